This design comes from an exercise in tuning for small area, a short achievable clock period and few clock cycles per item on the open sky130 flow, not from production work.
Where RTL was checked, it was by simulation tests only, not by an equivalence proof against the original.
Runs are listed by start time; runs that overlapped did not see each other's results, and the first one shown may already differ from the original design.
Not every run is shown, and edits may drop behaviour that the tests do not exercise.
Only the layout flow was run in runs 2 and 3; the RTL was not checked for function there.
Power figures rest on the tool's default switching activity, not on a simulated workload.

`design/flow/config.mk`:
```
export PLATFORM = sky130hd
export DESIGN_NAME = smolbit_arith
export DESIGN_NICKNAME = smolbit_arith
export VERILOG_FILES = /design/flow/design.v
export SDC_FILE = /design/flow/constraint.sdc
export NUM_CORES = 4
export LEC_CHECK = 0
export CAP_MARGIN = 20
export CORE_MARGIN = 2
export CORE_UTILIZATION = 40
export SLEW_MARGIN = 20
```
`design/flow/run.sh`:
```
#!/bin/bash
# synth_recipe.tcl (not shown) runs the flow's synth.tcl, then flattens the netlist and writes it again
# the make line also repeats each setting of config.mk as NAME=value (left out here)
make -C /OpenROAD-flow-scripts/flow DESIGN_CONFIG=/design/flow/config.mk WORK_HOME=/design/flow/orfs CLKGATE_MAP_FILE= SYNTH_SCRIPT=/design/flow/synth_recipe.tcl finish
```
`design/flow/constraint.sdc`:
```
create_clock -name core_clock -period 8.0 [get_ports {clk}]
set_input_delay 1.6000 -clock core_clock [delete_from_list [all_inputs] [get_ports {clk}]]
set_output_delay 1.6000 -clock core_clock [all_outputs]
set_load 0.01 [all_outputs]
```
`design/flow/design.v`:
```
module smolbit_mul (
    input  wire        clk,
    input  wire        rst,
    input  wire        start,
    input  wire [31:0] a,
    input  wire [31:0] b,
    output reg         done,
    output wire [63:0] p
);
    reg [63:0] prod;    
    reg [31:0] mcand;
    reg [4:0]  cnt;
    reg        busy;
    wire [32:0] sum = {1'b0, prod[63:32]} + (prod[0] ? {1'b0, mcand} : 33'd0);
    assign p = prod;
    always @(posedge clk) begin
        done <= 1'b0;
        if (rst) begin
            busy <= 1'b0;
            cnt  <= 5'd0;
        end else if (start) begin
            prod  <= {32'd0, b};
            mcand <= a;
            cnt   <= 5'd0;
            busy  <= 1'b1;
        end else if (busy) begin
            prod <= {sum, prod[31:1]};
            cnt  <= cnt + 5'd1;
            if (cnt == 5'd31) begin
                busy <= 1'b0;
                done <= 1'b1;
            end
        end
    end
endmodule
module smolbit_div (
    input  wire        clk,
    input  wire        rst,
    input  wire        start,
    input  wire [31:0] dividend,
    input  wire [31:0] divisor,
    output reg         done,
    output wire [31:0] quotient
);
    reg [31:0] rem;
    reg [31:0] quo;     
    reg [31:0] dvsr;
    reg [4:0]  cnt;
    reg        busy;
    wire [32:0] shifted = {rem, quo[31]};
    wire [32:0] trial   = shifted - {1'b0, dvsr};
    assign quotient = quo;
    always @(posedge clk) begin
        done <= 1'b0;
        if (rst) begin
            busy <= 1'b0;
            cnt  <= 5'd0;
        end else if (start) begin
            rem  <= 32'd0;
            quo  <= dividend;
            dvsr <= divisor;
            cnt  <= 5'd0;
            busy <= 1'b1;
        end else if (busy) begin
            if (!trial[32]) begin
                rem <= trial[31:0];
                quo <= {quo[30:0], 1'b1};
            end else begin
                rem <= shifted[31:0];
                quo <= {quo[30:0], 1'b0};
            end
            cnt <= cnt + 5'd1;
            if (cnt == 5'd31) begin
                busy <= 1'b0;
                done <= 1'b1;
            end
        end
    end
endmodule
module smolbit_arith (
    input  wire        clk,
    input  wire        rst,
    input  wire        in_valid,
    output wire        in_ready,
    input  wire [2:0]  in_mode,
    input  wire [31:0] in_a,
    input  wire [31:0] in_b,
    output reg         out_valid,
    output reg  [31:0] out_result
);
    localparam [2:0] M_ADD = 3'd0, M_SUB = 3'd1, M_MUL = 3'd2, M_DIV = 3'd3,
                     M_MOV = 3'd4, M_LDI = 3'd5, M_POW = 3'd6, M_ROOT = 3'd7;
    localparam [2:0] S_IDLE     = 3'd0,
                     S_MUL      = 3'd1,   
                     S_DIV      = 3'd2,   
                     S_POW      = 3'd3,   
                     S_RT_TRIAL = 3'd4,   
                     S_RT_MUL   = 3'd5;   
    reg [2:0]  state;
    reg [31:0] u, v;
    reg [31:0] acc;         
    reg [4:0]  cnt;         
    reg [15:0] root;        
    reg [3:0]  bitk;        
    assign in_ready = (state == S_IDLE);
    reg         mul_start;
    reg  [31:0] mul_a, mul_b;
    wire        mul_done;
    wire [63:0] mul_p;
    reg         div_start;
    wire        div_done;
    wire [31:0] div_q;
    smolbit_mul u_mul (
        .clk(clk), .rst(rst), .start(mul_start), .a(mul_a), .b(mul_b),
        .done(mul_done), .p(mul_p)
    );
    smolbit_div u_div (
        .clk(clk), .rst(rst), .start(div_start), .dividend(u), .divisor(v),
        .done(div_done), .quotient(div_q)
    );
    wire [15:0] cand     = root | (16'd1 << bitk);
    wire        too_big  = (mul_p[63:32] != 32'd0) || (mul_p[31:0] > u);
    always @(posedge clk) begin
        out_valid <= 1'b0;
        mul_start <= 1'b0;
        div_start <= 1'b0;
        if (rst) begin
            state <= S_IDLE;
        end else begin
            case (state)
            S_IDLE: begin
                if (in_valid) begin
                    u <= in_a;
                    v <= in_b;
                    case (in_mode)
                    M_ADD: begin out_result <= in_a + in_b; out_valid <= 1'b1; end
                    M_SUB: begin out_result <= in_a - in_b; out_valid <= 1'b1; end
                    M_MOV, M_LDI: begin out_result <= in_b; out_valid <= 1'b1; end
                    M_MUL: begin
                        mul_a     <= in_a;
                        mul_b     <= in_b;
                        mul_start <= 1'b1;
                        state     <= S_MUL;
                    end
                    M_DIV: begin
                        if (in_b == 32'd0) begin
                            out_result <= 32'd0;
                            out_valid  <= 1'b1;
                        end else begin
                            div_start <= 1'b1;
                            state     <= S_DIV;
                        end
                    end
                    M_POW: begin
                        if (in_b >= 32'd16) begin
                            out_result <= 32'd0;
                            out_valid  <= 1'b1;
                        end else if (in_b == 32'd0) begin
                            out_result <= 32'd1;
                            out_valid  <= 1'b1;
                        end else begin
                            mul_a     <= 32'd1;
                            mul_b     <= in_a;
                            mul_start <= 1'b1;
                            cnt       <= in_b[4:0];
                            state     <= S_POW;
                        end
                    end
                    default: begin  
                        if (in_b == 32'd0 || in_a == 32'd0) begin
                            out_result <= 32'd0;
                            out_valid  <= 1'b1;
                        end else if (in_b == 32'd1) begin
                            out_result <= in_a;
                            out_valid  <= 1'b1;
                        end else if (in_b >= 32'd32) begin
                            out_result <= 32'd1;
                            out_valid  <= 1'b1;
                        end else begin
                            root  <= 16'd0;
                            bitk  <= 4'd15;
                            state <= S_RT_TRIAL;
                        end
                    end
                    endcase
                end
            end
            S_MUL: begin
                if (mul_done) begin
                    out_result <= mul_p[31:0];
                    out_valid  <= 1'b1;
                    state      <= S_IDLE;
                end
            end
            S_DIV: begin
                if (div_done) begin
                    out_result <= div_q;
                    out_valid  <= 1'b1;
                    state      <= S_IDLE;
                end
            end
            S_POW: begin
                if (mul_done) begin
                    if (cnt == 5'd1) begin
                        out_result <= mul_p[31:0];
                        out_valid  <= 1'b1;
                        state      <= S_IDLE;
                    end else begin
                        mul_a     <= mul_p[31:0];
                        mul_b     <= u;
                        mul_start <= 1'b1;
                        cnt       <= cnt - 5'd1;
                    end
                end
            end
            S_RT_TRIAL: begin
                mul_a     <= 32'd1;
                mul_b     <= {16'd0, cand};
                mul_start <= 1'b1;
                cnt       <= v[4:0];
                state     <= S_RT_MUL;
            end
            S_RT_MUL: begin
                if (mul_done) begin
                    if (too_big || cnt == 5'd1) begin
                        if (!too_big)
                            root <= cand;
                        if (bitk == 4'd0) begin
                            out_result <= {16'd0, too_big ? root : cand};
                            out_valid  <= 1'b1;
                            state      <= S_IDLE;
                        end else begin
                            bitk  <= bitk - 4'd1;
                            state <= S_RT_TRIAL;
                        end
                    end else begin
                        mul_a     <= mul_p[31:0];
                        mul_b     <= {16'd0, cand};
                        mul_start <= 1'b1;
                        cnt       <= cnt - 5'd1;
                    end
                end
            end
            default: state <= S_IDLE;
            endcase
        end
    end
endmodule
```
==> results of run 1 <==
where the power goes:
| group | total, W | internal [W] | switching [W] |
|---|---|---|---|
| Sequential | 0.00288 | 0.00272 | 0.000157 |
| Clock | 0.00217 | 0.00130 | 0.000867 |
| Combinational | 0.00197 | 0.000758 | 0.00122 |
| Total | 0.00702 | 0.00478 | 0.00224 |
worst max-delay path, delay by kind of cell:
family | cells | cell delay [ps]
AND/OR/NAND/NOR | 4 | 1240
buffers and inverters | 3 | 930
AO/OA/AOI/OAI | 9 | 2120
adder cells (fa/ha/maj) | 1 | 390
XOR/XNOR | 2 | 370
path summary, 6_finish.rpt:
kind,from,end,slack (ps),cells past startpoint
hold reg to reg,v[19]$_DFFE_PP_,u_div.dvsr[19]$_DFFE_PP_,410,0
hold / removal,v[19]$_DFFE_PP_,u_div.dvsr[19]$_DFFE_PP_,410,0
setup reg to reg,u_mul.prod[58]$_SDFFCE_PP0P_,mul_a[25]$_DFFE_PP_,3050,11
setup / recovery,in_mode[1],out_result[31]$_DFFE_PP_,1640,19
synth_stat cells, drive strengths merged, types with 6 or more instances:
library cell | count | area (um^2)
edfxtp | 377 | 11300
a21oi | 171 | 856
nor2 | 162 | 608
ha | 140 | 1750
nand2 | 121 | 454
inv | 100 | 375
o21ai | 86 | 430
clkbuf | 80 | 302
xnor2 | 67 | 587
mux2i | 66 | 661
mux2 | 63 | 709
a21o | 50 | 375
xor2 | 49 | 429
a221oi | 46 | 422
and2 | 46 | 288
o22ai | 36 | 225
a22o | 31 | 272
nand3 | 31 | 155
nor3 | 30 | 161
nor2b | 26 | 163
nand2b | 24 | 150
nor4 | 23 | 144
o21a | 21 | 158
dfxtp | 20 | 400
nand4 | 20 | 125
buf | 18 | 85.1
o221ai | 17 | 149
a211oi | 16 | 120
o31ai | 12 | 90.1
and3 | 11 | 68.8
o22a | 11 | 96.3
or2 | 11 | 68.8
a221o | 10 | 100
o21bai | 10 | 75.1
a31oi | 9 | 56.3
o211ai | 7 | 52.6
or3 | 6 | 42.5
per-layer routing:
layer  wire, um  share of wire, %
met5          0                 0
met4       2330               3.4
met3       4560               6.7
met2      31400                46
met1      29400                43
cell usage in the layout, fill, tap and decap left out, types with 9 or more instances in the layout:
cell | synthesis | final
mux2i_1 | 66 | 66
a221oi_1 | 43 | 43
nand2_1 | 121 | 121
or2_2 | 11 | 11
a211oi_1 | 16 | 16
a22o_1 | 31 | 31
o22a_1 | 11 | 11
o22ai_1 | 36 | 36
a221o_1 | 10 | 10
nor2b_1 | 26 | 23
o21bai_1 | 10 | 10
nand2b_1 | 24 | 24
o31ai_1 | 12 | 12
nand3_1 | 31 | 31
and2_1 | 45 | 44
a21oi_1 | 171 | 170
o21a_1 | 21 | 20
ha_1 | 140 | 140
o21ai_0 | 83 | 83
xor2_1 | 49 | 49
buf_4 | 1 | 28
nor3_1 | 29 | 29
xnor2_1 | 67 | 66
inv_1 | 99 | 99
clkinv_1 | 1 | 9
a21o_1 | 50 | 50
clkbuf_16 | 0 | 47
nor2_1 | 162 | 154
a31oi_1 | 9 | 9
and3_1 | 11 | 11
edfxtp_1 | 377 | 377
clkdlybuf4s50_1 | 0 | 103
nand4_1 | 20 | 20
o221ai_1 | 17 | 17
mux2_2 | 63 | 63
nor4_1 | 23 | 23
dfxtp_1 | 20 | 18
cells by family (layout without fill, tap and decap cells):
group                      count (synthesis)  after routing  share of synthesized area (%)
adders and majority gates                143            143                           7.83
DFF                                      397            397                           50.7
muxes                                    129            129                           5.92
xor gates and xnor gates                 116            116                           4.39
buffers and inverters                    199            316                           3.31
AOI/OAI and AO/OA                        578            578                           16.7
and+or+nand+nor                          529            529                           11.1
final cells by class:
type,instances,area share (%)
well taps,765,3.60
clock buffers,53,4.51
multi-input cells,1495,40.4
inverters,101,1.43
repair buffers,132,4.73
clock inverters,30,1.27
flip-flops and latches,397,44.1
stage by stage:
| step | instances | setup slack (ps) | util, % | hold WS [ps] |
|---|---|---|---|---|
| finish | 2973 | 1640 | 46.2 | 407 |
| global route | 2973 | 1230 | 46.2 | 421 |
| CTS | 2972 | 1770 | 46.2 | 417 |
| floorplan | 2091 | 1080 | - | 400 |
| detailed placement | 2889 | 1180 | 43.5 | 405 |
| global placement | 2889 | 1170 | 43.5 | 400 |
registers in the layout, summed over array words and instances (netlist names), 3 cells and up:
name,flops
root,16
u_div.quo,32
u,32
u_div.dvsr,32
u_mul.mcand,32
out_result,32
mul_b,32
cnt,5
u_mul.prod,64
mul_a,32
state,3
u_div.cnt,5
u_mul.cnt,5
v,32
bitk,4
u_div.rem,32
==> run summary, run 1 <==
CP Data Required Time=8310 ps; static leakage=around 10 nW; ratio of cells with drive above 1 in the final layout=under 10%; antenna cells=0; DRC=0; Max Freq=157 MHz; Clock Sinks=between 300 and 400; initial antenna violation count=2; met1 usage=30.3%; post-synthesis register bit count=~400; Syn-to-layout area delta=14.9%; met2 Use GR=between 30% and 40%; die area=between 50,000 and 60,000 um^2; total power draw=0.00702 W; design area=26,600 um^2; Ys Warns=3; Synth Flop Type=edfxtp_1; maximum vdd ir drop=0.000277 V; Total GRT Usage=22.5%; CTS tree=done; post-CTS sizing=0; Seq/Total Area, Yosys=50.7%; GRT busiest layer=met2; Root Driver=clkbuf_16; Post-CTS Setup Bufs=0; Syn Area/Cell=11.1 um^2; relative slew slack=26.6%; initial core utilization=40.3%; crit path kind=in -> reg; CTS Buffer Depth=3; hold buffer count at CTS=0; setup TNS=0 ps; CTS Buf Count=46; final net count=2,386; Pwr Density=264 nW/um^2; FFs w/ async S/R, synth=0%; Post-synth EDFFs=377; worst-path fanout max=27; vias in the first global route=17,100; drt wl/cell=22.8 um; area of the multi-input gates=10,700 um^2; worst skew pair latency=580 ps; Worst-Margin Slew=1100 ps; crit-path max cell delay=roughly 730 ps; critical path arrival=6660 ps; Max stage delay cell, worst path=and2_0; final hold vios=0; final setup fails=0; Core ar.=57,500 um^2; crit start category=input pin; Register Area=11,700 um^2; largest net degree at the start of global routing=69; GP Congestion=0.899; drt total wl=67,700 um; maxcap violations=0; Fill cells=between 5,000 and 6,000; post-DP HPWL=47,400 um; vias per cell=5.88; GRT overflow=0; clock-pin slew on the worst setup and hold paths=60 ps; cells after synthesis=2,091; Tmin final=approximately 6400 ps; post-route ant nets=0; Pins Over Slew Limit=0; Most Frequent Cell on Critical Path=a21oi_1; Worst Setup End Kind=flop; H-tree Lvls=2; drt pass-1 iters=6; drt initial violations=1,667; Area after DPL=25,000 um^2; met3 Use GR=under 10%; first-pass GRT wire length=102,000 um; unrepaired setup endpoints after global routing=no; number of top-level pins=104; Rows=88; Worst Skew=30.7 ps; Post-Syn Area=23,100 um^2; die extent in x=roughly 240 um; status=complete, no violations; height of the die=244 um; syn_nets=2,304; vias=17,500; IO buf count=103; CP Cell Sequence=clkdlybuf4s50_1, buf_4, nor2_2, buf_4, and2_0, a21oi_1, xnor2_1, ha_1, and3_1, and3_1, a21oi_1, o21ai_0, a31o_2, a21oi_1, o31ai_1, a221oi_1, o21ai_0, xnor2_1, o22ai_1; min-delay worst type=reg -> reg; Synth cell types=75; Final period util=about four fifths
Testbench counts, summed over its fixed seeds: cycles 810,610, ops 3,200.
==> inputs of run 2 (changes only) <==
==> design/flow/design.v (replaced) <==
module smolbit_mul #(parameter R = 8) (
    input  wire [31:0]   a,
    input  wire [31:0]   x,
    input  wire [R-1:0]  d,
    input  wire          inv,
    output wire [32+R:0] mac
);
    wire [31:0] xi = x ^ {32{inv}};
    assign mac = {{(R+1){1'b0}}, a} + xi * d + {{(32+R){1'b0}}, inv};
endmodule
module smolbit_div (
    input  wire [31:0] u,
    input  wire [4:0]  v,
    output wire [3:0]  k
);
    reg [4:0] l;
    integer i;
    always @* begin
        l = 5'd0;
        for (i = 0; i < 32; i = i + 1)
            if (u[i]) l = i[4:0];
    end
    wire [4:0] q = l / v;
    assign k = q[3:0];
endmodule
module smolbit_arith (
    input  wire        clk,
    input  wire        rst,
    input  wire        in_valid,
    output wire        in_ready,
    input  wire [2:0]  in_mode,
    input  wire [31:0] in_a,
    input  wire [31:0] in_b,
    output reg         out_valid,
    output wire [31:0] out_result
);
    localparam integer R  = 8;           
    localparam integer ND = 32 / R;      
    localparam integer DW = (ND > 4) ? 3 : 2;
    localparam [2:0] M_ADD = 3'd0, M_SUB = 3'd1, M_MUL = 3'd2, M_DIV = 3'd3,
                     M_MOV = 3'd4, M_LDI = 3'd5, M_POW = 3'd6, M_ROOT = 3'd7;
    localparam [2:0] S_IDLE  = 3'd0,
                     S_FAST  = 3'd1,   
                     S_MUL   = 3'd2,   
                     S_DALN  = 3'd3,   
                     S_DSUB  = 3'd4,   
                     S_RINIT = 3'd5,   
                     S_RSET  = 3'd6,   
                     S_RMUL  = 3'd7;   
    reg [2:0]    st;
    reg [31:0]   u, v, x, acc;
    reg          afirst;      
    reg          useu;        
    reg          subf;        
    reg          ispow;
    reg          ph;          
    reg [1:0]    nb;          
    reg [2:0]    e;           
    reg [4:0]    deg;         
    reg [DW-1:0] di;          
    reg [4:0]    cnt;         
    reg [3:0]    j;           
    reg          sgn;         
    reg          tval, tfail, pchk, xlost, ovf;
    assign out_result = acc;
    wire [31:0] addend = useu ? u : (afirst ? 32'd0 : acc);
    wire [31:0] vm = (st == S_RMUL) ? {16'd0, v[15:0]} : v;
    reg  [DW-1:0] lastd;
    integer t;
    always @* begin
        lastd = {DW{1'b0}};
        for (t = 1; t < ND; t = t + 1)
            if (vm[t*R +: R] != {R{1'b0}}) lastd = t[DW-1:0];
    end
    wire         last  = (di == lastd);
    wire [R-1:0] digit = v >> (di * R);
    reg  [R-1:0] d;
    reg          inv;
    always @* begin
        case (st)
        S_MUL, S_RMUL: begin d = digit; inv = 1'b0; end
        S_DSUB:        begin d = 1;     inv = ~sgn; end
        default:       begin d = 1;     inv = subf; end
        endcase
    end
    wire [32+R:0] mac;
    smolbit_mul #(.R(R)) u_mac (.a(addend), .x(x), .d(d), .inv(inv), .mac(mac));
    wire        xgtu = x > u;
    wire [3:0]  k0;
    smolbit_div u_k (.u(u), .v(deg), .k(k0));
    wire        pass  = tval & ~tfail & ~ovf & ~xgtu;
    wire [15:0] rn    = pass ? v[15:0] : v[31:16];
    wire [3:0]  jm    = j - 4'd1;
    wire [15:0] candn = rn | (16'd1 << jm);
    wire        ovfn  = ovf | (mac[32+R:32] != 0) | (xlost & (digit != 0));
    wire        sgnn  = sgn ^ inv ^ mac[32];
    reg fin;
    always @* begin
        case (st)
        S_FAST:  fin = 1'b1;
        S_MUL:   fin = last & (~ispow | ((ph | ~e[2]) & (nb == 2'd1)));
        S_DSUB:  fin = (cnt == 5'd0);
        S_RSET:  fin = (j == 4'd0);
        default: fin = 1'b0;
        endcase
    end
    assign in_ready = (st == S_IDLE) | fin;
    wire accept = in_valid & in_ready;
    function automatic [DW:0] ndig(input [31:0] w);
        integer i;
        begin
            ndig = 0;
            for (i = 0; i < ND; i = i + 1)
                if (w[i*R +: R] != {R{1'b0}}) ndig = i + 1;
        end
    endfunction
    wire swap = ndig(in_a) < ndig(in_b);
    wire b_zero = (in_b == 32'd0);
    wire b_one  = (in_b == 32'd1);
    wire b_ge16 = (in_b[31:4] != 28'd0);
    wire b_ge32 = (in_b[31:5] != 27'd0);
    wire a_zero = (in_a == 32'd0);
    always @(posedge clk) begin
        out_valid <= 1'b0;
        if (rst) begin
            st <= S_IDLE;
        end else begin
            out_valid <= fin;
            case (st)
            S_FAST: begin
                acc <= mac[31:0];
            end
            S_MUL: begin
                acc    <= mac[31:0];
                afirst <= 1'b0;
                if (!last) begin
                    x  <= x << R;
                    di <= di + 1'b1;
                end else if (ispow) begin
                    di     <= 0;
                    afirst <= 1'b1;
                    x      <= mac[31:0];
                    if (!ph && e[2]) begin
                        v  <= u;
                        ph <= 1'b1;
                    end else begin
                        v  <= mac[31:0];
                        ph <= 1'b0;
                        e  <= {e[1:0], 1'b0};
                        nb <= nb - 2'd1;
                    end
                end
            end
            S_DALN: begin
                acc <= 32'd0;
                if (!xgtu && !x[31]) begin
                    x   <= x << 1;
                    cnt <= cnt + 5'd1;
                end else begin
                    st  <= S_DSUB;
                end
            end
            S_DSUB: begin
                u   <= mac[31:0];
                sgn <= sgnn;
                acc <= {acc[30:0], ~sgnn};
                x   <= x >> 1;
                cnt <= cnt - 5'd1;
            end
            S_RINIT: begin
                v[31:16] <= 16'd1 << k0;
                j        <= k0;
                tval     <= 1'b0;
                st       <= S_RSET;
            end
            S_RSET: begin
                if (j == 4'd0) begin
                    acc <= {16'd0, rn};
                end else begin
                    v      <= {rn, candn};
                    x      <= {16'd0, candn};
                    j      <= jm;
                    cnt    <= deg - 5'd1;
                    tval   <= 1'b1;
                    tfail  <= 1'b0;
                    pchk   <= 1'b0;
                    afirst <= 1'b1;
                    di     <= 0;
                    xlost  <= 1'b0;
                    ovf    <= 1'b0;
                    st     <= S_RMUL;
                end
            end
            S_RMUL: begin
                acc    <= mac[31:0];
                afirst <= 1'b0;
                if (di == 0 && pchk && (ovf || xgtu)) begin
                    tfail <= 1'b1;
                    st    <= S_RSET;
                end else if (last) begin
                    x <= mac[31:0];
                    ovf <= ovfn;
                    if (cnt == 5'd1) begin
                        st <= S_RSET;
                    end else begin
                        cnt    <= cnt - 5'd1;
                        afirst <= 1'b1;
                        pchk   <= 1'b1;
                        di     <= 0;
                        xlost  <= 1'b0;
                    end
                end else begin
                    x     <= x << R;
                    di    <= di + 1'b1;
                    ovf   <= ovfn;
                    xlost <= xlost | (x[31:32-R] != 0);
                end
            end
            default: ;
            endcase
            if (fin)
                st <= S_IDLE;
            if (accept) begin
                u      <= in_a;
                afirst <= 1'b1;
                di     <= 0;
                subf   <= 1'b0;
                useu   <= 1'b0;
                ispow  <= 1'b0;
                st     <= S_FAST;
                x      <= in_b;
                case (in_mode)
                M_ADD: useu <= 1'b1;
                M_SUB: begin useu <= 1'b1; subf <= 1'b1; end
                M_MUL: begin
                    st <= S_MUL;
                    x  <= swap ? in_b : in_a;
                    v  <= swap ? in_a : in_b;
                end
                M_DIV: begin
                    if (b_zero) begin
                        x <= 32'd0;
                    end else begin
                        st   <= S_DALN;
                        useu <= 1'b1;
                        sgn  <= 1'b0;
                        cnt  <= 5'd0;
                    end
                end
                M_POW: begin
                    if (b_ge16)      x <= 32'd0;
                    else if (b_zero) x <= 32'd1;
                    else if (b_one)  x <= in_a;
                    else begin
                        st    <= S_MUL;
                        ispow <= 1'b1;
                        ph    <= 1'b0;
                        x     <= in_a;
                        v     <= in_a;
                        if (in_b[3]) begin
                            nb <= 2'd3; e <= in_b[2:0];
                        end else if (in_b[2]) begin
                            nb <= 2'd2; e <= {in_b[1:0], 1'b0};
                        end else begin
                            nb <= 2'd1; e <= {in_b[0], 2'b00};
                        end
                    end
                end
                M_ROOT: begin
                    if (b_zero || a_zero) x <= 32'd0;
                    else if (b_one)       x <= in_a;
                    else if (b_ge32)      x <= 32'd1;
                    else begin
                        st  <= S_RINIT;
                        deg <= in_b[4:0];
                    end
                end
                default: ;    
                endcase
            end
        end
    end
endmodule
==> run 2 against run 1 <==
Net effect: design area increased by 15%; now fails the layout checks on negative setup slack; fmax decreased by 22%; largest power group is now combinational logic; count of clock-buffer cells in the layout decreased by 35; cell count increased by 34%.
==> run summary, run 2 <==
status=failed layout checks; SO Viols=negative setup slack; post-synthesis register bit count=164; most common cell after layout, fill and taps aside=buf_4; CTS tree=done; Seq/Total Area, Yosys=20.8%; crit-path max cell delay=approximately 550 ps; drt wl/cell=27.6 um; total power draw=0.00953 W; Pins Over Slew Limit=0; setup TNS=-1370 ps; min-delay worst type=reg -> reg; crit start category=flop; syn_nets=approximately 3,200; cells after synthesis=2,804; drt total wl=110,000 um; static leakage=12.4 nW; final hold vios=0; Max stage delay cell, worst path=fa_1; Pwr Density=312 nW/um^2; Post-synth EDFFs=160; pre-CTS setup slack=-572 ps; Final WS setup=-194 ps; initial core utilization=40.6%; Synth cell types=105; CTS Buf Count=17; Tmin final=about 8200 ps; Clock Sinks=164; drt initial violations=2,797; first-pass GRT wire length=160,000 um; maximum vdd ir drop=0.000186 V; vias in the first global route=24,900; FFs w/ async S/R, synth=0%; die area=60,800 um^2; initial antenna violation count=1; unrepaired setup endpoints after global routing=yes; antenna cells=0; crit path kind=reg -> reg; final setup fails=15; Syn-to-layout area delta=29.7%; CP Data Required Time=slightly above 8000 ps; IO buf count=103; most common cell in the netlist=nand2_1; Total GRT Usage=35.8%; Rows=88; Max Freq=122 MHz; CTS Buffer Depth=2; fin util=52.7%; final net count=3,606; GRT overflow=0; GP Congestion=1.04; vias=24,900; post-DP HPWL=around 87,000 um; Most Frequent Cell on Critical Path=buf_4; top cell type's share of synthesized area=20.4%; Root Driver=clkbuf_16; Post-Syn Area=23,500 um^2; clock-pin slew on the worst setup and hold paths=70 ps; maxcap violations=0; worst skew pair latency=470 ps; Final period util=102%; ratio of cells with drive above 1 in the final layout=22.7%; Worst Setup End Kind=flop; worst-path fanout max=7; largest net degree at the start of global routing=57; relative slew slack=26.3%; Syn Area/Cell=8.39 um^2; Ys Warns=2; Worst Skew=14.1 ps; vias per cell=about 6.3; DRC=0; commonest cells in the synthesized netlist=403 x nand2_1, 267 x nor2_1, 240 x inv_1; Core ar.=57,900 um^2; drt pass-1 iters=8; leading area contributor after synthesis=edfxtp_1; commonest non-fill, non-tap cells in the layout=384 x buf_4, 381 x nand2_1, 254 x nor2_1; Synth Flop Type=edfxtp_1; post-route ant nets=0; H-tree Lvls=4; Fill cells=~5,400; top post-synthesis cells by area=edfxtp_1 20%, fa_1 15%, ha_1 8.1%; number of top-level pins=104; critical path arrival=between 8000 and 9000 ps; Worst-Margin Slew=1100 ps; die extent in x=247 um; height of the die=between 200 and 250 um
-- run 2: cell count changes after synthesis, moves of 18 or more --
cell / delta
edfxtp_1: -217
a31oi_1: +18
o21ai_0: +36
mux2i_1: -37
inv_1: +141
nand2_1: +282
a22oi_1: +49
nor2_1: +105
buf_2: +24
fa_1: +179
and2_1: -31
mux2_2: -50
-- run 2: layer usage --
layer  GRT usage (%)  routed length [um]
met1            45.1               41900
met2            56.6               49200
met5               0                  13
met4            21.0                7730
met3            7.36               11000
-- run 2: worst paths after layout --
kind,to,start,cells past startpoint,slack [ps]
max,ovf$_SDFFCE_PN0P_,st[2]$_SDFFE_PP0P_,40,-190
min,acc[30]$_DFFE_PP_,acc[29]$_DFFE_PP_,1,630
max reg2reg,ovf$_SDFFCE_PN0P_,st[2]$_SDFFE_PP0P_,40,-190
min reg2reg,acc[30]$_DFFE_PP_,acc[29]$_DFFE_PP_,1,630
-- run 2: worst max-delay path: cells and delay by family, from the launching register on --
family,cells,cell delay [ps]
flops,1,320
simple gates,7,1100
compound gates,12,1850
buf+inv,12,1570
fa+ha+maj,6,2620
xor+xnor,3,450
-- run 2: area by class of cell --
type / instances / area, um^2 / share of cell area (%)
multi-input combinational: 2253 / 18700 / 61.4
inverter: 243 / 915 / 3.00
sequential: 164 / 4890 / 16.0
clock buffer: 18 / 429 / 1.41
tap: 765 / 957 / 3.14
timing repair buffer: 522 / 4440 / 14.6
clock inverter: 13 / 159 / 0.521
-- run 2: cells by family (layout without fill, tap and decap cells) --
kind of cell | after synthesis | after routing | synth area share [%]
AOI/OAI and AO/OA | 790 | 790 | 23.5
xor gates and xnor gates | 137 | 137 | 5.16
adders and majority gates | 335 | 335 | 23.6
buffers and inverters | 387 | 796 | 6.49
DFF | 164 | 164 | 20.8
muxes | 50 | 50 | 2.62
and+or+nand+nor | 941 | 941 | 17.8
-- run 2: power by group --
part	switching [W]	leakage (nW)	internal (W)
Sequential	0.000253	1.56	0.00121
Clock	0.000392	0.273	0.000488
Combinational	0.00391	10.5	0.00327
Total	0.00456	12.4	0.00497
-- run 2: what timing repair did --
item,CTS,global route
gates cloned,1,0
hold buffers,0,0
pin swaps,29,102
resized for setup,75,180
endpoints found under the hold margin,0,0
setup buffers,19,32
setup endpoints to repair,51,51
-- run 2: metrics by stage --
| step | cells | cell area [um^2] | hold WS, ps |
|---|---|---|---|
| floorplan | 2804 | 23900 | 583 |
| global placement | 3902 | 28200 | 614 |
| detailed placement | 3902 | 28200 | 618 |
| CTS | 3952 | 29400 | 636 |
| global route | 3978 | 30500 | 652 |
| finish | 3978 | 30500 | 631 |
==> inputs of run 3 (changes only) <==
--- a/design/flow/design.v
+++ b/design/flow/design.v
@@ -35,5 +35,5 @@
     output wire [31:0] out_result
 );
-    localparam integer R  = 8;           
+    localparam integer R  = 4;           
     localparam integer ND = 32 / R;      
     localparam integer DW = (ND > 4) ? 3 : 2;
==> run 3 against run 2 <==
Net effect: the run now finishes clean; register-to-register slack improved by 520 ps; flip-flop and latch count increased by 1; clock skew increased by 2.6 ps; first-iteration DRC count increased by 13%; core utilization decreased by 5.4 points; via count decreased by 16%; worst setup slack improved by 520 ps; cell count decreased by 22%; die area decreased by 17%; critical path depth decreased by 10; design area decreased by 26%.
==> run summary, run 3 <==
antenna cells=0; commonest cells in the synthesized netlist=341 x nand2_1, 170 x a21oi_1, 167 x o21ai_0; CTS Buf Count=17; crit-path max cell delay=~560 ps; Final period util=95.9%; commonest non-fill, non-tap cells in the layout=341 x nand2_1, 167 x a21oi_1, 166 x o21ai_0; ratio of cells with drive above 1 in the final layout=between 10% and 20%; Syn-to-layout area delta=16.4%; Worst Skew=16.6 ps; CP Data Required Time=8190 ps; clock-pin slew on the worst setup and hold paths=roughly 80 ps; first-pass GRT wire length=132,000 um; Worst Setup End Kind=flop; Post-synth EDFFs=161; initial core utilization=40.6%; DRC=0; Ys Warns=2; Synth cell types=88; hold buffer count at CTS=0; drt pass-1 iters=7; final hold vios=0; final setup fails=0; CTS Buffer Depth=2; status=complete, no violations; worst skew pair latency=around 470 ps; Max stage delay cell, worst path=fa_1; CTS tree=done; FFs w/ async S/R, synth=0%; Rows=80; drt wl/cell=28.9 um; Seq/Total Area, Yosys=25.3%; number of top-level pins=104; Root Driver=clkbuf_16; post-synthesis register bit count=165; top post-synthesis cells by area=edfxtp_1 25%, ha_1 8.7%, nand2_1 6.6%; syn_nets=2,630; maxcap violations=0; GP Congestion=1.04; H-tree Lvls=4; Synth Flop Type=edfxtp_1; drt total wl=90,000 um; Worst-Margin Slew=1220 ps; GRT overflow=0; drt initial violations=roughly 3,200; top cell type's share of synthesized area=24.9%; Register Area=4920 um^2; relative slew slack=roughly 16%; Tmin final=7670 ps; most common cell after layout, fill and taps aside=nand2_1; vias per cell=6.68; crit path kind=reg -> reg; final net count=2,758; leading area contributor after synthesis=edfxtp_1; crit start category=flop; cells after synthesis=roughly 2,400; post-DP HPWL=70,100 um; vias in the first global route=19,800; die extent in x=between 200 and 250 um; Syn Area/Cell=a little over 8 um^2; Core ar.=between 40,000 and 50,000 um^2; critical path arrival=7860 ps; Total GRT Usage=35.4%; post-route ant nets=0; height of the die=approximately 220 um; Pins Over Slew Limit=0; area of the multi-input gates=13,700 um^2; min-delay worst type=reg -> reg; most common cell in the netlist=nand2_1; Post-Syn Area=19,400 um^2; Most Frequent Cell on Critical Path=buf_4; IO buf count=roughly 100; vias=roughly 21,000; largest net degree at the start of global routing=45; WHS=607 ps; Fill cells=4,705; initial antenna violation count=2; worst-path fanout max=19; Max Freq=~130 MHz; Clock Sinks=approximately 170; die area=~50,000 um^2
## run 3: changes by cell type after synthesis, sizes merged, moves of 16 or more
| cell | delta |
|---|---|
| buf | -22 |
| fa | -120 |
| ha | -18 |
| a21o | -19 |
| nor2 | -128 |
| a21oi | -19 |
| o211ai | +16 |
| inv | -95 |
| o21ai | +40 |
| nor2b | +21 |
| nand2 | -61 |
| xnor2 | -25 |
## run 3: metal layers
layer	GRT usage [%]	vias to the layer above	routed length, um
met5	0	-	11
met4	16.3	2	4860
met3	6.47	256	9760
met2	53.7	1394	38600
met1	48.8	10100	36800
li1	-	9089	-
## run 3: path summary, 6_finish.rpt
| kind | cells past startpoint | startpoint | endpoint | slack, ps |
|---|---|---|---|---|
| hold / removal | 2 | acc[30]$_DFFE_PP_ | acc[31]$_DFFE_PP_ | 610 |
| hold reg to reg | 2 | acc[30]$_DFFE_PP_ | acc[31]$_DFFE_PP_ | 610 |
| setup reg to reg | 30 | di[0]$_SDFFCE_PP0P_ | x[28]$_DFFE_PP_ | 330 |
| setup / recovery | 30 | di[0]$_SDFFCE_PP0P_ | x[28]$_DFFE_PP_ | 330 |
## run 3: cell families (layout without fill, tap and decap cells)
family / count (synthesis) / after routing / share of synthesized area (%)
multiplexers: 53 / 53 / 3.32
adder cells (fa/ha/maj): 197 / 197 / 15.1
XOR/XNOR: 103 / 103 / 4.64
buffers and inverters: 284 / 425 / 5.64
flip-flops: 165 / 165 / 25.3
AND/OR/NAND/NOR: 748 / 748 / 17.9
AO/OA/AOI/OAI: 813 / 813 / 28.2
## run 3: per-stage QoR
| stage | instances | TNS (ps) | instance area [um^2] | setup slack [ps] | utilization, % |
|---|---|---|---|---|---|
| 3_3_place_gp | 3075 | 0 | 21800 | 87.4 | 45.5 |
| 2_1_floorplan | 2363 | 0 | 19400 | 427 | - |
| 5_1_grt | 3119 | -78.8 | 22600 | -35.2 | 47.2 |
| 3_5_place_dp | 3075 | 0 | 21800 | 25.4 | 45.5 |
| 4_1_cts | 3107 | 0 | 22400 | 88.4 | 46.8 |
| 6_report | 3119 | 0 | 22600 | 328 | 47.2 |
## run 3: repair_timing
action | 4_1_cts | 5_1_grt
setup endpoints to repair | 4 | 44
pin swaps | 0 | 4
gates resized for setup | 1 | 23
setup buffers | 0 | 12
## run 3: worst max-delay path: cells and delay by family (launching register included)
family                     cells  cell delay, ps
AOI/OAI and AO/OA             11            2380
adders and majority gates      4            1770
buffers and inverters          6            1050
and+or+nand+nor                4             810
muxes                          3             690
DFF                            1             390
xor gates and xnor gates       2             300
## run 3: final cells by class
class                   count  share of cell area (%)
clock buffers              17                    1.88
clock inverters            15                   0.731
inverters                 148                    2.46
multi-input cells        1914                    60.5
flip-flops and latches    165                    21.8
well taps                 615                    3.40
repair buffers            245                    9.29
Power of run 3 is not shown: the default activity estimate is doubtful for this run.
==> inputs of run 4 (changes only) <==
==> design/flow/design.v (replaced) <==
module smolbit_mul #(parameter R = 8) (
    input  wire [31:0]  a,
    input  wire [32:0]  x,
    input  wire [R-1:0] d,
    input  wire         inv,
    output wire [32:0]  mac
);
    wire [32:0] xi = x ^ {33{inv}};
    assign mac = {1'b0, a} + xi * d + {32'd0, inv};
endmodule
module smolbit_div (
    input  wire [4:0] l,
    input  wire [4:0] v,
    output reg  [3:0] k
);
    always @* begin
        case ({v, l})
        10'd66: k = 4'd1;
        10'd67: k = 4'd1;
        10'd68: k = 4'd2;
        10'd69: k = 4'd2;
        10'd70: k = 4'd3;
        10'd71: k = 4'd3;
        10'd72: k = 4'd4;
        10'd73: k = 4'd4;
        10'd74: k = 4'd5;
        10'd75: k = 4'd5;
        10'd76: k = 4'd6;
        10'd77: k = 4'd6;
        10'd78: k = 4'd7;
        10'd79: k = 4'd7;
        10'd80: k = 4'd8;
        10'd81: k = 4'd8;
        10'd82: k = 4'd9;
        10'd83: k = 4'd9;
        10'd84: k = 4'd10;
        10'd85: k = 4'd10;
        10'd86: k = 4'd11;
        10'd87: k = 4'd11;
        10'd88: k = 4'd12;
        10'd89: k = 4'd12;
        10'd90: k = 4'd13;
        10'd91: k = 4'd13;
        10'd92: k = 4'd14;
        10'd93: k = 4'd14;
        10'd94: k = 4'd15;
        10'd95: k = 4'd15;
        10'd99: k = 4'd1;
        10'd100: k = 4'd1;
        10'd101: k = 4'd1;
        10'd102: k = 4'd2;
        10'd103: k = 4'd2;
        10'd104: k = 4'd2;
        10'd105: k = 4'd3;
        10'd106: k = 4'd3;
        10'd107: k = 4'd3;
        10'd108: k = 4'd4;
        10'd109: k = 4'd4;
        10'd110: k = 4'd4;
        10'd111: k = 4'd5;
        10'd112: k = 4'd5;
        10'd113: k = 4'd5;
        10'd114: k = 4'd6;
        10'd115: k = 4'd6;
        10'd116: k = 4'd6;
        10'd117: k = 4'd7;
        10'd118: k = 4'd7;
        10'd119: k = 4'd7;
        10'd120: k = 4'd8;
        10'd121: k = 4'd8;
        10'd122: k = 4'd8;
        10'd123: k = 4'd9;
        10'd124: k = 4'd9;
        10'd125: k = 4'd9;
        10'd126: k = 4'd10;
        10'd127: k = 4'd10;
        10'd132: k = 4'd1;
        10'd133: k = 4'd1;
        10'd134: k = 4'd1;
        10'd135: k = 4'd1;
        10'd136: k = 4'd2;
        10'd137: k = 4'd2;
        10'd138: k = 4'd2;
        10'd139: k = 4'd2;
        10'd140: k = 4'd3;
        10'd141: k = 4'd3;
        10'd142: k = 4'd3;
        10'd143: k = 4'd3;
        10'd144: k = 4'd4;
        10'd145: k = 4'd4;
        10'd146: k = 4'd4;
        10'd147: k = 4'd4;
        10'd148: k = 4'd5;
        10'd149: k = 4'd5;
        10'd150: k = 4'd5;
        10'd151: k = 4'd5;
        10'd152: k = 4'd6;
        10'd153: k = 4'd6;
        10'd154: k = 4'd6;
        10'd155: k = 4'd6;
        10'd156: k = 4'd7;
        10'd157: k = 4'd7;
        10'd158: k = 4'd7;
        10'd159: k = 4'd7;
        10'd165: k = 4'd1;
        10'd166: k = 4'd1;
        10'd167: k = 4'd1;
        10'd168: k = 4'd1;
        10'd169: k = 4'd1;
        10'd170: k = 4'd2;
        10'd171: k = 4'd2;
        10'd172: k = 4'd2;
        10'd173: k = 4'd2;
        10'd174: k = 4'd2;
        10'd175: k = 4'd3;
        10'd176: k = 4'd3;
        10'd177: k = 4'd3;
        10'd178: k = 4'd3;
        10'd179: k = 4'd3;
        10'd180: k = 4'd4;
        10'd181: k = 4'd4;
        10'd182: k = 4'd4;
        10'd183: k = 4'd4;
        10'd184: k = 4'd4;
        10'd185: k = 4'd5;
        10'd186: k = 4'd5;
        10'd187: k = 4'd5;
        10'd188: k = 4'd5;
        10'd189: k = 4'd5;
        10'd190: k = 4'd6;
        10'd191: k = 4'd6;
        10'd198: k = 4'd1;
        10'd199: k = 4'd1;
        10'd200: k = 4'd1;
        10'd201: k = 4'd1;
        10'd202: k = 4'd1;
        10'd203: k = 4'd1;
        10'd204: k = 4'd2;
        10'd205: k = 4'd2;
        10'd206: k = 4'd2;
        10'd207: k = 4'd2;
        10'd208: k = 4'd2;
        10'd209: k = 4'd2;
        10'd210: k = 4'd3;
        10'd211: k = 4'd3;
        10'd212: k = 4'd3;
        10'd213: k = 4'd3;
        10'd214: k = 4'd3;
        10'd215: k = 4'd3;
        10'd216: k = 4'd4;
        10'd217: k = 4'd4;
        10'd218: k = 4'd4;
        10'd219: k = 4'd4;
        10'd220: k = 4'd4;
        10'd221: k = 4'd4;
        10'd222: k = 4'd5;
        10'd223: k = 4'd5;
        10'd231: k = 4'd1;
        10'd232: k = 4'd1;
        10'd233: k = 4'd1;
        10'd234: k = 4'd1;
        10'd235: k = 4'd1;
        10'd236: k = 4'd1;
        10'd237: k = 4'd1;
        10'd238: k = 4'd2;
        10'd239: k = 4'd2;
        10'd240: k = 4'd2;
        10'd241: k = 4'd2;
        10'd242: k = 4'd2;
        10'd243: k = 4'd2;
        10'd244: k = 4'd2;
        10'd245: k = 4'd3;
        10'd246: k = 4'd3;
        10'd247: k = 4'd3;
        10'd248: k = 4'd3;
        10'd249: k = 4'd3;
        10'd250: k = 4'd3;
        10'd251: k = 4'd3;
        10'd252: k = 4'd4;
        10'd253: k = 4'd4;
        10'd254: k = 4'd4;
        10'd255: k = 4'd4;
        10'd264: k = 4'd1;
        10'd265: k = 4'd1;
        10'd266: k = 4'd1;
        10'd267: k = 4'd1;
        10'd268: k = 4'd1;
        10'd269: k = 4'd1;
        10'd270: k = 4'd1;
        10'd271: k = 4'd1;
        10'd272: k = 4'd2;
        10'd273: k = 4'd2;
        10'd274: k = 4'd2;
        10'd275: k = 4'd2;
        10'd276: k = 4'd2;
        10'd277: k = 4'd2;
        10'd278: k = 4'd2;
        10'd279: k = 4'd2;
        10'd280: k = 4'd3;
        10'd281: k = 4'd3;
        10'd282: k = 4'd3;
        10'd283: k = 4'd3;
        10'd284: k = 4'd3;
        10'd285: k = 4'd3;
        10'd286: k = 4'd3;
        10'd287: k = 4'd3;
        10'd297: k = 4'd1;
        10'd298: k = 4'd1;
        10'd299: k = 4'd1;
        10'd300: k = 4'd1;
        10'd301: k = 4'd1;
        10'd302: k = 4'd1;
        10'd303: k = 4'd1;
        10'd304: k = 4'd1;
        10'd305: k = 4'd1;
        10'd306: k = 4'd2;
        10'd307: k = 4'd2;
        10'd308: k = 4'd2;
        10'd309: k = 4'd2;
        10'd310: k = 4'd2;
        10'd311: k = 4'd2;
        10'd312: k = 4'd2;
        10'd313: k = 4'd2;
        10'd314: k = 4'd2;
        10'd315: k = 4'd3;
        10'd316: k = 4'd3;
        10'd317: k = 4'd3;
        10'd318: k = 4'd3;
        10'd319: k = 4'd3;
        10'd330: k = 4'd1;
        10'd331: k = 4'd1;
        10'd332: k = 4'd1;
        10'd333: k = 4'd1;
        10'd334: k = 4'd1;
        10'd335: k = 4'd1;
        10'd336: k = 4'd1;
        10'd337: k = 4'd1;
        10'd338: k = 4'd1;
        10'd339: k = 4'd1;
        10'd340: k = 4'd2;
        10'd341: k = 4'd2;
        10'd342: k = 4'd2;
        10'd343: k = 4'd2;
        10'd344: k = 4'd2;
        10'd345: k = 4'd2;
        10'd346: k = 4'd2;
        10'd347: k = 4'd2;
        10'd348: k = 4'd2;
        10'd349: k = 4'd2;
        10'd350: k = 4'd3;
        10'd351: k = 4'd3;
        10'd363: k = 4'd1;
        10'd364: k = 4'd1;
        10'd365: k = 4'd1;
        10'd366: k = 4'd1;
        10'd367: k = 4'd1;
        10'd368: k = 4'd1;
        10'd369: k = 4'd1;
        10'd370: k = 4'd1;
        10'd371: k = 4'd1;
        10'd372: k = 4'd1;
        10'd373: k = 4'd1;
        10'd374: k = 4'd2;
        10'd375: k = 4'd2;
        10'd376: k = 4'd2;
        10'd377: k = 4'd2;
        10'd378: k = 4'd2;
        10'd379: k = 4'd2;
        10'd380: k = 4'd2;
        10'd381: k = 4'd2;
        10'd382: k = 4'd2;
        10'd383: k = 4'd2;
        10'd396: k = 4'd1;
        10'd397: k = 4'd1;
        10'd398: k = 4'd1;
        10'd399: k = 4'd1;
        10'd400: k = 4'd1;
        10'd401: k = 4'd1;
        10'd402: k = 4'd1;
        10'd403: k = 4'd1;
        10'd404: k = 4'd1;
        10'd405: k = 4'd1;
        10'd406: k = 4'd1;
        10'd407: k = 4'd1;
        10'd408: k = 4'd2;
        10'd409: k = 4'd2;
        10'd410: k = 4'd2;
        10'd411: k = 4'd2;
        10'd412: k = 4'd2;
        10'd413: k = 4'd2;
        10'd414: k = 4'd2;
        10'd415: k = 4'd2;
        10'd429: k = 4'd1;
        10'd430: k = 4'd1;
        10'd431: k = 4'd1;
        10'd432: k = 4'd1;
        10'd433: k = 4'd1;
        10'd434: k = 4'd1;
        10'd435: k = 4'd1;
        10'd436: k = 4'd1;
        10'd437: k = 4'd1;
        10'd438: k = 4'd1;
        10'd439: k = 4'd1;
        10'd440: k = 4'd1;
        10'd441: k = 4'd1;
        10'd442: k = 4'd2;
        10'd443: k = 4'd2;
        10'd444: k = 4'd2;
        10'd445: k = 4'd2;
        10'd446: k = 4'd2;
        10'd447: k = 4'd2;
        10'd462: k = 4'd1;
        10'd463: k = 4'd1;
        10'd464: k = 4'd1;
        10'd465: k = 4'd1;
        10'd466: k = 4'd1;
        10'd467: k = 4'd1;
        10'd468: k = 4'd1;
        10'd469: k = 4'd1;
        10'd470: k = 4'd1;
        10'd471: k = 4'd1;
        10'd472: k = 4'd1;
        10'd473: k = 4'd1;
        10'd474: k = 4'd1;
        10'd475: k = 4'd1;
        10'd476: k = 4'd2;
        10'd477: k = 4'd2;
        10'd478: k = 4'd2;
        10'd479: k = 4'd2;
        10'd495: k = 4'd1;
        10'd496: k = 4'd1;
        10'd497: k = 4'd1;
        10'd498: k = 4'd1;
        10'd499: k = 4'd1;
        10'd500: k = 4'd1;
        10'd501: k = 4'd1;
        10'd502: k = 4'd1;
        10'd503: k = 4'd1;
        10'd504: k = 4'd1;
        10'd505: k = 4'd1;
        10'd506: k = 4'd1;
        10'd507: k = 4'd1;
        10'd508: k = 4'd1;
        10'd509: k = 4'd1;
        10'd510: k = 4'd2;
        10'd511: k = 4'd2;
        10'd528: k = 4'd1;
        10'd529: k = 4'd1;
        10'd530: k = 4'd1;
        10'd531: k = 4'd1;
        10'd532: k = 4'd1;
        10'd533: k = 4'd1;
        10'd534: k = 4'd1;
        10'd535: k = 4'd1;
        10'd536: k = 4'd1;
        10'd537: k = 4'd1;
        10'd538: k = 4'd1;
        10'd539: k = 4'd1;
        10'd540: k = 4'd1;
        10'd541: k = 4'd1;
        10'd542: k = 4'd1;
        10'd543: k = 4'd1;
        10'd561: k = 4'd1;
        10'd562: k = 4'd1;
        10'd563: k = 4'd1;
        10'd564: k = 4'd1;
        10'd565: k = 4'd1;
        10'd566: k = 4'd1;
        10'd567: k = 4'd1;
        10'd568: k = 4'd1;
        10'd569: k = 4'd1;
        10'd570: k = 4'd1;
        10'd571: k = 4'd1;
        10'd572: k = 4'd1;
        10'd573: k = 4'd1;
        10'd574: k = 4'd1;
        10'd575: k = 4'd1;
        10'd594: k = 4'd1;
        10'd595: k = 4'd1;
        10'd596: k = 4'd1;
        10'd597: k = 4'd1;
        10'd598: k = 4'd1;
        10'd599: k = 4'd1;
        10'd600: k = 4'd1;
        10'd601: k = 4'd1;
        10'd602: k = 4'd1;
        10'd603: k = 4'd1;
        10'd604: k = 4'd1;
        10'd605: k = 4'd1;
        10'd606: k = 4'd1;
        10'd607: k = 4'd1;
        10'd627: k = 4'd1;
        10'd628: k = 4'd1;
        10'd629: k = 4'd1;
        10'd630: k = 4'd1;
        10'd631: k = 4'd1;
        10'd632: k = 4'd1;
        10'd633: k = 4'd1;
        10'd634: k = 4'd1;
        10'd635: k = 4'd1;
        10'd636: k = 4'd1;
        10'd637: k = 4'd1;
        10'd638: k = 4'd1;
        10'd639: k = 4'd1;
        10'd660: k = 4'd1;
        10'd661: k = 4'd1;
        10'd662: k = 4'd1;
        10'd663: k = 4'd1;
        10'd664: k = 4'd1;
        10'd665: k = 4'd1;
        10'd666: k = 4'd1;
        10'd667: k = 4'd1;
        10'd668: k = 4'd1;
        10'd669: k = 4'd1;
        10'd670: k = 4'd1;
        10'd671: k = 4'd1;
        10'd693: k = 4'd1;
        10'd694: k = 4'd1;
        10'd695: k = 4'd1;
        10'd696: k = 4'd1;
        10'd697: k = 4'd1;
        10'd698: k = 4'd1;
        10'd699: k = 4'd1;
        10'd700: k = 4'd1;
        10'd701: k = 4'd1;
        10'd702: k = 4'd1;
        10'd703: k = 4'd1;
        10'd726: k = 4'd1;
        10'd727: k = 4'd1;
        10'd728: k = 4'd1;
        10'd729: k = 4'd1;
        10'd730: k = 4'd1;
        10'd731: k = 4'd1;
        10'd732: k = 4'd1;
        10'd733: k = 4'd1;
        10'd734: k = 4'd1;
        10'd735: k = 4'd1;
        10'd759: k = 4'd1;
        10'd760: k = 4'd1;
        10'd761: k = 4'd1;
        10'd762: k = 4'd1;
        10'd763: k = 4'd1;
        10'd764: k = 4'd1;
        10'd765: k = 4'd1;
        10'd766: k = 4'd1;
        10'd767: k = 4'd1;
        10'd792: k = 4'd1;
        10'd793: k = 4'd1;
        10'd794: k = 4'd1;
        10'd795: k = 4'd1;
        10'd796: k = 4'd1;
        10'd797: k = 4'd1;
        10'd798: k = 4'd1;
        10'd799: k = 4'd1;
        10'd825: k = 4'd1;
        10'd826: k = 4'd1;
        10'd827: k = 4'd1;
        10'd828: k = 4'd1;
        10'd829: k = 4'd1;
        10'd830: k = 4'd1;
        10'd831: k = 4'd1;
        10'd858: k = 4'd1;
        10'd859: k = 4'd1;
        10'd860: k = 4'd1;
        10'd861: k = 4'd1;
        10'd862: k = 4'd1;
        10'd863: k = 4'd1;
        10'd891: k = 4'd1;
        10'd892: k = 4'd1;
        10'd893: k = 4'd1;
        10'd894: k = 4'd1;
        10'd895: k = 4'd1;
        10'd924: k = 4'd1;
        10'd925: k = 4'd1;
        10'd926: k = 4'd1;
        10'd927: k = 4'd1;
        10'd957: k = 4'd1;
        10'd958: k = 4'd1;
        10'd959: k = 4'd1;
        10'd990: k = 4'd1;
        10'd991: k = 4'd1;
        10'd1023: k = 4'd1;
        default: k = 4'd0;
        endcase
    end
endmodule
module smolbit_log2 (
    input  wire [31:0] w,
    output reg  [4:0]  l
);
    integer i;
    always @* begin
        l = 5'd0;
        for (i = 0; i < 32; i = i + 1)
            if (w[i]) l = i[4:0];
    end
endmodule
module smolbit_arith (
    input  wire        clk,
    input  wire        rst,
    input  wire        in_valid,
    output wire        in_ready,
    input  wire [2:0]  in_mode,
    input  wire [31:0] in_a,
    input  wire [31:0] in_b,
    output reg         out_valid,
    output wire [31:0] out_result
);
    localparam integer R  = 8;           
    localparam integer ND = 32 / R;      
    localparam integer DW = (ND > 8) ? 4 : (ND > 4) ? 3 : 2;
    localparam integer SM = R - 1;       
    localparam [2:0] M_ADD = 3'd0, M_SUB = 3'd1, M_MUL = 3'd2, M_DIV = 3'd3,
                     M_MOV = 3'd4, M_LDI = 3'd5, M_POW = 3'd6, M_ROOT = 3'd7;
    localparam [2:0] S_IDLE  = 3'd0,
                     S_FAST  = 3'd1,   
                     S_MUL   = 3'd2,   
                     S_DALN  = 3'd3,   
                     S_DSUB  = 3'd4,   
                     S_RSET  = 3'd6,   
                     S_RMUL  = 3'd7;   
    reg [2:0]    st;
    reg [31:0]   u, v, acc;
    reg [32:0]   x;
    reg          afirst;      
    reg          useu;        
    reg          usedig;      
    reg [R-1:0]  dk;
    reg          inv;
    reg          ispow;
    reg          ph;          
    reg [1:0]    nb;          
    reg [2:0]    e;           
    reg [4:0]    deg;         
    reg [4:0]    la;          
    reg [5:0]    sd;          
    reg [DW-1:0] di;          
    reg [4:0]    cnt;         
    reg [3:0]    j;           
    reg [3:0]    kc;          
    reg          sgn;         
    reg          rfirst, tfail, pchk, big, ovl, pc, ovf;
    assign out_result = acc;
    wire [31:0] addend = useu ? u : (afirst ? 32'd0 : acc);
    wire [15:0] ohj  = 16'd1 << j;
    wire [15:0] cand = v[15:0] | ohj;                        
    wire        inroot = (st == S_RMUL);
    wire [31:0] mpl  = inroot ? {16'd0, cand} : v;           
    reg  [DW-1:0] lastd;
    integer t;
    always @* begin
        lastd = {DW{1'b0}};
        for (t = 1; t < ND; t = t + 1)
            if (mpl[t*R +: R] != {R{1'b0}}) lastd = t[DW-1:0];
    end
    wire         last  = (di == lastd);
    reg  [R-1:0] digit;
    always @* begin
        digit = mpl[R-1:0];
        for (t = 1; t < ND; t = t + 1)
            if (di == t) digit = mpl[t*R +: R];
    end
    wire [R-1:0] d = usedig ? digit : dk;
    wire [32:0] mac;
    smolbit_mul #(.R(R)) u_mac (.a(addend), .x(x), .d(d), .inv(inv), .mac(mac));
    wire        xgtu = x > {1'b0, u};
    wire [3:0]  k0;
    smolbit_div u_k (.l(la), .v(deg), .k(k0));
    wire        pass  = rfirst | (~tfail & ~ovf & ~xgtu);
    wire [3:0]  jj    = rfirst ? k0 : j;
    wire [15:0] ohjj  = rfirst ? (16'd1 << k0) : ohj;
    wire [15:0] rn    = pass ? (v[15:0] | ohjj) : v[15:0];
    wire [15:0] candn = rn | (ohjj >> 1);
    wire [4:0]  lx;
    smolbit_log2 u_lx (.w(x[31:0]), .l(lx));
    wire [5:0]  lsum  = {1'b0, lx} + {2'b00, kc};
    wire        big_n  = (di == 0) ? (lsum == 6'd31) : big;
    wire        ovl_n  = (di == 0) ? lsum[5] : ovl;
    wire        pc_n   = (di == 0) ? mac[32] : (mac[32] ^ pc);
    wire        ovfn   = ovl_n | (big_n & pc_n);
    wire        sgnn  = sgn ^ mac[32];
    wire [5:0]  sdn   = sd - {3'd0, dsh(sd)};
    function automatic [2:0] dsh(input [5:0] s);
        dsh = (s > SM) ? SM[2:0] : s[2:0];
    endfunction
    reg fin;
    always @* begin
        case (st)
        S_FAST:  fin = 1'b1;
        S_MUL:   fin = last & (~ispow | ((ph | ~e[2]) & (nb == 2'd1)));
        S_DALN:  fin = sd[5];
        S_DSUB:  fin = (cnt == 5'd0);
        S_RSET:  fin = (jj == 4'd0);
        default: fin = 1'b0;
        endcase
    end
    assign in_ready = (st == S_IDLE) | fin;
    wire accept = in_valid & in_ready;
    function automatic [DW:0] ndig(input [31:0] w);
        integer i;
        begin
            ndig = 0;
            for (i = 0; i < ND; i = i + 1)
                if (w[i*R +: R] != {R{1'b0}}) ndig = i + 1;
        end
    endfunction
    wire swap = ndig(in_a) < ndig(in_b);
    wire [4:0] la_in, lb_in;
    smolbit_log2 u_la (.w(in_a), .l(la_in));
    smolbit_log2 u_lb (.w(in_b), .l(lb_in));
    wire [5:0] sd_in = {1'b0, la_in} - {1'b0, lb_in};
    wire b_zero = (in_b == 32'd0);
    wire b_one  = (in_b == 32'd1);
    wire b_ge16 = (in_b[31:4] != 28'd0);
    wire b_ge32 = (in_b[31:5] != 27'd0);
    wire a_zero = (in_a == 32'd0);
    reg [2:0]   st_n;
    reg         u_en, v_en, x_en, acc_en;
    reg [31:0]  u_n, v_n, acc_n;
    reg [32:0]  x_n;
    reg         afirst_n, useu_n, usedig_n, inv_n;
    reg [R-1:0] dk_n;
    always @* begin
        st_n = st;
        u_en = 1'b0; v_en = 1'b0; x_en = 1'b0; acc_en = 1'b0;
        u_n = in_a; v_n = 32'd0; x_n = 33'd0; acc_n = mac[31:0];
        afirst_n = afirst; useu_n = useu; usedig_n = usedig; inv_n = inv; dk_n = dk;
        case (st)
        S_FAST: begin
            acc_en = 1'b1;
        end
        S_MUL: begin
            acc_en   = 1'b1;
            afirst_n = 1'b0;
            if (!last) begin
                x_en = 1'b1; x_n = {x[32-R:0], {R{1'b0}}};
            end else if (ispow) begin
                afirst_n = 1'b1;
                x_en = 1'b1; x_n = {1'b0, mac[31:0]};
                v_en = 1'b1;
                v_n  = (!ph && e[2]) ? u : mac[31:0];
            end
        end
        S_DALN: begin
            acc_en = 1'b1; acc_n = 32'd0;
            x_en = 1'b1; x_n = {1'b0, mac[31:0]};
            dk_n = {{(R-1){1'b0}}, 1'b1} << dsh(sdn);
            if (sdn == 6'd0) begin
                st_n = S_DSUB; useu_n = 1'b1; afirst_n = 1'b0;
                dk_n = 1; inv_n = 1'b1;
            end
        end
        S_DSUB: begin
            u_en = 1'b1; u_n = mac[31:0];
            acc_en = 1'b1; acc_n = {acc[30:0], ~sgnn};
            x_en = 1'b1; x_n = {1'b0, x[32:1]};
            inv_n = ~sgnn;
        end
        S_RSET: begin
            if (jj == 4'd0) begin
                acc_en = 1'b1; acc_n = {16'd0, rn};
            end else begin
                v_en = 1'b1; v_n = {16'd0, rn};
                x_en = 1'b1; x_n = {17'd0, candn};
                afirst_n = 1'b1;
                st_n = S_RMUL;
            end
        end
        S_RMUL: begin
            acc_en   = 1'b1;
            afirst_n = 1'b0;
            if (di == 0 && pchk && (ovf || xgtu)) begin
                st_n = S_RSET;
            end else if (last) begin
                x_en = 1'b1; x_n = {1'b0, mac[31:0]};
                afirst_n = 1'b1;
                if (cnt == 5'd1) st_n = S_RSET;
            end else begin
                x_en = 1'b1; x_n = {x[32-R:0], {R{1'b0}}};
            end
        end
        default: ;
        endcase
        if (fin) st_n = S_IDLE;
        if (accept) begin
            u_en = 1'b1; u_n = in_a;
            x_en = 1'b1; x_n = {1'b0, in_b};
            afirst_n = 1'b1; useu_n = 1'b0; usedig_n = 1'b0; inv_n = 1'b0;
            dk_n = 1;
            st_n = S_FAST;
            case (in_mode)
            M_ADD: useu_n = 1'b1;
            M_SUB: begin useu_n = 1'b1; inv_n = 1'b1; end
            M_MUL: begin
                st_n = S_MUL; usedig_n = 1'b1;
                x_n  = {1'b0, swap ? in_b : in_a};
                v_en = 1'b1; v_n = swap ? in_a : in_b;
            end
            M_DIV: begin
                if (b_zero)        dk_n = 0;
                else if (sd_in[5]) dk_n = 0;             
                else begin
                    st_n = S_DALN;
                    dk_n = {{(R-1){1'b0}}, 1'b1} << dsh(sd_in);
                end
            end
            M_POW: begin
                if (b_ge16)      dk_n = 0;
                else if (b_zero) begin dk_n = 0; inv_n = 1'b1; end
                else if (b_one)  begin dk_n = 0; useu_n = 1'b1; end
                else begin
                    st_n = S_MUL; usedig_n = 1'b1;
                    x_n  = {1'b0, in_a};
                    v_en = 1'b1; v_n = in_a;
                end
            end
            M_ROOT: begin
                if (b_zero || a_zero) dk_n = 0;
                else if (b_one)  begin dk_n = 0; useu_n = 1'b1; end
                else if (b_ge32) begin dk_n = 0; inv_n = 1'b1; end
                else begin
                    st_n = S_RSET; usedig_n = 1'b1;
                    v_en = 1'b1; v_n = 32'd0;
                end
            end
            default: ;    
            endcase
        end
    end
    always @(posedge clk) begin
        if (u_en)   u   <= u_n;
        if (v_en)   v   <= v_n;
        if (x_en)   x   <= x_n;
        if (acc_en) acc <= acc_n;
        afirst <= afirst_n;
        useu   <= useu_n;
        usedig <= usedig_n;
        inv    <= inv_n;
        dk     <= dk_n;
        if (rst) begin
            st        <= S_IDLE;
            out_valid <= 1'b0;
        end else begin
            st        <= st_n;
            out_valid <= fin;
        end
        case (st)
        S_MUL: if (last && ispow) begin
            di <= 0;
            if (!ph && e[2]) ph <= 1'b1;
            else begin ph <= 1'b0; e <= {e[1:0], 1'b0}; nb <= nb - 2'd1; end
        end else di <= di + 1'b1;
        S_DALN: begin
            sd  <= sdn;
            cnt <= cnt + {2'b00, dsh(sd)};
        end
        S_DSUB: begin
            sgn <= sgnn;
            cnt <= cnt - 5'd1;
        end
        S_RSET: begin
            rfirst <= 1'b0;
            j      <= jj - 4'd1;
            kc     <= rfirst ? k0 : kc;
            cnt    <= deg - 5'd1;
            tfail  <= 1'b0;
            pchk   <= 1'b0;
            di     <= 0;
            ovf    <= 1'b0;
            big    <= 1'b0;
        end
        S_RMUL: begin
            big <= big_n;
            ovl <= ovl_n;
            pc  <= pc_n;
            if (di == 0 && pchk && (ovf || xgtu)) begin
                tfail <= 1'b1;
            end else if (last) begin
                di   <= 0;
                pchk <= 1'b1;
                ovf  <= ovfn;
                cnt  <= cnt - 5'd1;
            end else begin
                di <= di + 1'b1;
            end
        end
        default: ;
        endcase
        if (accept) begin
            di  <= 0;
            ph  <= 1'b0;
            cnt <= 5'd0;
            sgn <= 1'b0;
            sd  <= sd_in;
            la  <= la_in;
            deg <= in_b[4:0];
            rfirst <= 1'b1;
            ispow <= (in_mode == M_POW);
            if (in_b[3]) begin
                nb <= 2'd3; e <= in_b[2:0];
            end else if (in_b[2]) begin
                nb <= 2'd2; e <= {in_b[1:0], 1'b0};
            end else begin
                nb <= 2'd1; e <= {in_b[0], 2'b00};
            end
        end
    end
endmodule
==> run 4 against run 3 <==
Net effect: design area up 13%; critical endpoint is now x[25]$_DFFE_PP_; critical path depth down 3; routed wire length down 2.6%; global-route usage down 6.1 points; register-to-register slack better by 90 ps.
==> run summary, run 4 <==
status=complete, no violations; Pins Over Slew Limit=0; post-route ant nets=0; Met2 Wirelength=39,800 um; vias per cell=slightly above 6; initial core utilization=just over 40%; cells after synthesis=2,691; Largest register FFs=33; reg-to-reg endpoint=x[25]$_DFFE_PP_; clock-pin slew on the worst setup and hold paths=roughly 80 ps; top cell type's share of synthesized area=23.0%; post-synthesis register bit count=195; GP Congestion=0.960; most common cell after layout, fill and taps aside=nand2_1; FFs w/ async S/R, synth=0%; CTS Buffer Depth=2; Core ar.=56,600 um^2; final setup fails=0; routed wl met3=7160 um; die area=between 50,000 and 60,000 um^2; drt total wl=87,700 um; commonest cells in the synthesized netlist=312 x nand2_1, 291 x inv_1, 233 x nor2_1; crit-path max cell delay=around 560 ps; CTS Buf Count=17; Max Freq=132 MHz; Synth cell types=90; DRC=0; FF-to-FF setup slack=420 ps; worst-path fanout max=35; height of the die=about 240 um; R2R cell count=27; post-DP HPWL=69,400 um; syn_nets=3,057; Syn Area/Cell=around 8.5 um^2; Worst R2R Start=di[0]$_SDFFE_PP0P_; Root Driver=clkbuf_16; crit start category=flop; initial antenna violation count=0; ratio of cells with drive above 1 in the final layout=under 10%; top post-synthesis cells by area=edfxtp_1 23%, fa_1 17%, ha_1 5.4%; number of top-level pins=between 100 and 150; CP Data Required Time=8200 ps; CTS tree=done; drt pass-1 iters=9; GRT overflow=0; Syn-to-layout area delta=11.2%; most common cell in the netlist=nand2_1; first-pass GRT wire length=132,000 um; Top Metal Used=met4; Total GRT Usage=29.3%; critical path arrival=~8000 ps; final hold vios=0; Seq/Total Area, Yosys=24.6%; Max stage delay cell, worst path=or4b_1; Post-Syn Area=23,000 um^2; IO buf count=103; Worst-Margin Slew=999 ps; drt wl/cell=~25 um; Rows=87; Post-synth EDFFs=around 180; Hold Path Stages=2; Tmin final=approximately 7600 ps; Worst Setup End Kind=flop; final net count=~3,100; die extent in x=244 um; routed metal-1 wire length=around 37,000 um; Worst Skew=around 18 ps; H-tree Lvls=4; Final period util=94.8%; Hold Crit Start=sgn$_SDFFE_PP0P_; vias in the first global route=between 20,000 and 25,000; min-delay worst type=reg -> reg; Clock Sinks=195; Synth Flop Type=edfxtp_1; drt initial violations=2,710; setup TNS=0 ps; worst hold endpoint=sgn$_SDFFE_PP0P_; relative slew slack=31.5%; maxcap violations=0; worst skew pair latency=480 ps; Ys Warns=3; Top reg by flops=x; unrepaired setup endpoints after global routing=no; leading area contributor after synthesis=edfxtp_1; largest net degree at the start of global routing=70; crit path kind=reg -> reg; commonest non-fill, non-tap cells in the layout=311 x nand2_1, 291 x inv_1, 229 x nor2_1; vias=21,400
## run 4: changes by cell type in the layout (fill, tap and decap cells not counted), moves of 35 or more
| cell | delta |
|---|---|
| nor2_1 | +99 |
| ha_1 | -36 |
| buf_4 | -62 |
| inv_1 | +146 |
| a221oi_1 | -35 |
| a22oi_1 | +48 |
| fa_1 | +135 |
| o21ai_0 | -47 |
## run 4: layout make-up
class / instances / area (um^2)
diodes: 2 / 5.00
clock buffers: 21 / 450
clock inverters: 11 / 82.6
fillers: 5687 / 31000
inverters: 292 / 1100
multi-input cells: 2034 / 15600
flip-flops and latches: 195 / 5670
well taps: 756 / 946
repair buffers: 185 / 1680
## run 4: worst max path at each step
stage	from	end	slack, ps	depth (start not counted)
after floorplan	di[0]$_SDFFE_PP0P_	u[26]$_DFFE_PP_	1040	26
after global placement	di[0]$_SDFFE_PP0P_	acc[0]$_DFFE_PP_	390	26
after detailed placement	di[0]$_SDFFE_PP0P_	acc[0]$_DFFE_PP_	220	26
after CTS	di[0]$_SDFFE_PP0P_	acc[0]$_DFFE_PP_	190	26
after global routing	di[0]$_SDFFE_PP0P_	u[26]$_DFFE_PP_	6	27
final	di[0]$_SDFFE_PP0P_	x[25]$_DFFE_PP_	420	27
## run 4: cell families after synthesis
family                   share of synthesized area, %
AND/OR/NAND/NOR                                  17.3
adder cells (fa/ha/maj)                          22.8
multiplexers                                     2.21
XOR/XNOR                                         4.40
buffers and inverters                            7.81
AO/OA/AOI/OAI                                    20.8
flip-flops                                       24.6
## run 4: critical path, delay by kind of cell (launching register included)
kind	cells	cell delay, ps
AOI/OAI and AO/OA	9	2070
buffers and inverters	6	680
DFF	1	480
adders and majority gates	6	2390
and+or+nand+nor	5	1370
xor gates and xnor gates	1	290
## run 4: timing repair
item / CTS / global route
endpoints found under the setup margin: 0 / 20
setup buffers: 0 / 3
resized for setup: 0 / 5
endpoints found under the hold margin: 0 / 0
hold buffers: 0 / 0
## run 4: per-stage QoR
| stage | hold slack, ps | utilization, % | setup WS [ps] | cells | area, um^2 |
|---|---|---|---|---|---|
| floorplan | 455 | - | 1040 | 2691 | 23000 |
| global placement | 479 | 44.1 | 385 | 3458 | 25000 |
| detailed placement | 505 | 44.1 | 218 | 3459 | 25000 |
| CTS | 518 | 45.1 | 191 | 3491 | 25500 |
| global route | 533 | 45.2 | 5.72 | 3494 | 25600 |
| finish | 520 | 45.2 | 416 | 3496 | 25600 |
## run 4: routing by layer
metal | GRT usage, % | vias up
met3 | 3.00 | 144
met5 | 0 | -
li1 | - | 9532
met1 | 41.1 | 10600
met2 | 46.6 | 1114
met4 | 11.1 | 0
Testbench counts for the RTL of run 4, summed over its fixed seeds: cycles 14,946, ops 3,200.
Power of run 4 is not shown: default switching activity piles up to over one toggle a cycle in this logic, so the estimate is an artifact.
==> inputs of run 5 (changes only) <==
--- a/design/flow/design.v
+++ b/design/flow/design.v
@@ -523,9 +523,9 @@
     reg [31:0]   u, v, acc;
     reg [32:0]   x;
+    reg [R-1:0]  dq;          
+    reg          inv;         
     reg          afirst;      
     reg          useu;        
-    reg          usedig;      
-    reg [R-1:0]  dk;
-    reg          inv;
+    reg          msel;        
     reg          ispow;
     reg          ph;          
@@ -543,9 +543,11 @@
     assign out_result = acc;
     wire [31:0] addend = useu ? u : (afirst ? 32'd0 : acc);
+    wire [32:0] mac;
+    smolbit_mul #(.R(R)) u_mac (.a(addend), .x(x), .d(dq), .inv(inv), .mac(mac));
     wire [15:0] ohj  = 16'd1 << j;
     wire [15:0] cand = v[15:0] | ohj;                        
-    wire        inroot = (st == S_RMUL);
-    wire [31:0] mpl  = inroot ? {16'd0, cand} : v;           
+    wire [31:0] mpl  = (st == S_RMUL) ? {16'd0, cand} : (msel ? u : v);
     reg  [DW-1:0] lastd;
+    reg  [R-1:0]  dnext;
     integer t;
     always @* begin
@@ -555,13 +557,10 @@
     end
     wire         last  = (di == lastd);
-    reg  [R-1:0] digit;
+    wire [DW-1:0] din  = last ? {DW{1'b0}} : di + 1'b1;
     always @* begin
-        digit = mpl[R-1:0];
+        dnext = mpl[R-1:0];
         for (t = 1; t < ND; t = t + 1)
-            if (di == t) digit = mpl[t*R +: R];
+            if (din == t) dnext = mpl[t*R +: R];
     end
-    wire [R-1:0] d = usedig ? digit : dk;
-    wire [32:0] mac;
-    smolbit_mul #(.R(R)) u_mac (.a(addend), .x(x), .d(d), .inv(inv), .mac(mac));
     wire        xgtu = x > {1'b0, u};
     wire [3:0]  k0;
@@ -572,16 +571,18 @@
     wire [15:0] rn    = pass ? (v[15:0] | ohjj) : v[15:0];
     wire [15:0] candn = rn | (ohjj >> 1);
+    wire        rdone = rfirst ? (la < deg) : (j == 4'd0);
     wire [4:0]  lx;
     smolbit_log2 u_lx (.w(x[31:0]), .l(lx));
-    wire [5:0]  lsum  = {1'b0, lx} + {2'b00, kc};
+    wire [5:0]  lsum   = {1'b0, lx} + {2'b00, kc};
     wire        big_n  = (di == 0) ? (lsum == 6'd31) : big;
     wire        ovl_n  = (di == 0) ? lsum[5] : ovl;
     wire        pc_n   = (di == 0) ? mac[32] : (mac[32] ^ pc);
     wire        ovfn   = ovl_n | (big_n & pc_n);
-    wire        sgnn  = sgn ^ mac[32];
-    wire [5:0]  sdn   = sd - {3'd0, dsh(sd)};
+    wire        abort  = (di == 0) & pchk & (ovf | xgtu);
     function automatic [2:0] dsh(input [5:0] s);
         dsh = (s > SM) ? SM[2:0] : s[2:0];
     endfunction
+    wire        sgnn = sgn ^ mac[32];
+    wire [5:0]  sdn  = sd - {3'd0, dsh(sd)};
     reg fin;
     always @* begin
@@ -589,7 +590,6 @@
         S_FAST:  fin = 1'b1;
         S_MUL:   fin = last & (~ispow | ((ph | ~e[2]) & (nb == 2'd1)));
-        S_DALN:  fin = sd[5];
         S_DSUB:  fin = (cnt == 5'd0);
-        S_RSET:  fin = (jj == 4'd0);
+        S_RSET:  fin = rdone;
         default: fin = 1'b0;
         endcase
@@ -605,5 +605,5 @@
         end
     endfunction
-    wire swap = ndig(in_a) < ndig(in_b);
+    wire swap = (in_b[31:16] != 16'd0) & (in_a[31:16] == 16'd0);
     wire [4:0] la_in, lb_in;
     smolbit_log2 u_la (.w(in_a), .l(la_in));
@@ -619,11 +619,12 @@
     reg [31:0]  u_n, v_n, acc_n;
     reg [32:0]  x_n;
-    reg         afirst_n, useu_n, usedig_n, inv_n;
-    reg [R-1:0] dk_n;
+    reg [R-1:0] dq_n;
+    reg         afirst_n, useu_n, inv_n, msel_n;
     always @* begin
         st_n = st;
         u_en = 1'b0; v_en = 1'b0; x_en = 1'b0; acc_en = 1'b0;
-        u_n = in_a; v_n = 32'd0; x_n = 33'd0; acc_n = mac[31:0];
-        afirst_n = afirst; useu_n = useu; usedig_n = usedig; inv_n = inv; dk_n = dk;
+        u_n = mac[31:0]; v_n = {16'd0, rn}; x_n = {1'b0, mac[31:0]}; acc_n = mac[31:0];
+        dq_n = dnext;
+        afirst_n = afirst; useu_n = useu; inv_n = inv; msel_n = msel;
         case (st)
         S_FAST: begin
@@ -637,31 +638,36 @@
             end else if (ispow) begin
                 afirst_n = 1'b1;
-                x_en = 1'b1; x_n = {1'b0, mac[31:0]};
-                v_en = 1'b1;
-                v_n  = (!ph && e[2]) ? u : mac[31:0];
+                x_en = 1'b1;
+                u_en = 1'b1;
+                if (!ph && e[2]) begin
+                    msel_n = 1'b0; dq_n = v[R-1:0];
+                end else begin
+                    msel_n = 1'b1; dq_n = mac[R-1:0];
+                end
             end
         end
         S_DALN: begin
             acc_en = 1'b1; acc_n = 32'd0;
-            x_en = 1'b1; x_n = {1'b0, mac[31:0]};
-            dk_n = {{(R-1){1'b0}}, 1'b1} << dsh(sdn);
+            x_en = 1'b1;
+            dq_n = {{(R-1){1'b0}}, 1'b1} << dsh(sdn);
             if (sdn == 6'd0) begin
-                st_n = S_DSUB; useu_n = 1'b1; afirst_n = 1'b0;
-                dk_n = 1; inv_n = 1'b1;
+                st_n = S_DSUB; useu_n = 1'b1; afirst_n = 1'b0; inv_n = 1'b1;
             end
         end
         S_DSUB: begin
-            u_en = 1'b1; u_n = mac[31:0];
+            u_en = 1'b1;
             acc_en = 1'b1; acc_n = {acc[30:0], ~sgnn};
             x_en = 1'b1; x_n = {1'b0, x[32:1]};
             inv_n = ~sgnn;
+            dq_n = 1;
         end
         S_RSET: begin
-            if (jj == 4'd0) begin
+            if (rdone) begin
                 acc_en = 1'b1; acc_n = {16'd0, rn};
             end else begin
-                v_en = 1'b1; v_n = {16'd0, rn};
+                v_en = 1'b1;
                 x_en = 1'b1; x_n = {17'd0, candn};
                 afirst_n = 1'b1;
+                dq_n = candn[R-1:0];
                 st_n = S_RMUL;
             end
@@ -670,8 +676,8 @@
             acc_en   = 1'b1;
             afirst_n = 1'b0;
-            if (di == 0 && pchk && (ovf || xgtu)) begin
+            if (abort) begin
                 st_n = S_RSET;
             end else if (last) begin
-                x_en = 1'b1; x_n = {1'b0, mac[31:0]};
+                x_en = 1'b1;
                 afirst_n = 1'b1;
                 if (cnt == 5'd1) st_n = S_RSET;
@@ -686,6 +692,6 @@
             u_en = 1'b1; u_n = in_a;
             x_en = 1'b1; x_n = {1'b0, in_b};
-            afirst_n = 1'b1; useu_n = 1'b0; usedig_n = 1'b0; inv_n = 1'b0;
-            dk_n = 1;
+            afirst_n = 1'b1; useu_n = 1'b0; inv_n = 1'b0; msel_n = 1'b0;
+            dq_n = 1;
             st_n = S_FAST;
             case (in_mode)
@@ -693,32 +699,36 @@
             M_SUB: begin useu_n = 1'b1; inv_n = 1'b1; end
             M_MUL: begin
-                st_n = S_MUL; usedig_n = 1'b1;
+                st_n = S_MUL;
                 x_n  = {1'b0, swap ? in_b : in_a};
-                v_en = 1'b1; v_n = swap ? in_a : in_b;
+                v_en = 1'b1; v_n = in_b;
+                msel_n = swap;
+                dq_n = swap ? in_a[R-1:0] : in_b[R-1:0];
             end
             M_DIV: begin
-                if (b_zero)        dk_n = 0;
-                else if (sd_in[5]) dk_n = 0;             
+                if (b_zero)        dq_n = 0;
+                else if (sd_in[5]) dq_n = 0;             
                 else begin
                     st_n = S_DALN;
-                    dk_n = {{(R-1){1'b0}}, 1'b1} << dsh(sd_in);
+                    dq_n = {{(R-1){1'b0}}, 1'b1} << dsh(sd_in);
                 end
             end
             M_POW: begin
-                if (b_ge16)      dk_n = 0;
-                else if (b_zero) begin dk_n = 0; inv_n = 1'b1; end
-                else if (b_one)  begin dk_n = 0; useu_n = 1'b1; end
+                if (b_ge16)      dq_n = 0;
+                else if (b_zero) begin dq_n = 0; inv_n = 1'b1; end
+                else if (b_one)  begin dq_n = 0; useu_n = 1'b1; end
                 else begin
-                    st_n = S_MUL; usedig_n = 1'b1;
+                    st_n = S_MUL;
                     x_n  = {1'b0, in_a};
                     v_en = 1'b1; v_n = in_a;
+                    msel_n = 1'b1;
+                    dq_n = in_a[R-1:0];
                 end
             end
             M_ROOT: begin
-                if (b_zero || a_zero) dk_n = 0;
-                else if (b_one)  begin dk_n = 0; useu_n = 1'b1; end
-                else if (b_ge32) begin dk_n = 0; inv_n = 1'b1; end
+                if (b_zero || a_zero) dq_n = 0;
+                else if (b_one)  begin dq_n = 0; useu_n = 1'b1; end
+                else if (b_ge32) begin dq_n = 0; inv_n = 1'b1; end
                 else begin
-                    st_n = S_RSET; usedig_n = 1'b1;
+                    st_n = S_RSET;
                     v_en = 1'b1; v_n = 32'd0;
                 end
@@ -733,9 +743,9 @@
         if (x_en)   x   <= x_n;
         if (acc_en) acc <= acc_n;
+        dq     <= dq_n;
         afirst <= afirst_n;
         useu   <= useu_n;
-        usedig <= usedig_n;
         inv    <= inv_n;
-        dk     <= dk_n;
+        msel   <= msel_n;
         if (rst) begin
             st        <= S_IDLE;
@@ -762,5 +772,5 @@
             rfirst <= 1'b0;
             j      <= jj - 4'd1;
-            kc     <= rfirst ? k0 : kc;
+            if (rfirst) kc <= k0;
             cnt    <= deg - 5'd1;
             tfail  <= 1'b0;
@@ -768,5 +778,4 @@
             di     <= 0;
             ovf    <= 1'b0;
-            big    <= 1'b0;
         end
         S_RMUL: begin
@@ -774,5 +783,5 @@
             ovl <= ovl_n;
             pc  <= pc_n;
-            if (di == 0 && pchk && (ovf || xgtu)) begin
+            if (abort) begin
                 tfail <= 1'b1;
             end else if (last) begin
==> run 5 against run 4 <==
Net effect: still clean on timing, DRC and antenna; critical path depth fell by 5; global-route usage is 4.0 points higher; synthesized area increased by 1.5%; register-to-register slack gained 320 ps; critical path type unchanged; critical endpoint is now x[28]$_DFFE_PP_; largest cell class unchanged.
==> run summary, run 5 <==
status=complete, no violations; worst hold endpoint=di[1]$_SDFFE_PP0P_; Rows=88; leading area contributor after synthesis=edfxtp_1; H-tree Lvls=4; post-route non-filler standard cell count=3,596; R2R cell count=22; die area=60,300 um^2; Synth Flop Type=edfxtp_1; top cell type's share of synthesized area=21.6%; crit-path max cell delay=730 ps; unrepaired setup endpoints after global routing=no; FF-to-FF setup slack=730 ps; CP Cell Sequence=buf_4, xor2_1, nand2_1, fa_1, inv_1, fa_1, inv_1, fa_1, inv_1, fa_1, ha_1, o21ai_0, a21oi_1, o41ai_1, buf_4, a211oi_1, o21ai_0, o21bai_1, a21oi_1, xnor2_1, a21oi_1, a31oi_1; commonest cells in the synthesized netlist=385 x nand2_1, 289 x inv_1, 197 x fa_1; vias=22,800; hold buffer count at CTS=0; final hold vios=0; post-CTS sizing=0; Syn-to-layout area delta=10.6%; final setup fails=0; Tmin final=7270 ps; maxcap violations=0; Ys Warns=3; fin util=44.7%; initial antenna violation count=2; height of the die=246 um; Hold Crit Start=di[1]$_SDFFE_PP0P_; worst skew pair latency=490 ps; clock-pin slew on the worst setup and hold paths=about 80 ps; Max stage delay cell, worst path=edfxtp_1; cells after synthesis=around 2,800; min-delay worst type=reg -> reg; Clock Sinks=195; GP Congestion=0.999; die extent in x=between 200 and 250 um; Syn Area/Cell=8.38 um^2; FFs w/ async S/R, synth=0%; most common cell after layout, fill and taps aside=nand2_1; Stages on worst setup path=22; Total GRT Usage=33.3%; Largest register FFs=33; ratio of cells with drive above 1 in the final layout=4.73%; post-synthesis register bit count=195; final net count=about 3,200; DRC=0; drt initial violations=3,121; largest net degree at the start of global routing=80; drt pass-1 iters=8; Synth cell types=85; initial core utilization=40.4%; Pins Over Slew Limit=0; post-DP HPWL=about 80,000 um; Final period util=90.9%; setup TNS=0 ps; Post-CTS Setup Bufs=0; vias per cell=6.35; CTS Buffer Depth=2; number of top-level pins=104; top post-synthesis cells by area=edfxtp_1 22%, fa_1 17%, nand2_1 6.2%; reg-to-reg endpoint=x[28]$_DFFE_PP_; vias in the first global route=22,000; placed insts=between 3,000 and 4,000; first-pass GRT wire length=between 100,000 and 150,000 um; critical path's top delay family=adder cells; Max Freq=138 MHz; CP Data Required Time=8330 ps; Seq/Total Area, Yosys=23.9%; relative slew slack=30.9%; Fill cells=5,775; Worst Skew=17.0 ps; crit start category=flop; Top reg by flops=x; syn_nets=roughly 3,200; crit path kind=reg -> reg; Hold Path Stages=2; Most Frequent Cell on Critical Path=fa_1; area of the multi-input gates=16,100 um^2; commonest non-fill, non-tap cells in the layout=384 x nand2_1, 289 x inv_1, 197 x fa_1; worst-path fanout max=30; crit path buf inv count=5; drt total wl=approximately 100,000 um; Post-synth EDFFs=168; Register Area=roughly 5600 um^2; CTS Buf Count=17; post-route ant nets=0; Post-Syn Area=around 23,000 um^2; critical path arrival=around 7600 ps; drt wl/cell=28.0 um; Core ar.=57,700 um^2; Root Driver=clkbuf_16; Worst-Margin Slew=1030 ps; IO buf count=103; GRT overflow=0; Worst Setup End Kind=flop; CTS tree=done; Worst R2R Start=inv$_DFFE_PP_; most common cell in the netlist=nand2_1
==> run 5: worst max-delay path by stage <==
stage	from	to
global route	inv$_DFFE_PP_	x[28]$_DFFE_PP_
CTS	inv$_DFFE_PP_	x[28]$_DFFE_PP_
detailed placement	in_b[3]	dq[3]$_DFF_P_
global placement	in_b[3]	dq[6]$_DFF_P_
finish	inv$_DFFE_PP_	x[28]$_DFFE_PP_
floorplan	inv$_DFFE_PP_	x[30]$_DFFE_PP_
==> run 5: per-stage QoR <==
step	hold slack, ps	worst slack [ps]	area, um^2
6_report	494	732	25800
5_1_grt	520	296	25800
4_1_cts	499	733	25800
3_5_place_dp	486	671	25200
3_3_place_gp	485	740	25200
2_1_floorplan	445	1500	23300
==> run 5: layout make-up <==
| cell class | instances | share of cell area, % |
|---|---|---|
| clock buffer | 17 | 1.65 |
| multi-input combinational | 2141 | 62.2 |
| antenna | 1 | 0.00969 |
| inverter | 293 | 4.31 |
| sequential | 195 | 21.6 |
| clock inverter | 15 | 0.582 |
| tap | 765 | 3.71 |
| timing repair buffer | 169 | 5.91 |
==> run 5: layer usage <==
metal	vias up	global-route usage, %	part of all wire (%)
met4	0	9.93	3.1
met2	1388	49.6	43
met1	11400	47.9	43
met3	180	7.58	11
met5	-	0	0
li1	9923	-	-
==> run 5: cell families (layout without fill, tap and decap cells) <==
logic type	Yosys count	after routing	synth area share, %
xor+xnor	92	92	3.45
simple gates	926	926	18.5
mux	46	46	2.23
compound gates	779	779	22.2
buf+inv	449	494	7.39
fa+ha+maj	298	298	22.3
flops	195	195	23.9
other cells	0	1	0
==> run 5: worst reg2reg max path: cells and delay by family (launching register included) <==
family | cells | cell delay (ps)
flip-flops | 1 | 730
adder cells (fa/ha/maj) | 5 | 2320
AND/OR/NAND/NOR | 1 | 160
AO/OA/AOI/OAI | 9 | 2060
buffers and inverters | 5 | 820
XOR/XNOR | 2 | 1060
Testbench counts for the RTL of run 5, summed over its fixed seeds: cycles 14,980, ops 3,200.
Power of run 5 is left out for the same reason.
==> inputs of run 6 (changes only) <==
--- a/design/flow/config.mk
+++ b/design/flow/config.mk
@@ -9,3 +9,4 @@
 export CORE_MARGIN = 2
 export CORE_UTILIZATION = 40
+export SETUP_SLACK_MARGIN = 2.0
 export SLEW_MARGIN = 20
==> run 6 against run 5 <==
Net effect: hold slack lost 12 ps; die area is the same; clock skew grew 0.53 ps; still clean; synthesized area is the same; highest routed layer unchanged; first-iteration DRC count shrank 4.9%; sequential share of layout area shrank 1.3 points; non-clock buffer count grew 53; design area grew 6.3%; via count grew 0.68%.
==> run summary, run 6 <==
number of top-level pins=~100; initial core utilization=40.4%; vias in the first global route=21,900; status=complete, no violations; critical path arrival=6230 ps; GRT overflow=0; worst skew pair latency=490 ps; post-route ant nets=0; Seq/Total Area, Yosys=23.9%; Post-Syn Area=about 23,000 um^2; Max stage delay cell, worst path=fa_1; hold buffer count at CTS=0; Fill cells=5,600; most common cell in the netlist=nand2_1; unrepaired setup endpoints after global routing=yes; drt total wl=approximately 97,000 um; worst-path fanout max=7; Ys Warns=3; top post-synthesis cells by area=edfxtp_1 22%, fa_1 17%, nand2_1 6.2%; commonest cells in the synthesized netlist=385 x nand2_1, 289 x inv_1, 197 x fa_1; CP Data Required Time=8210 ps; Top reg by flops=x; H-tree Lvls=4; commonest non-fill, non-tap cells in the layout=380 x nand2_1, 284 x inv_1, 193 x fa_1; final net count=3,235; Syn Area/Cell=approximately 8.4 um^2; Pins Over Slew Limit=0; FFs w/ async S/R, synth=0%; Syn-to-layout area delta=17.6%; drt initial violations=2,969; maxcap violations=0; GP Congestion=1.06; crit-path max cell delay=530 ps; initial antenna violation count=2; Worst Skew=17.5 ps; Root Driver=clkbuf_16; ratio of cells with drive above 1 in the final layout=a little over a tenth; vias=about 23,000; Core ar.=slightly below 60,000 um^2; IO buf count=103; CTS Buffer Depth=2; clock-pin slew on the worst setup and hold paths=80 ps; final setup fails=0; Worst Setup End Kind=flop; post-DP HPWL=75,200 um; most common cell after layout, fill and taps aside=nand2_1; antenna cells=0; largest net degree at the start of global routing=101; Post-synth EDFFs=~170; Synth Flop Type=edfxtp_1; Largest register FFs=33; setup TNS=0 ps; top cell type's share of synthesized area=21.6%; Max Freq=about 170 MHz; leading area contributor after synthesis=edfxtp_1; crit path kind=reg -> reg; vias per cell=about 6.3; syn_nets=between 3,000 and 4,000; post-synthesis register bit count=195; cells after synthesis=2,785; Most Frequent Cell on Critical Path=fa_1; Synth cell types=85; Worst-Margin Slew=1140 ps; min-delay worst type=reg -> reg; final hold vios=0; height of the die=246 um; crit start category=flop; drt wl/cell=26.7 um; Final period util=75.3%; die extent in x=approximately 250 um; DRC=0; Total GRT Usage=32.0%; CTS tree=done; drt pass-1 iters=6; first-pass GRT wire length=143,000 um; CTS Buf Count=17; Rows=88; Clock Sinks=195; Tmin final=6020 ps; FF-to-FF setup slack=roughly 2000 ps; die area=60,300 um^2; relative slew slack=between 20% and 30%
## run 6: repair_timing
action | 4_1_cts | 5_1_grt
pin swaps | 11 | 56
gates cloned | 2 | 0
setup endpoints to repair | 73 | 82
gates resized for setup | 81 | 102
setup buffers | 17 | 38
## run 6: final cells by class
class                      instances  area [um^2]  area share [%]
multi-input combinational       2141        17100            62.4
sequential                       195         5590            20.4
timing repair buffer             222         2080            7.58
inverter                         293         1110            4.05
tap                              765          957            3.49
clock buffer                      17          425            1.55
clock inverter                    15          138           0.502
## run 6: kinds of logic (layout without fill, tap and decap cells)
logic type	Yosys count	count (layout)	share of synthesized area [%]
compound gates	779	779	22.2
buf+inv	449	547	7.39
flops	195	195	23.9
mux	46	46	2.23
xor+xnor	92	92	3.45
fa+ha+maj	298	298	22.3
simple gates	926	926	18.5
## run 6: worst max-delay path: cells and delay by family (launching register included)
family | cells | cell delay (ps)
adders and majority gates | 5 | 2380
and+or+nand+nor | 2 | 250
AOI/OAI and AO/OA | 8 | 1430
buffers and inverters | 7 | 790
DFF | 1 | 420
xor gates and xnor gates | 3 | 440
## run 6: worst paths after layout
check / startpoint / to / depth (start not counted)
min: di[1]$_SDFFE_PP0P_ / di[1]$_SDFFE_PP0P_ / 2
min reg2reg: di[1]$_SDFFE_PP0P_ / di[1]$_SDFFE_PP0P_ / 2
max reg2reg: inv$_DFFE_PP_ / inv$_DFFE_PP_ / 25
max: inv$_DFFE_PP_ / inv$_DFFE_PP_ / 25
## run 6: layer usage
layer  routed length [um]  global-route usage, %
met5                    0                      0
met4                 3370                   10.5
met3                11000                   7.04
met2                42200                   47.9
met1                40900                   45.6
## run 6: metrics by stage
stage	hold slack, ps	utilization, %	std cells	setup slack (ps)	area (um^2)
2_1_floorplan	445	-	2785	2010	23400
3_3_place_gp	469	43.8	3559	1030	25300
3_5_place_dp	472	43.8	3559	965	25300
4_1_cts	483	46.0	3610	1920	26600
5_1_grt	527	47.6	3648	1800	27400
6_report	482	47.6	3648	1980	27400
Power of run 6 is left out for the same reason.
==> inputs of run 7 (changes only) <==
--- a/design/flow/design.v
+++ b/design/flow/design.v
@@ -509,5 +509,5 @@
     localparam integer R  = 8;           
     localparam integer ND = 32 / R;      
-    localparam integer DW = (ND > 8) ? 4 : (ND > 4) ? 3 : 2;
+    localparam integer DW = 2;           
     localparam integer SM = R - 1;       
     localparam [2:0] M_ADD = 3'd0, M_SUB = 3'd1, M_MUL = 3'd2, M_DIV = 3'd3,
@@ -533,12 +533,11 @@
     reg [2:0]    e;           
     reg [4:0]    deg;         
-    reg [4:0]    la;          
+    reg [3:0]    kc;          
     reg [5:0]    sd;          
     reg [DW-1:0] di;          
     reg [4:0]    cnt;         
     reg [3:0]    j;           
-    reg [3:0]    kc;          
     reg          sgn;         
-    reg          rfirst, tfail, pchk, big, ovl, pc, ovf;
+    reg          spec, pchk, big, ovl, pc, ovf;
     assign out_result = acc;
     wire [31:0] addend = useu ? u : (afirst ? 32'd0 : acc);
@@ -548,28 +547,22 @@
     wire [15:0] cand = v[15:0] | ohj;                        
     wire [31:0] mpl  = (st == S_RMUL) ? {16'd0, cand} : (msel ? u : v);
-    reg  [DW-1:0] lastd;
-    reg  [R-1:0]  dnext;
-    integer t;
-    always @* begin
-        lastd = {DW{1'b0}};
-        for (t = 1; t < ND; t = t + 1)
-            if (mpl[t*R +: R] != {R{1'b0}}) lastd = t[DW-1:0];
-    end
-    wire         last  = (di == lastd);
-    wire [DW-1:0] din  = last ? {DW{1'b0}} : di + 1'b1;
-    always @* begin
-        dnext = mpl[R-1:0];
-        for (t = 1; t < ND; t = t + 1)
-            if (din == t) dnext = mpl[t*R +: R];
-    end
-    wire        xgtu = x > {1'b0, u};
-    wire [3:0]  k0;
-    smolbit_div u_k (.l(la), .v(deg), .k(k0));
-    wire        pass  = rfirst | (~tfail & ~ovf & ~xgtu);
-    wire [3:0]  jj    = rfirst ? k0 : j;
-    wire [15:0] ohjj  = rfirst ? (16'd1 << k0) : ohj;
-    wire [15:0] rn    = pass ? (v[15:0] | ohjj) : v[15:0];
-    wire [15:0] candn = rn | (ohjj >> 1);
-    wire        rdone = rfirst ? (la < deg) : (j == 4'd0);
+    wire [DW-1:0] lastd = (mpl[31:24] != 8'd0) ? 2'd3 : (mpl[23:16] != 8'd0) ? 2'd2 :
+                          (mpl[15:8]  != 8'd0) ? 2'd1 : 2'd0;
+    wire         sq    = ispow & msel;                       
+    wire         last  = sq ? (di == {1'b0, lastd != 2'd0}) : (di == lastd);
+    wire [DW-1:0] din  = last ? 2'd0 : di + 2'd1;
+    wire [R-1:0] dnext = mpl[din*R +: R];
+    wire        agtu = acc > u;
+    wire        ok    = ~ovf & ~agtu;                        
+    wire        rsl   = (st == S_RSET);                      
+    wire        rchk  = (st == S_RMUL) & (di == 0);
+    wire        fix   = rchk & spec & ok;                    
+    wire        abt   = rchk & pchk & ~ok;                   
+    wire        lastm = (st == S_RMUL) & ~fix & ~abt & last & (cnt == 5'd1);
+    wire [15:0] rn    = v[15:0] | (fix ? (ohj << 1) : 16'd0) | ((rsl & ok) ? ohj : 16'd0);
+    wire [3:0]  jn    = fix ? j : j - 4'd1;
+    wire [15:0] candn = rn | (16'd1 << jn);
+    wire        rdone = rsl | (abt & (j == 4'd0));
+    wire        rnext = fix | ((abt | lastm) & (j != 4'd0));
     wire [4:0]  lx;
     smolbit_log2 u_lx (.w(x[31:0]), .l(lx));
@@ -579,5 +572,4 @@
     wire        pc_n   = (di == 0) ? mac[32] : (mac[32] ^ pc);
     wire        ovfn   = ovl_n | (big_n & pc_n);
-    wire        abort  = (di == 0) & pchk & (ovf | xgtu);
     function automatic [2:0] dsh(input [5:0] s);
         dsh = (s > SM) ? SM[2:0] : s[2:0];
@@ -591,5 +583,5 @@
         S_MUL:   fin = last & (~ispow | ((ph | ~e[2]) & (nb == 2'd1)));
         S_DSUB:  fin = (cnt == 5'd0);
-        S_RSET:  fin = rdone;
+        S_RSET, S_RMUL: fin = rdone;
         default: fin = 1'b0;
         endcase
@@ -597,12 +589,4 @@
     assign in_ready = (st == S_IDLE) | fin;
     wire accept = in_valid & in_ready;
-    function automatic [DW:0] ndig(input [31:0] w);
-        integer i;
-        begin
-            ndig = 0;
-            for (i = 0; i < ND; i = i + 1)
-                if (w[i*R +: R] != {R{1'b0}}) ndig = i + 1;
-        end
-    endfunction
     wire swap = (in_b[31:16] != 16'd0) & (in_a[31:16] == 16'd0);
     wire [4:0] la_in, lb_in;
@@ -610,4 +594,8 @@
     smolbit_log2 u_lb (.w(in_b), .l(lb_in));
     wire [5:0] sd_in = {1'b0, la_in} - {1'b0, lb_in};
+    wire [3:0]  k_in;
+    smolbit_div u_k (.l(la_in), .v(in_b[4:0]), .k(k_in));
+    wire [15:0] rn_in    = 16'd1 << k_in;
+    wire [15:0] cand_in  = rn_in | (rn_in >> 1);
     wire b_zero = (in_b == 32'd0);
     wire b_one  = (in_b == 32'd1);
@@ -615,14 +603,19 @@
     wire b_ge32 = (in_b[31:5] != 27'd0);
     wire a_zero = (in_a == 32'd0);
+    localparam [2:0] X_LD = 3'd1, X_SHL = 3'd2, X_SQ2 = 3'd3, X_SHR = 3'd4, X_CAND = 3'd5;
+    localparam [1:0] A_MAC = 2'd0, A_ZERO = 2'd1, A_Q = 2'd2, A_RN = 2'd3;
+    reg [2:0]   xs;           
+    reg         xin, xa, xsq; 
+    reg         u_en, uin;    
+    reg         v_en;         
+    reg         acc_en;
+    reg [1:0]   as;
     reg [2:0]   st_n;
-    reg         u_en, v_en, x_en, acc_en;
-    reg [31:0]  u_n, v_n, acc_n;
-    reg [32:0]  x_n;
     reg [R-1:0] dq_n;
     reg         afirst_n, useu_n, inv_n, msel_n;
     always @* begin
         st_n = st;
-        u_en = 1'b0; v_en = 1'b0; x_en = 1'b0; acc_en = 1'b0;
-        u_n = mac[31:0]; v_n = {16'd0, rn}; x_n = {1'b0, mac[31:0]}; acc_n = mac[31:0];
+        xs = 3'd0; xin = 1'b0; xa = 1'b0; xsq = 1'b0;
+        u_en = 1'b0; uin = 1'b0; v_en = 1'b0; acc_en = 1'b0; as = A_MAC;
         dq_n = dnext;
         afirst_n = afirst; useu_n = useu; inv_n = inv; msel_n = msel;
@@ -635,19 +628,19 @@
             afirst_n = 1'b0;
             if (!last) begin
-                x_en = 1'b1; x_n = {x[32-R:0], {R{1'b0}}};
+                xs = sq ? X_SQ2 : X_SHL;
             end else if (ispow) begin
                 afirst_n = 1'b1;
-                x_en = 1'b1;
+                xs = X_LD;
                 u_en = 1'b1;
                 if (!ph && e[2]) begin
                     msel_n = 1'b0; dq_n = v[R-1:0];
                 end else begin
-                    msel_n = 1'b1; dq_n = mac[R-1:0];
+                    msel_n = 1'b1; dq_n = mac[R-1:0]; xsq = 1'b1;
                 end
             end
         end
         S_DALN: begin
-            acc_en = 1'b1; acc_n = 32'd0;
-            x_en = 1'b1;
+            acc_en = 1'b1; as = A_ZERO;
+            xs = X_LD;
             dq_n = {{(R-1){1'b0}}, 1'b1} << dsh(sdn);
             if (sdn == 6'd0) begin
@@ -657,31 +650,27 @@
         S_DSUB: begin
             u_en = 1'b1;
-            acc_en = 1'b1; acc_n = {acc[30:0], ~sgnn};
-            x_en = 1'b1; x_n = {1'b0, x[32:1]};
+            acc_en = 1'b1; as = A_Q;
+            xs = X_SHR;
             inv_n = ~sgnn;
             dq_n = 1;
         end
-        S_RSET: begin
-            if (rdone) begin
-                acc_en = 1'b1; acc_n = {16'd0, rn};
-            end else begin
+        S_RSET, S_RMUL: begin
+            acc_en = (st == S_RMUL) | rdone;
+            as     = rdone ? A_RN : A_MAC;
+            afirst_n = 1'b0;
+            if (rnext) begin
                 v_en = 1'b1;
-                x_en = 1'b1; x_n = {17'd0, candn};
+                xs = X_CAND;
                 afirst_n = 1'b1;
                 dq_n = candn[R-1:0];
                 st_n = S_RMUL;
-            end
-        end
-        S_RMUL: begin
-            acc_en   = 1'b1;
-            afirst_n = 1'b0;
-            if (abort) begin
-                st_n = S_RSET;
-            end else if (last) begin
-                x_en = 1'b1;
-                afirst_n = 1'b1;
-                if (cnt == 5'd1) st_n = S_RSET;
-            end else begin
-                x_en = 1'b1; x_n = {x[32-R:0], {R{1'b0}}};
+            end else if (st == S_RMUL) begin
+                if (last) begin
+                    xs = X_LD;
+                    afirst_n = 1'b1;
+                    if (cnt == 5'd1) st_n = S_RSET;      
+                end else begin
+                    xs = X_SHL;
+                end
             end
         end
@@ -690,6 +679,6 @@
         if (fin) st_n = S_IDLE;
         if (accept) begin
-            u_en = 1'b1; u_n = in_a;
-            x_en = 1'b1; x_n = {1'b0, in_b};
+            u_en = 1'b1; uin = 1'b1;
+            xs = X_LD; xin = 1'b1; xa = 1'b0; xsq = 1'b0;
             afirst_n = 1'b1; useu_n = 1'b0; inv_n = 1'b0; msel_n = 1'b0;
             dq_n = 1;
@@ -700,6 +689,6 @@
             M_MUL: begin
                 st_n = S_MUL;
-                x_n  = {1'b0, swap ? in_b : in_a};
-                v_en = 1'b1; v_n = in_b;
+                xa = ~swap;
+                v_en = 1'b1;
                 msel_n = swap;
                 dq_n = swap ? in_a[R-1:0] : in_b[R-1:0];
@@ -719,6 +708,6 @@
                 else begin
                     st_n = S_MUL;
-                    x_n  = {1'b0, in_a};
-                    v_en = 1'b1; v_n = in_a;
+                    xa = 1'b1; xsq = 1'b1;
+                    v_en = 1'b1;
                     msel_n = 1'b1;
                     dq_n = in_a[R-1:0];
@@ -726,10 +715,12 @@
             end
             M_ROOT: begin
+                xs = X_CAND;
+                v_en = 1'b1;
                 if (b_zero || a_zero) dq_n = 0;
                 else if (b_one)  begin dq_n = 0; useu_n = 1'b1; end
-                else if (b_ge32) begin dq_n = 0; inv_n = 1'b1; end
+                else if (b_ge32 || k_in == 4'd0) begin dq_n = 0; inv_n = 1'b1; end
                 else begin
-                    st_n = S_RSET;
-                    v_en = 1'b1; v_n = 32'd0;
+                    st_n = S_RMUL;
+                    dq_n = cand_in[R-1:0];
                 end
             end
@@ -738,9 +729,33 @@
         end
     end
+    wire [31:0] xsrc = xin ? (xa ? in_a : in_b) : mac[31:0];
+    wire [32:0] xld  = xsq ? {xsrc[31:8], 1'b0, xsrc[7:0]} : {1'b0, xsrc};
+    reg  [32:0] x_n;
+    always @* begin
+        case (xs)
+        X_SHL:   x_n = {x[32-R:0], {R{1'b0}}};
+        X_SQ2:   x_n = {x[24:17], 1'b0, x[16:9], 16'd0};
+        X_SHR:   x_n = {1'b0, x[32:1]};
+        X_CAND:  x_n = {17'd0, accept ? cand_in : candn};
+        default: x_n = xld;
+        endcase
+    end
+    wire [31:0] v_n = accept ? ((in_mode == M_POW)  ? in_a :
+                                (in_mode == M_ROOT) ? {16'd0, rn_in} : in_b)
+                             : {16'd0, rn};
+    reg [31:0] acc_n;
+    always @* begin
+        case (as)
+        A_ZERO:  acc_n = 32'd0;
+        A_Q:     acc_n = {acc[30:0], ~sgnn};
+        A_RN:    acc_n = {16'd0, rn};
+        default: acc_n = mac[31:0];
+        endcase
+    end
     always @(posedge clk) begin
-        if (u_en)   u   <= u_n;
-        if (v_en)   v   <= v_n;
-        if (x_en)   x   <= x_n;
-        if (acc_en) acc <= acc_n;
+        if (u_en)       u   <= uin ? in_a : mac[31:0];
+        if (v_en)       v   <= v_n;
+        if (xs != 3'd0) x   <= x_n;
+        if (acc_en)     acc <= acc_n;
         dq     <= dq_n;
         afirst <= afirst_n;
@@ -769,27 +784,25 @@
             cnt <= cnt - 5'd1;
         end
-        S_RSET: begin
-            rfirst <= 1'b0;
-            j      <= jj - 4'd1;
-            if (rfirst) kc <= k0;
-            cnt    <= deg - 5'd1;
-            tfail  <= 1'b0;
-            pchk   <= 1'b0;
-            di     <= 0;
-            ovf    <= 1'b0;
-        end
-        S_RMUL: begin
+        S_RSET, S_RMUL: begin
             big <= big_n;
             ovl <= ovl_n;
             pc  <= pc_n;
-            if (abort) begin
-                tfail <= 1'b1;
-            end else if (last) begin
+            if (rnext) begin
+                j    <= jn;
+                cnt  <= deg - 5'd1;
                 di   <= 0;
-                pchk <= 1'b1;
-                ovf  <= ovfn;
-                cnt  <= cnt - 5'd1;
-            end else begin
-                di <= di + 1'b1;
+                pchk <= 1'b0;
+                spec <= lastm;                
+                if (lastm) ovf <= ovfn;
+            end else if (st == S_RMUL) begin
+                spec <= 1'b0;
+                if (last) begin
+                    di   <= 0;
+                    pchk <= 1'b1;
+                    ovf  <= ovfn;
+                    cnt  <= cnt - 5'd1;
+                end else begin
+                    di <= di + 1'b1;
+                end
             end
         end
@@ -799,10 +812,12 @@
             di  <= 0;
             ph  <= 1'b0;
-            cnt <= 5'd0;
+            cnt <= (in_mode == M_ROOT) ? in_b[4:0] - 5'd1 : 5'd0;
             sgn <= 1'b0;
             sd  <= sd_in;
-            la  <= la_in;
             deg <= in_b[4:0];
-            rfirst <= 1'b1;
+            kc  <= k_in;
+            j   <= k_in - 4'd1;
+            spec   <= 1'b0;
+            pchk   <= 1'b0;
             ispow <= (in_mode == M_POW);
             if (in_b[3]) begin
==> run 7 against run 6 <==
Net effect: hold slack got worse by 5.5 ps; synthesized cell count increased by 5.1%; register-to-register slack got worse by 380 ps; cell count increased by 5.9%; count of clock-buffer cells in the layout increased by 1; flip-flop and latch count decreased by 10.
==> run summary, run 7 <==
status=complete, no violations; Root Driver=clkbuf_16; min-delay worst type=reg -> reg; largest net degree at the start of global routing=73; CTS tree=done; critical path's top delay family=adder cells; Ys Warns=3; Syn Area/Cell=8.28 um^2; H-tree Lvls=4; FF-to-FF setup slack=1600 ps; worst hold endpoint=ph$_SDFFE_PP0P_; Post-synth EDFFs=166; unrepaired setup endpoints after global routing=yes; Max Freq=156 MHz; die extent in x=around 250 um; final net count=3,434; FFs w/ async S/R, synth=0%; R2R cell count=26; maxcap violations=0; Pins Over Slew Limit=0; vias=24,800; CTS Buf Count=17; leading area contributor after synthesis=edfxtp_1; drt initial violations=between 3,000 and 4,000; drt pass-1 iters=6; fin util=48.7%; ratio of cells with drive above 1 in the final layout=15.3%; Max stage delay cell, worst path=fa_1; Largest register FFs=33; Most Frequent Cell on Critical Path=fa_1; commonest non-fill, non-tap cells in the layout=359 x nand2_1, 276 x inv_1, 209 x a21oi_1; cells after synthesis=2,927; commonest cells in the synthesized netlist=368 x nand2_1, 279 x inv_1, 221 x a21oi_1; Worst R2R Start=inv$_DFFE_PP_; Syn-to-layout area delta=20.8%; Hold Path Stages=2; DRC=0; initial core utilization=40.3%; die area=approximately 63,000 um^2; vias in the first global route=23,600; Seq/Total Area, Yosys=approximately 22%; Rows=90; crit-path max cell delay=540 ps; Clock Sinks=185; Worst-Margin Slew=991 ps; worst skew pair latency=510 ps; drt wl/cell=28.7 um; Core ar.=around 60,000 um^2; WHS=477 ps; syn_nets=3,297; initial antenna violation count=4; post-synthesis register bit count=185; post-DP HPWL=86,100 um; crit path kind=reg -> reg; top post-synthesis cells by area=edfxtp_1 21%, fa_1 16%, nand2_1 5.7%; drt total wl=111,000 um; Tmin final=6400 ps; final setup fails=0; height of the die=between 200 and 300 um; IO buf count=103; final hold vios=0; area of the multi-input gates=18,600 um^2; worst-path fanout max=8; Hold Crit Start=ph$_SDFFE_PP0P_; Worst Setup SP=inv$_DFFE_PP_; relative slew slack=around 34%; vias per cell=6.43; post-route ant nets=0; first-pass GRT wire length=159,000 um; Area after DPL=26,200 um^2; Worst Skew=between 15 and 20 ps; Top reg by flops=x; most common cell after layout, fill and taps aside=nand2_1; Final period util=80.0%; critical path arrival=6620 ps; Total GRT Usage=34.4%; setup TNS=0 ps; clock-pin slew on the worst setup and hold paths=80 ps; reg-to-reg endpoint=x[30]$_DFFE_PP_; number of top-level pins=~100; GRT overflow=0; Fill cells=5,764; CP Data Required Time=8220 ps; Worst Setup End Kind=flop; design area=between 20,000 and 30,000 um^2; most common cell in the netlist=nand2_1; crit start category=flop; CTS Buffer Depth=2; Synth Flop Type=edfxtp_1; Post-Syn Area=about 24,000 um^2; GP Congestion=1.01; crit path buf inv count=8; Register Area=5370 um^2; top cell type's share of synthesized area=20.6%; Synth cell types=a little under 100
run 7: per-stage QoR:
stage	worst slack, ps	std cells
global placement	794	3719
global route	1460	3859
CTS	1790	3813
floorplan	2000	2927
detailed placement	748	3719
finish	1600	3862
run 7: how the worst max path moves through the flow:
stage,end,cells after the start
floorplan,x[28]$_DFFE_PP_,22
detailed placement,dq[5]$_DFF_P_,18
finish,x[30]$_DFFE_PP_,26
global route,x[30]$_DFFE_PP_,26
global placement,x[30]$_DFFE_PP_,21
CTS,x[26]$_DFFE_PP_,25
run 7: final cells by class:
type                    count  area share, %
diodes                      3         0.0256
clock buffers              18           1.47
clock inverters            14          0.389
inverters                 285           3.68
multi-input cells        2295           63.6
flip-flops and latches    185           18.3
well taps                 782           3.34
repair buffers            280           9.14
run 7: layer usage:
layer / part of all wire, % / global-route usage (%) / vias up / wire (um)
li1: - / - / 10700 / -
met2: 44 / 52.2 / 1585 / 48600
met1: 41 / 47.5 / 12300 / 45000
met4: 4.1 / 12.2 / 8 / 4510
met3: 11 / 8.45 / 248 / 12600
met5: 0.052 / 0 / - / 58
run 7: worst min-delay path: stages (launching register included):
cell	delay (ps)
dfxtp_1	310
inv_1	60
a21oi_1	60
run 7: kinds of logic after synthesis:
kind of cell | Yosys count | synth area share (%)
xor gates and xnor gates | 96 | 3.53
and+or+nand+nor | 1046 | 20.9
buffers and inverters | 450 | 7.30
AOI/OAI and AO/OA | 760 | 20.7
adders and majority gates | 301 | 21.6
muxes | 89 | 3.87
DFF | 185 | 22.1
run 7: what timing repair did:
action	in CTS	in global routing
hold buffers	0	0
resized for setup	175	148
setup buffers	59	44
endpoints found under the setup margin	100	103
cloned	3	2
pin swaps	63	55
Testbench counts for the RTL of run 7, summed over its fixed seeds: cycles 13,077, ops 3,200.
Power of run 7 is left out for the same reason.
==> inputs of run 8 (changes only) <==
--- a/design/flow/design.v
+++ b/design/flow/design.v
@@ -1,11 +1,10 @@
 module smolbit_mul #(parameter R = 8) (
-    input  wire [31:0]  a,
+    input  wire [32:0]  a,
     input  wire [32:0]  x,
     input  wire [R-1:0] d,
-    input  wire         inv,
+    input  wire         cin,
     output wire [32:0]  mac
 );
-    wire [32:0] xi = x ^ {33{inv}};
-    assign mac = {1'b0, a} + xi * d + {32'd0, inv};
+    assign mac = a + x * d + {32'd0, cin};
 endmodule
 module smolbit_div (
@@ -524,5 +523,5 @@
     reg [32:0]   x;
     reg [R-1:0]  dq;          
-    reg          inv;         
+    reg          cin;         
     reg          afirst;      
     reg          useu;        
@@ -538,10 +537,12 @@
     reg [4:0]    cnt;         
     reg [3:0]    j;           
-    reg          sgn;         
+    reg          s32;         
+    reg          cpl;         
     reg          spec, pchk, big, ovl, pc, ovf;
     assign out_result = acc;
-    wire [31:0] addend = useu ? u : (afirst ? 32'd0 : acc);
+    reg         ainv;
+    wire [32:0] addend = (useu ? {s32, u} : (afirst ? 33'd0 : {1'b0, acc})) ^ {33{ainv}};
     wire [32:0] mac;
-    smolbit_mul #(.R(R)) u_mac (.a(addend), .x(x), .d(dq), .inv(inv), .mac(mac));
+    smolbit_mul #(.R(R)) u_mac (.a(addend), .x(x), .d(dq), .cin(cin), .mac(mac));
     wire [15:0] ohj  = 16'd1 << j;
     wire [15:0] cand = v[15:0] | ohj;                        
@@ -575,5 +576,6 @@
         dsh = (s > SM) ? SM[2:0] : s[2:0];
     endfunction
-    wire        sgnn = sgn ^ mac[32];
+    wire        cpln = ~(cpl ^ s32);          
+    wire        qbit = cpln ^ ~mac[32];       
     wire [5:0]  sdn  = sd - {3'd0, dsh(sd)};
     reg fin;
@@ -613,5 +615,5 @@
     reg [2:0]   st_n;
     reg [R-1:0] dq_n;
-    reg         afirst_n, useu_n, inv_n, msel_n;
+    reg         afirst_n, useu_n, cin_n, msel_n, xnb;
     always @* begin
         st_n = st;
@@ -619,5 +621,5 @@
         u_en = 1'b0; uin = 1'b0; v_en = 1'b0; acc_en = 1'b0; as = A_MAC;
         dq_n = dnext;
-        afirst_n = afirst; useu_n = useu; inv_n = inv; msel_n = msel;
+        afirst_n = afirst; useu_n = useu; cin_n = cin; msel_n = msel; xnb = 1'b0;
         case (st)
         S_FAST: begin
@@ -645,5 +647,5 @@
             dq_n = {{(R-1){1'b0}}, 1'b1} << dsh(sdn);
             if (sdn == 6'd0) begin
-                st_n = S_DSUB; useu_n = 1'b1; afirst_n = 1'b0; inv_n = 1'b1;
+                st_n = S_DSUB; useu_n = 1'b1; afirst_n = 1'b0;
             end
         end
@@ -652,5 +654,4 @@
             acc_en = 1'b1; as = A_Q;
             xs = X_SHR;
-            inv_n = ~sgnn;
             dq_n = 1;
         end
@@ -681,10 +682,10 @@
             u_en = 1'b1; uin = 1'b1;
             xs = X_LD; xin = 1'b1; xa = 1'b0; xsq = 1'b0;
-            afirst_n = 1'b1; useu_n = 1'b0; inv_n = 1'b0; msel_n = 1'b0;
+            afirst_n = 1'b1; useu_n = 1'b0; cin_n = 1'b0; msel_n = 1'b0;
             dq_n = 1;
             st_n = S_FAST;
             case (in_mode)
             M_ADD: useu_n = 1'b1;
-            M_SUB: begin useu_n = 1'b1; inv_n = 1'b1; end
+            M_SUB: begin useu_n = 1'b1; cin_n = 1'b1; xnb = 1'b1; end
             M_MUL: begin
                 st_n = S_MUL;
@@ -704,5 +705,5 @@
             M_POW: begin
                 if (b_ge16)      dq_n = 0;
-                else if (b_zero) begin dq_n = 0; inv_n = 1'b1; end
+                else if (b_zero) begin dq_n = 0; cin_n = 1'b1; end
                 else if (b_one)  begin dq_n = 0; useu_n = 1'b1; end
                 else begin
@@ -719,5 +720,5 @@
                 if (b_zero || a_zero) dq_n = 0;
                 else if (b_one)  begin dq_n = 0; useu_n = 1'b1; end
-                else if (b_ge32 || k_in == 4'd0) begin dq_n = 0; inv_n = 1'b1; end
+                else if (b_ge32 || k_in == 4'd0) begin dq_n = 0; cin_n = 1'b1; end
                 else begin
                     st_n = S_RMUL;
@@ -729,5 +730,5 @@
         end
     end
-    wire [31:0] xsrc = xin ? (xa ? in_a : in_b) : mac[31:0];
+    wire [31:0] xsrc = xin ? (xa ? in_a : (in_b ^ {32{xnb}})) : mac[31:0];
     wire [32:0] xld  = xsq ? {xsrc[31:8], 1'b0, xsrc[7:0]} : {1'b0, xsrc};
     reg  [32:0] x_n;
@@ -748,5 +749,5 @@
         case (as)
         A_ZERO:  acc_n = 32'd0;
-        A_Q:     acc_n = {acc[30:0], ~sgnn};
+        A_Q:     acc_n = {acc[30:0], qbit};
         A_RN:    acc_n = {16'd0, rn};
         default: acc_n = mac[31:0];
@@ -761,5 +762,6 @@
         afirst <= afirst_n;
         useu   <= useu_n;
-        inv    <= inv_n;
+        cin    <= cin_n;
+        ainv   <= ~rst & (st_n == S_DSUB) & ~(st == S_DSUB ? mac[32] : 1'b0);
         msel   <= msel_n;
         if (rst) begin
@@ -781,5 +783,6 @@
         end
         S_DSUB: begin
-            sgn <= sgnn;
+            s32 <= mac[32];
+            cpl <= cpln;
             cnt <= cnt - 5'd1;
         end
@@ -813,5 +816,6 @@
             ph  <= 1'b0;
             cnt <= (in_mode == M_ROOT) ? in_b[4:0] - 5'd1 : 5'd0;
-            sgn <= 1'b0;
+            s32 <= 1'b0;
+            cpl <= 1'b0;
             sd  <= sd_in;
             deg <= in_b[4:0];
--- a/design/flow/config.mk
+++ b/design/flow/config.mk
@@ -9,4 +9,4 @@
 export CORE_MARGIN = 2
 export CORE_UTILIZATION = 40
-export SETUP_SLACK_MARGIN = 2.0
+export SETUP_SLACK_MARGIN = 3.0
 export SLEW_MARGIN = 20
==> run 8 against run 7 <==
Net effect: largest cell class unchanged; flip-flop and latch count rose by 2; non-clock buffer count grew 51; first-iteration DRC count fell by 6.3%; critical path type unchanged; sequential share of layout area is 0.40 points lower; via count barely moved; routed wire length grew 0.76%; still clean; die area is 0.16% higher; count of clock-buffer cells in the layout shrank 1; worst setup slack got worse by 4.7 ps; fmax hardly changed; critical path depth decreased by 2; cell count rose by 1.1%.
==> run summary, run 8 <==
Hold Path Stages=2; drt total wl=112,000 um; final net count=3,480; worst hold endpoint=ph$_SDFFE_PP0P_; maxcap violations=0; Final period util=between 80 and 90%; CP Data Required Time=8200 ps; final setup fails=0; Hold Crit Start=ph$_SDFFE_PP0P_; height of the die=approximately 250 um; Clock Sinks=about 190; status=complete, no violations; critical path arrival=6600 ps; antenna cells=0; syn_nets=between 3,000 and 4,000; crit path kind=reg -> reg; most common cell in the netlist=nand2_1; Worst-Margin Slew=1250 ps; final hold vios=0; CTS tree=done; cells after synthesis=2,950; Largest register FFs=33; worst skew pair latency=480 ps; post-DP HPWL=83,600 um; vias per cell=6.36; Synth cell types=97; drt wl/cell=28.6 um; FFs w/ async S/R, synth=0%; reg-to-reg endpoint=ovf$_DFFE_PP_; post-route ant nets=0; initial core utilization=40.4%; first-pass GRT wire length=164,000 um; relative slew slack=16.0%; R2R cell count=24; Tmin final=6410 ps; Worst Skew=15.0 ps; Post-Syn Area=24,300 um^2; largest net degree at the start of global routing=116; vias in the first global route=24,400; drt initial violations=2,890; GP Congestion=about 1; commonest cells in the synthesized netlist=402 x nand2_1, 289 x inv_1, 201 x a21oi_1; CTS Buffer Depth=2; worst-path fanout max=6; Root Driver=clkbuf_16; top cell type's share of synthesized area=between 20% and 30%; IO buf count=103; leading area contributor after synthesis=edfxtp_1; Seq/Total Area, Yosys=between 20% and 30%; Worst R2R Start=useu$_SDFFCE_PN1P_; unrepaired setup endpoints after global routing=yes; Total GRT Usage=35.1%; Core ar.=60,100 um^2; DRC=0; FF-to-FF setup slack=1590 ps; Syn Area/Cell=8.23 um^2; top post-synthesis cells by area=edfxtp_1 21%, fa_1 16%, nand2_1 6.2%; die extent in x=~250 um; drt pass-1 iters=6; Synth Flop Type=edfxtp_1; ratio of cells with drive above 1 in the final layout=between 20% and 30%; Pins Over Slew Limit=0; Worst Setup End Kind=flop; Ys Warns=3; commonest non-fill, non-tap cells in the layout=380 x nand2_1, 279 x inv_1, 193 x fa_1; CTS Buf Count=17; Post-synth EDFFs=166; number of top-level pins=~100; GRT overflow=0; initial antenna violation count=1; Syn-to-layout area delta=24.3%; H-tree Lvls=4; most common cell after layout, fill and taps aside=nand2_1; Top reg by flops=x; hold buffer count at CTS=0; setup TNS=0 ps; Rows=90; vias=24,800; min-delay worst type=reg -> reg; crit start category=flop; post-synthesis register bit count=187; clock-pin slew on the worst setup and hold paths=80 ps; Max Freq=~160 MHz; die area=62,700 um^2
## run 8: kinds of logic after synthesis
kind of cell             after synthesis  synth area share (%)
AO/OA/AOI/OAI                        801                  22.2
XOR/XNOR                             136                  4.91
adder cells (fa/ha/maj)              300                  21.5
buffers and inverters                485                  7.82
flip-flops                           187                  22.3
multiplexers                          37                  1.68
AND/OR/NAND/NOR                     1004                  19.7
## run 8: area by class of cell
class	count	area, um^2
Sequential cell	187	5410
Clock inverter	15	196
Fill cell	5770	29900
Timing Repair Buffer	331	2920
Inverter	293	1120
Tap cell	782	978
Clock buffer	17	425
Multi-Input combinational cell	2281	19100
## run 8: what timing repair did
item,in CTS,in global routing
pin swaps,144,99
cloned,4,0
resized for setup,349,239
setup buffers,129,38
setup endpoints to repair,261,183
## run 8: routing by layer
metal / up-vias / global-route usage [%] / share of wire (%)
met3: 282 / 6.75 / 9.8
met1: 12400 / 47.8 / 41
met2: 1506 / 54.2 / 44
li1: 10700 / - / -
met4: 0 / 15.8 / 5.2
met5: - / 0 / 0
## run 8: through the flow
stage / cell area (um^2) / hold slack [ps] / utilization, % / std cells / setup slack [ps]
3_3_place_gp: 26400 / 459 / 43.9 / 3703 / 895
5_1_grt: 30200 / 516 / 50.2 / 3906 / 1370
3_5_place_dp: 26400 / 478 / 43.9 / 3703 / 933
6_report: 30200 / 491 / 50.2 / 3906 / 1590
2_1_floorplan: 24800 / 445 / - / 2950 / 2280
4_1_cts: 29400 / 493 / 48.9 / 3868 / 1720
## run 8: critical path, stage by stage, from the launching register on
cell	delay [ps]
edfxtp_1	500
buf_4	200
buf_4	160
nor2_4	150
buf_4	190
buf_12	120
a22oi_1	90
xor2_1	220
fa_1	570
inv_1	60
fa_1	500
inv_1	60
fa_1	540
inv_1	60
fa_1	440
ha_1	380
a21o_1	200
a21oi_1	170
o21ai_0	130
a311oi_2	360
o21ai_1	150
a21oi_2	260
xnor2_4	160
xnor2_2	180
a21o_1	260
## run 8: how the worst max path moves through the flow
stage | startpoint | endpoint | slack (ps) | cells past startpoint
floorplan | useu$_SDFFCE_PN1P_ | acc[0]$_DFFE_PP_ | 2280 | 23
global placement | useu$_SDFFCE_PN1P_ | x[29]$_DFFE_PP_ | 900 | 21
detailed placement | useu$_SDFFCE_PN1P_ | x[29]$_DFFE_PP_ | 930 | 21
CTS | useu$_SDFFCE_PN1P_ | ovf$_DFFE_PP_ | 1720 | 24
global route | useu$_SDFFCE_PN1P_ | ovf$_DFFE_PP_ | 1370 | 24
finish | useu$_SDFFCE_PN1P_ | ovf$_DFFE_PP_ | 1590 | 24
Testbench counts for the RTL of run 8, summed over its fixed seeds: cycles 13,077, ops 3,200.
Power of run 8 is left out for the same reason.
==> inputs of run 9 (changes only) <==
--- a/design/flow/design.v
+++ b/design/flow/design.v
@@ -532,5 +532,5 @@
     reg [2:0]    e;           
     reg [4:0]    deg;         
-    reg [3:0]    kc;          
+    reg [4:0]    la;          
     reg [5:0]    sd;          
     reg [DW-1:0] di;          
@@ -539,5 +539,5 @@
     reg          s32;         
     reg          cpl;         
-    reg          spec, pchk, big, ovl, pc, ovf;
+    reg          rfirst, spec, pchk, big, ovl, pc, ovf;
     assign out_result = acc;
     reg         ainv;
@@ -555,18 +555,22 @@
     wire [R-1:0] dnext = mpl[din*R +: R];
     wire        agtu = acc > u;
+    wire [3:0]  k0;
+    smolbit_div u_k (.l(la), .v(deg), .k(k0));
     wire        ok    = ~ovf & ~agtu;                        
-    wire        rsl   = (st == S_RSET);                      
+    wire        rsf   = (st == S_RSET) &  rfirst;            
+    wire        rsl   = (st == S_RSET) & ~rfirst;            
     wire        rchk  = (st == S_RMUL) & (di == 0);
     wire        fix   = rchk & spec & ok;                    
     wire        abt   = rchk & pchk & ~ok;                   
     wire        lastm = (st == S_RMUL) & ~fix & ~abt & last & (cnt == 5'd1);
-    wire [15:0] rn    = v[15:0] | (fix ? (ohj << 1) : 16'd0) | ((rsl & ok) ? ohj : 16'd0);
-    wire [3:0]  jn    = fix ? j : j - 4'd1;
+    wire [15:0] rn    = (rsf ? 16'd0 : v[15:0]) | (rsf ? (16'd1 << k0) : 16'd0) |
+                        (fix ? (ohj << 1) : 16'd0) | ((rsl & ok) ? ohj : 16'd0);
+    wire [3:0]  jn    = rsf ? k0 - 4'd1 : (fix ? j : j - 4'd1);
     wire [15:0] candn = rn | (16'd1 << jn);
-    wire        rdone = rsl | (abt & (j == 4'd0));
-    wire        rnext = fix | ((abt | lastm) & (j != 4'd0));
+    wire        rdone = rsf ? (la < deg) : (rsl | (abt & (j == 4'd0)));
+    wire        rnext = (rsf & ~rdone) | fix | ((abt | lastm) & (j != 4'd0));
     wire [4:0]  lx;
     smolbit_log2 u_lx (.w(x[31:0]), .l(lx));
-    wire [5:0]  lsum   = {1'b0, lx} + {2'b00, kc};
+    wire [5:0]  lsum   = {1'b0, lx} + {2'b00, k0};
     wire        big_n  = (di == 0) ? (lsum == 6'd31) : big;
     wire        ovl_n  = (di == 0) ? lsum[5] : ovl;
@@ -596,8 +600,4 @@
     smolbit_log2 u_lb (.w(in_b), .l(lb_in));
     wire [5:0] sd_in = {1'b0, la_in} - {1'b0, lb_in};
-    wire [3:0]  k_in;
-    smolbit_div u_k (.l(la_in), .v(in_b[4:0]), .k(k_in));
-    wire [15:0] rn_in    = 16'd1 << k_in;
-    wire [15:0] cand_in  = rn_in | (rn_in >> 1);
     wire b_zero = (in_b == 32'd0);
     wire b_one  = (in_b == 32'd1);
@@ -716,12 +716,10 @@
             end
             M_ROOT: begin
-                xs = X_CAND;
-                v_en = 1'b1;
                 if (b_zero || a_zero) dq_n = 0;
                 else if (b_one)  begin dq_n = 0; useu_n = 1'b1; end
-                else if (b_ge32 || k_in == 4'd0) begin dq_n = 0; cin_n = 1'b1; end
+                else if (b_ge32) begin dq_n = 0; cin_n = 1'b1; end
                 else begin
-                    st_n = S_RMUL;
-                    dq_n = cand_in[R-1:0];
+                    st_n = S_RSET;
+                    v_en = 1'b1;
                 end
             end
@@ -738,10 +736,10 @@
         X_SQ2:   x_n = {x[24:17], 1'b0, x[16:9], 16'd0};
         X_SHR:   x_n = {1'b0, x[32:1]};
-        X_CAND:  x_n = {17'd0, accept ? cand_in : candn};
+        X_CAND:  x_n = {17'd0, candn};
         default: x_n = xld;
         endcase
     end
-    wire [31:0] v_n = accept ? ((in_mode == M_POW)  ? in_a :
-                                (in_mode == M_ROOT) ? {16'd0, rn_in} : in_b)
+    wire        vroot0 = accept & (in_mode == M_ROOT);
+    wire [31:0] v_n = accept ? ((in_mode == M_POW) ? in_a : (vroot0 ? 32'd0 : in_b))
                              : {16'd0, rn};
     reg [31:0] acc_n;
@@ -788,4 +786,5 @@
         end
         S_RSET, S_RMUL: begin
+            rfirst <= 1'b0;
             big <= big_n;
             ovl <= ovl_n;
@@ -815,11 +814,11 @@
             di  <= 0;
             ph  <= 1'b0;
-            cnt <= (in_mode == M_ROOT) ? in_b[4:0] - 5'd1 : 5'd0;
+            cnt <= 5'd0;
             s32 <= 1'b0;
             cpl <= 1'b0;
             sd  <= sd_in;
+            la  <= la_in;
             deg <= in_b[4:0];
-            kc  <= k_in;
-            j   <= k_in - 4'd1;
+            rfirst <= 1'b1;
             spec   <= 1'b0;
             pchk   <= 1'b0;
--- a/design/flow/config.mk
+++ b/design/flow/config.mk
@@ -9,4 +9,4 @@
 export CORE_MARGIN = 2
 export CORE_UTILIZATION = 40
-export SETUP_SLACK_MARGIN = 3.0
+export SETUP_SLACK_MARGIN = 2.0
 export SLEW_MARGIN = 20
==> run 9 against run 8 <==
Net effect: flip-flop and latch count grew 6; cell count shrank 4.7%; still clean; die area shrank 1.7%; sequential share of layout area grew 2.0 points; global-route usage shrank 2.8 points.
==> run summary, run 9 <==
top cell type's share of synthesized area=20.4%; Clock Sinks=193; crit path kind=reg -> reg; design area=roughly 28,000 um^2; worst skew pair latency=~480 ps; largest net degree at the start of global routing=between 70 and 80; Top reg by flops=x; reg-to-reg endpoint=ovf$_DFFE_PP_; Final WS setup=1640 ps; drt wl/cell=26.9 um; Seq/Total Area, Yosys=23.0%; FF-to-FF setup slack=1640 ps; H-tree Lvls=4; syn_nets=3,271; worst-path fanout max=17; critical path's top delay family=adder cells; Ys Warns=3; pre-CTS setup slack=1040 ps; post-DP HPWL=76,100 um; GP Congestion=1.03; Most Frequent Cell on Critical Path=fa_1; Stages on worst setup path=22; DRC=0; vias in the first global route=roughly 22,000; die area=just over 60,000 um^2; initial core utilization=40.5%; most common cell after layout, fill and taps aside=nand2_1; commonest cells in the synthesized netlist=393 x nand2_1, 284 x inv_1, 211 x a21oi_1; die extent in x=roughly 250 um; height of the die=248 um; R2R cell count=22; Hold Path Stages=2; top post-synthesis cells by area=edfxtp_1 20%, fa_1 17%, nand2_1 6.2%; drt total wl=100,000 um; clock-pin slew on the worst setup and hold paths=80 ps; crit start category=flop; hold buffer count at CTS=0; Rows=89; leading area contributor after synthesis=edfxtp_1; Fill cells=between 5,000 and 6,000; Pins Over Slew Limit=0; CTS tree=done; Root Driver=clkbuf_16; relative slew slack=25.9%; setup TNS=0 ps; Core ar.=~59,000 um^2; Worst Skew=17.0 ps; area of the multi-input gates=17,400 um^2; Worst-Margin Slew=between 1000 and 1500 ps; final hold vios=0; Post-Syn Area=23,900 um^2; Synth cell types=89; cells after synthesis=2,899; first-pass GRT wire length=about 150,000 um; Total GRT Usage=between 30 and 40%; drt initial violations=3,090; status=complete, no violations; initial antenna violation count=2; ratio of cells with drive above 1 in the final layout=between 10 and 15%; FFs w/ async S/R, synth=0%; critical path arrival=roughly 6600 ps; Syn Area/Cell=8.24 um^2; vias per cell=6.28; Worst Setup End Kind=flop; unrepaired setup endpoints after global routing=yes; vias=23,400; final net count=between 3,000 and 4,000; Tmin final=about 6400 ps; maxcap violations=0; Synth Flop Type=edfxtp_1; crit path buf inv count=6; number of top-level pins=~100; Register Area=5500 um^2; Final period util=79.5%; Max stage delay cell, worst path=fa_1; drt pass-1 iters=8; post-synthesis register bit count=193; Worst R2R Start=useu$_SDFFCE_PN1P_; Max Freq=between 150 and 200 MHz; IO buf count=roughly 100; crit-path max cell delay=550 ps; CP Cell Sequence=buf_6, bufbuf_16, a22oi_2, xor2_1, fa_1, inv_1, fa_1, inv_1, fa_1, inv_1, fa_1, ha_1, nand3_1, o41ai_4, a2111oi_2, or3_4, o221ai_2, a21oi_2, xnor2_1, buf_4, xnor2_2, a21o_1; Post-synth EDFFs=162; Syn-to-layout area delta=15.5%; final setup fails=0; commonest non-fill, non-tap cells in the layout=389 x nand2_1, 277 x inv_1, 197 x nor2_1; Hold Crit Start=pchk$_SDFFE_PP0P_; GRT overflow=0; Area after DPL=25,600 um^2; most common cell in the netlist=nand2_1; CP Data Required Time=between 8000 and 9000 ps; post-route ant nets=0; worst hold endpoint=pchk$_SDFFE_PP0P_; min-delay worst type=reg -> reg; CTS Buffer Depth=2; Largest register FFs=33; CTS Buf Count=17
## run 9: stage by stage
| stage | hold slack, ps | std cells | utilization (%) |
|---|---|---|---|
| after floorplan | 429 | 2899 | - |
| after global placement | 446 | 3632 | 43.4 |
| after CTS | 467 | 3699 | 45.9 |
| after global routing | 488 | 3721 | 46.7 |
| after detailed placement | 452 | 3632 | 43.4 |
| final | 466 | 3724 | 46.7 |
## run 9: layer usage
metal,vias up,global-route usage [%],share of wire [%]
met5,-,0,0.012
met4,2,12.0,4.2
met3,228,6.02,11
met2,1491,49.3,44
met1,11500,45.5,41
li1,10200,-,-
## run 9: kinds of logic (layout without fill, tap and decap cells)
group	Yosys count	after routing	synth area share (%)
and+or+nand+nor	992	993	19.4
AOI/OAI and AO/OA	750	750	20.9
buffers and inverters	485	533	7.96
adders and majority gates	308	308	22.3
DFF	193	193	23.0
xor gates and xnor gates	133	133	4.88
muxes	38	38	1.60
other	0	3	0
## run 9: layout make-up
class	instances	area share (%)
Multi-Input combinational cell	2222	62.9
Sequential cell	193	19.9
Timing Repair Buffer	213	7.53
Inverter	288	3.95
Tap cell	773	3.51
Clock buffer	17	1.54
Clock inverter	15	0.545
Antenna cell	3	0.0272
## run 9: worst max-delay path by stage
stage	from	endpoint	slack (ps)
after global placement	useu$_SDFFCE_PN1P_	acc[0]$_DFFE_PP_	1210
after detailed placement	useu$_SDFFCE_PN1P_	acc[0]$_DFFE_PP_	1040
after CTS	useu$_SDFFCE_PN1P_	acc[0]$_DFFE_PP_	1580
after global routing	useu$_SDFFCE_PN1P_	ovf$_DFFE_PP_	1480
final	useu$_SDFFCE_PN1P_	ovf$_DFFE_PP_	1640
after floorplan	useu$_SDFFCE_PN1P_	acc[0]$_DFFE_PP_	2000
## run 9: tightest hold or removal path: cells and delay by family, from the launching register on
family	cells	cell delay (ps)
buffers and inverters	1	50
flip-flops	1	320
AO/OA/AOI/OAI	1	50
## run 9: what timing repair did
item	CTS	global route
gates resized for setup	101	84
cloned	4	1
setup buffers	31	21
endpoints found under the setup margin	39	60
pin swaps	46	70
Testbench counts for the RTL of run 9, summed over its fixed seeds: cycles 13,349, ops 3,200.
Power of run 9 is left out for the same reason.
==> inputs of run 10 (changes only) <==
--- a/design/flow/design.v
+++ b/design/flow/design.v
@@ -1,10 +1,11 @@
 module smolbit_mul #(parameter R = 8) (
-    input  wire [32:0]  a,
+    input  wire [31:0]  a,
     input  wire [32:0]  x,
     input  wire [R-1:0] d,
-    input  wire         cin,
+    input  wire         inv,
     output wire [32:0]  mac
 );
-    assign mac = a + x * d + {32'd0, cin};
+    wire [32:0] xi = x ^ {33{inv}};
+    assign mac = {1'b0, a} + xi * d + {32'd0, inv};
 endmodule
 module smolbit_div (
@@ -523,5 +524,5 @@
     reg [32:0]   x;
     reg [R-1:0]  dq;          
-    reg          cin;         
+    reg          inv;         
     reg          afirst;      
     reg          useu;        
@@ -537,12 +538,10 @@
     reg [4:0]    cnt;         
     reg [3:0]    j;           
-    reg          s32;         
-    reg          cpl;         
+    reg          sgn;         
     reg          rfirst, spec, pchk, big, ovl, pc, ovf;
     assign out_result = acc;
-    reg         ainv;
-    wire [32:0] addend = (useu ? {s32, u} : (afirst ? 33'd0 : {1'b0, acc})) ^ {33{ainv}};
+    wire [31:0] addend = useu ? u : (afirst ? 32'd0 : acc);
     wire [32:0] mac;
-    smolbit_mul #(.R(R)) u_mac (.a(addend), .x(x), .d(dq), .cin(cin), .mac(mac));
+    smolbit_mul #(.R(R)) u_mac (.a(addend), .x(x), .d(dq), .inv(inv), .mac(mac));
     wire [15:0] ohj  = 16'd1 << j;
     wire [15:0] cand = v[15:0] | ohj;                        
@@ -580,6 +579,5 @@
         dsh = (s > SM) ? SM[2:0] : s[2:0];
     endfunction
-    wire        cpln = ~(cpl ^ s32);          
-    wire        qbit = cpln ^ ~mac[32];       
+    wire        sgnn = sgn ^ mac[32];
     wire [5:0]  sdn  = sd - {3'd0, dsh(sd)};
     reg fin;
@@ -615,5 +613,5 @@
     reg [2:0]   st_n;
     reg [R-1:0] dq_n;
-    reg         afirst_n, useu_n, cin_n, msel_n, xnb;
+    reg         afirst_n, useu_n, inv_n, msel_n;
     always @* begin
         st_n = st;
@@ -621,5 +619,5 @@
         u_en = 1'b0; uin = 1'b0; v_en = 1'b0; acc_en = 1'b0; as = A_MAC;
         dq_n = dnext;
-        afirst_n = afirst; useu_n = useu; cin_n = cin; msel_n = msel; xnb = 1'b0;
+        afirst_n = afirst; useu_n = useu; inv_n = inv; msel_n = msel;
         case (st)
         S_FAST: begin
@@ -647,5 +645,5 @@
             dq_n = {{(R-1){1'b0}}, 1'b1} << dsh(sdn);
             if (sdn == 6'd0) begin
-                st_n = S_DSUB; useu_n = 1'b1; afirst_n = 1'b0;
+                st_n = S_DSUB; useu_n = 1'b1; afirst_n = 1'b0; inv_n = 1'b1;
             end
         end
@@ -654,4 +652,5 @@
             acc_en = 1'b1; as = A_Q;
             xs = X_SHR;
+            inv_n = ~sgnn;
             dq_n = 1;
         end
@@ -682,10 +681,10 @@
             u_en = 1'b1; uin = 1'b1;
             xs = X_LD; xin = 1'b1; xa = 1'b0; xsq = 1'b0;
-            afirst_n = 1'b1; useu_n = 1'b0; cin_n = 1'b0; msel_n = 1'b0;
+            afirst_n = 1'b1; useu_n = 1'b0; inv_n = 1'b0; msel_n = 1'b0;
             dq_n = 1;
             st_n = S_FAST;
             case (in_mode)
             M_ADD: useu_n = 1'b1;
-            M_SUB: begin useu_n = 1'b1; cin_n = 1'b1; xnb = 1'b1; end
+            M_SUB: begin useu_n = 1'b1; inv_n = 1'b1; end
             M_MUL: begin
                 st_n = S_MUL;
@@ -705,5 +704,5 @@
             M_POW: begin
                 if (b_ge16)      dq_n = 0;
-                else if (b_zero) begin dq_n = 0; cin_n = 1'b1; end
+                else if (b_zero) begin dq_n = 0; inv_n = 1'b1; end
                 else if (b_one)  begin dq_n = 0; useu_n = 1'b1; end
                 else begin
@@ -718,5 +717,5 @@
                 if (b_zero || a_zero) dq_n = 0;
                 else if (b_one)  begin dq_n = 0; useu_n = 1'b1; end
-                else if (b_ge32) begin dq_n = 0; cin_n = 1'b1; end
+                else if (b_ge32) begin dq_n = 0; inv_n = 1'b1; end
                 else begin
                     st_n = S_RSET;
@@ -728,5 +727,5 @@
         end
     end
-    wire [31:0] xsrc = xin ? (xa ? in_a : (in_b ^ {32{xnb}})) : mac[31:0];
+    wire [31:0] xsrc = xin ? (xa ? in_a : in_b) : mac[31:0];
     wire [32:0] xld  = xsq ? {xsrc[31:8], 1'b0, xsrc[7:0]} : {1'b0, xsrc};
     reg  [32:0] x_n;
@@ -747,5 +746,5 @@
         case (as)
         A_ZERO:  acc_n = 32'd0;
-        A_Q:     acc_n = {acc[30:0], qbit};
+        A_Q:     acc_n = {acc[30:0], ~sgnn};
         A_RN:    acc_n = {16'd0, rn};
         default: acc_n = mac[31:0];
@@ -760,6 +759,5 @@
         afirst <= afirst_n;
         useu   <= useu_n;
-        cin    <= cin_n;
-        ainv   <= ~rst & (st_n == S_DSUB) & ~(st == S_DSUB ? mac[32] : 1'b0);
+        inv    <= inv_n;
         msel   <= msel_n;
         if (rst) begin
@@ -781,6 +779,5 @@
         end
         S_DSUB: begin
-            s32 <= mac[32];
-            cpl <= cpln;
+            sgn <= sgnn;
             cnt <= cnt - 5'd1;
         end
@@ -815,6 +812,5 @@
             ph  <= 1'b0;
             cnt <= 5'd0;
-            s32 <= 1'b0;
-            cpl <= 1'b0;
+            sgn <= 1'b0;
             sd  <= sd_in;
             la  <= la_in;
==> run 10 against run 9 <==
Net effect: synthesized cell count decreased by 4.7%; core utilization increased by 1.3 points; sequential share of layout area decreased by 0.23 points; via count decreased by 2.8%.
==> run summary, run 10 <==
status=complete, no violations; Syn Area/Cell=~8.4 um^2; final setup fails=0; hold buffer count at CTS=0; final net count=3,242; Clock Sinks=191; H-tree Lvls=4; Max Freq=157 MHz; Pins Over Slew Limit=0; most common cell in the netlist=nand2_1; WHS=between 500 and 600 ps; critical path arrival=~6700 ps; commonest cells in the synthesized netlist=361 x nand2_1, 282 x inv_1, 197 x fa_1; IO buf count=103; FFs w/ async S/R, synth=0%; Post-synth EDFFs=162; cells after synthesis=2,762; Synth cell types=85; Worst Setup SP=inv$_DFFE_PP_; crit path kind=reg -> reg; most common cell after layout, fill and taps aside=nand2_1; FF-to-FF setup slack=around 1600 ps; Worst Skew=around 24 ps; CTS Buf Count=17; min-delay worst type=reg -> reg; Fill cells=5,502; drt total wl=97,600 um; CTS Buffer Depth=2; maxcap violations=0; post-synthesis register bit count=191; CP Data Required Time=8300 ps; commonest non-fill, non-tap cells in the layout=349 x nand2_1, 273 x inv_1, 194 x nor2_1; relative slew slack=22.2%; Final WS setup=1610 ps; Seq/Total Area, Yosys=23.4%; Ys Warns=3; Worst-Margin Slew=1160 ps; Core ar.=57,600 um^2; number of top-level pins=104; R2R cell count=23; Worst R2R Start=inv$_DFFE_PP_; die area=60,100 um^2; drt wl/cell=about 27 um; leading area contributor after synthesis=edfxtp_1; top post-synthesis cells by area=edfxtp_1 21%, fa_1 17%, nand2_1 5.8%; Tmin final=about 6400 ps; vias=22,700; post-DP HPWL=74,900 um; Rows=88; GRT overflow=0; crit start category=flop; clock-pin slew on the worst setup and hold paths=90 ps; Top reg by flops=x; ratio of cells with drive above 1 in the final layout=12.6%; CP endpoint=x[31]$_DFFE_PP_; reg-to-reg endpoint=x[31]$_DFFE_PP_; largest net degree at the start of global routing=153; Final period util=79.8%; syn_nets=3,135; die extent in x=245 um; CTS tree=done; Post-Syn Area=23,300 um^2; pre-CTS setup slack=534 ps; top cell type's share of synthesized area=a little over a fifth; Synth Flop Type=edfxtp_1; unrepaired setup endpoints after global routing=yes; height of the die=245 um; initial antenna violation count=0; worst-path fanout max=6; Syn-to-layout area delta=18.8%; GP Congestion=just over 1; final hold vios=0; Root Driver=clkbuf_16; vias in the first global route=between 20,000 and 25,000; post-route ant nets=0; Total GRT Usage=32.0%; setup TNS=0 ps; Worst Setup End Kind=flop; initial core utilization=40.4%; drt pass-1 iters=8; worst skew pair latency=480 ps; Largest register FFs=33; drt initial violations=2,871; Hold Path Stages=2; vias per cell=6.23; DRC=0; first-pass GRT wire length=144,000 um
[run 10: changes by cell type after synthesis, moves of 11 or more]
cell,delta
mux2_2,+17
a21oi_1,-30
clkbuf_1,-26
buf_2,-11
a22oi_1,+19
o31ai_1,+17
o22ai_1,-11
nand2_1,-32
o21a_1,+19
xnor2_1,-39
[run 10: worst max-delay path, cell delays in order, from the launching register on]
cell and delay (ps):
edfxtp_1 450, buf_12 170, buf_12 130, buf_12 120, xor2_4 260, nand2_1 110, fa_1 510, fa_1 590
inv_2 50, fa_1 500, fa_2 470, ha_4 310, inv_4 30, o21a_1 200, o21a_1 220, o31a_1 290
o211ai_1 300, nand2_1 140, a211o_4 380, o31ai_4 270, xor2_2 230, nand2_1 100, o21a_1 180, o221ai_2 200
[run 10: cells by family (layout without fill, tap and decap cells)]
family | after synthesis | in the layout | synth area share, %
XOR/XNOR | 97 | 97 | 3.65
AND/OR/NAND/NOR | 929 | 930 | 18.7
flip-flops | 191 | 191 | 23.4
multiplexers | 67 | 67 | 3.14
AO/OA/AOI/OAI | 729 | 729 | 21.0
buffers and inverters | 443 | 562 | 7.31
adder cells (fa/ha/maj) | 306 | 306 | 22.8
other | 0 | 1 | 0
[run 10: repair_timing]
action | CTS | global route
pin swaps | 48 | 72
setup buffers | 46 | 36
cloned | 0 | 1
gates resized for setup | 109 | 110
setup endpoints to repair | 89 | 57
[run 10: layout make-up]
type,instances,area (um^2),area share [%]
Tap cell,765,957,3.46
Clock buffer,18,439,1.59
Clock inverter,14,170,0.616
Antenna cell,1,2.50,0.00905
Sequential cell,191,5450,19.7
Multi-Input combinational cell,2129,17300,62.4
Timing Repair Buffer,246,2300,8.31
Inverter,284,1070,3.88
[run 10: stage by stage]
| step | cells | cell area (um^2) | util (%) |
|---|---|---|---|
| finish | 3648 | 27600 | 48.0 |
| floorplan | 2762 | 23300 | - |
| detailed placement | 3532 | 25200 | 43.8 |
| global route | 3647 | 27600 | 48.0 |
| CTS | 3610 | 26800 | 46.6 |
| global placement | 3532 | 25200 | 43.7 |
[run 10: routing by layer]
layer | part of all wire [%] | GRT usage (%)
met5 | 0 | 0
met4 | 3.7 | 10.9
met3 | 10 | 5.62
met2 | 44 | 49.2
met1 | 41 | 45.3
[run 10: worst min path at each step]
stage	startpoint	endpoint
after global routing	spec$_SDFFE_PP0P_	spec$_SDFFE_PP0P_
after global placement	spec$_SDFFE_PP0P_	spec$_SDFFE_PP0P_
after CTS	spec$_SDFFE_PP0P_	spec$_SDFFE_PP0P_
after detailed placement	ph$_SDFFE_PP0P_	ph$_SDFFE_PP0P_
after floorplan	rfirst$_SDFFE_PP1N_	rfirst$_SDFFE_PP1N_
final	ph$_SDFFE_PP0P_	ph$_SDFFE_PP0P_
Testbench counts for the RTL of run 10, summed over its fixed seeds: cycles 13,349, ops 3,200.
Power of run 10 is left out for the same reason.
==> inputs of run 11 (changes only) <==
--- a/design/flow/design.v
+++ b/design/flow/design.v
@@ -1,11 +1,10 @@
 module smolbit_mul #(parameter R = 8) (
-    input  wire [31:0]  a,
+    input  wire [32:0]  a,
     input  wire [32:0]  x,
     input  wire [R-1:0] d,
-    input  wire         inv,
+    input  wire         cin,
     output wire [32:0]  mac
 );
-    wire [32:0] xi = x ^ {33{inv}};
-    assign mac = {1'b0, a} + xi * d + {32'd0, inv};
+    assign mac = a + x * d + {32'd0, cin};
 endmodule
 module smolbit_div (
@@ -524,5 +523,5 @@
     reg [32:0]   x;
     reg [R-1:0]  dq;          
-    reg          inv;         
+    reg          cin;         
     reg          afirst;      
     reg          useu;        
@@ -538,10 +537,13 @@
     reg [4:0]    cnt;         
     reg [3:0]    j;           
-    reg          sgn;         
-    reg          rfirst, spec, pchk, big, ovl, pc, ovf;
+    reg          s32;         
+    reg          cpl;         
+    reg          rfirst, spec, pchk, big, ovl, pc;
+    wire         ovf;         
     assign out_result = acc;
-    wire [31:0] addend = useu ? u : (afirst ? 32'd0 : acc);
+    reg         ainv;
+    wire [32:0] addend = (useu ? {s32, u} : (afirst ? 33'd0 : {1'b0, acc})) ^ {33{ainv}};
     wire [32:0] mac;
-    smolbit_mul #(.R(R)) u_mac (.a(addend), .x(x), .d(dq), .inv(inv), .mac(mac));
+    smolbit_mul #(.R(R)) u_mac (.a(addend), .x(x), .d(dq), .cin(cin), .mac(mac));
     wire [15:0] ohj  = 16'd1 << j;
     wire [15:0] cand = v[15:0] | ohj;                        
@@ -575,9 +577,10 @@
     wire        ovl_n  = (di == 0) ? lsum[5] : ovl;
     wire        pc_n   = (di == 0) ? mac[32] : (mac[32] ^ pc);
-    wire        ovfn   = ovl_n | (big_n & pc_n);
+    assign      ovf    = ovl | (big & pc);
     function automatic [2:0] dsh(input [5:0] s);
         dsh = (s > SM) ? SM[2:0] : s[2:0];
     endfunction
-    wire        sgnn = sgn ^ mac[32];
+    wire        cpln = ~(cpl ^ s32);          
+    wire        qbit = cpln ^ ~mac[32];       
     wire [5:0]  sdn  = sd - {3'd0, dsh(sd)};
     reg fin;
@@ -613,5 +616,5 @@
     reg [2:0]   st_n;
     reg [R-1:0] dq_n;
-    reg         afirst_n, useu_n, inv_n, msel_n;
+    reg         afirst_n, useu_n, cin_n, msel_n, xnb;
     always @* begin
         st_n = st;
@@ -619,5 +622,5 @@
         u_en = 1'b0; uin = 1'b0; v_en = 1'b0; acc_en = 1'b0; as = A_MAC;
         dq_n = dnext;
-        afirst_n = afirst; useu_n = useu; inv_n = inv; msel_n = msel;
+        afirst_n = afirst; useu_n = useu; cin_n = cin; msel_n = msel; xnb = 1'b0;
         case (st)
         S_FAST: begin
@@ -645,5 +648,5 @@
             dq_n = {{(R-1){1'b0}}, 1'b1} << dsh(sdn);
             if (sdn == 6'd0) begin
-                st_n = S_DSUB; useu_n = 1'b1; afirst_n = 1'b0; inv_n = 1'b1;
+                st_n = S_DSUB; useu_n = 1'b1; afirst_n = 1'b0;
             end
         end
@@ -652,5 +655,4 @@
             acc_en = 1'b1; as = A_Q;
             xs = X_SHR;
-            inv_n = ~sgnn;
             dq_n = 1;
         end
@@ -681,10 +683,10 @@
             u_en = 1'b1; uin = 1'b1;
             xs = X_LD; xin = 1'b1; xa = 1'b0; xsq = 1'b0;
-            afirst_n = 1'b1; useu_n = 1'b0; inv_n = 1'b0; msel_n = 1'b0;
+            afirst_n = 1'b1; useu_n = 1'b0; cin_n = 1'b0; msel_n = 1'b0;
             dq_n = 1;
             st_n = S_FAST;
             case (in_mode)
             M_ADD: useu_n = 1'b1;
-            M_SUB: begin useu_n = 1'b1; inv_n = 1'b1; end
+            M_SUB: begin useu_n = 1'b1; cin_n = 1'b1; xnb = 1'b1; end
             M_MUL: begin
                 st_n = S_MUL;
@@ -704,5 +706,5 @@
             M_POW: begin
                 if (b_ge16)      dq_n = 0;
-                else if (b_zero) begin dq_n = 0; inv_n = 1'b1; end
+                else if (b_zero) begin dq_n = 0; cin_n = 1'b1; end
                 else if (b_one)  begin dq_n = 0; useu_n = 1'b1; end
                 else begin
@@ -717,5 +719,5 @@
                 if (b_zero || a_zero) dq_n = 0;
                 else if (b_one)  begin dq_n = 0; useu_n = 1'b1; end
-                else if (b_ge32) begin dq_n = 0; inv_n = 1'b1; end
+                else if (b_ge32) begin dq_n = 0; cin_n = 1'b1; end
                 else begin
                     st_n = S_RSET;
@@ -727,5 +729,5 @@
         end
     end
-    wire [31:0] xsrc = xin ? (xa ? in_a : in_b) : mac[31:0];
+    wire [31:0] xsrc = xin ? (xa ? in_a : (in_b ^ {32{xnb}})) : mac[31:0];
     wire [32:0] xld  = xsq ? {xsrc[31:8], 1'b0, xsrc[7:0]} : {1'b0, xsrc};
     reg  [32:0] x_n;
@@ -746,5 +748,5 @@
         case (as)
         A_ZERO:  acc_n = 32'd0;
-        A_Q:     acc_n = {acc[30:0], ~sgnn};
+        A_Q:     acc_n = {acc[30:0], qbit};
         A_RN:    acc_n = {16'd0, rn};
         default: acc_n = mac[31:0];
@@ -759,5 +761,6 @@
         afirst <= afirst_n;
         useu   <= useu_n;
-        inv    <= inv_n;
+        cin    <= cin_n;
+        ainv   <= ~rst & (st_n == S_DSUB) & ~(st == S_DSUB ? mac[32] : 1'b0);
         msel   <= msel_n;
         if (rst) begin
@@ -779,5 +782,6 @@
         end
         S_DSUB: begin
-            sgn <= sgnn;
+            s32 <= mac[32];
+            cpl <= cpln;
             cnt <= cnt - 5'd1;
         end
@@ -793,5 +797,4 @@
                 pchk <= 1'b0;
                 spec <= lastm;                
-                if (lastm) ovf <= ovfn;
             end else if (st == S_RMUL) begin
                 spec <= 1'b0;
@@ -799,5 +802,4 @@
                     di   <= 0;
                     pchk <= 1'b1;
-                    ovf  <= ovfn;
                     cnt  <= cnt - 5'd1;
                 end else begin
@@ -812,5 +814,6 @@
             ph  <= 1'b0;
             cnt <= 5'd0;
-            sgn <= 1'b0;
+            s32 <= 1'b0;
+            cpl <= 1'b0;
             sd  <= sd_in;
             la  <= la_in;
==> run 11 against run 10 <==
Net effect: via count rose by 3.8%; hold slack improved by 16 ps; non-clock buffer count fell by 13; fmax rose by 1.9%; critical path type unchanged; highest routed layer is now met5.
==> run summary, run 11 <==
Post-Syn Area=23,800 um^2; maxcap violations=0; leading area contributor after synthesis=edfxtp_1; CP Data Required Time=8200 ps; Register Area=5460 um^2; first-pass GRT wire length=about 150,000 um; Total GRT Usage=32.9%; drt total wl=102,000 um; area of the multi-input gates=17,500 um^2; worst-path fanout max=13; Clock Sinks=around 190; Max stage delay cell, worst path=edfxtp_1; GRT overflow=0; final net count=3,330; top post-synthesis cells by area=edfxtp_1 20%, fa_1 17%, nand2_1 6.1%; height of the die=248 um; H-tree Lvls=4; vias in the first global route=22,800; Worst Setup SP=x[6]$_DFFE_PP_; largest net degree at the start of global routing=around 130; Core ar.=58,900 um^2; Synth cell types=84; Largest register FFs=33; Pins Over Slew Limit=0; min-delay worst type=reg -> reg; Fill cells=between 5,000 and 6,000; FF-to-FF setup slack=1740 ps; Worst Skew=19.2 ps; CP Cell Sequence=and2_1, fa_1, inv_1, fa_1, fa_1, inv_1, fa_1, ha_4, a21o_1, a21o_1, a22oi_2, a31oi_2, o41a_1, o41ai_4, buf_6, o21ai_4, a21bo_2, a21oi_4, xnor2_4, xnor2_1, o22ai_1; Final period util=between 70% and 80%; crit start category=flop; Stages on worst setup path=21; Rows=89; final hold vios=0; Worst-Margin Slew=1130 ps; die area=61,500 um^2; status=complete, no violations; DRC=0; drt wl/cell=between 20 and 30 um; crit path buf inv count=3; drt pass-1 iters=7; placed insts=3,635; Worst R2R Start=x[6]$_DFFE_PP_; CTS Buf Count=17; Top reg by flops=x; commonest cells in the synthesized netlist=389 x nand2_1, 280 x inv_1, 219 x nor2_1; Ys Warns=3; final setup fails=0; hold buffer count at CTS=0; most common cell in the netlist=nand2_1; fin util=47.3%; syn_nets=between 3,000 and 4,000; FFs w/ async S/R, synth=0%; ratio of cells with drive above 1 in the final layout=around 12%; cells after synthesis=2,893; crit-path max cell delay=730 ps; Hold Path Stages=2; initial antenna violation count=3; drt initial violations=around 2,700; crit path kind=reg -> reg; Most Frequent Cell on Critical Path=fa_1; vias per cell=6.30; relative slew slack=24.4%; initial core utilization=40.4%; critical path arrival=6460 ps; IO buf count=103; unrepaired setup endpoints after global routing=yes; Synth Flop Type=edfxtp_1; worst hold endpoint=pchk$_SDFFE_PP0P_; Seq/Total Area, Yosys=22.9%; number of top-level pins=104; critical path's top delay family=adder cells; Max Freq=160 MHz; CTS Buffer Depth=2; vias=approximately 24,000; WHS=around 530 ps; CTS tree=done; clock-pin slew on the worst setup and hold paths=about 90 ps; post-route non-filler standard cell count=3,745; Syn Area/Cell=8.23 um^2; Syn-to-layout area delta=17.2%; most common cell after layout, fill and taps aside=nand2_1; Post-synth EDFFs=about 160; reg-to-reg endpoint=acc[0]$_DFFE_PP_; die extent in x=248 um; Hold Crit Start=pchk$_SDFFE_PP0P_; R2R cell count=21; post-DP HPWL=77,600 um; Tmin final=around 6300 ps; setup TNS=0 ps; Worst Setup End Kind=flop; post-synthesis register bit count=192; post-route ant nets=0; Root Driver=clkbuf_16; worst skew pair latency=480 ps; GP Congestion=1.01; top cell type's share of synthesized area=20.3%; commonest non-fill, non-tap cells in the layout=378 x nand2_1, 266 x inv_1, 213 x nor2_1
run 11: per-layer routing:
layer  up-vias  part of all wire [%]  track usage, %
li1      10200                     -               -
met1     11700                    41            46.0
met2      1451                    43            49.2
met3       252                    11            7.02
met4         6                   4.7            14.0
met5         -                 0.038               0
run 11: logic make-up after synthesis:
family	count (synthesis)	share of synthesized area, %
xor+xnor	129	4.75
compound gates	763	21.0
buf+inv	473	7.66
flops	192	22.9
fa+ha+maj	308	22.4
simple gates	972	18.8
mux	56	2.51
run 11: area by class of cell:
class,instances,share of cell area [%]
well taps,773,3.47
inverters,285,3.86
diodes,1,0.00898
clock buffers,17,1.53
repair buffers,233,7.89
flip-flops and latches,192,19.6
clock inverters,15,0.709
multi-input cells,2229,62.9
run 11: worst min-delay path, delay by kind of cell (launching register included):
kind	cells	cell delay, ps
AO/OA/AOI/OAI	1	110
flip-flops	1	320
AND/OR/NAND/NOR	1	50
run 11: metrics by stage:
step           setup WS, ps  cell area [um^2]
2_1_floorplan          1930             23800
3_3_place_gp            896             25500
3_5_place_dp            784             25500
4_1_cts                1770             27100
5_1_grt                1520             27900
6_report               1740             27900
run 11: how the worst max path moves through the flow:
stage	endpoint	slack, ps
floorplan	acc[0]$_DFFE_PP_	1930
global placement	x[29]$_DFFE_PP_	900
detailed placement	x[29]$_DFFE_PP_	780
CTS	acc[0]$_DFFE_PP_	1770
global route	acc[0]$_DFFE_PP_	1520
finish	acc[0]$_DFFE_PP_	1740
run 11: what timing repair did:
item,in CTS,in global routing
setup buffers,38,37
gates cloned,0,2
pin swaps,75,95
endpoints found under the setup margin,78,95
gates resized for setup,132,123
Testbench counts for the RTL of run 11, summed over its fixed seeds: cycles 13,349, ops 3,200.
Power of run 11 is left out for the same reason.
==> inputs of run 12 (changes only) <==
--- a/design/flow/config.mk
+++ b/design/flow/config.mk
@@ -8,5 +8,5 @@
 export CAP_MARGIN = 20
 export CORE_MARGIN = 2
-export CORE_UTILIZATION = 40
+export CORE_UTILIZATION = 60
 export SETUP_SLACK_MARGIN = 2.0
 export SLEW_MARGIN = 20
==> run 12 against run 11 <==
Net effect: non-clock buffer count up 7; worst setup slack worse by 410 ps; sequential share of layout area up 0.27 points; via count up 5.6%; count of clock-buffer cells in the layout up 1; routed wire length down 2.2%; clock skew down 6.2 ps; core utilization up 23 points; first-iteration DRC count up 49%; global-route usage up 14 points; critical path depth up 5; hold slack better by 2.8 ps; critical endpoint is now x[28]$_DFFE_PP_.
==> run summary, run 12 <==
area of the multi-input gates=17,500 um^2; initial antenna violation count=6; final hold vios=0; drt pass-1 iters=11; DRC=0; Max Freq=150 MHz; vias in the first global route=24,000; Root Driver=clkbuf_16; unrepaired setup endpoints after global routing=yes; drt total wl=99,900 um; GRT overflow=0; top post-synthesis cells by area=edfxtp_1 20%, fa_1 17%, nand2_1 6.1%; Worst R2R Start=useu$_SDFFCE_PN1P_; fin util=between 70% and 80%; most common cell in the netlist=nand2_1; FFs w/ async S/R, synth=0%; CTS Buffer Depth=2; worst-path fanout max=7; commonest non-fill, non-tap cells in the layout=377 x nand2_1, 275 x inv_1, 214 x nor2_1; largest net degree at the start of global routing=173; crit path kind=reg -> reg; critical path arrival=6880 ps; Worst Setup SP=useu$_SDFFCE_PN1P_; CTS tree=done; Worst Skew=13.0 ps; Register Area=5460 um^2; leading area contributor after synthesis=edfxtp_1; drt wl/cell=28.6 um; ratio of cells with drive above 1 in the final layout=11.7%; Post-Syn Area=23,800 um^2; final net count=3,336; maxcap violations=0; initial core utilization=61.1%; crit-path max cell delay=600 ps; CP endpoint=x[28]$_DFFE_PP_; final setup fails=0; Tmin final=around 6700 ps; Rows=approximately 70; Stages on worst setup path=26; vias per cell=7.13; Worst-Margin Slew=between 1000 and 1500 ps; cells after synthesis=between 2,000 and 3,000; Core ar.=38,900 um^2; min-delay worst type=reg -> reg; R2R cell count=26; Most Frequent Cell on Critical Path=fa_1; worst skew pair latency=470 ps; die extent in x=between 200 and 250 um; Synth cell types=84; Hold Crit Start=s32$_SDFFE_PP0P_; height of the die=203 um; Max stage delay cell, worst path=fa_1; post-synthesis register bit count=192; Post-synth EDFFs=161; commonest cells in the synthesized netlist=389 x nand2_1, 280 x inv_1, 219 x nor2_1; IO buf count=103; Clock Sinks=192; CP Data Required Time=8210 ps; Fill cells=2,921; top cell type's share of synthesized area=20.3%; Syn Area/Cell=~8.2 um^2; crit path buf inv count=8; most common cell after layout, fill and taps aside=nand2_1; Syn-to-layout area delta=15.5%; Final period util=83.4%; first-pass GRT wire length=approximately 150,000 um; H-tree Lvls=4; drt initial violations=4,101; relative slew slack=20.8%; Worst Setup End Kind=flop; number of top-level pins=104; syn_nets=3,265; Ys Warns=3; FF-to-FF setup slack=1330 ps; Largest register FFs=33; CTS Buf Count=17; vias=24,900; Top reg by flops=x; setup TNS=0 ps; Seq/Total Area, Yosys=a little under a quarter; crit start category=flop; die area=~41,000 um^2; Pins Over Slew Limit=0; post-DP HPWL=roughly 70,000 um; Synth Flop Type=edfxtp_1; Total GRT Usage=46.8%; status=complete, no violations; critical path's top delay family=adder cells; clock-pin slew on the worst setup and hold paths=80 ps; hold buffer count at CTS=0; reg-to-reg endpoint=x[28]$_DFFE_PP_; GP Congestion=roughly 1.1; post-route ant nets=0
run 12: cell count changes in the layout (fill, tap and decap cells not counted), sizes merged:
cell / change
buf: +6
bufbuf: +1
bufinv: -2
clkbuf: +2
clkdlybuf4s50: -8
clkinv: -2
dlymetal6s2s: +7
inv: +3
nor2: -1
run 12: final cells by class:
class	count	share of cell area [%]
Timing Repair Buffer	240	8.17
Tap cell	518	2.36
Clock inverter	14	0.533
Antenna cell	1	0.00910
Inverter	285	3.91
Sequential cell	192	19.9
Multi-Input combinational cell	2228	63.6
Clock buffer	18	1.60
run 12: how the worst min path moves through the flow:
stage / endpoint / slack (ps) / cells past startpoint
final: s32$_SDFFE_PP0P_ / 530 / 2
after global routing: pchk$_SDFFE_PP0P_ / 540 / 2
after CTS: s32$_SDFFE_PP0P_ / 520 / 2
after detailed placement: s32$_SDFFE_PP0P_ / 510 / 2
after global placement: s32$_SDFFE_PP0P_ / 490 / 2
after floorplan: rfirst$_SDFFE_PP1N_ / 450 / 2
run 12: metal layers:
layer	vias to the layer above	track usage, %	part of all wire (%)
li1	10200	-	-
met1	11800	60.6	34
met2	2282	72.5	43
met3	609	10.5	15
met4	4	27.3	8.1
met5	-	0	0.042
run 12: metrics by stage:
step                      setup WS (ps)  cell area [um^2]  instances  hold WS [ps]
after global routing               1210             27500       3495           544
after detailed placement            853             25200       3372           507
after CTS                          1710             27000       3472           518
final                              1330             27500       3496           532
after global placement              983             25200       3372           492
after floorplan                    1930             23800       2893           455
run 12: what timing repair did:
item                       CTS  global route
gates resized for setup    146            87
setup endpoints to repair   54            51
cloned                       1             0
setup buffers               67            21
pin swaps                   82            61
run 12: kinds of logic (layout without fill, tap and decap cells):
logic type | Yosys count | after routing | share of synthesized area, %
buffers and inverters | 473 | 557 | 7.66
AOI/OAI and AO/OA | 763 | 763 | 21.0
xor gates and xnor gates | 129 | 129 | 4.75
other | 0 | 1 | 0
muxes | 56 | 56 | 2.51
DFF | 192 | 192 | 22.9
adders and majority gates | 308 | 308 | 22.4
and+or+nand+nor | 972 | 972 | 18.8
run 12: tightest hold or removal path, cell delays in order (launching register included):
cell and delay [ps]:
dfxtp_1 350, nand2_1 70, a21oi_1 60
Power of run 12 is left out for the same reason.
==> inputs of run 13 (changes only) <==
--- a/design/flow/design.v
+++ b/design/flow/design.v
@@ -543,5 +543,6 @@
     assign out_result = acc;
     reg         ainv;
-    wire [32:0] addend = (useu ? {s32, u} : (afirst ? 33'd0 : {1'b0, acc})) ^ {33{ainv}};
+    reg         sacc;         
+    wire [32:0] addend = (({s32, u} & {33{useu}}) | ({1'b0, acc} & {33{sacc}})) ^ {33{ainv}};
     wire [32:0] mac;
     smolbit_mul #(.R(R)) u_mac (.a(addend), .x(x), .d(dq), .cin(cin), .mac(mac));
@@ -761,4 +762,5 @@
         afirst <= afirst_n;
         useu   <= useu_n;
+        sacc   <= ~useu_n & ~afirst_n;
         cin    <= cin_n;
         ainv   <= ~rst & (st_n == S_DSUB) & ~(st == S_DSUB ? mac[32] : 1'b0);
--- a/design/flow/config.mk
+++ b/design/flow/config.mk
@@ -8,5 +8,5 @@
 export CAP_MARGIN = 20
 export CORE_MARGIN = 2
-export CORE_UTILIZATION = 60
+export CORE_UTILIZATION = 40
 export SETUP_SLACK_MARGIN = 2.0
 export SLEW_MARGIN = 20
==> run 13 against run 12 <==
Net effect: synthesized cell count decreased by 0.21%; clock skew decreased by 1.4 ps; worst setup slack improved by 690 ps; largest cell class unchanged.
==> run summary, run 13 <==
setup TNS=0 ps; CTS Buffer Depth=2; Syn-to-layout area delta=16.7%; worst skew pair latency=490 ps; commonest non-fill, non-tap cells in the layout=377 x nand2_1, 267 x inv_1, 206 x a21oi_1; syn_nets=3,259; FFs w/ async S/R, synth=0%; ratio of cells with drive above 1 in the final layout=13.2%; leading area contributor after synthesis=edfxtp_1; Synth cell types=99; die extent in x=249 um; GRT overflow=0; worst-path fanout max=13; drt total wl=100,000 um; Syn Area/Cell=8.29 um^2; GP Congestion=1.02; Ys Warns=3; H-tree Lvls=4; commonest cells in the synthesized netlist=381 x nand2_1, 277 x inv_1, 224 x a21oi_1; post-route ant nets=0; most common cell after layout, fill and taps aside=nand2_1; hold buffer count at CTS=0; Worst-Margin Slew=1100 ps; Rows=89; drt wl/cell=26.7 um; Root Driver=clkbuf_16; maxcap violations=0; status=complete, no violations; initial core utilization=around two fifths; Worst R2R Start=x[14]$_DFFE_PP_; Top reg by flops=x; top cell type's share of synthesized area=roughly a fifth; Tmin final=5980 ps; critical path arrival=6300 ps; Clock Sinks=193; CP Data Required Time=about 8300 ps; antenna cells=0; IO buf count=103; Largest register FFs=33; drt initial violations=2,953; unrepaired setup endpoints after global routing=yes; crit path kind=reg -> reg; most common cell in the netlist=nand2_1; vias in the first global route=approximately 22,000; Seq/Total Area, Yosys=between 20% and 30%; Total GRT Usage=approximately a third; vias=23,600; final hold vios=0; Core ar.=just under 60,000 um^2; largest net degree at the start of global routing=164; Post-synth EDFFs=160; die area=61,800 um^2; Worst Skew=11.6 ps; number of top-level pins=104; Synth Flop Type=edfxtp_1; DRC=0; min-delay worst type=reg -> reg; Hold Crit Start=rfirst$_SDFFE_PP1N_; post-DP HPWL=76,900 um; drt pass-1 iters=20; clock-pin slew on the worst setup and hold paths=roughly 80 ps; vias per cell=6.28; Worst Setup SP=x[14]$_DFFE_PP_; height of the die=about 250 um; relative slew slack=24.5%; post-synthesis register bit count=193; CTS tree=done; CTS Buf Count=17; final setup fails=0; top post-synthesis cells by area=edfxtp_1 20%, fa_1 16%, nand2_1 6.0%; Max Freq=167 MHz; Post-Syn Area=23,900 um^2; initial antenna violation count=3; Pins Over Slew Limit=0; first-pass GRT wire length=147,000 um; cells after synthesis=2,887; crit start category=flop; Worst Setup End Kind=flop; final net count=3,343; Final period util=about 75%
run 13: changes by cell type after synthesis, moves of 10 or more:
cell and delta:
o21ai_0 -40, a21o_1 +21, a21oi_1 +21, nor3b_1 +21
nor3_1 +20, xnor2_1 -17, a222oi_1 -16, nor2_1 -15
o21ai_1 +14, a22oi_1 -13, a211oi_1 -12, mux2_2 -12
nor2b_1 -11, o31ai_1 -10
run 13: worst max-delay path, cell delays in order (launching register included):
cell	delay, ps
edfxtp_1	770
nand2_1	150
fa_1	500
inv_1	50
fa_1	500
inv_1	50
fa_1	530
inv_1	50
fa_1	480
ha_2	420
o21a_1	150
o21a_1	200
nand3_1	150
a21oi_2	230
a21oi_2	100
xnor2_1	670
nand2_1	210
o21ai_0	290
a21oi_1	180
o211ai_1	120
run 13: metal layers:
layer,wire [um],vias to the layer above,track usage [%]
met2,44700,1403,49.0
met4,4230,4,12.5
met5,15,-,0
met1,41400,11700,43.2
li1,-,10300,-
met3,10100,197,6.21
run 13: per-stage QoR:
stage	std cells	hold slack [ps]	setup WS (ps)	area [um^2]	utilization [%]
after floorplan	2887	450	2000	24000	-
after global placement	3619	476	1200	25500	43.1
after global routing	3757	534	1830	27900	47.2
after detailed placement	3619	486	1210	25500	43.1
after CTS	3678	498	1980	26600	44.9
final	3757	495	2020	27900	47.2
run 13: logic make-up (layout without fill, tap and decap cells):
| kind of cell | count (synthesis) | count (layout) | synth area share, % |
|---|---|---|---|
| fa+ha+maj | 303 | 303 | 22.0 |
| simple gates | 994 | 994 | 19.6 |
| buf+inv | 475 | 571 | 8.05 |
| compound gates | 762 | 763 | 21.2 |
| flops | 193 | 193 | 22.8 |
| xor+xnor | 118 | 118 | 4.32 |
| mux | 42 | 42 | 1.99 |
run 13: final timing paths:
| check | end | cells past startpoint | slack [ps] |
|---|---|---|---|
| worst max-delay path | x[21]$_DFFE_PP_ | 19 | 2020 |
| worst min-delay path | rfirst$_SDFFE_PP1N_ | 2 | 500 |
| worst max register to register | x[21]$_DFFE_PP_ | 19 | 2020 |
| worst min register to register | rfirst$_SDFFE_PP1N_ | 2 | 500 |
run 13: repair_timing:
action | CTS | global route
gates resized for setup | 70 | 175
setup buffers | 27 | 77
setup endpoints to repair | 90 | 51
cloned | 0 | 2
pin swaps | 12 | 115
run 13: final cells by class:
type,count,area [um^2]
fill,5705,31200
multi-input combinational,2220,17500
sequential,193,5500
timing repair buffer,257,2380
inverter,282,1060
tap,773,967
clock buffer,18,429
clock inverter,14,148
Testbench counts for the RTL of run 13, summed over its fixed seeds: cycles 13,349, ops 3,200.
Power of run 13 is left out for the same reason.
==> inputs of run 14 (changes only) <==
--- a/design/flow/design.v
+++ b/design/flow/design.v
@@ -543,6 +543,5 @@
     assign out_result = acc;
     reg         ainv;
-    reg         sacc;         
-    wire [32:0] addend = (({s32, u} & {33{useu}}) | ({1'b0, acc} & {33{sacc}})) ^ {33{ainv}};
+    wire [32:0] addend = (useu ? {s32, u} : (afirst ? 33'd0 : {1'b0, acc})) ^ {33{ainv}};
     wire [32:0] mac;
     smolbit_mul #(.R(R)) u_mac (.a(addend), .x(x), .d(dq), .cin(cin), .mac(mac));
@@ -762,5 +761,4 @@
         afirst <= afirst_n;
         useu   <= useu_n;
-        sacc   <= ~useu_n & ~afirst_n;
         cin    <= cin_n;
         ainv   <= ~rst & (st_n == S_DSUB) & ~(st == S_DSUB ? mac[32] : 1'b0);
--- a/design/flow/config.mk
+++ b/design/flow/config.mk
@@ -9,4 +9,4 @@
 export CORE_MARGIN = 2
 export CORE_UTILIZATION = 40
-export SETUP_SLACK_MARGIN = 2.0
+export SETUP_SLACK_MARGIN = 2.5
 export SLEW_MARGIN = 20
==> run 14 against run 13 <==
Net effect: still clean; core utilization increased by 1.8 points; hold slack improved by 34 ps; via count increased by 1.5%; design area increased by 3.4%; critical path type unchanged; highest routed layer unchanged.
==> run summary, run 14 <==
status=complete, no violations; post-synthesis register bit count=~190; relative slew slack=between 20% and 30%; drt pass-1 iters=7; most common cell after layout, fill and taps aside=nand2_1; die extent in x=248 um; crit-path max cell delay=1000 ps; syn_nets=3,265; CP Data Required Time=between 8000 and 9000 ps; Worst Setup End Kind=flop; Most Frequent Cell on Critical Path=fa_1; critical path arrival=6570 ps; drt initial violations=3,029; FFs w/ async S/R, synth=0%; most common cell in the netlist=nand2_1; Post-synth EDFFs=161; H-tree Lvls=4; CP Cell Sequence=nand2_1, fa_1, fa_1, fa_1, inv_2, fa_2, ha_4, a21o_1, a21o_1, a22oi_2, a31oi_4, o41a_1, o41ai_4, buf_6, or3_4, a31oi_4, xor2_1, buf_4, and2_4, a221o_1; first-pass GRT wire length=153,000 um; Max Freq=158 MHz; Fill cells=5,567; Ys Warns=3; CTS Buffer Depth=2; Area after DPL=25,600 um^2; min-delay worst type=reg -> reg; initial antenna violation count=3; Syn Area/Cell=8.23 um^2; Final period util=79.2%; Hold Path Stages=2; initial core utilization=40.4%; height of the die=248 um; cells after synthesis=approximately 2,900; design area=28,900 um^2; die area=61,500 um^2; CTS tree=done; drt total wl=104,000 um; drt wl/cell=27.5 um; antenna cells=0; DRC=0; final net count=3,378; Largest register FFs=33; IO buf count=103; Worst-Margin Slew=1140 ps; Post-Syn Area=23,800 um^2; final hold vios=0; vias=23,900; fin util=49.0%; hold buffer count at CTS=0; Max stage delay cell, worst path=dfxtp_1; Worst Skew=between 10 and 15 ps; post-DP HPWL=76,900 um; post-route ant nets=0; Synth cell types=84; top cell type's share of synthesized area=20.3%; crit start category=flop; crit path kind=reg -> reg; Core ar.=58,900 um^2; maxcap violations=0; largest net degree at the start of global routing=just under 90; Synth Flop Type=edfxtp_1; Root Driver=clkbuf_16; R2R cell count=20; setup TNS=0 ps; Tmin final=6340 ps; leading area contributor after synthesis=edfxtp_1; final setup fails=0; Top reg by flops=x; Syn-to-layout area delta=21.4%; worst skew pair latency=480 ps; commonest cells in the synthesized netlist=389 x nand2_1, 280 x inv_1, 219 x nor2_1; clock-pin slew on the worst setup and hold paths=approximately 80 ps; vias per cell=between 6 and 7; ratio of cells with drive above 1 in the final layout=roughly 16%; commonest non-fill, non-tap cells in the layout=373 x nand2_1, 264 x inv_1, 210 x nor2_1; CTS Buf Count=17; Pins Over Slew Limit=0; vias in the first global route=23,100; Clock Sinks=~190; unrepaired setup endpoints after global routing=yes; GP Congestion=1.01; number of top-level pins=104; Total GRT Usage=33.7%; Seq/Total Area, Yosys=22.9%; GRT overflow=0; Rows=89; worst-path fanout max=17; top post-synthesis cells by area=edfxtp_1 20%, fa_1 17%, nand2_1 6.1%
## run 14: changes by cell type in the layout (fill, tap and decap cells not counted), sizes merged, moves of 13 or more
cell / before / now
a21oi: 231 / 205
a22oi: 54 / 67
xnor2: 64 / 81
mux2: 4 / 18
o21ai: 140 / 165
buf: 156 / 178
nor2: 206 / 220
nor3: 89 / 68
a222oi: 7 / 23
nor3b: 24 / 3
a21o: 49 / 28
a211oi: 21 / 34
## run 14: cells by family after synthesis
logic type | Yosys count | share of synthesized area, %
buffers and inverters | 473 | 7.66
XOR/XNOR | 129 | 4.75
flip-flops | 192 | 22.9
adder cells (fa/ha/maj) | 308 | 22.4
AO/OA/AOI/OAI | 763 | 21.0
AND/OR/NAND/NOR | 972 | 18.8
multiplexers | 56 | 2.51
## run 14: final cells by class
type / instances / area, um^2 / area share [%]
clock inverters: 14 / 149 / 0.515
clock buffers: 18 / 429 / 1.49
inverters: 285 / 1080 / 3.75
well taps: 773 / 967 / 3.35
flip-flops and latches: 192 / 5460 / 18.9
multi-input cells: 2229 / 18100 / 62.6
repair buffers: 281 / 2720 / 9.41
## run 14: worst paths after layout
kind                           from                 to  slack (ps)
hold reg to reg   pchk$_SDFFE_PP0P_  pchk$_SDFFE_PP0P_         530
setup reg to reg      dq[7]$_DFF_P_    x[31]$_DFFE_PP_        1660
setup / recovery      dq[7]$_DFF_P_    x[31]$_DFFE_PP_        1660
hold / removal    pchk$_SDFFE_PP0P_  pchk$_SDFFE_PP0P_         530
## run 14: metrics by stage
step | hold WS, ps | worst slack [ps] | instances
final | 529 | 1660 | 3792
after global routing | 552 | 1470 | 3792
after CTS | 528 | 1730 | 3740
after detailed placement | 509 | 904 | 3631
after global placement | 496 | 981 | 3631
after floorplan | 455 | 2080 | 2893
## run 14: repair_timing
item,CTS,global route
pin swaps,113,124
gates cloned,5,0
setup endpoints to repair,143,98
hold endpoints to repair,0,0
resized for setup,240,150
setup buffers,72,52
## run 14: critical path: cells and delay by family, from the launching register on
| family | cells | cell delay, ps |
|---|---|---|
| AND/OR/NAND/NOR | 3 | 440 |
| XOR/XNOR | 1 | 160 |
| flip-flops | 1 | 1000 |
| buffers and inverters | 3 | 370 |
| adder cells (fa/ha/maj) | 5 | 2270 |
| AO/OA/AOI/OAI | 8 | 1820 |
## run 14: routing by layer
layer	vias to the layer above	track usage (%)	part of all wire, %	wire length, um
met1	11800	46.1	41	42300
met2	1551	51.2	44	45600
met5	-	0	0.012	12
met3	270	7.29	11	11500
li1	10300	-	-	-
met4	2	14.4	4.7	4940
Testbench counts for the RTL of run 14, summed over its fixed seeds: cycles 13,349, ops 3,200.
Power of run 14 is left out for the same reason.
==> inputs of run 15 (changes only) <==
--- a/design/flow/design.v
+++ b/design/flow/design.v
@@ -543,5 +543,6 @@
     assign out_result = acc;
     reg         ainv;
-    wire [32:0] addend = (useu ? {s32, u} : (afirst ? 33'd0 : {1'b0, acc})) ^ {33{ainv}};
+    reg         sacc;         
+    wire [32:0] addend = (({s32, u} & {33{useu}}) | ({1'b0, acc} & {33{sacc}})) ^ {33{ainv}};
     wire [32:0] mac;
     smolbit_mul #(.R(R)) u_mac (.a(addend), .x(x), .d(dq), .cin(cin), .mac(mac));
@@ -761,4 +762,5 @@
         afirst <= afirst_n;
         useu   <= useu_n;
+        sacc   <= ~useu_n & ~afirst_n;
         cin    <= cin_n;
         ainv   <= ~rst & (st_n == S_DSUB) & ~(st == S_DSUB ? mac[32] : 1'b0);
==> run 15 against run 14 <==
Net effect: fmax grew 6.0%; first-iteration DRC count is 9.2% higher; sequential share of layout area is 0.19 points higher; critical path type unchanged; largest cell class unchanged.
==> run summary, run 15 <==
status=complete, no violations; Synth Flop Type=edfxtp_1; Post-Syn Area=roughly 24,000 um^2; Final period util=74.7%; final setup fails=0; Rows=89; critical path's top delay family=adder cells; GP Congestion=a little over 1; die extent in x=~250 um; Syn-to-layout area delta=20.3%; Pins Over Slew Limit=0; CTS tree=done; CTS Buffer Depth=2; drt pass-1 iters=22; worst-path fanout max=7; crit start category=flop; post-synthesis register bit count=between 150 and 200; unrepaired setup endpoints after global routing=yes; min-delay worst type=reg -> reg; most common cell after layout, fill and taps aside=nand2_1; GRT overflow=0; H-tree Lvls=4; Clock Sinks=between 150 and 200; R2R cell count=24; Max Freq=between 150 and 200 MHz; FFs w/ async S/R, synth=0%; maxcap violations=0; Top reg by flops=x; drt initial violations=between 3,000 and 4,000; Ys Warns=3; cells after synthesis=between 2,000 and 3,000; post-route ant nets=0; initial antenna violation count=3; Core ar.=59,100 um^2; relative slew slack=roughly 22%; vias in the first global route=23,000; Root Driver=clkbuf_16; Worst Skew=21.6 ps; die area=61,800 um^2; setup TNS=0 ps; most common cell in the netlist=nand2_1; final net count=about 3,400; height of the die=249 um; leading area contributor after synthesis=edfxtp_1; Syn Area/Cell=between 8 and 9 um^2; hold buffer count at CTS=0; CP Cell Sequence=buf_4, a22oi_2, xor2_2, fa_1, inv_1, fa_1, inv_1, fa_1, inv_1, fa_1, ha_4, a21o_1, a21o_1, a21oi_2, o31ai_4, a311oi_2, o21ai_1, o311ai_2, o21ai_2, and3_4, o41ai_4, xnor2_2, xnor2_1, o21ai_1; commonest non-fill, non-tap cells in the layout=369 x nand2_1, 265 x inv_1, 197 x a21oi_1; number of top-level pins=104; DRC=0; crit path buf inv count=4; largest net degree at the start of global routing=164; commonest cells in the synthesized netlist=381 x nand2_1, 277 x inv_1, 224 x a21oi_1; post-DP HPWL=75,100 um; worst skew pair latency=about 490 ps; final hold vios=0; top cell type's share of synthesized area=between 20% and 30%; vias per cell=6.30; top post-synthesis cells by area=edfxtp_1 20%, fa_1 16%, nand2_1 6.0%; Total GRT Usage=~32%; drt wl/cell=27.0 um; crit path kind=reg -> reg; Stages on worst setup path=24; vias=~24,000; Hold Path Stages=2; CP Data Required Time=8230 ps; Tmin final=5980 ps; Seq/Total Area, Yosys=between 20% and 30%; ratio of cells with drive above 1 in the final layout=between 15 and 20%; Worst-Margin Slew=1160 ps; first-pass GRT wire length=about 150,000 um; crit-path max cell delay=570 ps; initial core utilization=40.5%; drt total wl=102,000 um; Post-synth EDFFs=160; FF-to-FF setup slack=2020 ps; Largest register FFs=33; syn_nets=roughly 3,300; clock-pin slew on the worst setup and hold paths=90 ps; Most Frequent Cell on Critical Path=fa_1; Max stage delay cell, worst path=fa_1; Synth cell types=99; critical path arrival=6210 ps; IO buf count=103; CTS Buf Count=17; Worst Setup End Kind=flop
-- run 15: metrics by stage --
stage / std cells / utilization, % / hold WS [ps] / setup slack (ps) / instance area, um^2
CTS: 3736 / 46.5 / 494 / 2000 / 27500
global placement: 3604 / 43.0 / 476 / 1030 / 25400
global route: 3790 / 48.7 / 511 / 1920 / 28800
detailed placement: 3604 / 43.0 / 483 / 976 / 25400
finish: 3791 / 48.7 / 486 / 2020 / 28800
floorplan: 2887 / - / 450 / 2380 / 24100
-- run 15: routing by layer --
layer | global-route usage [%] | share of wire, % | vias to the layer above
met5 | 0 | 0 | -
met4 | 13.4 | 4.6 | 0
met3 | 6.97 | 12 | 238
met2 | 48.8 | 44 | 1500
met1 | 43.9 | 40 | 11800
li1 | - | - | 10300
-- run 15: worst paths after layout --
kind                                           from                  end
worst min-delay path            rfirst$_SDFFE_PP1N_  rfirst$_SDFFE_PP1N_
worst max register to register         useu$_DFF_P_     acc[0]$_DFFE_PP_
worst max-delay path                   useu$_DFF_P_     acc[0]$_DFFE_PP_
worst min register to register  rfirst$_SDFFE_PP1N_  rfirst$_SDFFE_PP1N_
-- run 15: repair_timing --
item / 4_1_cts / 5_1_grt
gates cloned: 1 / 1
resized for setup: 188 / 192
setup endpoints to repair: 128 / 106
pin swaps: 83 / 127
setup buffers: 99 / 52
-- run 15: kinds of logic after synthesis --
logic type | after synthesis | synth area share (%)
and+or+nand+nor | 994 | 19.6
adders and majority gates | 303 | 22.0
buffers and inverters | 475 | 8.05
AOI/OAI and AO/OA | 762 | 21.2
muxes | 42 | 1.99
xor gates and xnor gates | 118 | 4.32
DFF | 193 | 22.8
-- run 15: area by class of cell --
| cell class | instances | area, um^2 |
|---|---|---|
| Clock buffer | 19 | 433 |
| Multi-Input combinational cell | 2220 | 18000 |
| Clock inverter | 13 | 111 |
| Inverter | 282 | 1070 |
| Antenna cell | 2 | 5.00 |
| Timing Repair Buffer | 289 | 2710 |
| Tap cell | 773 | 967 |
| Sequential cell | 193 | 5500 |
| Fill cell | 5646 | 30400 |
-- run 15: tightest hold or removal path: stages (launching register included) --
cell and delay, ps:
dfxtp_1 340, nand2_1 60, nand2_1 40
Testbench counts for the RTL of run 15, summed over its fixed seeds: cycles 13,349, ops 3,200.
Power of run 15 is left out for the same reason.
==> inputs of run 16 (changes only) <==
--- a/design/flow/design.v
+++ b/design/flow/design.v
@@ -608,5 +608,5 @@
     wire a_zero = (in_a == 32'd0);
     localparam [2:0] X_LD = 3'd1, X_SHL = 3'd2, X_SQ2 = 3'd3, X_SHR = 3'd4, X_CAND = 3'd5;
-    localparam [1:0] A_MAC = 2'd0, A_ZERO = 2'd1, A_Q = 2'd2, A_RN = 2'd3;
+    localparam [1:0] A_MAC = 2'd0, A_Q = 2'd2, A_RN = 2'd3;
     reg [2:0]   xs;           
     reg         xin, xa, xsq; 
@@ -617,5 +617,5 @@
     reg [2:0]   st_n;
     reg [R-1:0] dq_n;
-    reg         afirst_n, useu_n, cin_n, msel_n, xnb;
+    reg         afirst_n, useu_n, cin_n, msel_n, xnb, ainv_n;
     always @* begin
         st_n = st;
@@ -624,4 +624,5 @@
         dq_n = dnext;
         afirst_n = afirst; useu_n = useu; cin_n = cin; msel_n = msel; xnb = 1'b0;
+        ainv_n = 1'b0;
         case (st)
         S_FAST: begin
@@ -645,9 +646,9 @@
         end
         S_DALN: begin
-            acc_en = 1'b1; as = A_ZERO;
             xs = X_LD;
             dq_n = {{(R-1){1'b0}}, 1'b1} << dsh(sdn);
             if (sdn == 6'd0) begin
-                st_n = S_DSUB; useu_n = 1'b1; afirst_n = 1'b0;
+                st_n = S_DSUB; useu_n = 1'b1; afirst_n = 1'b1; ainv_n = 1'b1;
+                dq_n = {1'b1, {(R-1){1'b0}}};
             end
         end
@@ -655,6 +656,9 @@
             u_en = 1'b1;
             acc_en = 1'b1; as = A_Q;
-            xs = X_SHR;
-            dq_n = 1;
+            afirst_n = 1'b0;
+            ainv_n = ~mac[32];
+            if (dq[0]) xs = X_SHR;
+            else       dq_n = dq >> 1;
+            if (dq[0]) dq_n = dq;
         end
         S_RSET, S_RMUL: begin
@@ -684,5 +688,5 @@
             u_en = 1'b1; uin = 1'b1;
             xs = X_LD; xin = 1'b1; xa = 1'b0; xsq = 1'b0;
-            afirst_n = 1'b1; useu_n = 1'b0; cin_n = 1'b0; msel_n = 1'b0;
+            afirst_n = 1'b1; useu_n = 1'b0; cin_n = 1'b0; msel_n = 1'b0; ainv_n = 1'b0;
             dq_n = 1;
             st_n = S_FAST;
@@ -700,7 +704,10 @@
                 if (b_zero)        dq_n = 0;
                 else if (sd_in[5]) dq_n = 0;             
-                else begin
+                else if (sd_in > SM) begin
                     st_n = S_DALN;
-                    dq_n = {{(R-1){1'b0}}, 1'b1} << dsh(sd_in);
+                    dq_n = {{(R-1){1'b0}}, 1'b1} << dsh(sd_in - SM);
+                end else begin
+                    st_n = S_DSUB; useu_n = 1'b1; ainv_n = 1'b1;
+                    dq_n = {{(R-1){1'b0}}, 1'b1} << sd_in[2:0];
                 end
             end
@@ -748,6 +755,5 @@
     always @* begin
         case (as)
-        A_ZERO:  acc_n = 32'd0;
-        A_Q:     acc_n = {acc[30:0], qbit};
+        A_Q:     acc_n = {acc[30:0] & {31{~afirst}}, qbit};
         A_RN:    acc_n = {16'd0, rn};
         default: acc_n = mac[31:0];
@@ -764,5 +770,5 @@
         sacc   <= ~useu_n & ~afirst_n;
         cin    <= cin_n;
-        ainv   <= ~rst & (st_n == S_DSUB) & ~(st == S_DSUB ? mac[32] : 1'b0);
+        ainv   <= ainv_n & ~rst;
         msel   <= msel_n;
         if (rst) begin
@@ -781,5 +787,4 @@
         S_DALN: begin
             sd  <= sdn;
-            cnt <= cnt + {2'b00, dsh(sd)};
         end
         S_DSUB: begin
@@ -815,8 +820,8 @@
             di  <= 0;
             ph  <= 1'b0;
-            cnt <= 5'd0;
+            cnt <= sd_in[4:0];
             s32 <= 1'b0;
             cpl <= 1'b0;
-            sd  <= sd_in;
+            sd  <= sd_in - SM;
             la  <= la_in;
             deg <= in_b[4:0];
--- a/design/flow/config.mk
+++ b/design/flow/config.mk
@@ -9,4 +9,4 @@
 export CORE_MARGIN = 2
 export CORE_UTILIZATION = 40
-export SETUP_SLACK_MARGIN = 2.5
+export SETUP_SLACK_MARGIN = 2.0
 export SLEW_MARGIN = 20
==> run 16 against run 15 <==
Net effect: largest cell class unchanged; count of clock-buffer cells in the layout unchanged; register-to-register slack about the same; fmax down 2.2%; synthesized cell count up 1.4%; first-iteration DRC count up 2.7%; non-clock buffer count down 4; worst setup slack worse by 140 ps.
==> run summary, run 16 <==
top cell type's share of synthesized area=between 20% and 30%; Core ar.=around 60,000 um^2; die area=63,200 um^2; adder-cell share of the synthesized area=21.6%; vias=about 24,000; post-synthesis register bit count=between 150 and 200; leading area contributor after synthesis=edfxtp_1; Ys Warns=3; Rows=90; Compound-Gate Fraction of Synth Area=21.3%; Syn Area/Cell=8.36 um^2; post-route ant nets=0; height of the die=251 um; maxcap violations=0; Seq/Total Area, Yosys=22.8%; ratio of cells with drive above 1 in the final layout=13.7%; Pins Over Slew Limit=0; drt pass-1 iters=8; CTS tree=done; Worst-Margin Slew=~1100 ps; commonest non-fill, non-tap cells in the layout=364 x nand2_1, 281 x inv_1, 215 x nor2_1; Worst Setup End Kind=flop; post-DP HPWL=between 80,000 and 90,000 um; min-delay worst type=reg -> reg; antenna cells=0; most common cell after layout, fill and taps aside=nand2_1; number of top-level pins=between 100 and 150; worst hold endpoint=ph$_SDFFE_PP0P_; Worst Skew=16.3 ps; Tmin final=6110 ps; initial core utilization=40.5%; Synth Flop Type=edfxtp_1; GRT overflow=0; Post-synth EDFFs=172; initial antenna violation count=2; Largest register FFs=33; first-pass GRT wire length=156,000 um; Max stage delay cell, worst path=fa_2; Synth cell types=96; Syn-to-layout area delta=16.8%; CP Data Required Time=8210 ps; final hold vios=0; Final period util=76.4%; critical path arrival=6330 ps; H-tree Lvls=4; post-synthesis simple-gate area fraction=18.7%; crit path kind=in -> reg; most common cell in the netlist=nand2_1; FFs w/ async S/R, synth=0%; Worst R2R Start=useu$_DFF_P_; Post-Syn Area=between 20,000 and 25,000 um^2; IO buf count=103; FF-to-FF setup slack=2010 ps; clock-pin slew on the worst setup and hold paths=approximately 80 ps; post-synthesis mux area share=about 2.9%; drt total wl=106,000 um; R2R cell count=23; crit-path max cell delay=around 500 ps; vias in the first global route=approximately 24,000; main combinational cell family by area after synthesis=adder cells; setup TNS=0 ps; drt wl/cell=between 20 and 30 um; post-synthesis xor/xnor area fraction=4.69%; unrepaired setup endpoints after global routing=yes; final setup fails=0; final net count=between 3,000 and 4,000; status=complete, no violations; reg-to-reg endpoint=x[26]$_DFFE_PP_; Top reg by flops=x; CTS Buf Count=17; syn_nets=3,299; worst-path fanout max=4; Hold Path Stages=2; worst skew pair latency=~480 ps; Total GRT Usage=33.2%; commonest cells in the synthesized netlist=367 x nand2_1, 288 x inv_1, 225 x nor2_1; Hold Crit Start=ph$_SDFFE_PP0P_; drt initial violations=3,398; GP Congestion=around 1.2; Max Freq=between 150 and 200 MHz; Clock Sinks=193; Root Driver=clkbuf_16; relative slew slack=between 20% and 30%; top post-synthesis cells by area=edfxtp_1 21%, fa_1 16%, nand2_1 5.6%; hold buffer count at CTS=0; vias per cell=~6.4; largest net degree at the start of global routing=129; DRC=0; die extent in x=251 um; crit start category=input pin; CTS Buffer Depth=2; cells after synthesis=roughly 3,000
==> run 16: through the flow <==
| stage | util (%) | cell area (um^2) | std cells | setup slack, ps | hold slack [ps] |
|---|---|---|---|---|---|
| after CTS | 45.4 | 27500 | 3752 | 1930 | 462 |
| after floorplan | - | 24500 | 2928 | 1990 | 434 |
| final | 47.3 | 28600 | 3831 | 1890 | 460 |
| after global placement | 43.3 | 26200 | 3676 | 929 | 449 |
| after global routing | 47.3 | 28600 | 3831 | 1730 | 483 |
| after detailed placement | 43.3 | 26200 | 3676 | 845 | 451 |
==> run 16: routing by layer <==
metal / track usage, % / wire (um)
met1: 43.5 / 41300
met2: 53.5 / 48400
met3: 6.37 / 11100
met4: 14.2 / 5170
met5: 0 / 0
==> run 16: final cells by class <==
cell class / count / area (um^2)
fill: 5816 / 31900
multi-input combinational: 2246 / 17700
sequential: 193 / 5600
timing repair buffer: 285 / 2580
inverter: 294 / 1110
tap: 782 / 978
clock buffer: 19 / 433
clock inverter: 12 / 134
==> run 16: cells by family after synthesis <==
group / count (synthesis)
AO/OA/AOI/OAI: 761
buffers and inverters: 489
multiplexers: 65
AND/OR/NAND/NOR: 984
flip-flops: 193
XOR/XNOR: 131
adder cells (fa/ha/maj): 305
==> run 16: how the worst max path moves through the flow <==
stage / from / to / slack [ps] / cells after the start
finish: in_b[2] / dq[2]$_DFFE_PP_ / 1890 / 25
global route: in_b[2] / dq[1]$_DFFE_PP_ / 1730 / 23
CTS: useu$_DFF_P_ / x[27]$_DFFE_PP_ / 1930 / 23
detailed placement: in_b[4] / dq[1]$_DFFE_PP_ / 850 / 22
global placement: in_b[3] / dq[1]$_DFFE_PP_ / 930 / 26
floorplan: in_b[3] / dq[7]$_DFFE_PP_ / 1990 / 24
==> run 16: timing repair <==
action	CTS	global route
endpoints found under the setup margin	68	84
setup buffers	45	78
pin swaps	37	74
gates cloned	0	1
resized for setup	107	111
==> run 16: worst max-delay path, delay by kind of cell <==
kind / cells / cell delay [ps]
simple gates: 5 / 840
buf+inv: 4 / 550
compound gates: 14 / 2550
fa+ha+maj: 2 / 770
Testbench counts for the RTL of run 16, summed over its fixed seeds: cycles 13,192, ops 3,200.
Power of run 16 is left out for the same reason.
==> inputs of run 17 (changes only) <==
==> design/flow/design.v: back to that of run 13 <==
--- a/design/flow/config.mk
+++ b/design/flow/config.mk
@@ -9,4 +9,4 @@
 export CORE_MARGIN = 2
 export CORE_UTILIZATION = 40
-export SETUP_SLACK_MARGIN = 2.0
+export SETUP_SLACK_MARGIN = 1.5
 export SLEW_MARGIN = 20
==> run 17 against run 16 <==
Net effect: worst setup slack got worse by 260 ps; hold slack gained 64 ps; largest cell class unchanged; first-iteration DRC count is 16% lower.
==> run summary, run 17 <==
crit path kind=reg -> reg; critical path arrival=approximately 6600 ps; CP Cell Sequence=buf_4, and2_1, fa_1, inv_1, fa_1, fa_1, inv_1, fa_1, ha_1, a21o_1, a21o_1, a21o_1, a21oi_2, o31ai_4, a311oi_2, o21ai_1, o311ai_1, o21ai_1, and3_1, o41ai_2, xnor2_1, xnor2_1, o21ai_1; IO buf count=103; adder-cell share of the synthesized area=22.0%; top post-synthesis cells by area=edfxtp_1 20%, fa_1 16%, nand2_1 6.0%; post-route ant nets=0; Max Freq=157 MHz; vias in the first global route=22,200; CTS Buf Count=17; CP Data Required Time=between 8000 and 9000 ps; final setup fails=0; cells after synthesis=2,887; first-pass GRT wire length=146,000 um; vias per cell=6.24; Ys Warns=3; Synth Flop Type=edfxtp_1; GP Congestion=1.03; leading area contributor after synthesis=edfxtp_1; height of the die=249 um; status=complete, no violations; relative slew slack=23.9%; commonest cells in the synthesized netlist=381 x nand2_1, 277 x inv_1, 224 x a21oi_1; Final WS setup=1620 ps; drt total wl=between 90,000 and 100,000 um; most common cell after layout, fill and taps aside=nand2_1; unrepaired setup endpoints after global routing=yes; Fill cells=5,892; Worst-Margin Slew=1110 ps; final net count=3,256; Largest register FFs=33; post-DP HPWL=roughly 77,000 um; Tmin final=6380 ps; drt wl/cell=~27 um; die area=61,800 um^2; initial antenna violation count=1; main combinational cell family by area after synthesis=adder cells; Seq/Total Area, Yosys=22.8%; Worst Setup End Kind=flop; die extent in x=249 um; Rows=89; Worst Skew=19.6 ps; CTS tree=done; post-synthesis register bit count=193; fin util=between 40% and 50%; Root Driver=clkbuf_16; Core ar.=~59,000 um^2; Total GRT Usage=31.3%; vias=22,900; top cell type's share of synthesized area=20.1%; GRT overflow=0; crit path buf inv count=3; H-tree Lvls=4; Compound-Gate Fraction of Synth Area=around a fifth; drt initial violations=between 2,000 and 3,000; most common cell in the netlist=nand2_1; Post-Syn Area=23,900 um^2; number of top-level pins=104; Final period util=around four fifths; syn_nets=3,259; critical path's top delay family=adder cells; maxcap violations=0; worst skew pair latency=480 ps; post-synthesis simple-gate area fraction=19.6%; largest net degree at the start of global routing=roughly 160; crit-path max cell delay=between 600 and 700 ps; Post-synth EDFFs=160; commonest non-fill, non-tap cells in the layout=380 x nand2_1, 277 x inv_1, 222 x a21oi_1; initial core utilization=40.5%; Max stage delay cell, worst path=edfxtp_1; FFs w/ async S/R, synth=0%; Top reg by flops=x; Pins Over Slew Limit=0; Area after DPL=25,400 um^2; drt pass-1 iters=21; post-synthesis mux area share=roughly 2.0%; ratio of cells with drive above 1 in the final layout=6.25%; Clock Sinks=around 190; min-delay worst type=reg -> reg; worst-path fanout max=7; pre-CTS setup slack=978 ps; setup TNS=0 ps; clock-pin slew on the worst setup and hold paths=90 ps; Syn-to-layout area delta=10.1%; Most Frequent Cell on Critical Path=fa_1; design area=around 26,000 um^2; hold buffer count at CTS=0; Syn Area/Cell=8.29 um^2; CTS Buffer Depth=2; Synth cell types=99; crit start category=flop; final hold vios=0; DRC=0; post-synthesis xor/xnor area fraction=4.32%
[run 17: layer usage]
metal	share of wire [%]	wire length (um)	global-route usage (%)
met2	45	44200	49.4
met4	3.3	3230	9.90
met5	0.016	16	0
met3	9.9	9720	5.78
met1	42	41300	43.6
[run 17: worst paths after layout]
| check | cells after the start | endpoint | from | slack [ps] |
|---|---|---|---|---|
| max | 23 | acc[0]$_DFFE_PP_ | x[4]$_DFFE_PP_ | 1620 |
| min | 2 | rfirst$_SDFFE_PP1N_ | rfirst$_SDFFE_PP1N_ | 520 |
| max reg2reg | 23 | acc[0]$_DFFE_PP_ | x[4]$_DFFE_PP_ | 1620 |
| min reg2reg | 2 | rfirst$_SDFFE_PP1N_ | rfirst$_SDFFE_PP1N_ | 520 |
[run 17: cell families (layout without fill, tap and decap cells)]
group           Yosys count  count (layout)
other cells               0               1
xor+xnor                118             118
simple gates            994             994
fa+ha+maj               303             303
buf+inv                 475             485
mux                      42              42
flops                   193             193
compound gates          762             762
[run 17: tightest hold or removal path, cell delays in order (launching register included)]
cell     delay (ps)
dfxtp_1         350
nand2_1          80
nand2_1          50
[run 17: repair_timing]
action / CTS / global route
endpoints found under the setup margin: 24 / 27
gates resized for setup: 13 / 30
gates cloned: 0 / 0
pin swaps: 3 / 7
setup buffers: 7 / 14
[run 17: final cells by class]
type | instances | area, um^2 | share of cell area (%)
flip-flops and latches | 193 | 5490 | 20.8
well taps | 773 | 967 | 3.67
repair buffers | 171 | 1580 | 6.00
diodes | 1 | 2.50 | 0.00950
clock buffers | 17 | 425 | 1.61
clock inverters | 15 | 144 | 0.546
multi-input cells | 2219 | 16700 | 63.3
inverters | 282 | 1060 | 4.04
[run 17: metrics by stage]
stage | hold WS, ps | instances
floorplan | 450 | 2887
global placement | 472 | 3616
detailed placement | 496 | 3616
CTS | 519 | 3655
global route | 543 | 3670
finish | 524 | 3671
Testbench counts for the RTL of run 17, summed over its fixed seeds: cycles 13,349, ops 3,200.
Power of run 17 is left out for the same reason.
==> inputs of run 18 (changes only) <==
--- a/design/flow/config.mk
+++ b/design/flow/config.mk
@@ -8,5 +8,5 @@
 export CAP_MARGIN = 20
 export CORE_MARGIN = 2
-export CORE_UTILIZATION = 40
-export SETUP_SLACK_MARGIN = 1.5
+export CORE_UTILIZATION = 30
+export SETUP_SLACK_MARGIN = 2.0
 export SLEW_MARGIN = 20
==> run 18 against run 17 <==
Net effect: still clean; synthesized area did not move; sequential share of layout area down 1.2 points; critical path depth is 11 lower; fmax grew 5.1%; count of clock-buffer cells in the layout is the same.
==> run summary, run 18 <==
Top reg by flops=x; cells after synthesis=2,887; min-delay worst type=reg -> reg; status=complete, no violations; top post-synthesis cells by area=edfxtp_1 20%, fa_1 16%, nand2_1 6.0%; Rows=103; GP Congestion=1.01; Post-synth EDFFs=160; IO buf count=103; Clock Sinks=193; drt total wl=94,900 um; height of the die=286 um; crit path kind=reg -> out; initial core utilization=30.3%; Tmin final=6070 ps; Worst Setup End Kind=output port; die extent in x=286 um; post-route ant nets=0; final net count=3,325; drt initial violations=~2,900; CTS Buf Count=17; Synth cell types=99; unrepaired setup endpoints after global routing=yes; hold buffer count at CTS=0; most common cell after layout, fill and taps aside=nand2_1; final setup fails=0; initial antenna violation count=1; vias in the first global route=about 22,000; Total GRT Usage=between 20% and 30%; worst-path fanout max=13; syn_nets=3,259; Pins Over Slew Limit=0; drt wl/cell=23.6 um; Post-Syn Area=23,900 um^2; FFs w/ async S/R, synth=0%; Largest register FFs=33; Core ar.=79,000 um^2; Max Freq=~160 MHz; Root Driver=clkbuf_16; Register Area=~5500 um^2; top cell type's share of synthesized area=20.1%; most common cell in the netlist=nand2_1; post-synthesis register bit count=193; number of top-level pins=around 100; Syn-to-layout area delta=16.5%; ratio of cells with drive above 1 in the final layout=between 10 and 15%; Synth Flop Type=edfxtp_1; CTS tree=done; area of the multi-input gates=17,200 um^2; post-DP HPWL=71,400 um; relative slew slack=26.3%; Worst-Margin Slew=1100 ps; Final period util=75.8%; vias=roughly 23,000; Worst Skew=28.4 ps; clock-pin slew on the worst setup and hold paths=roughly 80 ps; vias per cell=5.75; first-pass GRT wire length=approximately 140,000 um; die area=between 80,000 and 90,000 um^2; Fill cells=8,152; commonest non-fill, non-tap cells in the layout=378 x nand2_1, 275 x inv_1, 211 x a21oi_1; CTS Buffer Depth=2; GRT overflow=0; H-tree Lvls=4; largest net degree at the start of global routing=164; worst skew pair latency=490 ps; antenna cells=0; setup TNS=0 ps; CP Data Required Time=between 6000 and 7000 ps; drt pass-1 iters=9; Seq/Total Area, Yosys=22.8%; Ys Warns=3; commonest cells in the synthesized netlist=381 x nand2_1, 277 x inv_1, 224 x a21oi_1; crit start category=flop; Syn Area/Cell=between 8 and 9 um^2; leading area contributor after synthesis=edfxtp_1; final hold vios=0; critical path arrival=4470 ps; maxcap violations=0; DRC=0
run 18: cell counts after synthesis:
No cell type changed its count.
run 18: cell type report:
type / count / area share, %
clock buffers: 17 / 1.53
clock inverters: 15 / 0.669
inverters: 282 / 3.81
multi-input cells: 2221 / 61.7
flip-flops and latches: 193 / 19.7
well taps: 1050 / 4.71
repair buffers: 238 / 7.93
run 18: what timing repair did:
item / CTS / global route
resized for setup: 50 / 107
setup endpoints to repair: 54 / 50
cloned: 0 / 4
pin swaps: 11 / 52
setup buffers: 44 / 42
run 18: cells by family (layout without fill, tap and decap cells):
logic type / after synthesis / in the layout / share of synthesized area [%]
adder cells (fa/ha/maj): 303 / 303 / 22.0
multiplexers: 42 / 42 / 1.99
flip-flops: 193 / 193 / 22.8
buffers and inverters: 475 / 552 / 8.05
AO/OA/AOI/OAI: 762 / 764 / 21.2
AND/OR/NAND/NOR: 994 / 994 / 19.6
XOR/XNOR: 118 / 118 / 4.32
run 18: final timing paths:
path	startpoint	endpoint	slack, ps	cells after the start
max reg2reg	x[7]$_DFFE_PP_	acc[0]$_DFFE_PP_	1950	23
min	rfirst$_SDFFE_PP1N_	rfirst$_SDFFE_PP1N_	490	2
min reg2reg	rfirst$_SDFFE_PP1N_	rfirst$_SDFFE_PP1N_	490	2
max	st[1]$_SDFF_PP0_	in_ready	1930	12
run 18: stage by stage:
stage	instances	cell area [um^2]	hold WS (ps)	utilization, %	worst slack [ps]
after floorplan	2887	24000	450	-	2000
after global placement	3894	25800	473	32.7	970
after detailed placement	3894	25800	479	32.7	837
after CTS	3970	27000	490	34.1	1870
after global routing	4016	27900	523	35.3	1800
final	4016	27900	493	35.3	1930
run 18: per-layer routing:
metal,global-route usage [%],part of all wire (%),up-vias
met4,7.53,3.4,2
li1,-,-,10200
met1,31.5,42,11300
met2,34.2,44,1360
met3,4.79,11,171
met5,0,0.014,-
run 18: critical path, stage by stage (launching register included):
cell             delay [ps]
dfxtp_1                 610
and3_4                  410
a21oi_1                 100
o22ai_1                 400
nand4_1                 330
or3_4                   420
a221oi_4                420
nor2_1                   70
buf_4                   180
inv_1                   190
a21oi_1                 150
nand2_1                 140
clkdlybuf4s50_1         540
Power of run 18 is left out for the same reason.
==> inputs of run 19 (changes only) <==
--- a/design/flow/config.mk
+++ b/design/flow/config.mk
@@ -8,5 +8,5 @@
 export CAP_MARGIN = 20
 export CORE_MARGIN = 2
-export CORE_UTILIZATION = 30
-export SETUP_SLACK_MARGIN = 2.0
+export CORE_UTILIZATION = 40
+export SETUP_SLACK_MARGIN = 1.0
 export SLEW_MARGIN = 20
==> run 19 against run 18 <==
Net effect: worst setup slack lost 600 ps; core utilization grew 8.8 points; sequential share of layout area up 1.3 points; flip-flop and latch count did not move; design area is 6.5% lower; non-clock buffer count fell by 87; routed wire length increased by 3.3%; clock skew fell by 12 ps; synthesized cell count unchanged; global-route usage up 8.8 points.
==> run summary, run 19 <==
Worst Skew=16.3 ps; critical path's top delay family=adder cells; status=complete, no violations; die extent in x=about 250 um; Worst Setup End Kind=flop; CTS Buffer Depth=2; CTS tree=done; FF-to-FF setup slack=1330 ps; initial core utilization=40.5%; drt total wl=98,000 um; drt wl/cell=26.8 um; commonest non-fill, non-tap cells in the layout=380 x nand2_1, 277 x inv_1, 224 x a21oi_1; height of the die=249 um; vias per cell=6.26; Hold Crit Start=rfirst$_SDFFE_PP1N_; syn_nets=3,259; Syn Area/Cell=8.29 um^2; vias=22,900; Worst-Margin Slew=1290 ps; most common cell after layout, fill and taps aside=nand2_1; Tmin final=around 6700 ps; R2R cell count=22; DRC=0; ratio of cells with drive above 1 in the final layout=5.01%; CP Data Required Time=a little over 8000 ps; Max stage delay cell, worst path=edfxtp_1; top cell type's share of synthesized area=between 20 and 25%; Root Driver=clkbuf_16; final hold vios=0; critical path arrival=6860 ps; Max Freq=150 MHz; number of top-level pins=104; setup TNS=0 ps; post-route ant nets=0; Final period util=83.3%; largest net degree at the start of global routing=164; unrepaired setup endpoints after global routing=no; top post-synthesis cells by area=edfxtp_1 20%, fa_1 16%, nand2_1 6.0%; crit path buf inv count=2; Stages on worst setup path=22; placed insts=roughly 3,600; die area=61,800 um^2; worst hold endpoint=rfirst$_SDFFE_PP1N_; most common cell in the netlist=nand2_1; clock-pin slew on the worst setup and hold paths=90 ps; Pins Over Slew Limit=0; Clock Sinks=193; Post-Syn Area=23,900 um^2; GRT overflow=0; vias in the first global route=22,200; IO buf count=103; Hold Path Stages=2; CTS Buf Count=17; Most Frequent Cell on Critical Path=fa_1; final setup fails=0; post-DP HPWL=76,500 um; Total GRT Usage=31.2%; Largest register FFs=33; Post-synth EDFFs=160; Synth Flop Type=edfxtp_1; Worst R2R Start=x[7]$_DFFE_PP_; FFs w/ async S/R, synth=0%; relative slew slack=13.4%; Core ar.=59,100 um^2; Top reg by flops=x; GP Congestion=1.03; leading area contributor after synthesis=edfxtp_1; crit-path max cell delay=710 ps; worst skew pair latency=480 ps; reg-to-reg endpoint=acc[0]$_DFFE_PP_; first-pass GRT wire length=145,000 um; post-route non-filler standard cell count=3,651; Seq/Total Area, Yosys=between 20% and 30%; final net count=3,236; cells after synthesis=2,887; commonest cells in the synthesized netlist=381 x nand2_1, 277 x inv_1, 224 x a21oi_1; Synth cell types=99; crit path kind=reg -> reg; crit start category=flop; hold buffer count at CTS=0; Ys Warns=3; maxcap violations=0; Syn-to-layout area delta=8.95%; drt initial violations=2,906; post-synthesis register bit count=193; initial antenna violation count=2; H-tree Lvls=4; Rows=between 80 and 90; min-delay worst type=reg -> reg; CP Cell Sequence=and2_1, fa_1, inv_1, fa_1, fa_1, inv_1, fa_1, ha_1, a21o_1, a21o_1, a21o_1, a21oi_1, o31ai_2, a311oi_2, o21ai_1, o311ai_0, o21ai_1, and3_1, o41ai_2, xnor2_1, xnor2_1, o21ai_1; drt pass-1 iters=21; worst-path fanout max=13; fin util=44.1%
[run 19: kinds of logic after synthesis]
group / count (synthesis) / synth area share, %
xor+xnor: 118 / 4.32
buf+inv: 475 / 8.05
simple gates: 994 / 19.6
flops: 193 / 22.8
fa+ha+maj: 303 / 22.0
compound gates: 762 / 21.2
mux: 42 / 1.99
[run 19: repair_timing]
| action | 4_1_cts | 5_1_grt |
|---|---|---|
| resized for setup | 2 | 10 |
| setup buffers | 0 | 1 |
| setup endpoints to repair | 1 | 18 |
| pin swaps | 0 | 2 |
[run 19: through the flow]
stage	worst slack, ps	instance area [um^2]	hold WS [ps]
after floorplan	1610	23900	450
after global placement	1130	25400	472
after detailed placement	978	25400	496
after CTS	1010	26000	519
after global routing	977	26100	544
final	1330	26100	523
[run 19: worst max path at each step]
stage | start | slack (ps) | end
2_1_floorplan | ainv$_DFF_P_ | 1610 | acc[0]$_DFFE_PP_
3_3_place_gp | dq[0]$_DFF_P_ | 1130 | acc[0]$_DFFE_PP_
3_5_place_dp | dq[0]$_DFF_P_ | 980 | acc[0]$_DFFE_PP_
4_1_cts | sacc$_DFF_P_ | 1010 | acc[0]$_DFFE_PP_
5_1_grt | useu$_DFF_P_ | 980 | acc[0]$_DFFE_PP_
6_report | x[7]$_DFFE_PP_ | 1330 | acc[0]$_DFFE_PP_
[run 19: worst reg2reg max path: stages, from the launching register on]
cell	delay (ps)
edfxtp_1	710
and2_1	330
fa_1	520
inv_1	60
fa_1	510
fa_1	490
inv_1	50
fa_1	440
ha_1	360
a21o_1	200
a21o_1	180
a21o_1	170
a21oi_1	180
o31ai_2	170
a311oi_2	350
o21ai_1	110
o311ai_0	180
o21ai_1	220
and3_1	270
o41ai_2	350
xnor2_1	250
xnor2_1	180
o21ai_1	80
[run 19: layout make-up]
| cell class | count | area, um^2 |
|---|---|---|
| Antenna cell | 1 | 2.50 |
| Clock buffer | 17 | 425 |
| Timing Repair Buffer | 151 | 1410 |
| Multi-Input combinational cell | 2219 | 16600 |
| Tap cell | 773 | 967 |
| Sequential cell | 193 | 5470 |
| Fill cell | 5897 | 33100 |
| Inverter | 282 | 1060 |
| Clock inverter | 15 | 144 |
[run 19: routing by layer]
| layer | up-vias | routed length [um] | global-route usage [%] | part of all wire [%] |
|---|---|---|---|---|
| met5 | - | 12 | 0 | 0.012 |
| met4 | 2 | 3160 | 9.97 | 3.2 |
| met3 | 170 | 10100 | 5.71 | 10 |
| met2 | 1288 | 43700 | 49.3 | 45 |
| met1 | 11300 | 41000 | 43.3 | 42 |
| li1 | 10100 | - | - | - |
Power of run 19 is left out for the same reason.
==> inputs of run 20 (changes only) <==
--- a/design/flow/config.mk
+++ b/design/flow/config.mk
@@ -8,5 +8,5 @@
 export CAP_MARGIN = 20
 export CORE_MARGIN = 2
-export CORE_UTILIZATION = 40
-export SETUP_SLACK_MARGIN = 1.0
+export CORE_UTILIZATION = 30
+export SETUP_SLACK_MARGIN = 1.5
 export SLEW_MARGIN = 20
==> run 20 against run 19 <==
Net effect: die area is 33% higher; hold slack worse by 33 ps; global-route usage is 8.7 points lower; non-clock buffer count is 19 higher; synthesized cell count stayed put; fmax is 4.8% higher; synthesized area stayed put; cell count is 8.1% higher; clock skew is 1.4 ps lower; via count is 1.3% lower; highest routed layer is now met4; still clean; design area is 2.4% higher; largest cell class unchanged.
==> run summary, run 20 <==
vias=22,600; Top reg by flops=x; post-route ant nets=0; Max Freq=157 MHz; Synth cell types=99; final hold vios=0; placed insts=3,904; CTS Buf Count=17; commonest cells in the synthesized netlist=381 x nand2_1, 277 x inv_1, 224 x a21oi_1; post-route non-filler standard cell count=3,947; IO buf count=103; GRT overflow=0; Seq/Total Area, Yosys=a little under a quarter; Largest register FFs=33; drt pass-1 iters=6; initial antenna violation count=2; critical path's top delay family=simple AND/OR/NAND/NOR gates; CTS tree=done; crit path buf inv count=2; Syn-to-layout area delta=11.6%; ratio of cells with drive above 1 in the final layout=6.21%; final net count=3,256; leading area contributor after synthesis=edfxtp_1; relative slew slack=17.2%; Worst Skew=14.9 ps; worst-path fanout max=19; Post-synth EDFFs=160; DRC=0; most common cell after layout, fill and taps aside=nand2_1; CP Cell Sequence=and3_4, a21oi_1, o22ai_1, nand4_1, or3_4, a221oi_4, nor2_1, inv_1, a21oi_1, nand2_1, clkdlybuf4s50_1; Synth Flop Type=edfxtp_1; H-tree Lvls=4; vias per cell=5.71; worst skew pair latency=480 ps; first-pass GRT wire length=140,000 um; hold buffer count at CTS=0; worst hold endpoint=rfirst$_SDFFE_PP1N_; Pins Over Slew Limit=0; Post-Syn Area=23,900 um^2; Total GRT Usage=~23%; reg-to-reg endpoint=x[32]$_DFFE_PP_; Max stage delay cell, worst path=dfxtp_1; Final period util=79.5%; setup TNS=0 ps; Core ar.=between 70,000 and 80,000 um^2; GP Congestion=1.00; height of the die=286 um; syn_nets=3,259; Most Frequent Cell on Critical Path=a21oi_1; R2R cell count=21; Worst-Margin Slew=between 1000 and 1500 ps; clock-pin slew on the worst setup and hold paths=80 ps; Rows=103; FF-to-FF setup slack=1660 ps; Clock Sinks=about 190; drt initial violations=2,978; post-DP HPWL=73,300 um; unrepaired setup endpoints after global routing=yes; die area=approximately 82,000 um^2; most common cell in the netlist=nand2_1; CTS Buffer Depth=2; Ys Warns=3; die extent in x=286 um; final setup fails=0; pre-CTS setup slack=876 ps; Final WS setup=1640 ps; crit-path max cell delay=790 ps; Tmin final=6360 ps; Root Driver=clkbuf_16; commonest non-fill, non-tap cells in the layout=380 x nand2_1, 277 x inv_1, 221 x a21oi_1; Hold Crit Start=rfirst$_SDFFE_PP1N_; maxcap violations=0; status=complete, no violations; crit path kind=reg -> out; post-synthesis register bit count=between 150 and 200; cells after synthesis=a little under 3,000; initial core utilization=approximately 30%; antenna cells=0; crit start category=flop; drt total wl=93,600 um; Worst R2R Start=x[15]$_DFFE_PP_; drt wl/cell=23.7 um; vias in the first global route=21,500; min-delay worst type=reg -> reg; Worst Setup End Kind=output port; largest net degree at the start of global routing=84; FFs w/ async S/R, synth=0%; top cell type's share of synthesized area=between 20% and 30%; number of top-level pins=104; CP Data Required Time=6400 ps; critical path arrival=4760 ps; top post-synthesis cells by area=edfxtp_1 20%, fa_1 16%, nand2_1 6.0%; Hold Path Stages=2; Syn Area/Cell=8.29 um^2
==> run 20: cell count changes in the layout (fill, tap and decap cells not counted), moves of 3 or more <==
cell     change
a21oi_1      -3
a21oi_2      +3
buf_4       +16
dfxtp_1      -3
dfxtp_4      +3
xnor2_1      -3
xnor2_2      +3
==> run 20: cell type report <==
class / count / area [um^2]
Clock buffer: 17 / 425
Tap cell: 1050 / 1310
Inverter: 282 / 1060
Timing Repair Buffer: 170 / 1590
Sequential cell: 193 / 5490
Fill cell: 8223 / 52300
Multi-Input combinational cell: 2220 / 16700
Clock inverter: 15 / 148
==> run 20: per-stage QoR <==
step                      hold slack (ps)  cell area (um^2)  utilization [%]
after floorplan                       450             23900                -
after global placement                470             25900             32.7
after detailed placement              476             25900             32.7
after CTS                             488             26500             33.5
after global routing                  524             26700             33.8
final                                 490             26700             33.8
==> run 20: worst max-delay path by stage <==
stage                 startpoint                to  cells past startpoint
3_5_place_dp        useu$_DFF_P_  acc[0]$_DFFE_PP_                     25
6_report        st[2]$_SDFF_PP0_          in_ready                     11
3_3_place_gp        useu$_DFF_P_  acc[0]$_DFFE_PP_                     25
2_1_floorplan       ainv$_DFF_P_  acc[0]$_DFFE_PP_                     25
5_1_grt        acc[10]$_DFFE_PP_  acc[0]$_DFFE_PP_                     25
4_1_cts        acc[10]$_DFFE_PP_  acc[0]$_DFFE_PP_                     25
==> run 20: metal layers <==
metal	vias to the layer above	track usage, %	routed length [um]
met2	1214	34.2	40600
met3	157	4.26	9510
li1	10100	-	-
met5	-	0	0
met1	11100	32.1	40200
met4	0	7.51	3310
==> run 20: timing repair <==
item | in CTS | in global routing
setup buffers | 0 | 10
endpoints found under the hold margin | 0 | 0
gates cloned | 0 | 1
setup endpoints to repair | 18 | 79
pin swaps | 1 | 7
gates resized for setup | 16 | 30
==> run 20: worst register-to-register path: stages (launching register included) <==
cell and delay, ps:
edfxtp_1 740, and2_1 340, fa_1 530, inv_1 50, fa_1 570, fa_1 410
inv_1 120, fa_1 430, ha_1 380, a21o_1 200, a21oi_1 220, and3_1 180
o21ai_0 140, nand3_1 150, a31oi_1 140, a21o_1 220, a311o_1 330, o21ai_0 100
xor2_1 340, nand2_1 180, o21ai_2 140, o21ai_0 130
==> run 20: cells by family after synthesis <==
kind of cell / after synthesis / share of synthesized area, %
compound gates: 762 / 21.2
flops: 193 / 22.8
fa+ha+maj: 303 / 22.0
simple gates: 994 / 19.6
buf+inv: 475 / 8.05
mux: 42 / 1.99
xor+xnor: 118 / 4.32
Power of run 20 is left out for the same reason.

port drivers added, routing unchanged:
The flow's constraints put no driver on any port. The routed layouts listed below were extracted and timed again, unchanged, in two steps. Step 1 (the two cells are an assumption about what drives the block):
set clk [get_ports {clk}]
set_driving_cell -lib_cell sky130_fd_sc_hd__clkbuf_16 $clk
set_driving_cell -lib_cell sky130_fd_sc_hd__buf_2 [delete_from_list [all_inputs] $clk]
Step 2 moves the port delays by t, midway between the first and last clock arrival at a register: inputs arrive t later, outputs are due t later. That takes back most of the time a late clock gives input paths. Three values: ideal, step 1, step 2; two values: the first two.
run | shift t [ns] | slack for setup (ns) | latest minus earliest clock arrival (ns) | worst data-port slew with drivers (ns) | cell pins on the clock port's net
run 1 | 0.631 | 1.644 / 1.685 / 1.054 | 0.031 / 0.031 | 0.08 | 1
run 2 | 0.512 | -0.194 / -0.194 / -0.194 | 0.014 / 0.014 | 0.05 | 1
run 3 | 0.518 | 0.328 / 0.328 / 0.328 | 0.016 / 0.017 | 0.05 | 1
run 4 | 0.518 | 0.416 / 0.416 / 0.416 | 0.018 / 0.017 | 0.05 | 1
run 5 | 0.537 | 0.732 / 0.732 / 0.554 | 0.017 / 0.018 | 0.05 | 1
run 6 | 0.538 | 1.979 / 1.979 / 1.741 | 0.018 / 0.017 | 0.05 | 1
run 7 | 0.556 | 1.598 / 1.598 / 1.598 | 0.018 / 0.018 | 0.04 | 1
run 8 | 0.530 | 1.593 / 1.593 / 1.593 | 0.015 / 0.015 | 0.06 | 1
run 9 | 0.530 | 1.638 / 1.638 / 1.638 | 0.017 / 0.017 | 0.05 | 1
run 10 | 0.523 | 1.615 / 1.615 / 1.615 | 0.023 / 0.024 | 0.05 | 1
run 11 | 0.532 | 1.735 / 1.735 / 1.607 | 0.020 / 0.019 | 0.05 | 1
run 12 | 0.518 | 1.330 / 1.330 / 1.330 | 0.013 / 0.013 | 0.07 | 1
run 13 | 0.543 | 2.025 / 2.025 / 1.650 | 0.012 / 0.012 | 0.06 | 1
run 14 | 0.536 | 1.661 / 1.661 / 1.661 | 0.010 / 0.011 | 0.05 | 1
run 15 | 0.538 | 2.023 / 2.023 / 2.023 | 0.022 / 0.021 | 0.08 | 1
run 16 | 0.525 | 1.885 / 1.909 / 1.384 | 0.016 / 0.016 | 0.04 | 1
run 17 | 0.531 | 1.623 / 1.592 / 1.316 | 0.020 / 0.020 | 0.05 | 1
run 18 | 0.532 | 1.934 / 1.877 / 1.646 | 0.028 / 0.029 | 0.05 | 1
run 19 | 0.530 | 1.334 / 1.285 / 1.334 | 0.017 / 0.016 | 0.05 | 1
run 20 | 0.528 | 1.637 / 1.583 / 1.305 | 0.015 / 0.015 | 0.04 | 1
For run 1, which loses most, drivers alone change the setup slack by +0.041 ns; drivers and shift together by -0.590 ns.
